Background: an optimization exercise with open tools, aiming at small area, a short achievable clock period and few clock cycles. Do not read the settings as production practice.
Function was checked by simulation only, so behaviour that the tests miss may differ from the original.
Runs are listed by start time; runs that overlapped did not see each other's results, and the first one shown may already differ from the original design.
Not every run is shown, and edits may drop behaviour that the tests do not exercise.

File: flow/design.v
module fp_round #(
    parameter W = 48
) (
    input  wire              sign,
    input  wire signed [11:0] e,
    input  wire [W-1:0]      m,
    output reg  [31:0]       r
);
    integer i;
    reg [6:0]          lz;
    reg [W-1:0]        mn;
    reg signed [11:0]  en;
    reg [11:0]         rsh;
    reg [W-1:0]        ms;
    reg                st_sh;
    reg [23:0]         top;
    reg                g;
    reg                st;
    reg [30:0]         packed_mag;
    reg                inc;
    reg [30:0]         mag;
    always @* begin
        mn = m;
        lz = 7'd0;
        for (i = 32; i >= 1; i = i / 2) begin
            if (i < W && (mn >> (W - i)) == {W{1'b0}}) begin
                mn = mn << i;
                lz = lz + i[6:0];
            end
        end
        en = e - $signed({5'd0, lz});
        ms    = mn;
        st_sh = 1'b0;
        if (en < 12'sd1) begin
            rsh = 12'd1 - en;
            if (rsh >= W) begin
                ms    = {W{1'b0}};
                st_sh = |mn;
            end else begin
                ms    = mn >> rsh;
                st_sh = |(mn & ~({W{1'b1}} << rsh));
            end
            en = 12'sd0;
        end else begin
            rsh = 12'd0;
        end
        top = ms[W-1:W-24];
        g   = ms[W-25];
        st  = (|ms[W-26:0]) | st_sh;
        packed_mag = {(top[23] ? en[7:0] : 8'd0), top[22:0]};
        inc = g & (st | top[0]);
        mag = packed_mag + {30'd0, inc};
        if (m == {W{1'b0}})
            r = {sign, 31'd0};
        else if (en >= 12'sd255)
            r = {sign, 8'hFF, 23'd0};
        else if (mag[30:23] == 8'hFF)
            r = {sign, 8'hFF, 23'd0};
        else
            r = {sign, mag};
    end
endmodule
module fp_add (
    input  wire [31:0] a,
    input  wire [31:0] b,
    input  wire        sub,
    output reg  [31:0] r
);
    wire [31:0] bb = {b[31] ^ sub, b[30:0]};
    wire        a_nan = (a[30:23] == 8'hFF) && (a[22:0] != 0);
    wire        b_nan = (bb[30:23] == 8'hFF) && (bb[22:0] != 0);
    wire        a_inf = (a[30:23] == 8'hFF) && (a[22:0] == 0);
    wire        b_inf = (bb[30:23] == 8'hFF) && (bb[22:0] == 0);
    wire        swap = bb[30:0] > a[30:0];
    wire [31:0] x = swap ? bb : a;
    wire [31:0] y = swap ? a : bb;
    wire [7:0]  ex = (x[30:23] == 0) ? 8'd1 : x[30:23];
    wire [7:0]  ey = (y[30:23] == 0) ? 8'd1 : y[30:23];
    wire [23:0] mx = {x[30:23] != 0, x[22:0]};
    wire [23:0] my = {y[30:23] != 0, y[22:0]};
    wire [7:0]  d  = ex - ey;
    wire        eff_sub = x[31] ^ y[31];
    wire [50:0] ax = {1'b0, mx, 26'd0};
    wire [50:0] ay = {1'b0, my, 26'd0};
    reg  [50:0] ays;
    reg         st;
    reg  [50:0] sum;
    wire [31:0] rr;
    always @* begin
        if (d > 8'd50) begin
            ays = 51'd0;
            st  = |ay;
        end else begin
            ays = ay >> d;
            st  = |(ay & ~({51{1'b1}} << d));
        end
        ays[0] = ays[0] | st;
        sum = eff_sub ? (ax - ays) : (ax + ays);
    end
    fp_round #(.W(51)) u_round (
        .sign(x[31]), .e($signed({4'd0, ex}) + 12'sd1), .m(sum), .r(rr));
    always @* begin
        if (a_nan || b_nan || (a_inf && b_inf && (a[31] != bb[31])))
            r = 32'h7FC00000;
        else if (a_inf)
            r = a;
        else if (b_inf)
            r = bb;
        else if (sum == 51'd0)
            r = {(a[31] == bb[31]) ? a[31] : 1'b0, 31'd0};
        else
            r = rr;
    end
endmodule
module fp_mul (
    input  wire [31:0] a,
    input  wire [31:0] b,
    output reg  [31:0] r
);
    wire        sa = a[31];
    wire        sb = b[31];
    wire [7:0]  ea = a[30:23];
    wire [7:0]  eb = b[30:23];
    wire        a_nan  = (ea == 8'hFF) && (a[22:0] != 0);
    wire        b_nan  = (eb == 8'hFF) && (b[22:0] != 0);
    wire        a_inf  = (ea == 8'hFF) && (a[22:0] == 0);
    wire        b_inf  = (eb == 8'hFF) && (b[22:0] == 0);
    wire        a_zero = (a[30:0] == 0);
    wire        b_zero = (b[30:0] == 0);
    wire        s = sa ^ sb;
    wire [23:0] ma = {ea != 0, a[22:0]};
    wire [23:0] mb = {eb != 0, b[22:0]};
    wire [47:0] p  = ma * mb;
    wire signed [11:0] ep = $signed({4'd0, (ea == 0) ? 8'd1 : ea})
                          + $signed({4'd0, (eb == 0) ? 8'd1 : eb}) - 12'sd126;
    wire [31:0] rr;
    fp_round #(.W(48)) u_round (.sign(s), .e(ep), .m(p), .r(rr));
    always @* begin
        if (a_nan || b_nan || (a_inf && b_zero) || (b_inf && a_zero))
            r = 32'h7FC00000;
        else if (a_inf || b_inf)
            r = {s, 8'hFF, 23'd0};
        else if (a_zero || b_zero)
            r = {s, 31'd0};
        else
            r = rr;
    end
endmodule
module fp_div (
    input  wire        clk,
    input  wire        rst,
    input  wire        start,
    input  wire [31:0] a,
    input  wire [31:0] b,
    output reg         done,
    output reg  [31:0] r
);
    wire        a_nan  = (a[30:23] == 8'hFF) && (a[22:0] != 0);
    wire        b_nan  = (b[30:23] == 8'hFF) && (b[22:0] != 0);
    wire        a_inf  = (a[30:23] == 8'hFF) && (a[22:0] == 0);
    wire        b_inf  = (b[30:23] == 8'hFF) && (b[22:0] == 0);
    wire        a_zero = (a[30:0] == 0);
    wire        b_zero = (b[30:0] == 0);
    wire        s      = a[31] ^ b[31];
    wire [23:0] ma = {a[30:23] != 0, a[22:0]};
    wire [23:0] mb = {b[30:23] != 0, b[22:0]};
    reg  [4:0]  lza, lzb;
    integer i;
    always @* begin
        lza = 5'd0;
        for (i = 0; i < 24; i = i + 1)
            if (ma[i]) lza = 5'd23 - i[4:0];
        lzb = 5'd0;
        for (i = 0; i < 24; i = i + 1)
            if (mb[i]) lzb = 5'd23 - i[4:0];
    end
    wire signed [11:0] ea = $signed({4'd0, (a[30:23] == 0) ? 8'd1 : a[30:23]}) - $signed({7'd0, lza});
    wire signed [11:0] eb = $signed({4'd0, (b[30:23] == 0) ? 8'd1 : b[30:23]}) - $signed({7'd0, lzb});
    reg                busy;
    reg                special;
    reg  [31:0]        special_r;
    reg                sign_q;
    reg signed [11:0]  eq;
    reg  [24:0]        rem;
    reg  [23:0]        divisor;
    reg  [26:0]        q;
    reg  [4:0]         cnt;
    reg                finish;
    wire [25:0] diff = {1'b0, rem} - {2'b0, divisor};
    wire        ge   = !diff[25];
    wire [31:0] rr;
    fp_round #(.W(28)) u_round (.sign(sign_q), .e(eq), .m({q, |rem}), .r(rr));
    always @(posedge clk) begin
        if (rst) begin
            busy   <= 1'b0;
            finish <= 1'b0;
            done   <= 1'b0;
        end else begin
            done   <= 1'b0;
            finish <= 1'b0;
            if (start) begin
                sign_q  <= s;
                eq      <= ea - eb + 12'sd127;
                rem     <= {1'b0, ma << lza};
                divisor <= mb << lzb;
                q       <= 27'd0;
                cnt     <= 5'd26;
                if (a_nan || b_nan || (a_zero && b_zero) || (a_inf && b_inf)) begin
                    special   <= 1'b1;
                    special_r <= 32'h7FC00000;
                end else if (a_inf || b_zero) begin
                    special   <= 1'b1;
                    special_r <= {s, 8'hFF, 23'd0};
                end else if (a_zero || b_inf) begin
                    special   <= 1'b1;
                    special_r <= {s, 31'd0};
                end else begin
                    special   <= 1'b0;
                end
                busy <= 1'b1;
            end else if (busy) begin
                q   <= {q[25:0], ge};
                rem <= (ge ? diff[24:0] : rem) << 1;
                if (cnt == 5'd0) begin
                    busy   <= 1'b0;
                    finish <= 1'b1;
                end else begin
                    cnt <= cnt - 5'd1;
                end
            end
            if (finish) begin
                r    <= special ? special_r : rr;
                done <= 1'b1;
            end
        end
    end
endmodule
module fp_lt (
    input  wire [31:0] a,
    input  wire [31:0] b,
    output reg         lt
);
    wire a_nan = (a[30:23] == 8'hFF) && (a[22:0] != 0);
    wire b_nan = (b[30:23] == 8'hFF) && (b[22:0] != 0);
    always @* begin
        if (a_nan || b_nan)
            lt = 1'b0;
        else if (a[30:0] == 0 && b[30:0] == 0)
            lt = 1'b0;
        else if (a[31] != b[31])
            lt = a[31];
        else if (!a[31])
            lt = a[30:0] < b[30:0];
        else
            lt = a[30:0] > b[30:0];
    end
endmodule
module ltt_calib (
    input  wire        clk,
    input  wire        rst,
    input  wire        start,
    input  wire [31:0] cal_a,
    input  wire [31:0] cal_b,
    input  wire [31:0] maxi,
    input  wire [31:0] intensity,
    input  wire [31:0] rext,
    output wire        ready,
    output reg         done,
    output reg  [7:0]  code,
    output reg  [1:0]  err
);
    localparam [31:0] F_ZERO = 32'h00000000;
    localparam [31:0] F_TWO  = 32'h40000000;
    localparam [31:0] F_FOUR = 32'h40800000;
    localparam [31:0] F_900  = 32'h44610000;
    localparam [1:0] E_OK = 2'd0, E_ARG = 2'd1, E_NUMERIC = 2'd2;
    localparam [4:0]
        S_IDLE   = 5'd0,
        S_CLAMP  = 5'd1,
        S_A2     = 5'd2,
        S_XX     = 5'd3,
        S_AXX    = 5'd4,
        S_BX     = 5'd5,
        S_SUM    = 5'd6,
        S_NUM    = 5'd7,
        S_A2X    = 5'd8,
        S_DEN    = 5'd9,
        S_DIV    = 5'd10,
        S_DIVW   = 5'd11,
        S_UPD    = 5'd12,
        S_CVT    = 5'd13,
        S_R4     = 5'd14,
        S_R4X    = 5'd15,
        S_SDIV   = 5'd16,
        S_SDIVW  = 5'd17,
        S_FLOOR  = 5'd18,
        S_DONE   = 5'd19;
    reg [4:0]  state;
    reg [3:0]  iter;
    reg [31:0] ra, rb, rmax, ri, rrext;
    reg [31:0] a2, x, t1, t2, num, den;
    reg  [31:0] mul_a, mul_b;
    wire [31:0] mul_r;
    reg  [31:0] add_a, add_b;
    reg         add_sub;
    wire [31:0] add_r;
    reg         div_start;
    reg  [31:0] div_a, div_b;
    wire        div_done;
    wire [31:0] div_r;
    wire [31:0] cvt_r;
    wire        i_lt_zero, max_lt_i;
    fp_mul u_mul (.a(mul_a), .b(mul_b), .r(mul_r));
    fp_add u_add (.a(add_a), .b(add_b), .sub(add_sub), .r(add_r));
    fp_div u_div (.clk(clk), .rst(rst), .start(div_start), .a(div_a), .b(div_b),
                  .done(div_done), .r(div_r));
    fp_round #(.W(32)) u_cvt (.sign(1'b0), .e(12'sd158), .m(rrext), .r(cvt_r));
    fp_lt u_lt0 (.a(ri), .b(F_ZERO), .lt(i_lt_zero));
    fp_lt u_ltm (.a(rmax), .b(ri), .lt(max_lt_i));
    wire i_nan   = (intensity[30:23] == 8'hFF) && (intensity[22:0] != 0);
    wire x_fin   = (x[30:23] != 8'hFF);
    wire y_fin   = (t1[30:23] != 8'hFF);
    assign ready = (state == S_IDLE) || (state == S_DONE);
    always @* begin
        mul_a = x;    mul_b = x;
        add_a = t1;   add_b = t2;   add_sub = 1'b0;
        div_a = num;  div_b = den;
        case (state)
            S_A2:   begin mul_a = F_TWO;  mul_b = ra;   end
            S_XX:   begin mul_a = x;      mul_b = x;    end
            S_AXX:  begin mul_a = ra;     mul_b = t1;   end
            S_BX:   begin mul_a = rb;     mul_b = x;    end
            S_SUM:  begin add_a = t1;     add_b = t2;   add_sub = 1'b0; end
            S_NUM:  begin add_a = t1;     add_b = ri;   add_sub = 1'b1; end
            S_A2X:  begin mul_a = a2;     mul_b = x;    end
            S_DEN:  begin add_a = t2;     add_b = rb;   add_sub = 1'b0; end
            S_UPD:  begin add_a = x;      add_b = t1;   add_sub = 1'b1; end
            S_R4:   begin mul_a = F_FOUR; mul_b = t1;   end
            S_R4X:  begin mul_a = t1;     mul_b = x;    end
            S_SDIV: begin div_a = t1;     div_b = F_900; end
            default: ;
        endcase
    end
    always @* begin
        div_start = (state == S_DIV) || (state == S_SDIV);
    end
    wire [7:0]  ye = t1[30:23];
    wire [23:0] ym = {1'b1, t1[22:0]};
    wire [7:0]  ysh = 8'd150 - ye;
    always @(posedge clk) begin
        if (rst) begin
            state <= S_IDLE;
            done  <= 1'b0;
        end else begin
            done <= 1'b0;
            case (state)
                S_IDLE, S_DONE: begin
                    if (start) begin
                        ra    <= cal_a;
                        rb    <= cal_b;
                        rmax  <= maxi;
                        ri    <= intensity;
                        rrext <= rext;
                        if (i_nan) begin
                            err   <= E_ARG;
                            code  <= 8'd0;
                            done  <= 1'b1;
                            state <= S_DONE;
                        end else begin
                            state <= S_CLAMP;
                        end
                    end else begin
                        state <= S_IDLE;
                    end
                end
                S_CLAMP: begin
                    if (i_lt_zero)
                        ri <= F_ZERO;
                    else if (max_lt_i)
                        ri <= rmax;
                    x     <= F_ZERO;
                    iter  <= 4'd0;
                    state <= S_A2;
                end
                S_A2:  begin a2 <= mul_r;  state <= S_XX;  end
                S_XX:  begin t1 <= mul_r;  state <= S_AXX; end
                S_AXX: begin t1 <= mul_r;  state <= S_BX;  end
                S_BX:  begin t2 <= mul_r;  state <= S_SUM; end
                S_SUM: begin t1 <= add_r;  state <= S_NUM; end
                S_NUM: begin num <= add_r; state <= S_A2X; end
                S_A2X: begin t2 <= mul_r;  state <= S_DEN; end
                S_DEN: begin den <= add_r; state <= S_DIV; end
                S_DIV: state <= S_DIVW;
                S_DIVW: begin
                    if (div_done) begin
                        t1    <= div_r;
                        state <= S_UPD;
                    end
                end
                S_UPD: begin
                    x <= add_r;
                    if (iter == 4'd9) begin
                        state <= S_CVT;
                    end else begin
                        iter  <= iter + 4'd1;
                        state <= S_XX;
                    end
                end
                S_CVT: begin
                    if (!x_fin) begin
                        err   <= E_NUMERIC;
                        code  <= 8'd0;
                        done  <= 1'b1;
                        state <= S_DONE;
                    end else begin
                        t1    <= cvt_r;
                        state <= S_R4;
                    end
                end
                S_R4:  begin t1 <= mul_r; state <= S_R4X; end
                S_R4X: begin t1 <= mul_r; state <= S_SDIV; end
                S_SDIV: state <= S_SDIVW;
                S_SDIVW: begin
                    if (div_done) begin
                        t1    <= div_r;
                        state <= S_FLOOR;
                    end
                end
                S_FLOOR: begin
                    done  <= 1'b1;
                    state <= S_DONE;
                    if (!y_fin) begin
                        err  <= E_NUMERIC;
                        code <= 8'd0;
                    end else if (t1[31] && t1[30:0] != 0) begin
                        err  <= E_NUMERIC;
                        code <= 8'd0;
                    end else if (ye >= 8'd135) begin
                        err  <= E_NUMERIC;
                        code <= 8'd0;
                    end else if (ye < 8'd127) begin
                        err  <= E_OK;
                        code <= 8'd0;
                    end else begin
                        err  <= E_OK;
                        code <= ym >> ysh;
                    end
                end
                default: state <= S_IDLE;
            endcase
        end
    end
endmodule
File: flow/run.sh
#!/bin/bash
# synth_recipe.tcl (not shown) runs the flow's synth.tcl, then flattens the netlist and writes it again
# the make line also repeats each setting of config.mk as NAME=value (left out here)
make -C /OpenROAD-flow-scripts/flow DESIGN_CONFIG=/design/flow/config.mk WORK_HOME=/design/flow/orfs CLKGATE_MAP_FILE= SYNTH_SCRIPT=/design/flow/synth_recipe.tcl finish
File: flow/config.mk
export PLATFORM = sky130hd
export DESIGN_NAME = ltt_calib
export DESIGN_NICKNAME = ltt_calib
export VERILOG_FILES = /design/flow/design.v
export SDC_FILE = /design/flow/constraint.sdc
export NUM_CORES = 4
export LEC_CHECK = 0
export CAP_MARGIN = 20
export CORE_MARGIN = 2
export CORE_UTILIZATION = 40
export PLACE_DENSITY = 0.6
export SLEW_MARGIN = 20
File: flow/constraint.sdc
create_clock -name core_clock -period 22.0 [get_ports {clk}]
set_input_delay 4.4000 -clock core_clock [delete_from_list [all_inputs] [get_ports {clk}]]
set_output_delay 4.4000 -clock core_clock [all_outputs]
set_load 0.01 [all_outputs]
==> results.toml, run 1 <==
[clock_tree]
hold_bufs_at_cts = 0
tritoncts = "built"
clockBufferDepth = 3
cts.reportedPaths.clkPinSlew_ns = 0.07
clock_tree.htree_level_count = 2
worst_skew_pair.late_latency_ns = 0.71
cts_made_buffers = 59
clk_root_buffer_cell = "clkbuf_16"
clkSinkCount = 505

[grt]
grt_start_max_net_pins = 72
first_global_vias = 83700
globalRouteTotalUtil = 0.359
initial_antenna_violation_count = 29
grt_overflow_total = 0
grt_pass1_wl_mm = 571

[final_layout]
finish.net_count = 11600
area_growth_from_synthesis_to_final_layout_pct = 10.6
drive_gt1_frac = 0.0928

[die]
die_h_um = 456
design.die.area_sq_um = 208000
initial_util = 0.403
floorplan.rows = 165
die_w_um = 456
core_area_sq_um = 203000
boundaryPins = 175

[outcome]
outcome = "complete, no violations"

[sta]
finalHoldViolCount = 0
tightestPinTransition_ns = 1.33
timing.max_slew.rel_slack = 0.108
period_needed_ns = 21.03
setup-violations-final = 0
slew_viol_final = 0
clock.fmax_mhz = 47.5
finalSetupTns_ns = 0
share_of_the_cycle_needed_by_the_critical_path_after_routing = 0.956
fin_worst_skew_ns = 0.0736

[synth]
mappedNetlistArea_sq_um = 81700
synthArstFlopShare = 0
synth.top_cells.by_area = "edfxtp_1, fa_1, nor2_1"
number_of_enable_type_register_cells_in_the_synthesized_netlist = 496
synthFlopType = "edfxtp_1"
post_synthesis_area_per_instance_sq_um = 7.75
netlist.top_cell.by_area = "edfxtp_1"
synth.lib_cells_used.distinct = 138
netlist_instances = 10600
synth_largest_type_area_fraction = 0.182
synth-seq-area-share = 0.184
synth.net_count = 11600
ys.warnings.count = 9
post_synthesis_sequential_element_count = 505

[worst_setup_path]
required_ns = 22.43
timing.critical_path.to_type = "register"
most_common_cell_type_on_the_critical_path = "a21oi_1"
worst_path_largest_cell_delay_ns = 1.03
criticalPathCategory = "reg -> reg"
critPathSlowestCell = "a222oi_1"
critPathArrivalTime_ns = 21.46
setup.worst_path.start_class = "register"
timing.critical_path.fanout_max = 44

[drt]
drt_pass1_iterations = 12
viasPerCell = 6.60
detail_route.drc_violations = 0
routed_wl_mm = 393
avg_wl_per_cell_um = 29.5
detail_route.iter0.violations = 12100
number_of_nets_still_failing_antenna_checks_after_routing = 0
route.vias.total = 87700

[placement]
numPortBuffers = 174
place_congestion = 1.05
hpwlAfterDp_mm = 311

[flow_run]
cap_viol_max_count = 0

[min_path]
min_path_type = "reg -> reg"
-- cells in the final DEF (no fill, tap or decap), types with 124 or more instances in the layout --
| master | n |
|---|---|
| nor2_1 | 1366 |
| nand2_1 | 986 |
| inv_1 | 752 |
| a21oi_1 | 682 |
| o21ai_0 | 539 |
| edfxtp_1 | 496 |
| fa_1 | 490 |
| buf_4 | 428 |
| ha_1 | 385 |
| nor3_1 | 341 |
| mux2i_1 | 319 |
| nand3_1 | 268 |
| clkdlybuf4s50_1 | 173 |
| xnor2_1 | 165 |
| a22oi_1 | 153 |
| a21o_1 | 153 |
| nand4_1 | 132 |
| o22ai_1 | 130 |
| and2_1 | 124 |
-- cell families (layout without fill, tap and decap cells) --
group | Yosys count | in the layout | synth area share
simple gates | 4023 | 4027 | 0.232
compound gates | 3008 | 3008 | 0.251
buf+inv | 1444 | 1493 | 0.0692
fa+ha+maj | 881 | 881 | 0.180
flops | 505 | 505 | 0.184
mux | 414 | 414 | 0.0543
xor+xnor | 276 | 276 | 0.0298
other cells | 0 | 19 | 0
-- routing by layer --
layer	global-route usage	up-vias	routed length, um	part of all wire
met2	0.589	5210	181000	0.46
met4	0.192	8	24600	0.063
met5	0	-	55	0.00014
met3	0.0476	1036	33900	0.086
met1	0.459	42900	153000	0.39
li1	-	38600	-	-
-- cell type report --
type                            instances  area (sq um)
Antenna cell                           19          47.5
Timing Repair Buffer                  610          5080
Clock inverter                         35           459
Multi-Input combinational cell       8606         61900
Fill cell                           20600        112000
Sequential cell                       505         15100
Inverter                              771          2900
Clock buffer                           77          1560
Tap cell                             2672          3340
-- cell usage after synthesis, drive strengths merged (90+ instances only) --
cell type,number
mux2i,321
o22ai,130
buf,158
and2,128
xnor2,169
a21oi,731
inv,765
nand3,272
a22oi,154
or2,102
clkbuf,515
a31oi,122
xor2,107
a211oi,119
edfxtp,496
o211ai,90
a21o,154
nand2b,107
ha,388
nand2,991
nand4,136
fa,491
nor2,1389
nor4,144
nor3,355
o21ai,576
and3,97
-- stage by stage --
stage	util	hold slack, ns	worst slack [ns]	cells	instance area (sq um)
floorplan	-	0.430	1.32	10600	81700
finish	0.446	0.530	0.967	13300	90400
global route	0.446	0.543	-0.0183	13300	90400
detailed placement	0.433	0.522	0.151	13200	87800
CTS	0.443	0.538	0.0884	13300	89800
global placement	0.433	0.502	0.410	13200	87800
-- flip-flops by register name, summed over array words and instances, names as in the netlist, 25 cells and up --
name,count
a2,32
den,32
num,32
ra,32
rb,32
ri,32
rmax,32
rrext,32
t1,32
t2,32
u_div.r,32
x,32
u_div.q,27
u_div.rem,25
-- final timing paths --
kind	from	end	slack [ns]	depth (start not counted)
max	state[2]	t1[9]	0.97	84
min	u_div.busy	u_div.finish	0.53	1
max reg2reg	state[2]	t1[9]	0.97	84
min reg2reg	u_div.busy	u_div.finish	0.53	1
-- worst max-delay path: cells and delay by family (launching register included) --
kind,cells,cell delay (ns)
AO/OA/AOI/OAI,39,9.28
XOR/XNOR,1,0.36
flip-flops,1,0.32
AND/OR/NAND/NOR,27,6.31
multiplexers,3,0.85
buffers and inverters,10,2.24
adder cells (fa/ha/maj),4,1.25
-- timing repair --
| item | CTS | global route |
|---|---|---|
| setup buffers | 0 | 7 |
| gates resized for setup | 0 | 72 |
| setup endpoints to repair | 0 | 180 |
Testbench counts, summed over its fixed seeds: cycles 400,320.
Power of run 1 is left out: the tool's default activity adds up to more than one toggle a clock period on the data nets, which glitch-free logic cannot reach.
==> run 2, diff against run 1 <==
--- a/flow/design.v
+++ b/flow/design.v
@@ -148,11 +148,15 @@
 endmodule
-module fp_div (
+module fp_div #(
+    parameter K = 13
+) (
     input  wire        clk,
-    input  wire        rst,
     input  wire        start,
+    input  wire        step,
     input  wire [31:0] a,
     input  wire [31:0] b,
-    output reg         done,
-    output reg  [31:0] r
+    output wire [31:0] r
 );
+    localparam NC = (26 + K - 1) / K;    
+    localparam NB = NC * K;              
+    localparam RW = 28;                  
     wire        a_nan  = (a[30:23] == 8'hFF) && (a[22:0] != 0);
@@ -178,3 +182,2 @@
     wire signed [11:0] eb = $signed({4'd0, (b[30:23] == 0) ? 8'd1 : b[30:23]}) - $signed({7'd0, lzb});
-    reg                busy;
     reg                special;
@@ -183,53 +186,69 @@
     reg signed [11:0]  eq;
-    reg  [24:0]        rem;
-    reg  [23:0]        divisor;
-    reg  [26:0]        q;
-    reg  [4:0]         cnt;
-    reg                finish;
-    wire [25:0] diff = {1'b0, rem} - {2'b0, divisor};
-    wire        ge   = !diff[25];
+    reg  [RW-1:0]      ws, wc;       
+    reg  [RW-1:0]      dd;           
+    reg  [NB-1:0]      q, qm;        
+    reg  [RW-1:0] s2, c2, ad, sn, cn;
+    reg  [NB-1:0] qn, qmn;
+    reg  [3:0]    y;
+    reg           qp, qz;
+    integer j;
+    always @* begin
+        sn  = ws;
+        cn  = wc;
+        qn  = q;
+        qmn = qm;
+        for (j = 0; j < K; j = j + 1) begin
+            s2 = sn << 1;
+            c2 = cn << 1;
+            y  = s2[RW-1:RW-4] + c2[RW-1:RW-4];
+            qp = !y[3];                  
+            qz = (y == 4'b1111);         
+            ad = qp ? ~dd : (qz ? {RW{1'b0}} : dd);
+            sn = s2 ^ c2 ^ ad;
+            cn = {((s2 & c2) | (s2 & ad) | (c2 & ad)), qp};
+            if (qp) begin
+                qmn = {qn[NB-2:0], 1'b0};
+                qn  = {qn[NB-2:0], 1'b1};
+            end else if (qz) begin
+                qmn = {qmn[NB-2:0], 1'b1};
+                qn  = {qn[NB-2:0], 1'b0};
+            end else begin
+                qn  = {qmn[NB-2:0], 1'b1};
+                qmn = {qmn[NB-2:0], 1'b0};
+            end
+        end
+    end
+    wire [RW-1:0] wsum = ws + wc;
+    wire          wneg = wsum[RW-1];
+    wire          wnz  = wneg ? (wsum != (~dd + 1'b1)) : (wsum != {RW{1'b0}});
+    wire [NB-1:0] qf   = wneg ? qm : q;
     wire [31:0] rr;
-    fp_round #(.W(28)) u_round (.sign(sign_q), .e(eq), .m({q, |rem}), .r(rr));
+    fp_round #(.W(NB + 1)) u_round (.sign(sign_q), .e(eq), .m({qf, wnz}), .r(rr));
+    assign r = special ? special_r : rr;
     always @(posedge clk) begin
-        if (rst) begin
-            busy   <= 1'b0;
-            finish <= 1'b0;
-            done   <= 1'b0;
-        end else begin
-            done   <= 1'b0;
-            finish <= 1'b0;
-            if (start) begin
-                sign_q  <= s;
-                eq      <= ea - eb + 12'sd127;
-                rem     <= {1'b0, ma << lza};
-                divisor <= mb << lzb;
-                q       <= 27'd0;
-                cnt     <= 5'd26;
-                if (a_nan || b_nan || (a_zero && b_zero) || (a_inf && b_inf)) begin
-                    special   <= 1'b1;
-                    special_r <= 32'h7FC00000;
-                end else if (a_inf || b_zero) begin
-                    special   <= 1'b1;
-                    special_r <= {s, 8'hFF, 23'd0};
-                end else if (a_zero || b_inf) begin
-                    special   <= 1'b1;
-                    special_r <= {s, 31'd0};
-                end else begin
-                    special   <= 1'b0;
-                end
-                busy <= 1'b1;
-            end else if (busy) begin
-                q   <= {q[25:0], ge};
-                rem <= (ge ? diff[24:0] : rem) << 1;
-                if (cnt == 5'd0) begin
-                    busy   <= 1'b0;
-                    finish <= 1'b1;
-                end else begin
-                    cnt <= cnt - 5'd1;
-                end
-            end
-            if (finish) begin
-                r    <= special ? special_r : rr;
-                done <= 1'b1;
+        if (start) begin
+            sign_q  <= s;
+            eq      <= ea - eb + 12'sd127;
+            ws      <= {4'd0, ma << lza};
+            wc      <= {RW{1'b0}};
+            dd      <= {3'd0, mb << lzb, 1'b0};
+            q       <= {NB{1'b0}};
+            qm      <= {NB{1'b0}};
+            if (a_nan || b_nan || (a_zero && b_zero) || (a_inf && b_inf)) begin
+                special   <= 1'b1;
+                special_r <= 32'h7FC00000;
+            end else if (a_inf || b_zero) begin
+                special   <= 1'b1;
+                special_r <= {s, 8'hFF, 23'd0};
+            end else if (a_zero || b_inf) begin
+                special   <= 1'b1;
+                special_r <= {s, 31'd0};
+            end else begin
+                special   <= 1'b0;
             end
+        end else if (step) begin
+            ws <= sn;
+            wc <= cn;
+            q  <= qn;
+            qm <= qmn;
         end
@@ -273,30 +292,29 @@
     localparam [31:0] F_TWO  = 32'h40000000;
-    localparam [31:0] F_FOUR = 32'h40800000;
     localparam [31:0] F_900  = 32'h44610000;
     localparam [1:0] E_OK = 2'd0, E_ARG = 2'd1, E_NUMERIC = 2'd2;
+    localparam DK  = 9;                       
+    localparam DNC = (26 + DK - 1) / DK;      
     localparam [4:0]
         S_IDLE   = 5'd0,
-        S_CLAMP  = 5'd1,
-        S_A2     = 5'd2,
-        S_XX     = 5'd3,
+        S_INIT   = 5'd1,
+        S_XX     = 5'd2,
+        S_BX     = 5'd3,
         S_AXX    = 5'd4,
-        S_BX     = 5'd5,
-        S_SUM    = 5'd6,
-        S_NUM    = 5'd7,
-        S_A2X    = 5'd8,
-        S_DEN    = 5'd9,
-        S_DIV    = 5'd10,
-        S_DIVW   = 5'd11,
-        S_UPD    = 5'd12,
-        S_CVT    = 5'd13,
-        S_R4     = 5'd14,
-        S_R4X    = 5'd15,
-        S_SDIV   = 5'd16,
-        S_SDIVW  = 5'd17,
-        S_FLOOR  = 5'd18,
-        S_DONE   = 5'd19;
+        S_A2X    = 5'd5,
+        S_NUM    = 5'd6,
+        S_DEN    = 5'd7,
+        S_DIVL   = 5'd8,
+        S_DIVS   = 5'd9,
+        S_DIVR   = 5'd10,
+        S_UPD    = 5'd11,
+        S_FIN    = 5'd12,
+        S_SDIVL  = 5'd13,
+        S_SDIVS  = 5'd14,
+        S_FLOOR  = 5'd15,
+        S_NUM1   = 5'd16;
     reg [4:0]  state;
     reg [3:0]  iter;
-    reg [31:0] ra, rb, rmax, ri, rrext;
-    reg [31:0] a2, x, t1, t2, num, den;
+    reg [1:0]  dcnt;
+    reg [31:0] ra, rb, rmax, ri, rr4;
+    reg [31:0] a2, x, xp, t1, t2, num, den;
     reg  [31:0] mul_a, mul_b;
@@ -306,5 +324,3 @@
     wire [31:0] add_r;
-    reg         div_start;
     reg  [31:0] div_a, div_b;
-    wire        div_done;
     wire [31:0] div_r;
@@ -314,11 +330,12 @@
     fp_add u_add (.a(add_a), .b(add_b), .sub(add_sub), .r(add_r));
-    fp_div u_div (.clk(clk), .rst(rst), .start(div_start), .a(div_a), .b(div_b),
-                  .done(div_done), .r(div_r));
-    fp_round #(.W(32)) u_cvt (.sign(1'b0), .e(12'sd158), .m(rrext), .r(cvt_r));
+    fp_div #(.K(DK)) u_div (.clk(clk), .start(state == S_DIVL || state == S_SDIVL),
+                  .step(state == S_DIVS || state == S_SDIVS),
+                  .a(div_a), .b(div_b), .r(div_r));
+    fp_round #(.W(32)) u_cvt (.sign(1'b0), .e(12'sd160), .m(rr4), .r(cvt_r));
     fp_lt u_lt0 (.a(ri), .b(F_ZERO), .lt(i_lt_zero));
     fp_lt u_ltm (.a(rmax), .b(ri), .lt(max_lt_i));
-    wire i_nan   = (intensity[30:23] == 8'hFF) && (intensity[22:0] != 0);
+    wire i_nan   = (ri[30:23] == 8'hFF) && (ri[22:0] != 0);
     wire x_fin   = (x[30:23] != 8'hFF);
-    wire y_fin   = (t1[30:23] != 8'hFF);
-    assign ready = (state == S_IDLE) || (state == S_DONE);
+    wire y_fin   = (div_r[30:23] != 8'hFF);
+    assign ready = (state == S_IDLE);
     always @* begin
@@ -328,14 +345,15 @@
         case (state)
-            S_A2:   begin mul_a = F_TWO;  mul_b = ra;   end
+            S_INIT: begin mul_a = F_TWO;  mul_b = ra;
+                          add_a = a2x0;   add_b = rb;   add_sub = 1'b0; end
+            S_NUM1: begin add_a = s0;     add_b = ri;   add_sub = 1'b1; end
             S_XX:   begin mul_a = x;      mul_b = x;    end
-            S_AXX:  begin mul_a = ra;     mul_b = t1;   end
             S_BX:   begin mul_a = rb;     mul_b = x;    end
-            S_SUM:  begin add_a = t1;     add_b = t2;   add_sub = 1'b0; end
+            S_AXX:  begin mul_a = ra;     mul_b = t1;   end
+            S_A2X:  begin mul_a = a2;     mul_b = x;
+                          add_a = t1;     add_b = t2;   add_sub = 1'b0; end
             S_NUM:  begin add_a = t1;     add_b = ri;   add_sub = 1'b1; end
-            S_A2X:  begin mul_a = a2;     mul_b = x;    end
             S_DEN:  begin add_a = t2;     add_b = rb;   add_sub = 1'b0; end
             S_UPD:  begin add_a = x;      add_b = t1;   add_sub = 1'b1; end
-            S_R4:   begin mul_a = F_FOUR; mul_b = t1;   end
-            S_R4X:  begin mul_a = t1;     mul_b = x;    end
-            S_SDIV: begin div_a = t1;     div_b = F_900; end
+            S_FIN:  begin mul_a = rr4;    mul_b = x;    end
+            S_SDIVL: begin div_a = t1;    div_b = F_900; end
             default: ;
@@ -343,9 +361,21 @@
     end
-    always @* begin
-        div_start = (state == S_DIV) || (state == S_SDIV);
-    end
-    wire [7:0]  ye = t1[30:23];
-    wire [23:0] ym = {1'b1, t1[22:0]};
+    wire [7:0]  ye = div_r[30:23];
+    wire [23:0] ym = {1'b1, div_r[22:0]};
     wire [7:0]  ysh = 8'd150 - ye;
+    wire a_big  = (ra[30:23] >= 8'd254);             
+    wire a_spec = (ra[30:23] == 8'hFF);
+    wire b_spec = (rb[30:23] == 8'hFF);
+    wire [31:0] a2x0 = a_big ? 32'h7FC00000 : {ra[31], 31'd0};
+    wire [31:0] s0   = (a_spec || b_spec) ? 32'h7FC00000 : {ra[31] & rb[31], 31'd0};
+    wire [3:0]  iter1 = iter + 4'd1;
+    wire        same1 = (add_r == x);
+    wire        same2 = (add_r == xp) && (iter != 4'd0);
     always @(posedge clk) begin
+        if (state == S_IDLE) begin
+            ra   <= cal_a;
+            rb   <= cal_b;
+            rmax <= maxi;
+            ri   <= intensity;
+            rr4  <= rext;
+        end
         if (rst) begin
@@ -356,22 +386,16 @@
             case (state)
-                S_IDLE, S_DONE: begin
-                    if (start) begin
-                        ra    <= cal_a;
-                        rb    <= cal_b;
-                        rmax  <= maxi;
-                        ri    <= intensity;
-                        rrext <= rext;
-                        if (i_nan) begin
-                            err   <= E_ARG;
-                            code  <= 8'd0;
-                            done  <= 1'b1;
-                            state <= S_DONE;
-                        end else begin
-                            state <= S_CLAMP;
-                        end
-                    end else begin
+                S_IDLE: begin
+                    if (start)
+                        state <= S_INIT;
+                end
+                S_INIT: begin
+                    if (i_nan) begin
+                        err   <= E_ARG;
+                        code  <= 8'd0;
+                        done  <= 1'b1;
                         state <= S_IDLE;
+                    end else begin
+                        state <= S_NUM1;
                     end
-                end
-                S_CLAMP: begin
+                    den   <= add_r;
                     if (i_lt_zero)
@@ -380,27 +404,32 @@
                         ri <= rmax;
+                    a2    <= mul_r;
+                    rr4   <= cvt_r;
                     x     <= F_ZERO;
                     iter  <= 4'd0;
-                    state <= S_A2;
                 end
-                S_A2:  begin a2 <= mul_r;  state <= S_XX;  end
-                S_XX:  begin t1 <= mul_r;  state <= S_AXX; end
-                S_AXX: begin t1 <= mul_r;  state <= S_BX;  end
-                S_BX:  begin t2 <= mul_r;  state <= S_SUM; end
-                S_SUM: begin t1 <= add_r;  state <= S_NUM; end
-                S_NUM: begin num <= add_r; state <= S_A2X; end
-                S_A2X: begin t2 <= mul_r;  state <= S_DEN; end
-                S_DEN: begin den <= add_r; state <= S_DIV; end
-                S_DIV: state <= S_DIVW;
-                S_DIVW: begin
-                    if (div_done) begin
-                        t1    <= div_r;
-                        state <= S_UPD;
-                    end
+                S_XX:  begin t1 <= mul_r;  state <= S_BX;  end
+                S_BX:  begin t2 <= mul_r;  state <= S_AXX; end
+                S_AXX: begin t1 <= mul_r;  state <= S_A2X; end
+                S_A2X: begin t2 <= mul_r;  t1 <= add_r; state <= S_NUM; end
+                S_NUM: begin num <= add_r; state <= S_DEN; end
+                S_NUM1: begin num <= add_r; state <= S_DIVL; end
+                S_DEN: begin den <= add_r; state <= S_DIVL; end
+                S_DIVL: begin dcnt <= 2'd0; state <= S_DIVS; end
+                S_DIVS: begin
+                    dcnt <= dcnt + 2'd1;
+                    if (dcnt == DNC - 1)
+                        state <= S_DIVR;
                 end
+                S_DIVR: begin t1 <= div_r; state <= S_UPD; end
                 S_UPD: begin
-                    x <= add_r;
-                    if (iter == 4'd9) begin
-                        state <= S_CVT;
+                    iter <= iter1;
+                    xp   <= x;
+                    if (same1 || iter1 == 4'd10) begin
+                        x     <= add_r;
+                        state <= S_FIN;
+                    end else if (same2) begin
+                        x     <= iter1[0] ? x : add_r;
+                        state <= S_FIN;
                     end else begin
-                        iter  <= iter + 4'd1;
+                        x     <= add_r;
                         state <= S_XX;
@@ -408,3 +437,3 @@
                 end
-                S_CVT: begin
+                S_FIN: begin
                     if (!x_fin) begin
@@ -413,16 +442,13 @@
                         done  <= 1'b1;
-                        state <= S_DONE;
+                        state <= S_IDLE;
                     end else begin
-                        t1    <= cvt_r;
-                        state <= S_R4;
+                        t1    <= mul_r;
+                        state <= S_SDIVL;
                     end
                 end
-                S_R4:  begin t1 <= mul_r; state <= S_R4X; end
-                S_R4X: begin t1 <= mul_r; state <= S_SDIV; end
-                S_SDIV: state <= S_SDIVW;
-                S_SDIVW: begin
-                    if (div_done) begin
-                        t1    <= div_r;
+                S_SDIVL: begin dcnt <= 2'd0; state <= S_SDIVS; end
+                S_SDIVS: begin
+                    dcnt <= dcnt + 2'd1;
+                    if (dcnt == DNC - 1)
                         state <= S_FLOOR;
-                    end
                 end
@@ -430,3 +456,3 @@
                     done  <= 1'b1;
-                    state <= S_DONE;
+                    state <= S_IDLE;
                     if (!y_fin) begin
@@ -434,3 +460,3 @@
                         code <= 8'd0;
-                    end else if (t1[31] && t1[30:0] != 0) begin
+                    end else if (div_r[31] && div_r[30:0] != 0) begin
                         err  <= E_NUMERIC;
==> results.toml, run 2 <==
[outcome]
outcome = "complete, no violations"

[synth]
yosys.cell_count.top_type = "nor2_1"
synth_largest_type_area_fraction = 0.142
synth.top_cells.by_area = "fa_1, edfxtp_1, nor2_1"
synth-seq-area-share = 0.152
post_synthesis_sequential_element_count = 556
synth.net_count = 14200
ys.warnings.count = 9
synth_commonest_cells = "nor2_1, nand2_1, inv_1"
number_of_enable_type_register_cells_in_the_synthesized_netlist = 401
synthFlopType = "edfxtp_1"
synthArstFlopShare = 0
netlist_instances = 12900
post_synthesis_area_per_instance_sq_um = 7.70
netlist.top_cell.by_area = "fa_1"
mappedNetlistArea_sq_um = 99500
synth.lib_cells_used.distinct = 142

[worst_setup_path]
criticalPathCategory = "reg -> reg"
worst_path_dominant_cell_family = "simple AND/OR/NAND/NOR gates"
timing.critical_path.fanout_max = 55
setup.worst_path.start_class = "register"
required_ns = 22.40
timing.critical_path.buf_inv = 15
timing.critical_path.to_type = "register"
critPathSlowestCell = "or4_1"
worst_path_largest_cell_delay_ns = 0.77
critPathArrivalTime_ns = 21.40

[drt]
detail_route.drc_violations = 0
route.vias.total = 107000
detail_route.iter0.violations = 14800
number_of_nets_still_failing_antenna_checks_after_routing = 0
met3RoutedLength_mm = 48.2
routed_wl_mm = 499
highest_layer = "met5"
viasPerCell = 6.55
met2RoutedLength_mm = 215
met1Wirelength_mm = 198
drt_pass1_iterations = 9
avg_wl_per_cell_um = 30.4

[final_layout]
area_growth_from_synthesis_to_final_layout_pct = 11.3
finalNonFillerCells = 16400
drive_gt1_frac = 0.107
fillerInstances = 25200
finish.net_count = 14300
final_cell_mix = "nor2_1, nand2_1, inv_1, a21oi_1, fa_1"
layout_commonest_cell = "nor2_1"

[clock_tree]
hold_bufs_at_cts = 0
clockBufferDepth = 3
clk_root_buffer_cell = "clkbuf_16"
clkSinkCount = 556
cts.reportedPaths.clkPinSlew_ns = 0.06
tritoncts = "built"
cts_made_buffers = 61
clock_tree.htree_level_count = 2
worst_skew_pair.late_latency_ns = 0.71

[grt]
initial_antenna_violation_count = 35
grt_overflow_total = 0
first_global_vias = 101000
globalRouteTotalUtil = 0.383
grt_pass1_wl_mm = 724
grt_start_max_net_pins = 93

[die]
initial_util = 0.401
boundaryPins = 175
design.die.area_sq_um = 253000
core_area_sq_um = 248000
die_h_um = 503
die_w_um = 503
floorplan.rows = 183

[min_path]
min_path_type = "reg -> reg"

[sta]
clock.fmax_mhz = 47.6
timing.max_slew.rel_slack = 0.192
setup-violations-final = 0
tightestPinTransition_ns = 1.21
share_of_the_cycle_needed_by_the_critical_path_after_routing = 0.954
slew_viol_final = 0
finalHoldViolCount = 0
period_needed_ns = 20.99
finalWorstSetupSlack_ns = 1.01
fin_worst_skew_ns = 0.0489

[placement]
dpl_worst_slack_ns = -0.0436
place_congestion = 1.07
hpwlAfterDp_mm = 400
numPortBuffers = 174
place.detailed.instances = 16200

[flow_run]
cap_viol_max_count = 0
-- run 2: cell count changes after synthesis, moves of 146 or more --
cell | before | now
nand2_1 | 990 | 1178
clkbuf_1 | 514 | 670
mux2i_1 | 319 | 475
inv_1 | 752 | 964
nor2_1 | 1384 | 1694
fa_1 | 491 | 704
a21oi_1 | 728 | 954
dfxtp_1 | 9 | 155
-- run 2: what timing repair did --
item	in CTS	in global routing
pin swaps	0	16
setup buffers	0	21
resized for setup	3	101
setup endpoints to repair	28	264
gates cloned	0	2
-- run 2: metrics by stage --
step | util | hold WS, ns | cell area [sq um] | setup TNS (ns)
2_1_floorplan | - | 0.421 | 99600 | 0
3_3_place_gp | 0.435 | 0.453 | 108000 | -1.73
3_5_place_dp | 0.435 | 0.455 | 108000 | -0.871
4_1_cts | 0.444 | 0.464 | 110000 | 0
5_1_grt | 0.446 | 0.494 | 111000 | -0.383
6_report | 0.446 | 0.464 | 111000 | 0
-- run 2: cells by family after synthesis --
family / count (synthesis) / share of synthesized area
multiplexers: 657 / 0.0750
adder cells (fa/ha/maj): 1132 / 0.196
AO/OA/AOI/OAI: 3643 / 0.249
XOR/XNOR: 401 / 0.0364
AND/OR/NAND/NOR: 4683 / 0.219
buffers and inverters: 1849 / 0.0724
flip-flops: 556 / 0.152
-- run 2: worst paths after layout --
path | from | to | slack (ns) | cells after the start
worst max-delay path | state[3] | t1[6] | 1.01 | 69
worst min-delay path | u_div.wc[25] | u_div.wc[25] | 0.46 | 2
worst min register to register | u_div.wc[25] | u_div.wc[25] | 0.46 | 2
worst max register to register | state[3] | t1[6] | 1.01 | 69
-- run 2: area by class of cell --
class | count | area [sq um] | share of cell area
clock inverters | 40 | 395 | 0.00357
multi-input cells | 10500 | 78300 | 0.708
well taps | 3330 | 4170 | 0.0376
clock buffers | 74 | 1680 | 0.0152
repair buffers | 881 | 7210 | 0.0651
diodes | 24 | 60.1 | 0.000542
repair inverters | 1 | 5.00 | 0.0000452
inverters | 986 | 3720 | 0.0336
flip-flops and latches | 556 | 15100 | 0.137
-- run 2: tightest hold or removal path, cell delays in order (launching register included) --
cell and delay, ns:
dfxtp_1 0.31, nand3_1 0.06, nand2_1 0.05
-- run 2: routing by layer --
layer,vias up,GRT usage
met5,-,0
met4,18,0.234
met1,52100,0.502
met2,6612,0.581
li1,47200,-
met3,1486,0.0735
Testbench counts for the RTL of run 2, summed over its fixed seeds: cycles 55,392.
Power of run 2 is left out for the same reason.
==> run 3, diff against run 2 <==
==> flow/design.v (replaced) <==
module nif_round (
    input  wire               sign,
    input  wire signed [11:0] e,
    input  wire [25:0]        c,
    output reg  [33:0]        r
);
    wire signed [11:0] pe = 12'sd65 - e;
    wire [4:0] p = (pe <= 12'sd0) ? 5'd0 : (pe >= 12'sd26) ? 5'd26 : pe[4:0];
    reg  [27:0] lowm, gm, stm, lsbm;
    reg  [27:0] cx, t, ru;
    reg         g, st, lsb, inc;
    reg  [11:0] en;
    always @* begin
        cx   = {2'b00, c};
        lowm = ~(28'hFFFFFFF << (p + 5'd2));    
        stm  = ~(28'hFFFFFFF << (p + 5'd1));    
        gm   = 28'd1 << (p + 5'd1);
        lsbm = 28'd1 << (p + 5'd2);
        t    = cx & ~lowm;
        g    = |(cx & gm);
        st   = |(cx & stm);
        lsb  = |(cx & lsbm);
        inc  = g & (st | lsb);
        ru   = inc ? (((t | lowm) + 28'd1) & ~lowm) : t;
        if (ru[26]) begin
            en = e + 12'sd1;
            r  = {sign, en[9:0], 23'd0};
        end else begin
            en = e;
            r  = {sign, en[9:0], ru[24:2]};
        end
        if (ru[26:0] == 27'd0)
            r = {sign, 33'd0};
        else if ($signed(en) > 12'sd318)
            r = {sign, 10'h3FF, 23'd0};
    end
endmodule
module fp_add (
    input  wire [33:0] a,
    input  wire [33:0] b,
    input  wire        sub,
    input  wire        norm,
    output reg  [33:0] r
);
    wire        sa = a[33];
    wire        sb = b[33] ^ sub;
    wire [9:0]  ea = a[32:23], eb = b[32:23];
    wire        a_inf  = (ea == 10'h3FF) && (a[22:0] == 0);
    wire        b_inf  = (eb == 10'h3FF) && (b[22:0] == 0);
    wire        a_nan  = (ea == 10'h3FF) && (a[22:0] != 0);
    wire        b_nan  = (eb == 10'h3FF) && (b[22:0] != 0);
    wire        swap = b[32:0] > a[32:0];
    wire        sx = swap ? sb : sa;
    wire [9:0]  ex = swap ? eb : ea;
    wire [9:0]  ey = swap ? ea : eb;
    wire        hx = swap ? (eb != 0) : ((ea != 0) && !norm);
    wire        hy = swap ? ((ea != 0) && !norm) : (eb != 0);
    wire [22:0] fx = swap ? b[22:0] : a[22:0];
    wire [22:0] fy = swap ? a[22:0] : b[22:0];
    wire [9:0]  d  = ex - ey;
    wire        eff_sub = sa ^ sb;
    reg  [26:0] mys;
    reg  [27:0] sum;
    reg  [4:0]  lz;
    reg  [26:0] nrm;
    reg  [11:0] en;
    reg  [24:0] mr;
    reg         inc;
    integer i;
    always @* begin
        if (d > 10'd26) begin
            mys = {26'd0, (hy | (|fy))};
        end else begin
            mys = {hy, fy, 3'b000} >> d[4:0];
            mys[0] = mys[0] | (|({hy, fy, 3'b000} & ~(27'h7FFFFFF << d[4:0])));
        end
        sum = eff_sub ? ({1'b0, hx, fx, 3'b000} - {1'b0, mys})
                      : ({1'b0, hx, fx, 3'b000} + {1'b0, mys});
        lz = 5'd0;
        for (i = 0; i < 27; i = i + 1)
            if (sum[i]) lz = 5'd26 - i[4:0];
        if (sum[27]) begin
            nrm = {sum[27:2], sum[1] | sum[0]};
            en  = {2'b0, ex} + 12'd1;
        end else begin
            nrm = sum[26:0] << lz;
            en  = {2'b0, ex} - {7'd0, lz};
        end
        inc = nrm[2] & (nrm[1] | nrm[0] | nrm[3]);
        mr  = {1'b0, nrm[26:3]} + {24'd0, inc};
        if (mr[24])
            en = en + 12'd1;
    end
    always @* begin
        if (a_nan || b_nan || (a_inf && b_inf && (sa != sb)))
            r = {1'b0, 10'h3FF, 23'h400000};
        else if (a_inf)
            r = {sa, 10'h3FF, 23'd0};
        else if (b_inf)
            r = {sb, 10'h3FF, 23'd0};
        else if (sum == 28'd0)
            r = {sa & sb, 33'd0};
        else if ($signed(en) > 12'sd318)
            r = {sx, 10'h3FF, 23'd0};
        else
            r = {sx, en[9:0], mr[22:0]};
    end
endmodule
module fp_mul (
    input  wire [33:0] a,
    input  wire [33:0] b,
    output reg  [33:0] r
);
    wire        sa = a[33], sb = b[33];
    wire [9:0]  ea = a[32:23], eb = b[32:23];
    wire        a_zero = (ea == 10'd0);
    wire        b_zero = (eb == 10'd0);
    wire        a_inf  = (ea == 10'h3FF) && (a[22:0] == 0);
    wire        b_inf  = (eb == 10'h3FF) && (b[22:0] == 0);
    wire        a_nan  = (ea == 10'h3FF) && (a[22:0] != 0);
    wire        b_nan  = (eb == 10'h3FF) && (b[22:0] != 0);
    wire        s = sa ^ sb;
    wire [47:0] p = {1'b1, a[22:0]} * {1'b1, b[22:0]};
    wire signed [11:0] e = $signed({2'd0, ea}) + $signed({2'd0, eb}) - 12'sd191
                         + $signed({11'd0, p[47]});
    wire [25:0] c = p[47] ? {p[47:23], |p[22:0]} : {p[46:22], |p[21:0]};
    wire [33:0] rr;
    nif_round u_round (.sign(s), .e(e), .c(c), .r(rr));
    always @* begin
        if (a_nan || b_nan || (a_inf && b_zero) || (b_inf && a_zero))
            r = {1'b0, 10'h3FF, 23'h400000};
        else if (a_inf || b_inf)
            r = {s, 10'h3FF, 23'd0};
        else if (a_zero || b_zero)
            r = {s, 33'd0};
        else
            r = rr;
    end
endmodule
module fp_div #(
    parameter K = 5
) (
    input  wire        clk,
    input  wire        first,
    input  wire        step,
    input  wire [33:0] a,
    input  wire [33:0] b,
    output reg  [33:0] r
);
    localparam NC = (26 + K - 1) / K;    
    localparam NB = NC * K;              
    localparam RW = 28;                  
    wire        sa = a[33], sb = b[33];
    wire [9:0]  ea = a[32:23], eb = b[32:23];
    wire        a_zero = (ea == 10'd0);
    wire        b_zero = (eb == 10'd0);
    wire        a_inf  = (ea == 10'h3FF) && (a[22:0] == 0);
    wire        b_inf  = (eb == 10'h3FF) && (b[22:0] == 0);
    wire        a_nan  = (ea == 10'h3FF) && (a[22:0] != 0);
    wire        b_nan  = (eb == 10'h3FF) && (b[22:0] != 0);
    wire        s = sa ^ sb;
    reg  [RW-1:0] ws, wc;            
    reg  [NB-1:0] qp, qn;            
    wire [RW-1:0] dd = {3'd0, 1'b1, b[22:0], 1'b0};    
    reg  [RW-1:0] s2, c2, ad, sn, cn;
    reg  [NB-1:0] qpn, qnn;
    reg  [3:0]    y;
    reg           dp, dz;
    integer j;
    always @* begin
        sn  = first ? {4'd0, 1'b1, a[22:0]} : ws;    
        cn  = first ? {RW{1'b0}} : wc;
        qpn = qp;
        qnn = qn;
        for (j = 0; j < K; j = j + 1) begin
            s2 = sn << 1;
            c2 = cn << 1;
            y  = s2[RW-1:RW-4] + c2[RW-1:RW-4];
            dp = !y[3];                  
            dz = (y == 4'b1111);         
            ad = dp ? ~dd : (dz ? {RW{1'b0}} : dd);
            sn = s2 ^ c2 ^ ad;
            cn = {((s2 & c2) | (s2 & ad) | (c2 & ad)), dp};
            qpn = {qpn[NB-2:0], dp};
            qnn = {qnn[NB-2:0], !dp && !dz};
        end
    end
    always @(posedge clk) begin
        if (step) begin
            ws <= sn;
            wc <= cn;
            qp <= qpn;
            qn <= qnn;
        end
    end
    wire [RW-1:0] wsum = ws + wc;
    wire          wneg = wsum[RW-1];
    wire          wnz  = wneg ? (wsum != (~dd + 1'b1)) : (wsum != {RW{1'b0}});
    wire [NB-1:0] q    = qp - qn - {{(NB-1){1'b0}}, wneg};
    wire [NB+1:0] qx   = {q, 2'b00};
    wire [25:0]   c    = q[NB-1] ? {qx[NB+1:NB-23], (|qx[NB-24:0]) | wnz}
                                 : {qx[NB:NB-24],   (|qx[NB-25:0]) | wnz};
    wire signed [11:0] e = $signed({2'd0, ea}) - $signed({2'd0, eb}) + 12'sd190
                         + $signed({11'd0, q[NB-1]});
    wire [33:0] rr;
    nif_round u_round (.sign(s), .e(e), .c(c), .r(rr));
    always @* begin
        if (a_nan || b_nan || (a_zero && b_zero) || (a_inf && b_inf))
            r = {1'b0, 10'h3FF, 23'h400000};
        else if (a_inf || b_zero)
            r = {s, 10'h3FF, 23'd0};
        else if (a_zero || b_inf)
            r = {s, 33'd0};
        else
            r = rr;
    end
endmodule
module fp_lt (
    input  wire [31:0] a,
    input  wire [31:0] b,
    output reg         lt
);
    wire a_nan = (a[30:23] == 8'hFF) && (a[22:0] != 0);
    wire b_nan = (b[30:23] == 8'hFF) && (b[22:0] != 0);
    always @* begin
        if (a_nan || b_nan)
            lt = 1'b0;
        else if (a[30:0] == 0 && b[30:0] == 0)
            lt = 1'b0;
        else if (a[31] != b[31])
            lt = a[31];
        else if (!a[31])
            lt = a[30:0] < b[30:0];
        else
            lt = a[30:0] > b[30:0];
    end
endmodule
module ltt_calib (
    input  wire        clk,
    input  wire        rst,
    input  wire        start,
    input  wire [31:0] cal_a,
    input  wire [31:0] cal_b,
    input  wire [31:0] maxi,
    input  wire [31:0] intensity,
    input  wire [31:0] rext,
    output wire        ready,
    output reg         done,
    output reg  [7:0]  code,
    output reg  [1:0]  err
);
    localparam [33:0] N_ZERO = 34'd0;
    localparam [33:0] N_NAN  = {1'b0, 10'h3FF, 23'h400000};
    localparam [33:0] N_900  = {1'b0, 10'd200, 23'h610000};    
    localparam [1:0] E_OK = 2'd0, E_ARG = 2'd1, E_NUMERIC = 2'd2;
    localparam DK  = 5;                       
    localparam DNC = (26 + DK - 1) / DK;      
    localparam [3:0]
        S_IDLE   = 4'd0,
        S_NORM   = 4'd1,
        S_INIT   = 4'd2,
        S_NUM1   = 4'd3,
        S_DIV    = 4'd4,
        S_DIVR   = 4'd5,
        S_UPD    = 4'd6,
        S_XX     = 4'd7,
        S_BX     = 4'd8,
        S_AXX    = 4'd9,
        S_A2X    = 4'd10,
        S_NUM    = 4'd11,
        S_DEN    = 4'd12,
        S_FIN    = 4'd13,
        S_SDIV   = 4'd14,
        S_FLOOR  = 4'd15;
    function [33:0] to_int(input [31:0] v);
        if (v[30:23] == 8'hFF)
            to_int = {v[31], 10'h3FF, v[22:0]};
        else if (v[30:23] == 8'd0)
            to_int = {v[31], (v[22:0] == 0) ? 10'd0 : 10'd65, v[22:0]};
        else
            to_int = {v[31], {2'b00, v[30:23]} + 10'd64, v[22:0]};
    endfunction
    reg [3:0]  state;
    reg [3:0]  iter;
    reg [2:0]  dcnt;
    reg [33:0] ra, rb, ri, rr4;
    reg [33:0] x, xp, xpp, t1, t2;
    reg        sub_a, sub_b, sub_i;        
    reg        r4_ok;                      
    reg [4:0]  r4_sh;                      
    reg  [33:0] mul_a, mul_b;
    wire [33:0] mul_r;
    reg  [33:0] add_a, add_b;
    reg         add_sub, add_norm;
    wire [33:0] add_r;
    wire [33:0] div_r;
    fp_mul u_mul (.a(mul_a), .b(mul_b), .r(mul_r));
    fp_add u_add (.a(add_a), .b(add_b), .sub(add_sub), .norm(add_norm), .r(add_r));
    fp_div #(.K(DK)) u_div (.clk(clk), .first(dcnt == 3'd0),
                  .step(state == S_DIV || state == S_SDIV),
                  .a(t1), .b(t2), .r(div_r));
    wire        i_lt_zero, max_lt_i;
    fp_lt u_lt0 (.a(intensity), .b(32'd0), .lt(i_lt_zero));
    fp_lt u_ltm (.a(maxi), .b(intensity), .lt(max_lt_i));
    wire [31:0] i_clamped = i_lt_zero ? 32'd0 : (max_lt_i ? maxi : intensity);
    wire i_nan = (ri[32:23] == 10'h3FF) && (ri[22:0] != 0);
    wire x_fin = (x[32:23] != 10'h3FF);
    wire        a_spec = (ra[32:23] == 10'h3FF);
    wire        a_top  = (ra[32:23] == 10'd318);
    wire [33:0] a2 = (ra[32:23] == 10'd0 || a_spec) ? ra :
                     a_top ? {ra[33], 10'h3FF, 23'd0} : {ra[33], ra[32:23] + 10'd1, ra[22:0]};
    wire        b_spec = (rb[32:23] == 10'h3FF);
    wire [33:0] a2x0 = (a_spec || a_top) ? N_NAN : {ra[33], 33'd0};
    wire [33:0] s0   = (a_spec || b_spec) ? N_NAN : {ra[33] & rb[33], 33'd0};
    assign ready = (state == S_IDLE);
    always @* begin
        mul_a = x;    mul_b = x;
        add_a = t1;   add_b = t2;   add_sub = 1'b0;   add_norm = 1'b0;
        case (state)
            S_NORM: begin
                add_a = sub_a ? ra : (sub_b ? rb : ri);
                add_b = N_ZERO; add_norm = 1'b1;
            end
            S_INIT: begin add_a = a2x0;  add_b = rb;  end
            S_NUM1: begin add_a = s0;    add_b = ri;  add_sub = 1'b1; end
            S_UPD:  begin add_a = x;     add_b = t1;  add_sub = 1'b1; end
            S_BX:   begin mul_a = rb; end
            S_AXX:  begin mul_a = ra;    mul_b = t1;  end
            S_A2X:  begin mul_a = a2; end
            S_NUM:  begin add_b = ri;    add_sub = 1'b1; end
            S_DEN:  begin add_a = rb; end
            S_FIN:  begin mul_a = rr4; end
            default: ;
        endcase
    end
    wire same1 = (x == xp);
    wire same2 = (x == xpp) && (iter >= 4'd2);
    wire [9:0]  ye  = div_r[32:23];
    wire [23:0] ym  = {1'b1, div_r[22:0]};
    wire [4:0]  ysh = 5'd22 - ye[4:0];       
    wire [24:0] r4_m = {1'b0, rr4[31:8]} + {24'd0, rr4[7] & ((|rr4[6:0]) | rr4[8])};
    always @(posedge clk) begin
        if (state == S_IDLE) begin
            ra    <= to_int(cal_a);
            rb    <= to_int(cal_b);
            ri    <= to_int(i_clamped);
            sub_a <= (cal_a[30:23] == 8'd0) && (cal_a[22:0] != 0);
            sub_b <= (cal_b[30:23] == 8'd0) && (cal_b[22:0] != 0);
            sub_i <= (i_clamped[30:23] == 8'd0) && (i_clamped[22:0] != 0);
            rr4   <= {2'b00, rext};
            r4_ok <= 1'b0;
            r4_sh <= 5'd0;
        end else if (!r4_ok) begin
            if (rr4[31:0] == 32'd0) begin
                r4_ok <= 1'b1;
            end else if (rr4[31]) begin
                r4_ok <= 1'b1;
                rr4   <= {1'b0, 10'd224 - {5'd0, r4_sh} + {9'd0, r4_m[24]}, r4_m[22:0]};
            end else if (rr4[31:24] == 8'd0) begin
                rr4[31:0] <= {rr4[23:0], 8'd0};
                r4_sh     <= r4_sh + 5'd8;
            end else begin
                rr4[31:0] <= {rr4[30:0], 1'b0};
                r4_sh     <= r4_sh + 5'd1;
            end
        end
        if (state == S_DIV || state == S_SDIV)
            dcnt <= dcnt + 3'd1;
        else
            dcnt <= 3'd0;
        if (rst) begin
            state <= S_IDLE;
            done  <= 1'b0;
        end else begin
            done <= 1'b0;
            case (state)
                S_IDLE: begin
                    if (start)
                        state <= S_NORM;
                end
                S_NORM: begin
                    if (sub_a) begin
                        ra <= add_r;  sub_a <= 1'b0;
                    end else if (sub_b) begin
                        rb <= add_r;  sub_b <= 1'b0;
                    end else if (sub_i) begin
                        ri <= add_r;  sub_i <= 1'b0;
                    end else begin
                        state <= S_INIT;
                    end
                end
                S_INIT: begin
                    if (i_nan) begin
                        err   <= E_ARG;
                        code  <= 8'd0;
                        done  <= 1'b1;
                        state <= S_IDLE;
                    end else begin
                        state <= S_NUM1;
                    end
                    t2   <= add_r;             
                    x    <= N_ZERO;
                    iter <= 4'd0;
                end
                S_NUM1: begin t1 <= add_r; state <= S_DIV; end
                S_DIV: begin
                    if (dcnt == DNC - 1)
                        state <= S_DIVR;
                end
                S_DIVR: begin t1 <= div_r; state <= S_UPD; end
                S_UPD: begin
                    x    <= add_r;
                    xp   <= x;
                    xpp  <= xp;
                    iter <= iter + 4'd1;
                    state <= S_XX;
                end
                S_XX: begin
                    if (same1 || same2 || iter == 4'd10) begin
                        if (!same1 && same2 && iter[0])
                            x <= xp;
                        state <= S_FIN;
                    end else begin
                        t1    <= mul_r;
                        state <= S_BX;
                    end
                end
                S_BX:  begin t2 <= mul_r;  state <= S_AXX; end
                S_AXX: begin t1 <= mul_r;  state <= S_A2X; end
                S_A2X: begin t2 <= mul_r;  t1 <= add_r; state <= S_NUM; end
                S_NUM: begin t1 <= add_r;  state <= S_DEN; end
                S_DEN: begin t2 <= add_r;  state <= S_DIV; end
                S_FIN: begin
                    if (!x_fin) begin
                        err   <= E_NUMERIC;
                        code  <= 8'd0;
                        done  <= 1'b1;
                        state <= S_IDLE;
                    end else if (r4_ok) begin
                        t1    <= mul_r;
                        t2    <= N_900;
                        state <= S_SDIV;
                    end
                end
                S_SDIV: begin
                    if (dcnt == DNC - 1)
                        state <= S_FLOOR;
                end
                S_FLOOR: begin
                    done  <= 1'b1;
                    state <= S_IDLE;
                    if (ye == 10'h3FF) begin
                        err  <= E_NUMERIC;
                        code <= 8'd0;
                    end else if (div_r[33] && ye != 10'd0) begin
                        err  <= E_NUMERIC;
                        code <= 8'd0;
                    end else if (ye >= 10'd199) begin
                        err  <= E_NUMERIC;
                        code <= 8'd0;
                    end else if (ye < 10'd191) begin
                        err  <= E_OK;
                        code <= 8'd0;
                    end else begin
                        err  <= E_OK;
                        code <= ym >> (5'd16 + ysh[2:0]);
                    end
                end
                default: state <= S_IDLE;
            endcase
        end
    end
endmodule
==> results.toml, run 3 <==
[final_layout]
finish.net_count = 10400
layout_commonest_cell = "nand2_1"
layout.core_utilization = 0.437
area_growth_from_synthesis_to_final_layout_pct = 8.34
drive_gt1_frac = 0.0635
final_cell_mix = "nand2_1, inv_1, nor2_1, a21oi_1, fa_1"
fillerInstances = 18300

[worst_setup_path]
timing.critical_path.buf_inv = 9
timing.critical_path.fanout_max = 36
setup.worst_path.start_class = "register"
worst_path_dominant_cell_family = "simple AND/OR/NAND/NOR gates"
criticalPathCategory = "reg -> reg"
required_ns = 22.42
critPathArrivalTime_ns = 20.46
critPathSlowestCell = "nor4_1"
timing.critical_path.to_type = "register"
worst_path_largest_cell_delay_ns = 1.02

[sta]
finalHoldViolCount = 0
clock.fmax_mhz = 49.9
worst_case_hold_slack_ns = 0.454
timing.max_slew.rel_slack = 0.166
rsz0062_at_grt = "false"
finalSetupTns_ns = 0
fin_worst_skew_ns = 0.0438
tightestPinTransition_ns = 1.24
setup-violations-final = 0
period_needed_ns = 20.04
slew_viol_final = 0
share_of_the_cycle_needed_by_the_critical_path_after_routing = 0.911

[grt]
met1_usage = 0.451
grt.met3_usage = 0.0915
globalRouteMet2Util = 0.488
initial_antenna_violation_count = 19
grt_pass1_wl_mm = 470
globalRouteTotalUtil = 0.332
grt_overflow_total = 0
most_crowded_layer_gr = "met2"
first_global_vias = 71000
grt_start_max_net_pins = 94

[synth]
ys.warnings.count = 6
yosys.cell_count.top_type = "nand2_1"
synth_largest_type_area_fraction = 0.165
number_of_enable_type_register_cells_in_the_synthesized_netlist = 329
synth-seq-area-share = 0.166
post_synthesis_sequential_element_count = 448
netlist_instances = 9246
post_synthesis_area_per_instance_sq_um = 8.00
synth.top_cells.by_area = "fa_1, edfxtp_1, ha_1"
synth.lib_cells_used.distinct = 143
synth_commonest_cells = "nand2_1, inv_1, nor2_1"
mappedNetlistArea_sq_um = 73900
synthFlopType = "edfxtp_1"
synthArstFlopShare = 0
synth.net_count = 10500
netlist.top_cell.by_area = "fa_1"

[die]
floorplan.rows = 157
initial_util = 0.403
die_w_um = 434
boundaryPins = 175
design.die.area_sq_um = 188000
core_area_sq_um = 183000
die_h_um = 434

[clock_tree]
cts.reportedPaths.clkPinSlew_ns = 0.07
cts_made_buffers = 50
hold_bufs_at_cts = 0
clockBufferDepth = 3
tritoncts = "built"
clock_tree.htree_level_count = 2
clkSinkCount = 448
postCtsResizedCells = 0
clk_root_buffer_cell = "clkbuf_16"
worst_skew_pair.late_latency_ns = 0.68
cts_post_setup_buffers_inserted = 0

[drt]
routed_wl_mm = 321
detail_route.iter0.violations = 10400
detail_route.drc_violations = 0
drt_pass1_iterations = 11
avg_wl_per_cell_um = 27.5
viasPerCell = 6.37
number_of_nets_still_failing_antenna_checks_after_routing = 0
route.vias.total = 74300

[placement]
numPortBuffers = 174
hpwlAfterDp_mm = 255
place_congestion = 1.06

[min_path]
min_path_type = "reg -> reg"

[outcome]
outcome = "complete, no violations"

[flow_run]
cap_viol_max_count = 0
[run 3: cell types whose count changed after synthesis, sizes merged, moves of 62 or more]
| cell | delta |
|---|---|
| nor2 | -964 |
| mux2i | -344 |
| a21oi | -339 |
| o21ai | -310 |
| clkbuf | -297 |
| nand3 | -119 |
| nor3 | -101 |
| o22ai | -101 |
| fa | -94 |
| inv | +76 |
| nand2 | -73 |
| edfxtp | -72 |
| a221o | -62 |
[run 3: layout make-up]
class                   instances  area, sq um  share of cell area
clock buffers                  59         1320              0.0164
clock inverters                32          307             0.00383
diodes                          3         7.51           0.0000937
multi-input cells            7217        55800               0.697
flip-flops and latches        448        12300               0.153
well taps                    2464         3080              0.0385
inverters                    1073         4040              0.0504
repair buffers                372         3240              0.0405
[run 3: logic make-up (layout without fill, tap and decap cells)]
family	after synthesis	in the layout	share of synthesized area
other	0	3	0
XOR/XNOR	404	404	0.0489
flip-flops	448	448	0.166
buffers and inverters	1581	1536	0.0836
adder cells (fa/ha/maj)	1098	1098	0.248
AND/OR/NAND/NOR	3249	3249	0.212
multiplexers	235	235	0.0355
AO/OA/AOI/OAI	2231	2231	0.206
[run 3: path summary, 6_finish.rpt]
path | startpoint | end | slack (ns) | cells after the start
setup / recovery | state[1] | t1[32] | 1.96 | 63
hold reg to reg | u_div.qp[2] | u_div.qp[7] | 0.45 | 0
hold / removal | u_div.qp[2] | u_div.qp[7] | 0.45 | 0
setup reg to reg | state[1] | t1[32] | 1.96 | 63
[run 3: worst reg2reg max path, delay by kind of cell, from the launching register on]
kind	cells	cell delay [ns]
AND/OR/NAND/NOR	20	6.27
AO/OA/AOI/OAI	21	5.70
adder cells (fa/ha/maj)	12	5.24
buffers and inverters	9	1.51
flip-flops	1	0.85
XOR/XNOR	1	0.24
[run 3: through the flow]
step | instance area [sq um] | cells | setup WS (ns)
after CTS | 80100 | 11700 | 2.50
after detailed placement | 78400 | 11600 | 2.57
after floorplan | 73900 | 9246 | 4.08
final | 80100 | 11700 | 1.96
after global routing | 80100 | 11700 | 1.12
after global placement | 78400 | 11600 | 1.75
[run 3: per-layer routing]
metal / wire [um] / part of all wire / vias to the layer above
li1: - / - / 32500
met1: 131000 / 0.41 / 36100
met2: 133000 / 0.41 / 4773
met3: 39300 / 0.12 / 918
met4: 18200 / 0.057 / 14
met5: 88 / 0.00027 / -
Testbench counts for the RTL of run 3, summed over its fixed seeds: cycles 67,984.
Power of run 3 is not shown: the default activity estimate is doubtful for this run.
==> run 4, diff against run 3 <==
--- a/flow/design.v
+++ b/flow/design.v
@@ -111,2 +111,3 @@
     input  wire [33:0] b,
+    input  wire        dbl,
     output reg  [33:0] r
@@ -117,3 +118,3 @@
     wire        b_zero = (eb == 10'd0);
-    wire        a_inf  = (ea == 10'h3FF) && (a[22:0] == 0);
+    wire        a_inf  = ((ea == 10'h3FF) && (a[22:0] == 0)) || (dbl && ea == 10'd318);
     wire        b_inf  = (eb == 10'h3FF) && (b[22:0] == 0);
@@ -124,3 +125,3 @@
     wire signed [11:0] e = $signed({2'd0, ea}) + $signed({2'd0, eb}) - 12'sd191
-                         + $signed({11'd0, p[47]});
+                         + $signed({11'd0, p[47]}) + $signed({11'd0, dbl});
     wire [25:0] c = p[47] ? {p[47:23], |p[22:0]} : {p[46:22], |p[21:0]};
@@ -140,3 +141,3 @@
 module fp_div #(
-    parameter K = 5
+    parameter K = 6
 ) (
@@ -150,3 +151,3 @@
     localparam NC = (26 + K - 1) / K;    
-    localparam NB = NC * K;              
+    localparam L  = 26 - K * (NC - 1);   
     localparam RW = 28;                  
@@ -162,6 +163,6 @@
     reg  [RW-1:0] ws, wc;            
-    reg  [NB-1:0] qp, qn;            
+    reg  [25:0]   qp, qn;            
     wire [RW-1:0] dd = {3'd0, 1'b1, b[22:0], 1'b0};    
-    reg  [RW-1:0] s2, c2, ad, sn, cn;
-    reg  [NB-1:0] qpn, qnn;
+    reg  [RW-1:0] s2, c2, ad, sn, cn, sl, cl;
+    reg  [25:0]   qpn, qnn, qpl, qnl;
     reg  [3:0]    y;
@@ -174,2 +175,3 @@
         qnn = qn;
+        sl  = sn;  cl = cn;  qpl = qpn;  qnl = qnn;
         for (j = 0; j < K; j = j + 1) begin
@@ -183,4 +185,7 @@
             cn = {((s2 & c2) | (s2 & ad) | (c2 & ad)), dp};
-            qpn = {qpn[NB-2:0], dp};
-            qnn = {qnn[NB-2:0], !dp && !dz};
+            qpn = {qpn[24:0], dp};
+            qnn = {qnn[24:0], !dp && !dz};
+            if (j == L - 1) begin
+                sl = sn;  cl = cn;  qpl = qpn;  qnl = qnn;
+            end
         end
@@ -195,11 +200,11 @@
     end
-    wire [RW-1:0] wsum = ws + wc;
+    wire [RW-1:0] wsum = sl + cl;
     wire          wneg = wsum[RW-1];
     wire          wnz  = wneg ? (wsum != (~dd + 1'b1)) : (wsum != {RW{1'b0}});
-    wire [NB-1:0] q    = qp - qn - {{(NB-1){1'b0}}, wneg};
-    wire [NB+1:0] qx   = {q, 2'b00};
-    wire [25:0]   c    = q[NB-1] ? {qx[NB+1:NB-23], (|qx[NB-24:0]) | wnz}
-                                 : {qx[NB:NB-24],   (|qx[NB-25:0]) | wnz};
+    wire [25:0]   qd   = qpl - qnl;
+    wire [25:0]   qdm  = qd - 26'd1;
+    wire [25:0]   q    = wneg ? qdm : qd;
+    wire [25:0]   c    = q[25] ? {q[25:1], q[0] | wnz} : {q[24:0], wnz};
     wire signed [11:0] e = $signed({2'd0, ea}) - $signed({2'd0, eb}) + 12'sd190
-                         + $signed({11'd0, q[NB-1]});
+                         + $signed({11'd0, q[25]});
     wire [33:0] rr;
@@ -255,21 +260,20 @@
     localparam [1:0] E_OK = 2'd0, E_ARG = 2'd1, E_NUMERIC = 2'd2;
-    localparam DK  = 5;                       
+    localparam DK  = 6;                       
     localparam DNC = (26 + DK - 1) / DK;      
-    localparam [3:0]
-        S_IDLE   = 4'd0,
-        S_NORM   = 4'd1,
-        S_INIT   = 4'd2,
-        S_NUM1   = 4'd3,
-        S_DIV    = 4'd4,
-        S_DIVR   = 4'd5,
-        S_UPD    = 4'd6,
-        S_XX     = 4'd7,
-        S_BX     = 4'd8,
-        S_AXX    = 4'd9,
-        S_A2X    = 4'd10,
-        S_NUM    = 4'd11,
-        S_DEN    = 4'd12,
-        S_FIN    = 4'd13,
-        S_SDIV   = 4'd14,
-        S_FLOOR  = 4'd15;
+    localparam
+        S_IDLE  = 0,
+        S_NORM  = 1,      
+        S_INIT  = 2,      
+        S_NUM1  = 3,      
+        S_DIV   = 4,      
+        S_UPD   = 5,      
+        S_XX    = 6,      
+        S_BX    = 7,
+        S_AXX   = 8,
+        S_A2X   = 9,      
+        S_NUM   = 10,
+        S_DEN   = 11,
+        S_FIN   = 12,     
+        S_SDIV  = 13;     
+    localparam NS = 14;
     function [33:0] to_int(input [31:0] v);
@@ -282,3 +286,3 @@
     endfunction
-    reg [3:0]  state;
+    reg [NS-1:0] st, nst;
     reg [3:0]  iter;
@@ -293,10 +297,10 @@
     reg  [33:0] add_a, add_b;
-    reg         add_sub, add_norm;
     wire [33:0] add_r;
     wire [33:0] div_r;
-    fp_mul u_mul (.a(mul_a), .b(mul_b), .r(mul_r));
-    fp_add u_add (.a(add_a), .b(add_b), .sub(add_sub), .norm(add_norm), .r(add_r));
+    wire        div_last = (dcnt == DNC - 1);
+    fp_mul u_mul (.a(mul_a), .b(mul_b), .dbl(st[S_A2X]), .r(mul_r));
+    fp_add u_add (.a(add_a), .b(add_b), .sub(st[S_NUM1] | st[S_NUM] | st[S_UPD]),
+                  .norm(st[S_NORM]), .r(add_r));
     fp_div #(.K(DK)) u_div (.clk(clk), .first(dcnt == 3'd0),
-                  .step(state == S_DIV || state == S_SDIV),
-                  .a(t1), .b(t2), .r(div_r));
+                  .step(st[S_DIV] | st[S_SDIV]), .a(t1), .b(t2), .r(div_r));
     wire        i_lt_zero, max_lt_i;
@@ -305,2 +309,6 @@
     wire [31:0] i_clamped = i_lt_zero ? 32'd0 : (max_lt_i ? maxi : intensity);
+    wire in_sub_a = (cal_a[30:23] == 8'd0) && (cal_a[22:0] != 0);
+    wire in_sub_b = (cal_b[30:23] == 8'd0) && (cal_b[22:0] != 0);
+    wire in_sub_i = (i_clamped[30:23] == 8'd0) && (i_clamped[22:0] != 0);
+    wire in_sub   = in_sub_a | in_sub_b | in_sub_i;
     wire i_nan = (ri[32:23] == 10'h3FF) && (ri[22:0] != 0);
@@ -308,28 +316,22 @@
     wire        a_spec = (ra[32:23] == 10'h3FF);
-    wire        a_top  = (ra[32:23] == 10'd318);
-    wire [33:0] a2 = (ra[32:23] == 10'd0 || a_spec) ? ra :
-                     a_top ? {ra[33], 10'h3FF, 23'd0} : {ra[33], ra[32:23] + 10'd1, ra[22:0]};
     wire        b_spec = (rb[32:23] == 10'h3FF);
-    wire [33:0] a2x0 = (a_spec || a_top) ? N_NAN : {ra[33], 33'd0};
+    wire [33:0] a2x0 = (a_spec || ra[32:23] == 10'd318) ? N_NAN : {ra[33], 33'd0};
     wire [33:0] s0   = (a_spec || b_spec) ? N_NAN : {ra[33] & rb[33], 33'd0};
-    assign ready = (state == S_IDLE);
+    assign ready = st[S_IDLE];
     always @* begin
-        mul_a = x;    mul_b = x;
-        add_a = t1;   add_b = t2;   add_sub = 1'b0;   add_norm = 1'b0;
-        case (state)
-            S_NORM: begin
-                add_a = sub_a ? ra : (sub_b ? rb : ri);
-                add_b = N_ZERO; add_norm = 1'b1;
-            end
-            S_INIT: begin add_a = a2x0;  add_b = rb;  end
-            S_NUM1: begin add_a = s0;    add_b = ri;  add_sub = 1'b1; end
-            S_UPD:  begin add_a = x;     add_b = t1;  add_sub = 1'b1; end
-            S_BX:   begin mul_a = rb; end
-            S_AXX:  begin mul_a = ra;    mul_b = t1;  end
-            S_A2X:  begin mul_a = a2; end
-            S_NUM:  begin add_b = ri;    add_sub = 1'b1; end
-            S_DEN:  begin add_a = rb; end
-            S_FIN:  begin mul_a = rr4; end
-            default: ;
-        endcase
+        mul_a = ({34{st[S_XX]}} & x)
+              | ({34{st[S_BX]}}  & rb)
+              | ({34{st[S_AXX] | st[S_A2X]}} & ra)
+              | ({34{st[S_FIN]}} & rr4);
+        mul_b = st[S_AXX] ? t1 : x;
+        add_a = ({34{st[S_NORM]}} & (sub_a ? ra : (sub_b ? rb : ri)))
+              | ({34{st[S_INIT]}} & a2x0)
+              | ({34{st[S_NUM1]}} & s0)
+              | ({34{st[S_UPD]}}  & x)
+              | ({34{st[S_A2X] | st[S_NUM]}} & t1)
+              | ({34{st[S_DEN]}}  & rb);
+        add_b = ({34{st[S_INIT]}} & rb)
+              | ({34{st[S_NUM1] | st[S_NUM]}} & ri)
+              | ({34{st[S_UPD]}}  & t1)
+              | ({34{st[S_A2X] | st[S_DEN]}} & t2);
     end
@@ -337,2 +339,20 @@
     wire same2 = (x == xpp) && (iter >= 4'd2);
+    wire conv  = same1 || same2 || iter == 4'd10;
+    always @* begin
+        nst = {NS{1'b0}};
+        if (st[S_IDLE])  nst[!start ? S_IDLE : (in_sub ? S_NORM : S_INIT)] = 1'b1;
+        if (st[S_NORM])  nst[(sub_a | sub_b | sub_i) ? S_NORM : S_INIT] = 1'b1;
+        if (st[S_INIT])  nst[i_nan ? S_IDLE : S_NUM1] = 1'b1;
+        if (st[S_NUM1])  nst[S_DIV] = 1'b1;
+        if (st[S_DIV])   nst[div_last ? S_UPD : S_DIV] = 1'b1;
+        if (st[S_UPD])   nst[S_XX] = 1'b1;
+        if (st[S_XX])    nst[conv ? S_FIN : S_BX] = 1'b1;
+        if (st[S_BX])    nst[S_AXX] = 1'b1;
+        if (st[S_AXX])   nst[S_A2X] = 1'b1;
+        if (st[S_A2X])   nst[S_NUM] = 1'b1;
+        if (st[S_NUM])   nst[S_DEN] = 1'b1;
+        if (st[S_DEN])   nst[S_DIV] = 1'b1;
+        if (st[S_FIN])   nst[!x_fin ? S_IDLE : (r4_ok ? S_SDIV : S_FIN)] = 1'b1;
+        if (st[S_SDIV])  nst[div_last ? S_IDLE : S_SDIV] = 1'b1;
+    end
     wire [9:0]  ye  = div_r[32:23];
@@ -342,3 +362,3 @@
     always @(posedge clk) begin
-        if (state == S_IDLE) begin
+        if (st[S_IDLE]) begin
             ra    <= to_int(cal_a);
@@ -346,5 +366,5 @@
             ri    <= to_int(i_clamped);
-            sub_a <= (cal_a[30:23] == 8'd0) && (cal_a[22:0] != 0);
-            sub_b <= (cal_b[30:23] == 8'd0) && (cal_b[22:0] != 0);
-            sub_i <= (i_clamped[30:23] == 8'd0) && (i_clamped[22:0] != 0);
+            sub_a <= in_sub_a;
+            sub_b <= in_sub_b;
+            sub_i <= in_sub_i;
             rr4   <= {2'b00, rext};
@@ -366,3 +386,3 @@
         end
-        if (state == S_DIV || state == S_SDIV)
+        if (st[S_DIV] | st[S_SDIV])
             dcnt <= dcnt + 3'd1;
@@ -370,102 +390,66 @@
             dcnt <= 3'd0;
+        if (st[S_NORM]) begin
+            if (sub_a) begin
+                ra <= add_r;  sub_a <= 1'b0;
+            end else if (sub_b) begin
+                rb <= add_r;  sub_b <= 1'b0;
+            end else if (sub_i) begin
+                ri <= add_r;  sub_i <= 1'b0;
+            end
+        end
+        if (st[S_INIT]) begin
+            t2   <= add_r;                 
+            x    <= N_ZERO;
+            iter <= 4'd0;
+        end
+        if (st[S_NUM1] | st[S_A2X] | st[S_NUM])
+            t1 <= add_r;
+        if ((st[S_XX] & !conv) | st[S_AXX])
+            t1 <= mul_r;
+        if (st[S_BX] | st[S_A2X])
+            t2 <= mul_r;
+        if (st[S_DEN])
+            t2 <= add_r;
+        if (st[S_DIV] & div_last)
+            t1 <= div_r;
+        if (st[S_UPD]) begin
+            x    <= add_r;
+            xp   <= x;
+            xpp  <= xp;
+            iter <= iter + 4'd1;
+        end
+        if (st[S_XX] & !same1 & same2 & iter[0])
+            x <= xp;
+        if (st[S_FIN]) begin
+            t1 <= mul_r;
+            t2 <= N_900;
+        end
         if (rst) begin
-            state <= S_IDLE;
-            done  <= 1'b0;
-        end else begin
+            st   <= {{(NS-1){1'b0}}, 1'b1};
             done <= 1'b0;
-            case (state)
-                S_IDLE: begin
-                    if (start)
-                        state <= S_NORM;
-                end
-                S_NORM: begin
-                    if (sub_a) begin
-                        ra <= add_r;  sub_a <= 1'b0;
-                    end else if (sub_b) begin
-                        rb <= add_r;  sub_b <= 1'b0;
-                    end else if (sub_i) begin
-                        ri <= add_r;  sub_i <= 1'b0;
-                    end else begin
-                        state <= S_INIT;
-                    end
-                end
-                S_INIT: begin
-                    if (i_nan) begin
-                        err   <= E_ARG;
-                        code  <= 8'd0;
-                        done  <= 1'b1;
-                        state <= S_IDLE;
-                    end else begin
-                        state <= S_NUM1;
-                    end
-                    t2   <= add_r;             
-                    x    <= N_ZERO;
-                    iter <= 4'd0;
-                end
-                S_NUM1: begin t1 <= add_r; state <= S_DIV; end
-                S_DIV: begin
-                    if (dcnt == DNC - 1)
-                        state <= S_DIVR;
-                end
-                S_DIVR: begin t1 <= div_r; state <= S_UPD; end
-                S_UPD: begin
-                    x    <= add_r;
-                    xp   <= x;
-                    xpp  <= xp;
-                    iter <= iter + 4'd1;
-                    state <= S_XX;
-                end
-                S_XX: begin
-                    if (same1 || same2 || iter == 4'd10) begin
-                        if (!same1 && same2 && iter[0])
-                            x <= xp;
-                        state <= S_FIN;
-                    end else begin
-                        t1    <= mul_r;
-                        state <= S_BX;
-                    end
-                end
-                S_BX:  begin t2 <= mul_r;  state <= S_AXX; end
-                S_AXX: begin t1 <= mul_r;  state <= S_A2X; end
-                S_A2X: begin t2 <= mul_r;  t1 <= add_r; state <= S_NUM; end
-                S_NUM: begin t1 <= add_r;  state <= S_DEN; end
-                S_DEN: begin t2 <= add_r;  state <= S_DIV; end
-                S_FIN: begin
-                    if (!x_fin) begin
-                        err   <= E_NUMERIC;
-                        code  <= 8'd0;
-                        done  <= 1'b1;
-                        state <= S_IDLE;
-                    end else if (r4_ok) begin
-                        t1    <= mul_r;
-                        t2    <= N_900;
-                        state <= S_SDIV;
-                    end
-                end
-                S_SDIV: begin
-                    if (dcnt == DNC - 1)
-                        state <= S_FLOOR;
-                end
-                S_FLOOR: begin
-                    done  <= 1'b1;
-                    state <= S_IDLE;
-                    if (ye == 10'h3FF) begin
-                        err  <= E_NUMERIC;
-                        code <= 8'd0;
-                    end else if (div_r[33] && ye != 10'd0) begin
-                        err  <= E_NUMERIC;
-                        code <= 8'd0;
-                    end else if (ye >= 10'd199) begin
-                        err  <= E_NUMERIC;
-                        code <= 8'd0;
-                    end else if (ye < 10'd191) begin
-                        err  <= E_OK;
-                        code <= 8'd0;
-                    end else begin
-                        err  <= E_OK;
-                        code <= ym >> (5'd16 + ysh[2:0]);
-                    end
+        end else begin
+            st   <= nst;
+            done <= (st[S_INIT] & i_nan) | (st[S_FIN] & !x_fin) | (st[S_SDIV] & div_last);
+            if (st[S_INIT] | st[S_FIN]) begin
+                err  <= st[S_INIT] ? E_ARG : E_NUMERIC;
+                code <= 8'd0;
+            end
+            if (st[S_SDIV] & div_last) begin
+                if (ye == 10'h3FF) begin
+                    err  <= E_NUMERIC;
+                    code <= 8'd0;
+                end else if (div_r[33] && ye != 10'd0) begin
+                    err  <= E_NUMERIC;
+                    code <= 8'd0;
+                end else if (ye >= 10'd199) begin
+                    err  <= E_NUMERIC;
+                    code <= 8'd0;
+                end else if (ye < 10'd191) begin
+                    err  <= E_OK;
+                    code <= 8'd0;
+                end else begin
+                    err  <= E_OK;
+                    code <= ym >> (5'd16 + ysh[2:0]);
                 end
-                default: state <= S_IDLE;
-            endcase
+            end
         end
--- a/flow/config.mk
+++ b/flow/config.mk
@@ -11,2 +11,3 @@
 export PLACE_DENSITY = 0.6
+export SETUP_SLACK_MARGIN = 5
 export SLEW_MARGIN = 20
==> results.toml, run 4 <==
[drt]
viasPerCell = 6.35
detail_route.iter0.violations = 9383
route.vias.total = 74100
number_of_nets_still_failing_antenna_checks_after_routing = 0
drt_pass1_iterations = 13
routed_wl_mm = 333
detail_route.drc_violations = 0
avg_wl_per_cell_um = 28.5

[clock_tree]
cts.reportedPaths.clkPinSlew_ns = 0.07
clkSinkCount = 444
clk_root_buffer_cell = "clkbuf_16"
cts_made_buffers = 53
clockBufferDepth = 3
hold_bufs_at_cts = 0
clock_tree.htree_level_count = 2
tritoncts = "built"
worst_skew_pair.late_latency_ns = 0.67

[die]
die_h_um = 431
die_w_um = 431
boundaryPins = 175
initial_util = 0.403
floorplan.rows = 156
design.die.area_sq_um = 186000
core_area_sq_um = 181000

[sta]
period_needed_ns = 16.58
share_of_the_cycle_needed_by_the_critical_path_after_routing = 0.754
worst_case_hold_slack_ns = 0.449
finalSetupTns_ns = 0
setup-violations-final = 0
timing.max_slew.rel_slack = 0.115
slew_viol_final = 0
tightestPinTransition_ns = 1.32
fin_worst_skew_ns = 0.0534
clock.fmax_mhz = 60.3
rsz0062_at_grt = "true"
finalHoldViolCount = 0

[synth]
post_synthesis_sequential_element_count = 444
netlist.top_cell.by_area = "fa_1"
synth.lib_cells_used.distinct = 122
synthFlopType = "edfxtp_1"
netlist_instances = 9122
synth_commonest_cells = "nand2_1, inv_1, nor2_1"
synth_largest_type_area_fraction = 0.174
number_of_enable_type_register_cells_in_the_synthesized_netlist = 281
ys.warnings.count = 6
post_synthesis_area_per_instance_sq_um = 7.99
synthArstFlopShare = 0
yosys.cell_count.top_type = "nand2_1"
synth.net_count = 10400
synth-seq-area-share = 0.161
mappedNetlistArea_sq_um = 72800
synth.top_cells.by_area = "fa_1, edfxtp_1, ha_1"

[grt]
grt_pass1_wl_mm = 481
grt_start_max_net_pins = 80
first_global_vias = 70600
globalRouteTotalUtil = 0.346
initial_antenna_violation_count = 13
grt_overflow_total = 0

[worst_setup_path]
critPathArrivalTime_ns = 16.96
timing.critical_path.to_type = "register"
worst_r2r_path_depth = 68
setup.worst_path.start_class = "register"
required_ns = 22.38
most_common_cell_type_on_the_critical_path = "fa_1"
timing.critical_path.buf_inv = 17
worst_path_largest_cell_delay_ns = 0.69
criticalPathCategory = "reg -> reg"
timing.critical_path.depth = 68
critPathSlowestCell = "a222oi_1"
timing.critical_path.fanout_max = 22
worst_path_dominant_cell_family = "adder cells"

[min_path]
min_path_type = "reg -> reg"
min_delay_path_depth = 0

[final_layout]
final_cell_mix = "nand2_1, inv_1, nor2_1, fa_1, a21oi_1"
fillerInstances = 17800
finish.net_count = 10500
layout_commonest_cell = "nand2_1"
area_growth_from_synthesis_to_final_layout_pct = 13.8
drive_gt1_frac = 0.112

[placement]
numPortBuffers = 174
hpwlAfterDp_mm = 253
place_congestion = 1.04

[flow_run]
cap_viol_max_count = 0

[outcome]
outcome = "complete, no violations"
run 4: cell count changes after synthesis, moves of 62 or more:
cell,delta
nor2_1,+82
inv_1,-62
nand3_1,-80
o21ai_0,+76
mux2i_1,+82
a21oi_1,-84
run 4: worst reg2reg max path, delay by kind of cell, from the launching register on:
kind	cells	cell delay (ns)
adders and majority gates	14	5.54
and+or+nand+nor	16	3.56
buffers and inverters	17	1.91
muxes	1	0.07
AOI/OAI and AO/OA	20	4.74
DFF	1	0.50
run 4: area by class of cell:
cell class	count	area [sq um]	share of cell area
diodes	5	12.5	0.000151
clock buffers	67	1480	0.0179
clock inverters	32	473	0.00571
inverters	1009	3970	0.0479
multi-input cells	7180	57100	0.689
flip-flops and latches	444	11700	0.142
well taps	2370	2970	0.0358
repair buffers	570	5100	0.0615
repair inverters	1	7.51	0.0000906
run 4: through the flow:
step,worst slack [ns],std cells,utilization,instance area (sq um)
after floorplan,5.00,9122,-,73000
after global placement,2.00,11300,0.426,77100
after detailed placement,1.58,11300,0.426,77100
after CTS,5.00,11600,0.448,81000
after global routing,4.87,11700,0.458,82900
final,5.42,11700,0.458,82900
run 4: cell families after synthesis:
| logic type | count (synthesis) | synth area share |
|---|---|---|
| AO/OA/AOI/OAI | 2100 | 0.196 |
| buffers and inverters | 1509 | 0.0793 |
| multiplexers | 330 | 0.0493 |
| AND/OR/NAND/NOR | 3229 | 0.211 |
| flip-flops | 444 | 0.161 |
| XOR/XNOR | 424 | 0.0522 |
| adder cells (fa/ha/maj) | 1086 | 0.252 |
run 4: path summary, 6_finish.rpt:
path	from	endpoint	slack, ns
worst min register to register	u_div.qn[11]	u_div.qn[17]	0.45
worst max register to register	x[3]	t1[4]	5.42
worst min-delay path	u_div.qn[11]	u_div.qn[17]	0.45
worst max-delay path	x[3]	t1[4]	5.42
run 4: routing by layer:
layer,global-route usage,routed length (um),share of wire,vias up
met3,0.0773,35900,0.11,965
li1,-,-,-,32300
met1,0.461,132000,0.40,36400
met2,0.519,142000,0.43,4444
met4,0.187,22900,0.069,14
met5,0.00234,132,0.00040,-
run 4: repair_timing:
item	CTS	global route
pin swaps	38	66
endpoints found under the setup margin	257	252
resized for setup	226	184
gates cloned	13	6
setup buffers	120	116
Testbench counts for the RTL of run 4, summed over its fixed seeds: cycles 56,364.
Power of run 4 is left out: the tool's default activity adds up to more than one toggle a clock period on the data nets, which glitch-free logic cannot reach.
==> run 5, diff against run 4 <==
--- a/flow/design.v
+++ b/flow/design.v
@@ -10,4 +10,3 @@
     reg  [27:0] cx, t, ru;
-    reg         g, st, lsb, inc;
-    reg  [11:0] en;
+    reg         g, st, lsb, inc, carry, zero, ovf;
     always @* begin
@@ -24,13 +23,13 @@
         ru   = inc ? (((t | lowm) + 28'd1) & ~lowm) : t;
-        if (ru[26]) begin
-            en = e + 12'sd1;
-            r  = {sign, en[9:0], 23'd0};
-        end else begin
-            en = e;
-            r  = {sign, en[9:0], ru[24:2]};
-        end
-        if (ru[26:0] == 27'd0)
+        carry = inc & (&(c | lowm[25:0]));
+        zero  = (p >= 5'd24) & !inc;
+        ovf   = (e > 12'sd318) || (e == 12'sd318 && carry);
+        if (zero)
             r = {sign, 33'd0};
-        else if ($signed(en) > 12'sd318)
+        else if (ovf)
             r = {sign, 10'h3FF, 23'd0};
+        else if (carry)
+            r = {sign, e[9:0] + 10'd1, 23'd0};
+        else
+            r = {sign, e[9:0], ru[24:2]};
     end
@@ -61,3 +60,4 @@
     wire        eff_sub = sa ^ sb;
-    reg  [26:0] mys;
+    reg  [26:0] mys, v;
+    reg         st;
     reg  [27:0] sum;
@@ -68,15 +68,24 @@
     reg         inc;
-    integer i;
     always @* begin
-        if (d > 10'd26) begin
-            mys = {26'd0, (hy | (|fy))};
-        end else begin
-            mys = {hy, fy, 3'b000} >> d[4:0];
-            mys[0] = mys[0] | (|({hy, fy, 3'b000} & ~(27'h7FFFFFF << d[4:0])));
+        v  = {hy, fy, 3'b000};
+        st = 1'b0;
+        if (|d[9:5]) begin
+            st = |v;
+            v  = 27'd0;
         end
+        if (d[4]) begin st = st | (|v[15:0]); v = v >> 16; end
+        if (d[3]) begin st = st | (|v[7:0]);  v = v >> 8;  end
+        if (d[2]) begin st = st | (|v[3:0]);  v = v >> 4;  end
+        if (d[1]) begin st = st | (|v[1:0]);  v = v >> 2;  end
+        if (d[0]) begin st = st | v[0];       v = v >> 1;  end
+        mys = {v[26:1], v[0] | st};
         sum = eff_sub ? ({1'b0, hx, fx, 3'b000} - {1'b0, mys})
                       : ({1'b0, hx, fx, 3'b000} + {1'b0, mys});
-        lz = 5'd0;
-        for (i = 0; i < 27; i = i + 1)
-            if (sum[i]) lz = 5'd26 - i[4:0];
+        nrm = sum[26:0];
+        lz  = 5'd0;
+        if (nrm[26:11] == 16'd0) begin nrm = nrm << 16; lz = lz + 5'd16; end
+        if (nrm[26:19] == 8'd0)  begin nrm = nrm << 8;  lz = lz + 5'd8;  end
+        if (nrm[26:23] == 4'd0)  begin nrm = nrm << 4;  lz = lz + 5'd4;  end
+        if (nrm[26:25] == 2'd0)  begin nrm = nrm << 2;  lz = lz + 5'd2;  end
+        if (nrm[26] == 1'b0)     begin nrm = nrm << 1;  lz = lz + 5'd1;  end
         if (sum[27]) begin
@@ -85,3 +94,2 @@
         end else begin
-            nrm = sum[26:0] << lz;
             en  = {2'b0, ex} - {7'd0, lz};
@@ -112,2 +120,6 @@
     input  wire        dbl,
+    output wire        rs,
+    output wire signed [11:0] re,
+    output wire [25:0] rc,
+    input  wire [33:0] rnd,
     output reg  [33:0] r
@@ -123,3 +135,4 @@
     wire        s = sa ^ sb;
-    wire [47:0] p = {1'b1, a[22:0]} * {1'b1, b[22:0]};
+    wire [47:0] p;
+    mul24 u_m (.a({1'b1, a[22:0]}), .b({1'b1, b[22:0]}), .p(p));
     wire signed [11:0] e = $signed({2'd0, ea}) + $signed({2'd0, eb}) - 12'sd191
@@ -127,4 +140,6 @@
     wire [25:0] c = p[47] ? {p[47:23], |p[22:0]} : {p[46:22], |p[21:0]};
-    wire [33:0] rr;
-    nif_round u_round (.sign(s), .e(e), .c(c), .r(rr));
+    wire [33:0] rr = rnd;
+    assign rs = s;
+    assign re = e;
+    assign rc = c;
     always @* begin
@@ -140,4 +155,1021 @@
 endmodule
+module mul24 (
+    input  wire [23:0] a,
+    input  wire [23:0] b,
+    output wire [47:0] p
+);
+    wire w0 = b[0] ^ 1'b0;
+    wire w1 = (b[1] & ~b[0] & ~1'b0) | (~b[1] & b[0] & 1'b0);
+    wire w2 = b[1] & ~(b[0] & 1'b0);
+    wire w3 = ((w0 & a[0]) | (w1 & 1'b0)) ^ w2;
+    wire w4 = ((w0 & a[1]) | (w1 & a[0])) ^ w2;
+    wire w5 = ((w0 & a[2]) | (w1 & a[1])) ^ w2;
+    wire w6 = ((w0 & a[3]) | (w1 & a[2])) ^ w2;
+    wire w7 = ((w0 & a[4]) | (w1 & a[3])) ^ w2;
+    wire w8 = ((w0 & a[5]) | (w1 & a[4])) ^ w2;
+    wire w9 = ((w0 & a[6]) | (w1 & a[5])) ^ w2;
+    wire w10 = ((w0 & a[7]) | (w1 & a[6])) ^ w2;
+    wire w11 = ((w0 & a[8]) | (w1 & a[7])) ^ w2;
+    wire w12 = ((w0 & a[9]) | (w1 & a[8])) ^ w2;
+    wire w13 = ((w0 & a[10]) | (w1 & a[9])) ^ w2;
+    wire w14 = ((w0 & a[11]) | (w1 & a[10])) ^ w2;
+    wire w15 = ((w0 & a[12]) | (w1 & a[11])) ^ w2;
+    wire w16 = ((w0 & a[13]) | (w1 & a[12])) ^ w2;
+    wire w17 = ((w0 & a[14]) | (w1 & a[13])) ^ w2;
+    wire w18 = ((w0 & a[15]) | (w1 & a[14])) ^ w2;
+    wire w19 = ((w0 & a[16]) | (w1 & a[15])) ^ w2;
+    wire w20 = ((w0 & a[17]) | (w1 & a[16])) ^ w2;
+    wire w21 = ((w0 & a[18]) | (w1 & a[17])) ^ w2;
+    wire w22 = ((w0 & a[19]) | (w1 & a[18])) ^ w2;
+    wire w23 = ((w0 & a[20]) | (w1 & a[19])) ^ w2;
+    wire w24 = ((w0 & a[21]) | (w1 & a[20])) ^ w2;
+    wire w25 = ((w0 & a[22]) | (w1 & a[21])) ^ w2;
+    wire w26 = ((w0 & a[23]) | (w1 & a[22])) ^ w2;
+    wire w27 = ((w0 & 1'b0) | (w1 & a[23])) ^ w2;
+    wire w28 = ((w0 & 1'b0) | (w1 & 1'b0)) ^ w2;
+    wire w29 = ~w2;
+    wire w30 = b[2] ^ b[1];
+    wire w31 = (b[3] & ~b[2] & ~b[1]) | (~b[3] & b[2] & b[1]);
+    wire w32 = b[3] & ~(b[2] & b[1]);
+    wire w33 = ((w30 & a[0]) | (w31 & 1'b0)) ^ w32;
+    wire w34 = ((w30 & a[1]) | (w31 & a[0])) ^ w32;
+    wire w35 = ((w30 & a[2]) | (w31 & a[1])) ^ w32;
+    wire w36 = ((w30 & a[3]) | (w31 & a[2])) ^ w32;
+    wire w37 = ((w30 & a[4]) | (w31 & a[3])) ^ w32;
+    wire w38 = ((w30 & a[5]) | (w31 & a[4])) ^ w32;
+    wire w39 = ((w30 & a[6]) | (w31 & a[5])) ^ w32;
+    wire w40 = ((w30 & a[7]) | (w31 & a[6])) ^ w32;
+    wire w41 = ((w30 & a[8]) | (w31 & a[7])) ^ w32;
+    wire w42 = ((w30 & a[9]) | (w31 & a[8])) ^ w32;
+    wire w43 = ((w30 & a[10]) | (w31 & a[9])) ^ w32;
+    wire w44 = ((w30 & a[11]) | (w31 & a[10])) ^ w32;
+    wire w45 = ((w30 & a[12]) | (w31 & a[11])) ^ w32;
+    wire w46 = ((w30 & a[13]) | (w31 & a[12])) ^ w32;
+    wire w47 = ((w30 & a[14]) | (w31 & a[13])) ^ w32;
+    wire w48 = ((w30 & a[15]) | (w31 & a[14])) ^ w32;
+    wire w49 = ((w30 & a[16]) | (w31 & a[15])) ^ w32;
+    wire w50 = ((w30 & a[17]) | (w31 & a[16])) ^ w32;
+    wire w51 = ((w30 & a[18]) | (w31 & a[17])) ^ w32;
+    wire w52 = ((w30 & a[19]) | (w31 & a[18])) ^ w32;
+    wire w53 = ((w30 & a[20]) | (w31 & a[19])) ^ w32;
+    wire w54 = ((w30 & a[21]) | (w31 & a[20])) ^ w32;
+    wire w55 = ((w30 & a[22]) | (w31 & a[21])) ^ w32;
+    wire w56 = ((w30 & a[23]) | (w31 & a[22])) ^ w32;
+    wire w57 = ((w30 & 1'b0) | (w31 & a[23])) ^ w32;
+    wire w58 = ((w30 & 1'b0) | (w31 & 1'b0)) ^ w32;
+    wire w59 = ~w32;
+    wire w60 = b[4] ^ b[3];
+    wire w61 = (b[5] & ~b[4] & ~b[3]) | (~b[5] & b[4] & b[3]);
+    wire w62 = b[5] & ~(b[4] & b[3]);
+    wire w63 = ((w60 & a[0]) | (w61 & 1'b0)) ^ w62;
+    wire w64 = ((w60 & a[1]) | (w61 & a[0])) ^ w62;
+    wire w65 = ((w60 & a[2]) | (w61 & a[1])) ^ w62;
+    wire w66 = ((w60 & a[3]) | (w61 & a[2])) ^ w62;
+    wire w67 = ((w60 & a[4]) | (w61 & a[3])) ^ w62;
+    wire w68 = ((w60 & a[5]) | (w61 & a[4])) ^ w62;
+    wire w69 = ((w60 & a[6]) | (w61 & a[5])) ^ w62;
+    wire w70 = ((w60 & a[7]) | (w61 & a[6])) ^ w62;
+    wire w71 = ((w60 & a[8]) | (w61 & a[7])) ^ w62;
+    wire w72 = ((w60 & a[9]) | (w61 & a[8])) ^ w62;
+    wire w73 = ((w60 & a[10]) | (w61 & a[9])) ^ w62;
+    wire w74 = ((w60 & a[11]) | (w61 & a[10])) ^ w62;
+    wire w75 = ((w60 & a[12]) | (w61 & a[11])) ^ w62;
+    wire w76 = ((w60 & a[13]) | (w61 & a[12])) ^ w62;
+    wire w77 = ((w60 & a[14]) | (w61 & a[13])) ^ w62;
+    wire w78 = ((w60 & a[15]) | (w61 & a[14])) ^ w62;
+    wire w79 = ((w60 & a[16]) | (w61 & a[15])) ^ w62;
+    wire w80 = ((w60 & a[17]) | (w61 & a[16])) ^ w62;
+    wire w81 = ((w60 & a[18]) | (w61 & a[17])) ^ w62;
+    wire w82 = ((w60 & a[19]) | (w61 & a[18])) ^ w62;
+    wire w83 = ((w60 & a[20]) | (w61 & a[19])) ^ w62;
+    wire w84 = ((w60 & a[21]) | (w61 & a[20])) ^ w62;
+    wire w85 = ((w60 & a[22]) | (w61 & a[21])) ^ w62;
+    wire w86 = ((w60 & a[23]) | (w61 & a[22])) ^ w62;
+    wire w87 = ((w60 & 1'b0) | (w61 & a[23])) ^ w62;
+    wire w88 = ((w60 & 1'b0) | (w61 & 1'b0)) ^ w62;
+    wire w89 = ~w62;
+    wire w90 = b[6] ^ b[5];
+    wire w91 = (b[7] & ~b[6] & ~b[5]) | (~b[7] & b[6] & b[5]);
+    wire w92 = b[7] & ~(b[6] & b[5]);
+    wire w93 = ((w90 & a[0]) | (w91 & 1'b0)) ^ w92;
+    wire w94 = ((w90 & a[1]) | (w91 & a[0])) ^ w92;
+    wire w95 = ((w90 & a[2]) | (w91 & a[1])) ^ w92;
+    wire w96 = ((w90 & a[3]) | (w91 & a[2])) ^ w92;
+    wire w97 = ((w90 & a[4]) | (w91 & a[3])) ^ w92;
+    wire w98 = ((w90 & a[5]) | (w91 & a[4])) ^ w92;
+    wire w99 = ((w90 & a[6]) | (w91 & a[5])) ^ w92;
+    wire w100 = ((w90 & a[7]) | (w91 & a[6])) ^ w92;
+    wire w101 = ((w90 & a[8]) | (w91 & a[7])) ^ w92;
+    wire w102 = ((w90 & a[9]) | (w91 & a[8])) ^ w92;
+    wire w103 = ((w90 & a[10]) | (w91 & a[9])) ^ w92;
+    wire w104 = ((w90 & a[11]) | (w91 & a[10])) ^ w92;
+    wire w105 = ((w90 & a[12]) | (w91 & a[11])) ^ w92;
+    wire w106 = ((w90 & a[13]) | (w91 & a[12])) ^ w92;
+    wire w107 = ((w90 & a[14]) | (w91 & a[13])) ^ w92;
+    wire w108 = ((w90 & a[15]) | (w91 & a[14])) ^ w92;
+    wire w109 = ((w90 & a[16]) | (w91 & a[15])) ^ w92;
+    wire w110 = ((w90 & a[17]) | (w91 & a[16])) ^ w92;
+    wire w111 = ((w90 & a[18]) | (w91 & a[17])) ^ w92;
+    wire w112 = ((w90 & a[19]) | (w91 & a[18])) ^ w92;
+    wire w113 = ((w90 & a[20]) | (w91 & a[19])) ^ w92;
+    wire w114 = ((w90 & a[21]) | (w91 & a[20])) ^ w92;
+    wire w115 = ((w90 & a[22]) | (w91 & a[21])) ^ w92;
+    wire w116 = ((w90 & a[23]) | (w91 & a[22])) ^ w92;
+    wire w117 = ((w90 & 1'b0) | (w91 & a[23])) ^ w92;
+    wire w118 = ((w90 & 1'b0) | (w91 & 1'b0)) ^ w92;
+    wire w119 = ~w92;
+    wire w120 = b[8] ^ b[7];
+    wire w121 = (b[9] & ~b[8] & ~b[7]) | (~b[9] & b[8] & b[7]);
+    wire w122 = b[9] & ~(b[8] & b[7]);
+    wire w123 = ((w120 & a[0]) | (w121 & 1'b0)) ^ w122;
+    wire w124 = ((w120 & a[1]) | (w121 & a[0])) ^ w122;
+    wire w125 = ((w120 & a[2]) | (w121 & a[1])) ^ w122;
+    wire w126 = ((w120 & a[3]) | (w121 & a[2])) ^ w122;
+    wire w127 = ((w120 & a[4]) | (w121 & a[3])) ^ w122;
+    wire w128 = ((w120 & a[5]) | (w121 & a[4])) ^ w122;
+    wire w129 = ((w120 & a[6]) | (w121 & a[5])) ^ w122;
+    wire w130 = ((w120 & a[7]) | (w121 & a[6])) ^ w122;
+    wire w131 = ((w120 & a[8]) | (w121 & a[7])) ^ w122;
+    wire w132 = ((w120 & a[9]) | (w121 & a[8])) ^ w122;
+    wire w133 = ((w120 & a[10]) | (w121 & a[9])) ^ w122;
+    wire w134 = ((w120 & a[11]) | (w121 & a[10])) ^ w122;
+    wire w135 = ((w120 & a[12]) | (w121 & a[11])) ^ w122;
+    wire w136 = ((w120 & a[13]) | (w121 & a[12])) ^ w122;
+    wire w137 = ((w120 & a[14]) | (w121 & a[13])) ^ w122;
+    wire w138 = ((w120 & a[15]) | (w121 & a[14])) ^ w122;
+    wire w139 = ((w120 & a[16]) | (w121 & a[15])) ^ w122;
+    wire w140 = ((w120 & a[17]) | (w121 & a[16])) ^ w122;
+    wire w141 = ((w120 & a[18]) | (w121 & a[17])) ^ w122;
+    wire w142 = ((w120 & a[19]) | (w121 & a[18])) ^ w122;
+    wire w143 = ((w120 & a[20]) | (w121 & a[19])) ^ w122;
+    wire w144 = ((w120 & a[21]) | (w121 & a[20])) ^ w122;
+    wire w145 = ((w120 & a[22]) | (w121 & a[21])) ^ w122;
+    wire w146 = ((w120 & a[23]) | (w121 & a[22])) ^ w122;
+    wire w147 = ((w120 & 1'b0) | (w121 & a[23])) ^ w122;
+    wire w148 = ((w120 & 1'b0) | (w121 & 1'b0)) ^ w122;
+    wire w149 = ~w122;
+    wire w150 = b[10] ^ b[9];
+    wire w151 = (b[11] & ~b[10] & ~b[9]) | (~b[11] & b[10] & b[9]);
+    wire w152 = b[11] & ~(b[10] & b[9]);
+    wire w153 = ((w150 & a[0]) | (w151 & 1'b0)) ^ w152;
+    wire w154 = ((w150 & a[1]) | (w151 & a[0])) ^ w152;
+    wire w155 = ((w150 & a[2]) | (w151 & a[1])) ^ w152;
+    wire w156 = ((w150 & a[3]) | (w151 & a[2])) ^ w152;
+    wire w157 = ((w150 & a[4]) | (w151 & a[3])) ^ w152;
+    wire w158 = ((w150 & a[5]) | (w151 & a[4])) ^ w152;
+    wire w159 = ((w150 & a[6]) | (w151 & a[5])) ^ w152;
+    wire w160 = ((w150 & a[7]) | (w151 & a[6])) ^ w152;
+    wire w161 = ((w150 & a[8]) | (w151 & a[7])) ^ w152;
+    wire w162 = ((w150 & a[9]) | (w151 & a[8])) ^ w152;
+    wire w163 = ((w150 & a[10]) | (w151 & a[9])) ^ w152;
+    wire w164 = ((w150 & a[11]) | (w151 & a[10])) ^ w152;
+    wire w165 = ((w150 & a[12]) | (w151 & a[11])) ^ w152;
+    wire w166 = ((w150 & a[13]) | (w151 & a[12])) ^ w152;
+    wire w167 = ((w150 & a[14]) | (w151 & a[13])) ^ w152;
+    wire w168 = ((w150 & a[15]) | (w151 & a[14])) ^ w152;
+    wire w169 = ((w150 & a[16]) | (w151 & a[15])) ^ w152;
+    wire w170 = ((w150 & a[17]) | (w151 & a[16])) ^ w152;
+    wire w171 = ((w150 & a[18]) | (w151 & a[17])) ^ w152;
+    wire w172 = ((w150 & a[19]) | (w151 & a[18])) ^ w152;
+    wire w173 = ((w150 & a[20]) | (w151 & a[19])) ^ w152;
+    wire w174 = ((w150 & a[21]) | (w151 & a[20])) ^ w152;
+    wire w175 = ((w150 & a[22]) | (w151 & a[21])) ^ w152;
+    wire w176 = ((w150 & a[23]) | (w151 & a[22])) ^ w152;
+    wire w177 = ((w150 & 1'b0) | (w151 & a[23])) ^ w152;
+    wire w178 = ((w150 & 1'b0) | (w151 & 1'b0)) ^ w152;
+    wire w179 = ~w152;
+    wire w180 = b[12] ^ b[11];
+    wire w181 = (b[13] & ~b[12] & ~b[11]) | (~b[13] & b[12] & b[11]);
+    wire w182 = b[13] & ~(b[12] & b[11]);
+    wire w183 = ((w180 & a[0]) | (w181 & 1'b0)) ^ w182;
+    wire w184 = ((w180 & a[1]) | (w181 & a[0])) ^ w182;
+    wire w185 = ((w180 & a[2]) | (w181 & a[1])) ^ w182;
+    wire w186 = ((w180 & a[3]) | (w181 & a[2])) ^ w182;
+    wire w187 = ((w180 & a[4]) | (w181 & a[3])) ^ w182;
+    wire w188 = ((w180 & a[5]) | (w181 & a[4])) ^ w182;
+    wire w189 = ((w180 & a[6]) | (w181 & a[5])) ^ w182;
+    wire w190 = ((w180 & a[7]) | (w181 & a[6])) ^ w182;
+    wire w191 = ((w180 & a[8]) | (w181 & a[7])) ^ w182;
+    wire w192 = ((w180 & a[9]) | (w181 & a[8])) ^ w182;
+    wire w193 = ((w180 & a[10]) | (w181 & a[9])) ^ w182;
+    wire w194 = ((w180 & a[11]) | (w181 & a[10])) ^ w182;
+    wire w195 = ((w180 & a[12]) | (w181 & a[11])) ^ w182;
+    wire w196 = ((w180 & a[13]) | (w181 & a[12])) ^ w182;
+    wire w197 = ((w180 & a[14]) | (w181 & a[13])) ^ w182;
+    wire w198 = ((w180 & a[15]) | (w181 & a[14])) ^ w182;
+    wire w199 = ((w180 & a[16]) | (w181 & a[15])) ^ w182;
+    wire w200 = ((w180 & a[17]) | (w181 & a[16])) ^ w182;
+    wire w201 = ((w180 & a[18]) | (w181 & a[17])) ^ w182;
+    wire w202 = ((w180 & a[19]) | (w181 & a[18])) ^ w182;
+    wire w203 = ((w180 & a[20]) | (w181 & a[19])) ^ w182;
+    wire w204 = ((w180 & a[21]) | (w181 & a[20])) ^ w182;
+    wire w205 = ((w180 & a[22]) | (w181 & a[21])) ^ w182;
+    wire w206 = ((w180 & a[23]) | (w181 & a[22])) ^ w182;
+    wire w207 = ((w180 & 1'b0) | (w181 & a[23])) ^ w182;
+    wire w208 = ((w180 & 1'b0) | (w181 & 1'b0)) ^ w182;
+    wire w209 = ~w182;
+    wire w210 = b[14] ^ b[13];
+    wire w211 = (b[15] & ~b[14] & ~b[13]) | (~b[15] & b[14] & b[13]);
+    wire w212 = b[15] & ~(b[14] & b[13]);
+    wire w213 = ((w210 & a[0]) | (w211 & 1'b0)) ^ w212;
+    wire w214 = ((w210 & a[1]) | (w211 & a[0])) ^ w212;
+    wire w215 = ((w210 & a[2]) | (w211 & a[1])) ^ w212;
+    wire w216 = ((w210 & a[3]) | (w211 & a[2])) ^ w212;
+    wire w217 = ((w210 & a[4]) | (w211 & a[3])) ^ w212;
+    wire w218 = ((w210 & a[5]) | (w211 & a[4])) ^ w212;
+    wire w219 = ((w210 & a[6]) | (w211 & a[5])) ^ w212;
+    wire w220 = ((w210 & a[7]) | (w211 & a[6])) ^ w212;
+    wire w221 = ((w210 & a[8]) | (w211 & a[7])) ^ w212;
+    wire w222 = ((w210 & a[9]) | (w211 & a[8])) ^ w212;
+    wire w223 = ((w210 & a[10]) | (w211 & a[9])) ^ w212;
+    wire w224 = ((w210 & a[11]) | (w211 & a[10])) ^ w212;
+    wire w225 = ((w210 & a[12]) | (w211 & a[11])) ^ w212;
+    wire w226 = ((w210 & a[13]) | (w211 & a[12])) ^ w212;
+    wire w227 = ((w210 & a[14]) | (w211 & a[13])) ^ w212;
+    wire w228 = ((w210 & a[15]) | (w211 & a[14])) ^ w212;
+    wire w229 = ((w210 & a[16]) | (w211 & a[15])) ^ w212;
+    wire w230 = ((w210 & a[17]) | (w211 & a[16])) ^ w212;
+    wire w231 = ((w210 & a[18]) | (w211 & a[17])) ^ w212;
+    wire w232 = ((w210 & a[19]) | (w211 & a[18])) ^ w212;
+    wire w233 = ((w210 & a[20]) | (w211 & a[19])) ^ w212;
+    wire w234 = ((w210 & a[21]) | (w211 & a[20])) ^ w212;
+    wire w235 = ((w210 & a[22]) | (w211 & a[21])) ^ w212;
+    wire w236 = ((w210 & a[23]) | (w211 & a[22])) ^ w212;
+    wire w237 = ((w210 & 1'b0) | (w211 & a[23])) ^ w212;
+    wire w238 = ((w210 & 1'b0) | (w211 & 1'b0)) ^ w212;
+    wire w239 = ~w212;
+    wire w240 = b[16] ^ b[15];
+    wire w241 = (b[17] & ~b[16] & ~b[15]) | (~b[17] & b[16] & b[15]);
+    wire w242 = b[17] & ~(b[16] & b[15]);
+    wire w243 = ((w240 & a[0]) | (w241 & 1'b0)) ^ w242;
+    wire w244 = ((w240 & a[1]) | (w241 & a[0])) ^ w242;
+    wire w245 = ((w240 & a[2]) | (w241 & a[1])) ^ w242;
+    wire w246 = ((w240 & a[3]) | (w241 & a[2])) ^ w242;
+    wire w247 = ((w240 & a[4]) | (w241 & a[3])) ^ w242;
+    wire w248 = ((w240 & a[5]) | (w241 & a[4])) ^ w242;
+    wire w249 = ((w240 & a[6]) | (w241 & a[5])) ^ w242;
+    wire w250 = ((w240 & a[7]) | (w241 & a[6])) ^ w242;
+    wire w251 = ((w240 & a[8]) | (w241 & a[7])) ^ w242;
+    wire w252 = ((w240 & a[9]) | (w241 & a[8])) ^ w242;
+    wire w253 = ((w240 & a[10]) | (w241 & a[9])) ^ w242;
+    wire w254 = ((w240 & a[11]) | (w241 & a[10])) ^ w242;
+    wire w255 = ((w240 & a[12]) | (w241 & a[11])) ^ w242;
+    wire w256 = ((w240 & a[13]) | (w241 & a[12])) ^ w242;
+    wire w257 = ((w240 & a[14]) | (w241 & a[13])) ^ w242;
+    wire w258 = ((w240 & a[15]) | (w241 & a[14])) ^ w242;
+    wire w259 = ((w240 & a[16]) | (w241 & a[15])) ^ w242;
+    wire w260 = ((w240 & a[17]) | (w241 & a[16])) ^ w242;
+    wire w261 = ((w240 & a[18]) | (w241 & a[17])) ^ w242;
+    wire w262 = ((w240 & a[19]) | (w241 & a[18])) ^ w242;
+    wire w263 = ((w240 & a[20]) | (w241 & a[19])) ^ w242;
+    wire w264 = ((w240 & a[21]) | (w241 & a[20])) ^ w242;
+    wire w265 = ((w240 & a[22]) | (w241 & a[21])) ^ w242;
+    wire w266 = ((w240 & a[23]) | (w241 & a[22])) ^ w242;
+    wire w267 = ((w240 & 1'b0) | (w241 & a[23])) ^ w242;
+    wire w268 = ((w240 & 1'b0) | (w241 & 1'b0)) ^ w242;
+    wire w269 = ~w242;
+    wire w270 = b[18] ^ b[17];
+    wire w271 = (b[19] & ~b[18] & ~b[17]) | (~b[19] & b[18] & b[17]);
+    wire w272 = b[19] & ~(b[18] & b[17]);
+    wire w273 = ((w270 & a[0]) | (w271 & 1'b0)) ^ w272;
+    wire w274 = ((w270 & a[1]) | (w271 & a[0])) ^ w272;
+    wire w275 = ((w270 & a[2]) | (w271 & a[1])) ^ w272;
+    wire w276 = ((w270 & a[3]) | (w271 & a[2])) ^ w272;
+    wire w277 = ((w270 & a[4]) | (w271 & a[3])) ^ w272;
+    wire w278 = ((w270 & a[5]) | (w271 & a[4])) ^ w272;
+    wire w279 = ((w270 & a[6]) | (w271 & a[5])) ^ w272;
+    wire w280 = ((w270 & a[7]) | (w271 & a[6])) ^ w272;
+    wire w281 = ((w270 & a[8]) | (w271 & a[7])) ^ w272;
+    wire w282 = ((w270 & a[9]) | (w271 & a[8])) ^ w272;
+    wire w283 = ((w270 & a[10]) | (w271 & a[9])) ^ w272;
+    wire w284 = ((w270 & a[11]) | (w271 & a[10])) ^ w272;
+    wire w285 = ((w270 & a[12]) | (w271 & a[11])) ^ w272;
+    wire w286 = ((w270 & a[13]) | (w271 & a[12])) ^ w272;
+    wire w287 = ((w270 & a[14]) | (w271 & a[13])) ^ w272;
+    wire w288 = ((w270 & a[15]) | (w271 & a[14])) ^ w272;
+    wire w289 = ((w270 & a[16]) | (w271 & a[15])) ^ w272;
+    wire w290 = ((w270 & a[17]) | (w271 & a[16])) ^ w272;
+    wire w291 = ((w270 & a[18]) | (w271 & a[17])) ^ w272;
+    wire w292 = ((w270 & a[19]) | (w271 & a[18])) ^ w272;
+    wire w293 = ((w270 & a[20]) | (w271 & a[19])) ^ w272;
+    wire w294 = ((w270 & a[21]) | (w271 & a[20])) ^ w272;
+    wire w295 = ((w270 & a[22]) | (w271 & a[21])) ^ w272;
+    wire w296 = ((w270 & a[23]) | (w271 & a[22])) ^ w272;
+    wire w297 = ((w270 & 1'b0) | (w271 & a[23])) ^ w272;
+    wire w298 = ((w270 & 1'b0) | (w271 & 1'b0)) ^ w272;
+    wire w299 = ~w272;
+    wire w300 = b[20] ^ b[19];
+    wire w301 = (b[21] & ~b[20] & ~b[19]) | (~b[21] & b[20] & b[19]);
+    wire w302 = b[21] & ~(b[20] & b[19]);
+    wire w303 = ((w300 & a[0]) | (w301 & 1'b0)) ^ w302;
+    wire w304 = ((w300 & a[1]) | (w301 & a[0])) ^ w302;
+    wire w305 = ((w300 & a[2]) | (w301 & a[1])) ^ w302;
+    wire w306 = ((w300 & a[3]) | (w301 & a[2])) ^ w302;
+    wire w307 = ((w300 & a[4]) | (w301 & a[3])) ^ w302;
+    wire w308 = ((w300 & a[5]) | (w301 & a[4])) ^ w302;
+    wire w309 = ((w300 & a[6]) | (w301 & a[5])) ^ w302;
+    wire w310 = ((w300 & a[7]) | (w301 & a[6])) ^ w302;
+    wire w311 = ((w300 & a[8]) | (w301 & a[7])) ^ w302;
+    wire w312 = ((w300 & a[9]) | (w301 & a[8])) ^ w302;
+    wire w313 = ((w300 & a[10]) | (w301 & a[9])) ^ w302;
+    wire w314 = ((w300 & a[11]) | (w301 & a[10])) ^ w302;
+    wire w315 = ((w300 & a[12]) | (w301 & a[11])) ^ w302;
+    wire w316 = ((w300 & a[13]) | (w301 & a[12])) ^ w302;
+    wire w317 = ((w300 & a[14]) | (w301 & a[13])) ^ w302;
+    wire w318 = ((w300 & a[15]) | (w301 & a[14])) ^ w302;
+    wire w319 = ((w300 & a[16]) | (w301 & a[15])) ^ w302;
+    wire w320 = ((w300 & a[17]) | (w301 & a[16])) ^ w302;
+    wire w321 = ((w300 & a[18]) | (w301 & a[17])) ^ w302;
+    wire w322 = ((w300 & a[19]) | (w301 & a[18])) ^ w302;
+    wire w323 = ((w300 & a[20]) | (w301 & a[19])) ^ w302;
+    wire w324 = ((w300 & a[21]) | (w301 & a[20])) ^ w302;
+    wire w325 = ((w300 & a[22]) | (w301 & a[21])) ^ w302;
+    wire w326 = ((w300 & a[23]) | (w301 & a[22])) ^ w302;
+    wire w327 = ((w300 & 1'b0) | (w301 & a[23])) ^ w302;
+    wire w328 = ((w300 & 1'b0) | (w301 & 1'b0)) ^ w302;
+    wire w329 = ~w302;
+    wire w330 = b[22] ^ b[21];
+    wire w331 = (b[23] & ~b[22] & ~b[21]) | (~b[23] & b[22] & b[21]);
+    wire w332 = b[23] & ~(b[22] & b[21]);
+    wire w333 = ((w330 & a[0]) | (w331 & 1'b0)) ^ w332;
+    wire w334 = ((w330 & a[1]) | (w331 & a[0])) ^ w332;
+    wire w335 = ((w330 & a[2]) | (w331 & a[1])) ^ w332;
+    wire w336 = ((w330 & a[3]) | (w331 & a[2])) ^ w332;
+    wire w337 = ((w330 & a[4]) | (w331 & a[3])) ^ w332;
+    wire w338 = ((w330 & a[5]) | (w331 & a[4])) ^ w332;
+    wire w339 = ((w330 & a[6]) | (w331 & a[5])) ^ w332;
+    wire w340 = ((w330 & a[7]) | (w331 & a[6])) ^ w332;
+    wire w341 = ((w330 & a[8]) | (w331 & a[7])) ^ w332;
+    wire w342 = ((w330 & a[9]) | (w331 & a[8])) ^ w332;
+    wire w343 = ((w330 & a[10]) | (w331 & a[9])) ^ w332;
+    wire w344 = ((w330 & a[11]) | (w331 & a[10])) ^ w332;
+    wire w345 = ((w330 & a[12]) | (w331 & a[11])) ^ w332;
+    wire w346 = ((w330 & a[13]) | (w331 & a[12])) ^ w332;
+    wire w347 = ((w330 & a[14]) | (w331 & a[13])) ^ w332;
+    wire w348 = ((w330 & a[15]) | (w331 & a[14])) ^ w332;
+    wire w349 = ((w330 & a[16]) | (w331 & a[15])) ^ w332;
+    wire w350 = ((w330 & a[17]) | (w331 & a[16])) ^ w332;
+    wire w351 = ((w330 & a[18]) | (w331 & a[17])) ^ w332;
+    wire w352 = ((w330 & a[19]) | (w331 & a[18])) ^ w332;
+    wire w353 = ((w330 & a[20]) | (w331 & a[19])) ^ w332;
+    wire w354 = ((w330 & a[21]) | (w331 & a[20])) ^ w332;
+    wire w355 = ((w330 & a[22]) | (w331 & a[21])) ^ w332;
+    wire w356 = ((w330 & a[23]) | (w331 & a[22])) ^ w332;
+    wire w357 = ((w330 & 1'b0) | (w331 & a[23])) ^ w332;
+    wire w358 = ((w330 & 1'b0) | (w331 & 1'b0)) ^ w332;
+    wire w359 = 1'b0 ^ b[23];
+    wire w360 = (1'b0 & ~1'b0 & ~b[23]) | (~1'b0 & 1'b0 & b[23]);
+    wire w361 = 1'b0 & ~(1'b0 & b[23]);
+    wire w362 = ((w359 & a[0]) | (w360 & 1'b0)) ^ w361;
+    wire w363 = ((w359 & a[1]) | (w360 & a[0])) ^ w361;
+    wire w364 = ((w359 & a[2]) | (w360 & a[1])) ^ w361;
+    wire w365 = ((w359 & a[3]) | (w360 & a[2])) ^ w361;
+    wire w366 = ((w359 & a[4]) | (w360 & a[3])) ^ w361;
+    wire w367 = ((w359 & a[5]) | (w360 & a[4])) ^ w361;
+    wire w368 = ((w359 & a[6]) | (w360 & a[5])) ^ w361;
+    wire w369 = ((w359 & a[7]) | (w360 & a[6])) ^ w361;
+    wire w370 = ((w359 & a[8]) | (w360 & a[7])) ^ w361;
+    wire w371 = ((w359 & a[9]) | (w360 & a[8])) ^ w361;
+    wire w372 = ((w359 & a[10]) | (w360 & a[9])) ^ w361;
+    wire w373 = ((w359 & a[11]) | (w360 & a[10])) ^ w361;
+    wire w374 = ((w359 & a[12]) | (w360 & a[11])) ^ w361;
+    wire w375 = ((w359 & a[13]) | (w360 & a[12])) ^ w361;
+    wire w376 = ((w359 & a[14]) | (w360 & a[13])) ^ w361;
+    wire w377 = ((w359 & a[15]) | (w360 & a[14])) ^ w361;
+    wire w378 = ((w359 & a[16]) | (w360 & a[15])) ^ w361;
+    wire w379 = ((w359 & a[17]) | (w360 & a[16])) ^ w361;
+    wire w380 = ((w359 & a[18]) | (w360 & a[17])) ^ w361;
+    wire w381 = ((w359 & a[19]) | (w360 & a[18])) ^ w361;
+    wire w382 = ((w359 & a[20]) | (w360 & a[19])) ^ w361;
+    wire w383 = ((w359 & a[21]) | (w360 & a[20])) ^ w361;
+    wire w384 = ((w359 & a[22]) | (w360 & a[21])) ^ w361;
+    wire w385 = ((w359 & a[23]) | (w360 & a[22])) ^ w361;
+    wire w386 = ((w359 & 1'b0) | (w360 & a[23])) ^ w361;
+    wire w387 = ((w359 & 1'b0) | (w360 & 1'b0)) ^ w361;
+    wire w388 = w27 ^ w55;
+    wire w389 = w27 & w55;
+    wire w390 = w28 ^ w56;
+    wire w391 = w28 & w56;
+    wire w392 = w29 ^ w57 ^ w85;
+    wire w393 = (w29 & w57) | (w29 & w85) | (w57 & w85);
+    wire w394 = w58 ^ w86;
+    wire w395 = w58 & w86;
+    wire w396 = w19 ^ w47;
+    wire w397 = w19 & w47;
+    wire w398 = w20 ^ w48;
+    wire w399 = w20 & w48;
+    wire w400 = w21 ^ w49 ^ w77;
+    wire w401 = (w21 & w49) | (w21 & w77) | (w49 & w77);
+    wire w402 = w105 ^ w133;
+    wire w403 = w105 & w133;
+    wire w404 = w22 ^ w50 ^ w78;
+    wire w405 = (w22 & w50) | (w22 & w78) | (w50 & w78);
+    wire w406 = w106 ^ w134;
+    wire w407 = w106 & w134;
+    wire w408 = w23 ^ w51 ^ w79;
+    wire w409 = (w23 & w51) | (w23 & w79) | (w51 & w79);
+    wire w410 = w107 ^ w135 ^ w163;
+    wire w411 = (w107 & w135) | (w107 & w163) | (w135 & w163);
+    wire w412 = w191 ^ w219;
+    wire w413 = w191 & w219;
+    wire w414 = w24 ^ w52 ^ w80;
+    wire w415 = (w24 & w52) | (w24 & w80) | (w52 & w80);
+    wire w416 = w108 ^ w136 ^ w164;
+    wire w417 = (w108 & w136) | (w108 & w164) | (w136 & w164);
+    wire w418 = w192 ^ w220;
+    wire w419 = w192 & w220;
+    wire w420 = w25 ^ w53 ^ w81;
+    wire w421 = (w25 & w53) | (w25 & w81) | (w53 & w81);
+    wire w422 = w109 ^ w137 ^ w165;
+    wire w423 = (w109 & w137) | (w109 & w165) | (w137 & w165);
+    wire w424 = w193 ^ w221 ^ w249;
+    wire w425 = (w193 & w221) | (w193 & w249) | (w221 & w249);
+    wire w426 = w277 ^ w305;
+    wire w427 = w277 & w305;
+    wire w428 = w26 ^ w54 ^ w82;
+    wire w429 = (w26 & w54) | (w26 & w82) | (w54 & w82);
+    wire w430 = w110 ^ w138 ^ w166;
+    wire w431 = (w110 & w138) | (w110 & w166) | (w138 & w166);
+    wire w432 = w194 ^ w222 ^ w250;
+    wire w433 = (w194 & w222) | (w194 & w250) | (w222 & w250);
+    wire w434 = w278 ^ w306;
+    wire w435 = w278 & w306;
+    wire w436 = w388 ^ w83 ^ w111;
+    wire w437 = (w388 & w83) | (w388 & w111) | (w83 & w111);
+    wire w438 = w139 ^ w167 ^ w195;
+    wire w439 = (w139 & w167) | (w139 & w195) | (w167 & w195);
+    wire w440 = w223 ^ w251 ^ w279;
+    wire w441 = (w223 & w251) | (w223 & w279) | (w251 & w279);
+    wire w442 = w307 ^ w335 ^ w362;
+    wire w443 = (w307 & w335) | (w307 & w362) | (w335 & w362);
+    wire w444 = w389 ^ w390 ^ w84;
+    wire w445 = (w389 & w390) | (w389 & w84) | (w390 & w84);
+    wire w446 = w112 ^ w140 ^ w168;
+    wire w447 = (w112 & w140) | (w112 & w168) | (w140 & w168);
+    wire w448 = w196 ^ w224 ^ w252;
+    wire w449 = (w196 & w224) | (w196 & w252) | (w224 & w252);
+    wire w450 = w280 ^ w308 ^ w336;
+    wire w451 = (w280 & w308) | (w280 & w336) | (w308 & w336);
+    wire w452 = w391 ^ w392 ^ w113;
+    wire w453 = (w391 & w392) | (w391 & w113) | (w392 & w113);
+    wire w454 = w141 ^ w169 ^ w197;
+    wire w455 = (w141 & w169) | (w141 & w197) | (w169 & w197);
+    wire w456 = w225 ^ w253 ^ w281;
+    wire w457 = (w225 & w253) | (w225 & w281) | (w253 & w281);
+    wire w458 = w309 ^ w337 ^ w364;
+    wire w459 = (w309 & w337) | (w309 & w364) | (w337 & w364);
+    wire w460 = w393 ^ w394 ^ w114;
+    wire w461 = (w393 & w394) | (w393 & w114) | (w394 & w114);
+    wire w462 = w142 ^ w170 ^ w198;
+    wire w463 = (w142 & w170) | (w142 & w198) | (w170 & w198);
+    wire w464 = w226 ^ w254 ^ w282;
+    wire w465 = (w226 & w254) | (w226 & w282) | (w254 & w282);
+    wire w466 = w310 ^ w338 ^ w365;
+    wire w467 = (w310 & w338) | (w310 & w365) | (w338 & w365);
+    wire w468 = w395 ^ w59 ^ w87;
+    wire w469 = (w395 & w59) | (w395 & w87) | (w59 & w87);
+    wire w470 = w115 ^ w143 ^ w171;
+    wire w471 = (w115 & w143) | (w115 & w171) | (w143 & w171);
+    wire w472 = w199 ^ w227 ^ w255;
+    wire w473 = (w199 & w227) | (w199 & w255) | (w227 & w255);
+    wire w474 = w283 ^ w311 ^ w339;
+    wire w475 = (w283 & w311) | (w283 & w339) | (w311 & w339);
+    wire w476 = w88 ^ w116 ^ w144;
+    wire w477 = (w88 & w116) | (w88 & w144) | (w116 & w144);
+    wire w478 = w172 ^ w200 ^ w228;
+    wire w479 = (w172 & w200) | (w172 & w228) | (w200 & w228);
+    wire w480 = w256 ^ w284 ^ w312;
+    wire w481 = (w256 & w284) | (w256 & w312) | (w284 & w312);
+    wire w482 = w340 ^ w367;
+    wire w483 = w340 & w367;
+    wire w484 = w89 ^ w117 ^ w145;
+    wire w485 = (w89 & w117) | (w89 & w145) | (w117 & w145);
+    wire w486 = w173 ^ w201 ^ w229;
+    wire w487 = (w173 & w201) | (w173 & w229) | (w201 & w229);
+    wire w488 = w257 ^ w285 ^ w313;
+    wire w489 = (w257 & w285) | (w257 & w313) | (w285 & w313);
+    wire w490 = w118 ^ w146 ^ w174;
+    wire w491 = (w118 & w146) | (w118 & w174) | (w146 & w174);
+    wire w492 = w202 ^ w230 ^ w258;
+    wire w493 = (w202 & w230) | (w202 & w258) | (w230 & w258);
+    wire w494 = w286 ^ w314;
+    wire w495 = w286 & w314;
+    wire w496 = w119 ^ w147 ^ w175;
+    wire w497 = (w119 & w147) | (w119 & w175) | (w147 & w175);
+    wire w498 = w203 ^ w231 ^ w259;
+    wire w499 = (w203 & w231) | (w203 & w259) | (w231 & w259);
+    wire w500 = w148 ^ w176 ^ w204;
+    wire w501 = (w148 & w176) | (w148 & w204) | (w176 & w204);
+    wire w502 = w232 ^ w260;
+    wire w503 = w232 & w260;
+    wire w504 = w149 ^ w177 ^ w205;
+    wire w505 = (w149 & w177) | (w149 & w205) | (w177 & w205);
+    wire w506 = w178 ^ w206;
+    wire w507 = w178 & w206;
+    wire w508 = w13 ^ w41;
+    wire w509 = w13 & w41;
+    wire w510 = w14 ^ w42;
+    wire w511 = w14 & w42;
+    wire w512 = w15 ^ w43 ^ w71;
+    wire w513 = (w15 & w43) | (w15 & w71) | (w43 & w71);
+    wire w514 = w99 ^ w127;
+    wire w515 = w99 & w127;
+    wire w516 = w16 ^ w44 ^ w72;
+    wire w517 = (w16 & w44) | (w16 & w72) | (w44 & w72);
+    wire w518 = w100 ^ w128;
+    wire w519 = w100 & w128;
+    wire w520 = w17 ^ w45 ^ w73;
+    wire w521 = (w17 & w45) | (w17 & w73) | (w45 & w73);
+    wire w522 = w101 ^ w129 ^ w157;
+    wire w523 = (w101 & w129) | (w101 & w157) | (w129 & w157);
+    wire w524 = w185 ^ w213;
+    wire w525 = w185 & w213;
+    wire w526 = w18 ^ w46 ^ w74;
+    wire w527 = (w18 & w46) | (w18 & w74) | (w46 & w74);
+    wire w528 = w102 ^ w130 ^ w158;
+    wire w529 = (w102 & w130) | (w102 & w158) | (w130 & w158);
+    wire w530 = w186 ^ w214;
+    wire w531 = w186 & w214;
+    wire w532 = w396 ^ w75 ^ w103;
+    wire w533 = (w396 & w75) | (w396 & w103) | (w75 & w103);
+    wire w534 = w131 ^ w159 ^ w187;
+    wire w535 = (w131 & w159) | (w131 & w187) | (w159 & w187);
+    wire w536 = w215 ^ w243 ^ w242;
+    wire w537 = (w215 & w243) | (w215 & w242) | (w243 & w242);
+    wire w538 = w397 ^ w398 ^ w76;
+    wire w539 = (w397 & w398) | (w397 & w76) | (w398 & w76);
+    wire w540 = w104 ^ w132 ^ w160;
+    wire w541 = (w104 & w132) | (w104 & w160) | (w132 & w160);
+    wire w542 = w188 ^ w216 ^ w244;
+    wire w543 = (w188 & w216) | (w188 & w244) | (w216 & w244);
+    wire w544 = w399 ^ w400 ^ w402;
+    wire w545 = (w399 & w400) | (w399 & w402) | (w400 & w402);
+    wire w546 = w161 ^ w189 ^ w217;
+    wire w547 = (w161 & w189) | (w161 & w217) | (w189 & w217);
+    wire w548 = w245 ^ w273 ^ w272;
+    wire w549 = (w245 & w273) | (w245 & w272) | (w273 & w272);
+    wire w550 = w401 ^ w403 ^ w404;
+    wire w551 = (w401 & w403) | (w401 & w404) | (w403 & w404);
+    wire w552 = w406 ^ w162 ^ w190;
+    wire w553 = (w406 & w162) | (w406 & w190) | (w162 & w190);
+    wire w554 = w218 ^ w246 ^ w274;
+    wire w555 = (w218 & w246) | (w218 & w274) | (w246 & w274);
+    wire w556 = w405 ^ w407 ^ w408;
+    wire w557 = (w405 & w407) | (w405 & w408) | (w407 & w408);
+    wire w558 = w410 ^ w412 ^ w247;
+    wire w559 = (w410 & w412) | (w410 & w247) | (w412 & w247);
+    wire w560 = w275 ^ w303 ^ w302;
+    wire w561 = (w275 & w303) | (w275 & w302) | (w303 & w302);
+    wire w562 = w409 ^ w411 ^ w413;
+    wire w563 = (w409 & w411) | (w409 & w413) | (w411 & w413);
+    wire w564 = w414 ^ w416 ^ w418;
+    wire w565 = (w414 & w416) | (w414 & w418) | (w416 & w418);
+    wire w566 = w248 ^ w276 ^ w304;
+    wire w567 = (w248 & w276) | (w248 & w304) | (w276 & w304);
+    wire w568 = w415 ^ w417 ^ w419;
+    wire w569 = (w415 & w417) | (w415 & w419) | (w417 & w419);
+    wire w570 = w420 ^ w422 ^ w424;
+    wire w571 = (w420 & w422) | (w420 & w424) | (w422 & w424);
+    wire w572 = w426 ^ w333 ^ w332;
+    wire w573 = (w426 & w333) | (w426 & w332) | (w333 & w332);
+    wire w574 = w421 ^ w423 ^ w425;
+    wire w575 = (w421 & w423) | (w421 & w425) | (w423 & w425);
+    wire w576 = w427 ^ w428 ^ w430;
+    wire w577 = (w427 & w428) | (w427 & w430) | (w428 & w430);
+    wire w578 = w432 ^ w434 ^ w334;
+    wire w579 = (w432 & w434) | (w432 & w334) | (w434 & w334);
+    wire w580 = w429 ^ w431 ^ w433;
+    wire w581 = (w429 & w431) | (w429 & w433) | (w431 & w433);
+    wire w582 = w435 ^ w436 ^ w438;
+    wire w583 = (w435 & w436) | (w435 & w438) | (w436 & w438);
+    wire w584 = w440 ^ w442 ^ w361;
+    wire w585 = (w440 & w442) | (w440 & w361) | (w442 & w361);
+    wire w586 = w437 ^ w439 ^ w441;
+    wire w587 = (w437 & w439) | (w437 & w441) | (w439 & w441);
+    wire w588 = w443 ^ w444 ^ w446;
+    wire w589 = (w443 & w444) | (w443 & w446) | (w444 & w446);
+    wire w590 = w448 ^ w450 ^ w363;
+    wire w591 = (w448 & w450) | (w448 & w363) | (w450 & w363);
+    wire w592 = w445 ^ w447 ^ w449;
+    wire w593 = (w445 & w447) | (w445 & w449) | (w447 & w449);
+    wire w594 = w451 ^ w452 ^ w454;
+    wire w595 = (w451 & w452) | (w451 & w454) | (w452 & w454);
+    wire w596 = w456 ^ w458 ^ 1'b1;
+    wire w597 = (w456 & w458) | (w456 & 1'b1) | (w458 & 1'b1);
+    wire w598 = w453 ^ w455 ^ w457;
+    wire w599 = (w453 & w455) | (w453 & w457) | (w455 & w457);
+    wire w600 = w459 ^ w460 ^ w462;
+    wire w601 = (w459 & w460) | (w459 & w462) | (w460 & w462);
+    wire w602 = w464 ^ w466 ^ 1'b1;
+    wire w603 = (w464 & w466) | (w464 & 1'b1) | (w466 & 1'b1);
+    wire w604 = w461 ^ w463 ^ w465;
+    wire w605 = (w461 & w463) | (w461 & w465) | (w463 & w465);
+    wire w606 = w467 ^ w468 ^ w470;
+    wire w607 = (w467 & w468) | (w467 & w470) | (w468 & w470);
+    wire w608 = w472 ^ w474 ^ w366;
+    wire w609 = (w472 & w474) | (w472 & w366) | (w474 & w366);
+    wire w610 = w469 ^ w471 ^ w473;
+    wire w611 = (w469 & w471) | (w469 & w473) | (w471 & w473);
+    wire w612 = w475 ^ w476 ^ w478;
+    wire w613 = (w475 & w476) | (w475 & w478) | (w476 & w478);
+    wire w614 = w480 ^ w482 ^ 1'b1;
+    wire w615 = (w480 & w482) | (w480 & 1'b1) | (w482 & 1'b1);
+    wire w616 = w477 ^ w479 ^ w481;
+    wire w617 = (w477 & w479) | (w477 & w481) | (w479 & w481);
+    wire w618 = w483 ^ w484 ^ w486;
+    wire w619 = (w483 & w484) | (w483 & w486) | (w484 & w486);
+    wire w620 = w488 ^ w341 ^ w368;
+    wire w621 = (w488 & w341) | (w488 & w368) | (w341 & w368);
+    wire w622 = w485 ^ w487 ^ w489;
+    wire w623 = (w485 & w487) | (w485 & w489) | (w487 & w489);
+    wire w624 = w490 ^ w492 ^ w494;
+    wire w625 = (w490 & w492) | (w490 & w494) | (w492 & w494);
+    wire w626 = w342 ^ w369 ^ 1'b1;
+    wire w627 = (w342 & w369) | (w342 & 1'b1) | (w369 & 1'b1);
+    wire w628 = w491 ^ w493 ^ w495;
+    wire w629 = (w491 & w493) | (w491 & w495) | (w493 & w495);
+    wire w630 = w496 ^ w498 ^ w287;
+    wire w631 = (w496 & w498) | (w496 & w287) | (w498 & w287);
+    wire w632 = w315 ^ w343 ^ w370;
+    wire w633 = (w315 & w343) | (w315 & w370) | (w343 & w370);
+    wire w634 = w497 ^ w499 ^ w500;
+    wire w635 = (w497 & w499) | (w497 & w500) | (w499 & w500);
+    wire w636 = w502 ^ w288 ^ w316;
+    wire w637 = (w502 & w288) | (w502 & w316) | (w288 & w316);
+    wire w638 = w344 ^ w371 ^ 1'b1;
+    wire w639 = (w344 & w371) | (w344 & 1'b1) | (w371 & 1'b1);
+    wire w640 = w501 ^ w503 ^ w504;
+    wire w641 = (w501 & w503) | (w501 & w504) | (w503 & w504);
+    wire w642 = w233 ^ w261 ^ w289;
+    wire w643 = (w233 & w261) | (w233 & w289) | (w261 & w289);
+    wire w644 = w317 ^ w345 ^ w372;
+    wire w645 = (w317 & w345) | (w317 & w372) | (w345 & w372);
+    wire w646 = w505 ^ w506 ^ w234;
+    wire w647 = (w505 & w506) | (w505 & w234) | (w506 & w234);
+    wire w648 = w262 ^ w290 ^ w318;
+    wire w649 = (w262 & w290) | (w262 & w318) | (w290 & w318);
+    wire w650 = w346 ^ w373 ^ 1'b1;
+    wire w651 = (w346 & w373) | (w346 & 1'b1) | (w373 & 1'b1);
+    wire w652 = w507 ^ w179 ^ w207;
+    wire w653 = (w507 & w179) | (w507 & w207) | (w179 & w207);
+    wire w654 = w235 ^ w263 ^ w291;
+    wire w655 = (w235 & w263) | (w235 & w291) | (w263 & w291);
+    wire w656 = w319 ^ w347 ^ w374;
+    wire w657 = (w319 & w347) | (w319 & w374) | (w347 & w374);
+    wire w658 = w208 ^ w236 ^ w264;
+    wire w659 = (w208 & w236) | (w208 & w264) | (w236 & w264);
+    wire w660 = w292 ^ w320 ^ w348;
+    wire w661 = (w292 & w320) | (w292 & w348) | (w320 & w348);
+    wire w662 = w375 ^ 1'b1;
+    wire w663 = w375 & 1'b1;
+    wire w664 = w209 ^ w237 ^ w265;
+    wire w665 = (w209 & w237) | (w209 & w265) | (w237 & w265);
+    wire w666 = w293 ^ w321 ^ w349;
+    wire w667 = (w293 & w321) | (w293 & w349) | (w321 & w349);
+    wire w668 = w238 ^ w266 ^ w294;
+    wire w669 = (w238 & w266) | (w238 & w294) | (w266 & w294);
+    wire w670 = w322 ^ w350;
+    wire w671 = w322 & w350;
+    wire w672 = w239 ^ w267 ^ w295;
+    wire w673 = (w239 & w267) | (w239 & w295) | (w267 & w295);
+    wire w674 = w268 ^ w296;
+    wire w675 = w268 & w296;
+    wire w676 = w9 ^ w37;
+    wire w677 = w9 & w37;
+    wire w678 = w10 ^ w38;
+    wire w679 = w10 & w38;
+    wire w680 = w11 ^ w39 ^ w67;
+    wire w681 = (w11 & w39) | (w11 & w67) | (w39 & w67);
+    wire w682 = w95 ^ w123;
+    wire w683 = w95 & w123;
+    wire w684 = w12 ^ w40 ^ w68;
+    wire w685 = (w12 & w40) | (w12 & w68) | (w40 & w68);
+    wire w686 = w96 ^ w124;
+    wire w687 = w96 & w124;
+    wire w688 = w508 ^ w69 ^ w97;
+    wire w689 = (w508 & w69) | (w508 & w97) | (w69 & w97);
+    wire w690 = w125 ^ w153 ^ w152;
+    wire w691 = (w125 & w153) | (w125 & w152) | (w153 & w152);
+    wire w692 = w509 ^ w510 ^ w70;
+    wire w693 = (w509 & w510) | (w509 & w70) | (w510 & w70);
+    wire w694 = w98 ^ w126 ^ w154;
+    wire w695 = (w98 & w126) | (w98 & w154) | (w126 & w154);
+    wire w696 = w511 ^ w512 ^ w514;
+    wire w697 = (w511 & w512) | (w511 & w514) | (w512 & w514);
+    wire w698 = w155 ^ w183 ^ w182;
+    wire w699 = (w155 & w183) | (w155 & w182) | (w183 & w182);
+    wire w700 = w513 ^ w515 ^ w516;
+    wire w701 = (w513 & w515) | (w513 & w516) | (w515 & w516);
+    wire w702 = w518 ^ w156 ^ w184;
+    wire w703 = (w518 & w156) | (w518 & w184) | (w156 & w184);
+    wire w704 = w517 ^ w519 ^ w520;
+    wire w705 = (w517 & w519) | (w517 & w520) | (w519 & w520);
+    wire w706 = w522 ^ w524 ^ w212;
+    wire w707 = (w522 & w524) | (w522 & w212) | (w524 & w212);
+    wire w708 = w521 ^ w523 ^ w525;
+    wire w709 = (w521 & w523) | (w521 & w525) | (w523 & w525);
+    wire w710 = w526 ^ w528 ^ w530;
+    wire w711 = (w526 & w528) | (w526 & w530) | (w528 & w530);
+    wire w712 = w527 ^ w529 ^ w531;
+    wire w713 = (w527 & w529) | (w527 & w531) | (w529 & w531);
+    wire w714 = w532 ^ w534 ^ w536;
+    wire w715 = (w532 & w534) | (w532 & w536) | (w534 & w536);
+    wire w716 = w533 ^ w535 ^ w537;
+    wire w717 = (w533 & w535) | (w533 & w537) | (w535 & w537);
+    wire w718 = w538 ^ w540 ^ w542;
+    wire w719 = (w538 & w540) | (w538 & w542) | (w540 & w542);
+    wire w720 = w539 ^ w541 ^ w543;
+    wire w721 = (w539 & w541) | (w539 & w543) | (w541 & w543);
+    wire w722 = w544 ^ w546 ^ w548;
+    wire w723 = (w544 & w546) | (w544 & w548) | (w546 & w548);
+    wire w724 = w545 ^ w547 ^ w549;
+    wire w725 = (w545 & w547) | (w545 & w549) | (w547 & w549);
+    wire w726 = w550 ^ w552 ^ w554;
+    wire w727 = (w550 & w552) | (w550 & w554) | (w552 & w554);
+    wire w728 = w551 ^ w553 ^ w555;
+    wire w729 = (w551 & w553) | (w551 & w555) | (w553 & w555);
+    wire w730 = w556 ^ w558 ^ w560;
+    wire w731 = (w556 & w558) | (w556 & w560) | (w558 & w560);
+    wire w732 = w557 ^ w559 ^ w561;
+    wire w733 = (w557 & w559) | (w557 & w561) | (w559 & w561);
+    wire w734 = w562 ^ w564 ^ w566;
+    wire w735 = (w562 & w564) | (w562 & w566) | (w564 & w566);
+    wire w736 = w563 ^ w565 ^ w567;
+    wire w737 = (w563 & w565) | (w563 & w567) | (w565 & w567);
+    wire w738 = w568 ^ w570 ^ w572;
+    wire w739 = (w568 & w570) | (w568 & w572) | (w570 & w572);
+    wire w740 = w569 ^ w571 ^ w573;
+    wire w741 = (w569 & w571) | (w569 & w573) | (w571 & w573);
+    wire w742 = w574 ^ w576 ^ w578;
+    wire w743 = (w574 & w576) | (w574 & w578) | (w576 & w578);
+    wire w744 = w575 ^ w577 ^ w579;
+    wire w745 = (w575 & w577) | (w575 & w579) | (w577 & w579);
+    wire w746 = w580 ^ w582 ^ w584;
+    wire w747 = (w580 & w582) | (w580 & w584) | (w582 & w584);
+    wire w748 = w581 ^ w583 ^ w585;
+    wire w749 = (w581 & w583) | (w581 & w585) | (w583 & w585);
+    wire w750 = w586 ^ w588 ^ w590;
+    wire w751 = (w586 & w588) | (w586 & w590) | (w588 & w590);
+    wire w752 = w587 ^ w589 ^ w591;
+    wire w753 = (w587 & w589) | (w587 & w591) | (w589 & w591);
+    wire w754 = w592 ^ w594 ^ w596;
+    wire w755 = (w592 & w594) | (w592 & w596) | (w594 & w596);
+    wire w756 = w593 ^ w595 ^ w597;
+    wire w757 = (w593 & w595) | (w593 & w597) | (w595 & w597);
+    wire w758 = w598 ^ w600 ^ w602;
+    wire w759 = (w598 & w600) | (w598 & w602) | (w600 & w602);
+    wire w760 = w599 ^ w601 ^ w603;
+    wire w761 = (w599 & w601) | (w599 & w603) | (w601 & w603);
+    wire w762 = w604 ^ w606 ^ w608;
+    wire w763 = (w604 & w606) | (w604 & w608) | (w606 & w608);
+    wire w764 = w605 ^ w607 ^ w609;
+    wire w765 = (w605 & w607) | (w605 & w609) | (w607 & w609);
+    wire w766 = w610 ^ w612 ^ w614;
+    wire w767 = (w610 & w612) | (w610 & w614) | (w612 & w614);
+    wire w768 = w611 ^ w613 ^ w615;
+    wire w769 = (w611 & w613) | (w611 & w615) | (w613 & w615);
+    wire w770 = w616 ^ w618 ^ w620;
+    wire w771 = (w616 & w618) | (w616 & w620) | (w618 & w620);
+    wire w772 = w617 ^ w619 ^ w621;
+    wire w773 = (w617 & w619) | (w617 & w621) | (w619 & w621);
+    wire w774 = w622 ^ w624 ^ w626;
+    wire w775 = (w622 & w624) | (w622 & w626) | (w624 & w626);
+    wire w776 = w623 ^ w625 ^ w627;
+    wire w777 = (w623 & w625) | (w623 & w627) | (w625 & w627);
+    wire w778 = w628 ^ w630 ^ w632;
+    wire w779 = (w628 & w630) | (w628 & w632) | (w630 & w632);
+    wire w780 = w629 ^ w631 ^ w633;
+    wire w781 = (w629 & w631) | (w629 & w633) | (w631 & w633);
+    wire w782 = w634 ^ w636 ^ w638;
+    wire w783 = (w634 & w636) | (w634 & w638) | (w636 & w638);
+    wire w784 = w635 ^ w637 ^ w639;
+    wire w785 = (w635 & w637) | (w635 & w639) | (w637 & w639);
+    wire w786 = w640 ^ w642 ^ w644;
+    wire w787 = (w640 & w642) | (w640 & w644) | (w642 & w644);
+    wire w788 = w641 ^ w643 ^ w645;
+    wire w789 = (w641 & w643) | (w641 & w645) | (w643 & w645);
+    wire w790 = w646 ^ w648 ^ w650;
+    wire w791 = (w646 & w648) | (w646 & w650) | (w648 & w650);
+    wire w792 = w647 ^ w649 ^ w651;
+    wire w793 = (w647 & w649) | (w647 & w651) | (w649 & w651);
+    wire w794 = w652 ^ w654 ^ w656;
+    wire w795 = (w652 & w654) | (w652 & w656) | (w654 & w656);
+    wire w796 = w653 ^ w655 ^ w657;
+    wire w797 = (w653 & w655) | (w653 & w657) | (w655 & w657);
+    wire w798 = w658 ^ w660 ^ w662;
+    wire w799 = (w658 & w660) | (w658 & w662) | (w660 & w662);
+    wire w800 = w659 ^ w661 ^ w663;
+    wire w801 = (w659 & w661) | (w659 & w663) | (w661 & w663);
+    wire w802 = w664 ^ w666 ^ w376;
+    wire w803 = (w664 & w666) | (w664 & w376) | (w666 & w376);
+    wire w804 = w665 ^ w667 ^ w668;
+    wire w805 = (w665 & w667) | (w665 & w668) | (w667 & w668);
+    wire w806 = w670 ^ w377 ^ 1'b1;
+    wire w807 = (w670 & w377) | (w670 & 1'b1) | (w377 & 1'b1);
+    wire w808 = w669 ^ w671 ^ w672;
+    wire w809 = (w669 & w671) | (w669 & w672) | (w671 & w672);
+    wire w810 = w323 ^ w351 ^ w378;
+    wire w811 = (w323 & w351) | (w323 & w378) | (w351 & w378);
+    wire w812 = w673 ^ w674 ^ w324;
+    wire w813 = (w673 & w674) | (w673 & w324) | (w674 & w324);
+    wire w814 = w352 ^ w379 ^ 1'b1;
+    wire w815 = (w352 & w379) | (w352 & 1'b1) | (w379 & 1'b1);
+    wire w816 = w675 ^ w269 ^ w297;
+    wire w817 = (w675 & w269) | (w675 & w297) | (w269 & w297);
+    wire w818 = w325 ^ w353 ^ w380;
+    wire w819 = (w325 & w353) | (w325 & w380) | (w353 & w380);
+    wire w820 = w298 ^ w326 ^ w354;
+    wire w821 = (w298 & w326) | (w298 & w354) | (w326 & w354);
+    wire w822 = w381 ^ 1'b1;
+    wire w823 = w381 & 1'b1;
+    wire w824 = w299 ^ w327 ^ w355;
+    wire w825 = (w299 & w327) | (w299 & w355) | (w327 & w355);
+    wire w826 = w328 ^ w356;
+    wire w827 = w328 & w356;
+    wire w828 = w7 ^ w35;
+    wire w829 = w7 & w35;
+    wire w830 = w8 ^ w36;
+    wire w831 = w8 & w36;
+    wire w832 = w676 ^ w65 ^ w93;
+    wire w833 = (w676 & w65) | (w676 & w93) | (w65 & w93);
+    wire w834 = w677 ^ w678 ^ w66;
+    wire w835 = (w677 & w678) | (w677 & w66) | (w678 & w66);
+    wire w836 = w679 ^ w680 ^ w682;
+    wire w837 = (w679 & w680) | (w679 & w682) | (w680 & w682);
+    wire w838 = w681 ^ w683 ^ w684;
+    wire w839 = (w681 & w683) | (w681 & w684) | (w683 & w684);
+    wire w840 = w685 ^ w687 ^ w688;
+    wire w841 = (w685 & w687) | (w685 & w688) | (w687 & w688);
+    wire w842 = w689 ^ w691 ^ w692;
+    wire w843 = (w689 & w691) | (w689 & w692) | (w691 & w692);
+    wire w844 = w693 ^ w695 ^ w696;
+    wire w845 = (w693 & w695) | (w693 & w696) | (w695 & w696);
+    wire w846 = w697 ^ w699 ^ w700;
+    wire w847 = (w697 & w699) | (w697 & w700) | (w699 & w700);
+    wire w848 = w701 ^ w703 ^ w704;
+    wire w849 = (w701 & w703) | (w701 & w704) | (w703 & w704);
+    wire w850 = w705 ^ w707 ^ w708;
+    wire w851 = (w705 & w707) | (w705 & w708) | (w707 & w708);
+    wire w852 = w709 ^ w711 ^ w712;
+    wire w853 = (w709 & w711) | (w709 & w712) | (w711 & w712);
+    wire w854 = w713 ^ w715 ^ w716;
+    wire w855 = (w713 & w715) | (w713 & w716) | (w715 & w716);
+    wire w856 = w717 ^ w719 ^ w720;
+    wire w857 = (w717 & w719) | (w717 & w720) | (w719 & w720);
+    wire w858 = w721 ^ w723 ^ w724;
+    wire w859 = (w721 & w723) | (w721 & w724) | (w723 & w724);
+    wire w860 = w725 ^ w727 ^ w728;
+    wire w861 = (w725 & w727) | (w725 & w728) | (w727 & w728);
+    wire w862 = w729 ^ w731 ^ w732;
+    wire w863 = (w729 & w731) | (w729 & w732) | (w731 & w732);
+    wire w864 = w733 ^ w735 ^ w736;
+    wire w865 = (w733 & w735) | (w733 & w736) | (w735 & w736);
+    wire w866 = w737 ^ w739 ^ w740;
+    wire w867 = (w737 & w739) | (w737 & w740) | (w739 & w740);
+    wire w868 = w741 ^ w743 ^ w744;
+    wire w869 = (w741 & w743) | (w741 & w744) | (w743 & w744);
+    wire w870 = w745 ^ w747 ^ w748;
+    wire w871 = (w745 & w747) | (w745 & w748) | (w747 & w748);
+    wire w872 = w749 ^ w751 ^ w752;
+    wire w873 = (w749 & w751) | (w749 & w752) | (w751 & w752);
+    wire w874 = w753 ^ w755 ^ w756;
+    wire w875 = (w753 & w755) | (w753 & w756) | (w755 & w756);
+    wire w876 = w757 ^ w759 ^ w760;
+    wire w877 = (w757 & w759) | (w757 & w760) | (w759 & w760);
+    wire w878 = w761 ^ w763 ^ w764;
+    wire w879 = (w761 & w763) | (w761 & w764) | (w763 & w764);
+    wire w880 = w765 ^ w767 ^ w768;
+    wire w881 = (w765 & w767) | (w765 & w768) | (w767 & w768);
+    wire w882 = w769 ^ w771 ^ w772;
+    wire w883 = (w769 & w771) | (w769 & w772) | (w771 & w772);
+    wire w884 = w773 ^ w775 ^ w776;
+    wire w885 = (w773 & w775) | (w773 & w776) | (w775 & w776);
+    wire w886 = w777 ^ w779 ^ w780;
+    wire w887 = (w777 & w779) | (w777 & w780) | (w779 & w780);
+    wire w888 = w781 ^ w783 ^ w784;
+    wire w889 = (w781 & w783) | (w781 & w784) | (w783 & w784);
+    wire w890 = w785 ^ w787 ^ w788;
+    wire w891 = (w785 & w787) | (w785 & w788) | (w787 & w788);
+    wire w892 = w789 ^ w791 ^ w792;
+    wire w893 = (w789 & w791) | (w789 & w792) | (w791 & w792);
+    wire w894 = w793 ^ w795 ^ w796;
+    wire w895 = (w793 & w795) | (w793 & w796) | (w795 & w796);
+    wire w896 = w797 ^ w799 ^ w800;
+    wire w897 = (w797 & w799) | (w797 & w800) | (w799 & w800);
+    wire w898 = w801 ^ w803 ^ w804;
+    wire w899 = (w801 & w803) | (w801 & w804) | (w803 & w804);
+    wire w900 = w805 ^ w807 ^ w808;
+    wire w901 = (w805 & w807) | (w805 & w808) | (w807 & w808);
+    wire w902 = w809 ^ w811 ^ w812;
+    wire w903 = (w809 & w811) | (w809 & w812) | (w811 & w812);
+    wire w904 = w813 ^ w815 ^ w816;
+    wire w905 = (w813 & w815) | (w813 & w816) | (w815 & w816);
+    wire w906 = w817 ^ w819 ^ w820;
+    wire w907 = (w817 & w819) | (w817 & w820) | (w819 & w820);
+    wire w908 = w821 ^ w823 ^ w824;
+    wire w909 = (w821 & w823) | (w821 & w824) | (w823 & w824);
+    wire w910 = w825 ^ w826 ^ w383;
+    wire w911 = (w825 & w826) | (w825 & w383) | (w826 & w383);
+    wire w912 = w827 ^ w329 ^ w357;
+    wire w913 = (w827 & w329) | (w827 & w357) | (w329 & w357);
+    wire w914 = w358 ^ w385;
+    wire w915 = w358 & w385;
+    wire w916 = w5 ^ w33;
+    wire w917 = w5 & w33;
+    wire w918 = w6 ^ w34;
+    wire w919 = w6 & w34;
+    wire w920 = w828 ^ w63 ^ w62;
+    wire w921 = (w828 & w63) | (w828 & w62) | (w63 & w62);
+    wire w922 = w829 ^ w830 ^ w64;
+    wire w923 = (w829 & w830) | (w829 & w64) | (w830 & w64);
+    wire w924 = w831 ^ w832 ^ w92;
+    wire w925 = (w831 & w832) | (w831 & w92) | (w832 & w92);
+    wire w926 = w833 ^ w834 ^ w94;
+    wire w927 = (w833 & w834) | (w833 & w94) | (w834 & w94);
+    wire w928 = w835 ^ w836 ^ w122;
+    wire w929 = (w835 & w836) | (w835 & w122) | (w836 & w122);
+    wire w930 = w837 ^ w838 ^ w686;
+    wire w931 = (w837 & w838) | (w837 & w686) | (w838 & w686);
+    wire w932 = w839 ^ w840 ^ w690;
+    wire w933 = (w839 & w840) | (w839 & w690) | (w840 & w690);
+    wire w934 = w841 ^ w842 ^ w694;
+    wire w935 = (w841 & w842) | (w841 & w694) | (w842 & w694);
+    wire w936 = w843 ^ w844 ^ w698;
+    wire w937 = (w843 & w844) | (w843 & w698) | (w844 & w698);
+    wire w938 = w845 ^ w846 ^ w702;
+    wire w939 = (w845 & w846) | (w845 & w702) | (w846 & w702);
+    wire w940 = w847 ^ w848 ^ w706;
+    wire w941 = (w847 & w848) | (w847 & w706) | (w848 & w706);
+    wire w942 = w849 ^ w850 ^ w710;
+    wire w943 = (w849 & w850) | (w849 & w710) | (w850 & w710);
+    wire w944 = w851 ^ w852 ^ w714;
+    wire w945 = (w851 & w852) | (w851 & w714) | (w852 & w714);
+    wire w946 = w853 ^ w854 ^ w718;
+    wire w947 = (w853 & w854) | (w853 & w718) | (w854 & w718);
+    wire w948 = w855 ^ w856 ^ w722;
+    wire w949 = (w855 & w856) | (w855 & w722) | (w856 & w722);
+    wire w950 = w857 ^ w858 ^ w726;
+    wire w951 = (w857 & w858) | (w857 & w726) | (w858 & w726);
+    wire w952 = w859 ^ w860 ^ w730;
+    wire w953 = (w859 & w860) | (w859 & w730) | (w860 & w730);
+    wire w954 = w861 ^ w862 ^ w734;
+    wire w955 = (w861 & w862) | (w861 & w734) | (w862 & w734);
+    wire w956 = w863 ^ w864 ^ w738;
+    wire w957 = (w863 & w864) | (w863 & w738) | (w864 & w738);
+    wire w958 = w865 ^ w866 ^ w742;
+    wire w959 = (w865 & w866) | (w865 & w742) | (w866 & w742);
+    wire w960 = w867 ^ w868 ^ w746;
+    wire w961 = (w867 & w868) | (w867 & w746) | (w868 & w746);
+    wire w962 = w869 ^ w870 ^ w750;
+    wire w963 = (w869 & w870) | (w869 & w750) | (w870 & w750);
+    wire w964 = w871 ^ w872 ^ w754;
+    wire w965 = (w871 & w872) | (w871 & w754) | (w872 & w754);
+    wire w966 = w873 ^ w874 ^ w758;
+    wire w967 = (w873 & w874) | (w873 & w758) | (w874 & w758);
+    wire w968 = w875 ^ w876 ^ w762;
+    wire w969 = (w875 & w876) | (w875 & w762) | (w876 & w762);
+    wire w970 = w877 ^ w878 ^ w766;
+    wire w971 = (w877 & w878) | (w877 & w766) | (w878 & w766);
+    wire w972 = w879 ^ w880 ^ w770;
+    wire w973 = (w879 & w880) | (w879 & w770) | (w880 & w770);
+    wire w974 = w881 ^ w882 ^ w774;
+    wire w975 = (w881 & w882) | (w881 & w774) | (w882 & w774);
+    wire w976 = w883 ^ w884 ^ w778;
+    wire w977 = (w883 & w884) | (w883 & w778) | (w884 & w778);
+    wire w978 = w885 ^ w886 ^ w782;
+    wire w979 = (w885 & w886) | (w885 & w782) | (w886 & w782);
+    wire w980 = w887 ^ w888 ^ w786;
+    wire w981 = (w887 & w888) | (w887 & w786) | (w888 & w786);
+    wire w982 = w889 ^ w890 ^ w790;
+    wire w983 = (w889 & w890) | (w889 & w790) | (w890 & w790);
+    wire w984 = w891 ^ w892 ^ w794;
+    wire w985 = (w891 & w892) | (w891 & w794) | (w892 & w794);
+    wire w986 = w893 ^ w894 ^ w798;
+    wire w987 = (w893 & w894) | (w893 & w798) | (w894 & w798);
+    wire w988 = w895 ^ w896 ^ w802;
+    wire w989 = (w895 & w896) | (w895 & w802) | (w896 & w802);
+    wire w990 = w897 ^ w898 ^ w806;
+    wire w991 = (w897 & w898) | (w897 & w806) | (w898 & w806);
+    wire w992 = w899 ^ w900 ^ w810;
+    wire w993 = (w899 & w900) | (w899 & w810) | (w900 & w810);
+    wire w994 = w901 ^ w902 ^ w814;
+    wire w995 = (w901 & w902) | (w901 & w814) | (w902 & w814);
+    wire w996 = w903 ^ w904 ^ w818;
+    wire w997 = (w903 & w904) | (w903 & w818) | (w904 & w818);
+    wire w998 = w905 ^ w906 ^ w822;
+    wire w999 = (w905 & w906) | (w905 & w822) | (w906 & w822);
+    wire w1000 = w907 ^ w908 ^ w382;
+    wire w1001 = (w907 & w908) | (w907 & w382) | (w908 & w382);
+    wire w1002 = w909 ^ w910 ^ 1'b1;
+    wire w1003 = (w909 & w910) | (w909 & 1'b1) | (w910 & 1'b1);
+    wire w1004 = w911 ^ w912 ^ w384;
+    wire w1005 = (w911 & w912) | (w911 & w384) | (w912 & w384);
+    wire w1006 = w913 ^ w914 ^ 1'b1;
+    wire w1007 = (w913 & w914) | (w913 & 1'b1) | (w914 & 1'b1);
+    wire [47:0] r0 = {w1005, w1003, w1001, w999, w997, w995, w993, w991, w989, w987, w985, w983, w981, w979, w977, w975, w973, w971, w969, w967, w965, w963, w961, w959, w957, w955, w953, w951, w949, w947, w945, w943, w941, w939, w937, w935, w933, w931, w929, w927, w925, w923, w921, w919, w917, w916, w4, w3};
+    wire [47:0] r1 = {w1006, w1004, w1002, w1000, w998, w996, w994, w992, w990, w988, w986, w984, w982, w980, w978, w976, w974, w972, w970, w968, w966, w964, w962, w960, w958, w956, w954, w952, w950, w948, w946, w944, w942, w940, w938, w936, w934, w932, w930, w928, w926, w924, w922, w920, w918, w32, 1'b0, w2};
+    assign p = r0 + r1;
+endmodule
 module fp_div #(
-    parameter K = 6
+    parameter K = 5
 ) (
@@ -146,9 +1178,16 @@
     input  wire        step,
+    input  wire        lt,
+    input  wire        cdiv,
     input  wire [33:0] a,
     input  wire [33:0] b,
+    output wire        rs,
+    output wire signed [11:0] re,
+    output wire [25:0] rc,
+    input  wire [33:0] rnd,
     output reg  [33:0] r
 );
-    localparam NC = (26 + K - 1) / K;    
-    localparam L  = 26 - K * (NC - 1);   
-    localparam RW = 28;                  
+    localparam ND = 13;                  
+    localparam NC = (ND + K - 1) / K;    
+    localparam L  = ND - K * (NC - 1);   
+    localparam RW = 29;                  
     wire        sa = a[33], sb = b[33];
@@ -164,10 +1203,26 @@
     reg  [25:0]   qp, qn;            
-    wire [RW-1:0] dd = {3'd0, 1'b1, b[22:0], 1'b0};    
-    reg  [RW-1:0] s2, c2, ad, sn, cn, sl, cl;
+    wire [RW-1:0] d1 = {3'd0, 1'b1, b[22:0], 2'b00};   
+    wire [RW-1:0] d2 = {2'd0, 1'b1, b[22:0], 3'b000};  
+    reg  signed [6:0] m2, m1, m0, mm1;
+    always @* begin
+        case (b[22:20])
+            3'd0: begin mm1 = -7'sd13; m0 = -7'sd4; m1 = 7'sd3; m2 = 7'sd12; end
+            3'd1: begin mm1 = -7'sd15; m0 = -7'sd5; m1 = 7'sd4; m2 = 7'sd14; end
+            3'd2: begin mm1 = -7'sd16; m0 = -7'sd5; m1 = 7'sd4; m2 = 7'sd15; end
+            3'd3: begin mm1 = -7'sd17; m0 = -7'sd6; m1 = 7'sd4; m2 = 7'sd16; end
+            3'd4: begin mm1 = -7'sd19; m0 = -7'sd6; m1 = 7'sd6; m2 = 7'sd18; end
+            3'd5: begin mm1 = -7'sd20; m0 = -7'sd6; m1 = 7'sd6; m2 = 7'sd20; end
+            3'd6: begin mm1 = -7'sd22; m0 = -7'sd8; m1 = 7'sd7; m2 = 7'sd21; end
+            default: begin mm1 = -7'sd24; m0 = -7'sd8; m1 = 7'sd8; m2 = 7'sd24; end
+        endcase
+    end
+    reg           lt_r;
+    wire          a_lt_b = !first ? lt_r : cdiv ? (a[22:0] < 23'h610000) : lt;
+    reg  [RW-1:0] s4, c4, ad, sn, cn, sl, cl;
     reg  [25:0]   qpn, qnn, qpl, qnl;
-    reg  [3:0]    y;
-    reg           dp, dz;
+    reg  signed [6:0] y;
+    reg           gp2, gp1, gp0, gm1, neg;
     integer j;
     always @* begin
-        sn  = first ? {4'd0, 1'b1, a[22:0]} : ws;    
+        sn  = !first ? ws : (a_lt_b ? {4'd0, 1'b1, a[22:0], 1'b0} : {5'd0, 1'b1, a[22:0]});
         cn  = first ? {RW{1'b0}} : wc;
@@ -177,12 +1232,15 @@
         for (j = 0; j < K; j = j + 1) begin
-            s2 = sn << 1;
-            c2 = cn << 1;
-            y  = s2[RW-1:RW-4] + c2[RW-1:RW-4];
-            dp = !y[3];                  
-            dz = (y == 4'b1111);         
-            ad = dp ? ~dd : (dz ? {RW{1'b0}} : dd);
-            sn = s2 ^ c2 ^ ad;
-            cn = {((s2 & c2) | (s2 & ad) | (c2 & ad)), dp};
-            qpn = {qpn[24:0], dp};
-            qnn = {qnn[24:0], !dp && !dz};
+            s4  = sn << 2;
+            c4  = cn << 2;
+            y   = s4[RW-1:RW-7] + c4[RW-1:RW-7];
+            gp2 = (y >= m2);
+            gp1 = (y >= m1);
+            gp0 = (y >= m0);
+            gm1 = (y >= mm1);
+            neg = gp1;                                   
+            ad  = gp2 ? ~d2 : gp1 ? ~d1 : gp0 ? {RW{1'b0}} : gm1 ? d1 : d2;
+            sn  = s4 ^ c4 ^ ad;
+            cn  = {((s4 & c4) | (s4 & ad) | (c4 & ad)), neg};
+            qpn = {qpn[23:0], gp2, gp1 & !gp2};
+            qnn = {qnn[23:0], !gm1, gm1 & !gp0};
             if (j == L - 1) begin
@@ -193,8 +1251,7 @@
     always @(posedge clk) begin
-        if (step) begin
-            ws <= sn;
-            wc <= cn;
-            qp <= qpn;
-            qn <= qnn;
-        end
+        ws <= sn;
+        wc <= cn;
+        qp <= qpn;
+        qn <= qnn;
+        lt_r <= a_lt_b;
     end
@@ -202,3 +1259,3 @@
     wire          wneg = wsum[RW-1];
-    wire          wnz  = wneg ? (wsum != (~dd + 1'b1)) : (wsum != {RW{1'b0}});
+    wire          wnz  = wneg | (wsum != {RW{1'b0}});
     wire [25:0]   qd   = qpl - qnl;
@@ -206,7 +1263,9 @@
     wire [25:0]   q    = wneg ? qdm : qd;
-    wire [25:0]   c    = q[25] ? {q[25:1], q[0] | wnz} : {q[24:0], wnz};
-    wire signed [11:0] e = $signed({2'd0, ea}) - $signed({2'd0, eb}) + 12'sd190
-                         + $signed({11'd0, q[25]});
-    wire [33:0] rr;
-    nif_round u_round (.sign(s), .e(e), .c(c), .r(rr));
+    wire [25:0]   c    = {q[24:0], wnz};
+    wire signed [11:0] e = $signed({2'd0, ea}) - $signed({2'd0, eb}) + 12'sd191
+                         - $signed({11'd0, a_lt_b});
+    wire [33:0] rr = rnd;
+    assign rs = s;
+    assign re = e;
+    assign rc = c;
     always @* begin
@@ -260,4 +1319,4 @@
     localparam [1:0] E_OK = 2'd0, E_ARG = 2'd1, E_NUMERIC = 2'd2;
-    localparam DK  = 6;                       
-    localparam DNC = (26 + DK - 1) / DK;      
+    localparam DK  = 4;                       
+    localparam DNC = (13 + DK - 1) / DK;      
     localparam
@@ -266,3 +1325,3 @@
         S_INIT  = 2,      
-        S_NUM1  = 3,      
+        S_SPARE = 3,
         S_DIV   = 4,      
@@ -293,2 +1352,4 @@
     reg        r4_ok;                      
+    reg        lt;                         
+    reg        argerr;                     
     reg [4:0]  r4_sh;                      
@@ -300,7 +1361,18 @@
     wire        div_last = (dcnt == DNC - 1);
-    fp_mul u_mul (.a(mul_a), .b(mul_b), .dbl(st[S_A2X]), .r(mul_r));
-    fp_add u_add (.a(add_a), .b(add_b), .sub(st[S_NUM1] | st[S_NUM] | st[S_UPD]),
+    reg         lt_unsure;
+    wire        div_wait = (dcnt == 3'd0) & lt_unsure;    
+    wire        m_rs, d_rs;
+    wire signed [11:0] m_re, d_re;
+    wire [25:0] m_rc, d_rc;
+    wire [33:0] rnd;
+    wire        use_div = st[S_DIV] | st[S_SDIV];
+    nif_round u_rnd (.sign(use_div ? d_rs : m_rs), .e(use_div ? d_re : m_re),
+                     .c(use_div ? d_rc : m_rc), .r(rnd));
+    fp_mul u_mul (.a(mul_a), .b(mul_b), .dbl(st[S_A2X]),
+                  .rs(m_rs), .re(m_re), .rc(m_rc), .rnd(rnd), .r(mul_r));
+    fp_add u_add (.a(add_a), .b(add_b), .sub(st[S_NUM] | st[S_UPD]),
                   .norm(st[S_NORM]), .r(add_r));
     fp_div #(.K(DK)) u_div (.clk(clk), .first(dcnt == 3'd0),
-                  .step(st[S_DIV] | st[S_SDIV]), .a(t1), .b(t2), .r(div_r));
+                  .step(st[S_DIV] | st[S_SDIV]), .lt(lt), .cdiv(st[S_SDIV]),
+                  .a(t1), .b(t2), .rs(d_rs), .re(d_re), .rc(d_rc), .rnd(rnd), .r(div_r));
     wire        i_lt_zero, max_lt_i;
@@ -313,8 +1385,33 @@
     wire in_sub   = in_sub_a | in_sub_b | in_sub_i;
-    wire i_nan = (ri[32:23] == 10'h3FF) && (ri[22:0] != 0);
     wire x_fin = (x[32:23] != 10'h3FF);
-    wire        a_spec = (ra[32:23] == 10'h3FF);
-    wire        b_spec = (rb[32:23] == 10'h3FF);
-    wire [33:0] a2x0 = (a_spec || ra[32:23] == 10'd318) ? N_NAN : {ra[33], 33'd0};
-    wire [33:0] s0   = (a_spec || b_spec) ? N_NAN : {ra[33] & rb[33], 33'd0};
+    function [33:0] num_first(input [33:0] va, input [33:0] vb, input [33:0] vi);
+        reg s0_nan, s0_s;
+        begin
+            s0_nan = (va[32:23] == 10'h3FF) || (vb[32:23] == 10'h3FF);
+            s0_s   = va[33] & vb[33];
+            if (s0_nan || (vi[32:23] == 10'h3FF && vi[22:0] != 0))
+                num_first = N_NAN;
+            else if (vi[32:23] == 10'd0)
+                num_first = {s0_s & !vi[33], 33'd0};
+            else
+                num_first = {!vi[33], vi[32:0]};
+        end
+    endfunction
+    function [33:0] den_first(input [33:0] va, input [33:0] vb);
+        reg a2_nan, a2_s;
+        begin
+            a2_nan = (va[32:23] == 10'h3FF) || (va[32:23] == 10'd318);
+            a2_s   = va[33];
+            if (a2_nan || (vb[32:23] == 10'h3FF && vb[22:0] != 0))
+                den_first = N_NAN;
+            else if (vb[32:23] == 10'd0)
+                den_first = {a2_s & vb[33], 33'd0};
+            else
+                den_first = vb;
+        end
+    endfunction
+    wire [33:0] in_a = to_int(cal_a);
+    wire [33:0] in_b = to_int(cal_b);
+    wire [33:0] in_i = to_int(i_clamped);
+    wire        in_nan = (intensity[30:23] == 8'hFF) && (intensity[22:0] != 0);
     assign ready = st[S_IDLE];
@@ -327,4 +1424,2 @@
         add_a = ({34{st[S_NORM]}} & (sub_a ? ra : (sub_b ? rb : ri)))
-              | ({34{st[S_INIT]}} & a2x0)
-              | ({34{st[S_NUM1]}} & s0)
               | ({34{st[S_UPD]}}  & x)
@@ -332,4 +1427,3 @@
               | ({34{st[S_DEN]}}  & rb);
-        add_b = ({34{st[S_INIT]}} & rb)
-              | ({34{st[S_NUM1] | st[S_NUM]}} & ri)
+        add_b = ({34{st[S_NUM]}} & ri)
               | ({34{st[S_UPD]}}  & t1)
@@ -340,9 +1434,17 @@
     wire conv  = same1 || same2 || iter == 4'd10;
+    wire        n_zero = (t1[32:23] == 10'd0);
+    wire        n_fin  = (t1[32:23] != 10'h3FF);
+    wire        d_ok   = (t2[32:23] != 10'd0) && (t2[32:23] != 10'h3FF);
+    wire        x_nz   = (x[32:23] != 10'd0);
+    wire signed [11:0] q_mag = $signed({2'd0, t1[32:23]}) - $signed({2'd0, t2[32:23]})
+                             - $signed({2'd0, x[32:23]}) + 12'sd217;
+    wire        small_q = n_fin && d_ok && x_fin &&
+                          (n_zero ? !(x[33] && !x_nz) : (x_nz && q_mag <= 12'sd0));
+    wire        skip   = (dcnt == 3'd0) && small_q;
     always @* begin
         nst = {NS{1'b0}};
-        if (st[S_IDLE])  nst[!start ? S_IDLE : (in_sub ? S_NORM : S_INIT)] = 1'b1;
+        if (st[S_IDLE])  nst[(!start || in_nan) ? S_IDLE : (in_sub ? S_NORM : S_DIV)] = 1'b1;
         if (st[S_NORM])  nst[(sub_a | sub_b | sub_i) ? S_NORM : S_INIT] = 1'b1;
-        if (st[S_INIT])  nst[i_nan ? S_IDLE : S_NUM1] = 1'b1;
-        if (st[S_NUM1])  nst[S_DIV] = 1'b1;
-        if (st[S_DIV])   nst[div_last ? S_UPD : S_DIV] = 1'b1;
+        if (st[S_INIT])  nst[S_DIV] = 1'b1;
+        if (st[S_DIV])   nst[skip ? S_FIN : (!div_last ? S_DIV : (iter == 4'd0 ? S_XX : S_UPD))] = 1'b1;
         if (st[S_UPD])   nst[S_XX] = 1'b1;
@@ -357,4 +1459,4 @@
     end
-    wire [9:0]  ye  = div_r[32:23];
-    wire [23:0] ym  = {1'b1, div_r[22:0]};
+    wire [9:0]  ye  = t1[32:23];
+    wire [23:0] ym  = {1'b1, t1[22:0]};
     wire [4:0]  ysh = 5'd22 - ye[4:0];       
@@ -363,5 +1465,11 @@
         if (st[S_IDLE]) begin
-            ra    <= to_int(cal_a);
-            rb    <= to_int(cal_b);
-            ri    <= to_int(i_clamped);
+            ra    <= in_a;
+            rb    <= in_b;
+            ri    <= in_i;
+            t1    <= num_first(in_a, in_b, in_i);
+            t2    <= den_first(in_a, in_b);
+            lt    <= in_i[22:0] < in_b[22:0];
+            lt_unsure <= 1'b0;
+            x     <= N_ZERO;
+            iter  <= 4'd0;
             sub_a <= in_sub_a;
@@ -386,3 +1494,3 @@
         end
-        if (st[S_DIV] | st[S_SDIV])
+        if ((st[S_DIV] & !div_wait) | st[S_SDIV])
             dcnt <= dcnt + 3'd1;
@@ -400,7 +1508,8 @@
         if (st[S_INIT]) begin
-            t2   <= add_r;                 
-            x    <= N_ZERO;
-            iter <= 4'd0;
+            t1   <= num_first(ra, rb, ri);
+            t2   <= den_first(ra, rb);
+            lt   <= ri[22:0] < rb[22:0];
+            lt_unsure <= 1'b0;
         end
-        if (st[S_NUM1] | st[S_A2X] | st[S_NUM])
+        if (st[S_A2X] | st[S_NUM])
             t1 <= add_r;
@@ -410,6 +1519,19 @@
             t2 <= mul_r;
-        if (st[S_DEN])
+        if (st[S_DEN]) begin
             t2 <= add_r;
-        if (st[S_DIV] & div_last)
+            lt        <= t1[22:15] < add_r[22:15];
+            lt_unsure <= t1[22:15] == add_r[22:15];
+        end
+        if (st[S_DIV] & div_wait) begin
+            lt        <= t1[22:0] < t2[22:0];
+            lt_unsure <= 1'b0;
+        end
+        if ((st[S_DIV] & div_last & (iter != 4'd0)) | (st[S_SDIV] & div_last))
             t1 <= div_r;
+        if (st[S_DIV] & div_last & (iter == 4'd0)) begin
+            x    <= {!div_r[33] && (div_r[32:23] != 10'd0), div_r[32:0]};
+            xp   <= x;
+            xpp  <= xp;
+            iter <= 4'd1;
+        end
         if (st[S_UPD]) begin
@@ -423,5 +1545,7 @@
         if (st[S_FIN]) begin
-            t1 <= mul_r;
+            t1 <= x_fin ? mul_r : N_NAN;
             t2 <= N_900;
         end
+        if (st[S_IDLE])
+            argerr <= in_nan;
         if (rst) begin
@@ -431,25 +1555,24 @@
             st   <= nst;
-            done <= (st[S_INIT] & i_nan) | (st[S_FIN] & !x_fin) | (st[S_SDIV] & div_last);
-            if (st[S_INIT] | st[S_FIN]) begin
-                err  <= st[S_INIT] ? E_ARG : E_NUMERIC;
-                code <= 8'd0;
-            end
-            if (st[S_SDIV] & div_last) begin
-                if (ye == 10'h3FF) begin
-                    err  <= E_NUMERIC;
-                    code <= 8'd0;
-                end else if (div_r[33] && ye != 10'd0) begin
-                    err  <= E_NUMERIC;
-                    code <= 8'd0;
-                end else if (ye >= 10'd199) begin
-                    err  <= E_NUMERIC;
-                    code <= 8'd0;
-                end else if (ye < 10'd191) begin
-                    err  <= E_OK;
-                    code <= 8'd0;
-                end else begin
-                    err  <= E_OK;
-                    code <= ym >> (5'd16 + ysh[2:0]);
-                end
-            end
+            done <= (st[S_IDLE] & start & in_nan) | (st[S_FIN] & !x_fin) | (st[S_SDIV] & div_last);
+        end
+    end
+    always @* begin
+        if (argerr) begin
+            err  = E_ARG;
+            code = 8'd0;
+        end else if (ye == 10'h3FF) begin
+            err  = E_NUMERIC;
+            code = 8'd0;
+        end else if (t1[33] && ye != 10'd0) begin
+            err  = E_NUMERIC;
+            code = 8'd0;
+        end else if (ye >= 10'd199) begin
+            err  = E_NUMERIC;
+            code = 8'd0;
+        end else if (ye < 10'd191) begin
+            err  = E_OK;
+            code = 8'd0;
+        end else begin
+            err  = E_OK;
+            code = ym >> (5'd16 + ysh[2:0]);
         end
==> results.toml, run 5 <==
[grt]
first_global_vias = 70500
grt_pass1_wl_mm = 489
globalRouteTotalUtil = 0.375
grt_overflow_total = 0
grt_start_max_net_pins = 189
initial_antenna_violation_count = 17

[synth]
synth.top_cells.by_area = "fa_1, ha_1, dfxtp_1"
synth_commonest_cells = "nand2_1, inv_1, a21oi_1"
synth-seq-area-share = 0.152
post_synthesis_sequential_element_count = 435
post_synthesis_area_per_instance_sq_um = 7.60
yosys.cell_count.top_type = "nand2_1"
post_synthesis_xor_xnor_area_fraction = 0.0787
synth.lib_cells_used.distinct = 112
post_synth_and_or_nand_nor_area_fraction = 0.182
synth.net_count = 10100
ys.warnings.count = 6
post_synthesis_compound_gate_area_fraction = 0.273
synthArstFlopShare = 0
synth_fa_ha_area_frac = 0.203
mappedNetlistArea_sq_um = 68600
synth_largest_type_area_fraction = 0.103
netlist.top_cell.by_area = "fa_1"
number_of_enable_type_register_cells_in_the_synthesized_netlist = 174
netlist_instances = 9026
synthFlopType = "dfxtp_1"
synth.area.mux_share = 0.0312
synth_comb_area_leader = "compound AO/OA/AOI/OAI gates"

[final_layout]
layout_commonest_cell = "inv_1"
finish.net_count = 10100
final_cell_mix = "inv_1, nand2_1, a21oi_1, nor2_1, ha_1"
area_growth_from_synthesis_to_final_layout_pct = 13.1
fillerInstances = 16900
layout.core_utilization = 0.457
drive_gt1_frac = 0.0988

[worst_setup_path]
timing.critical_path.to_type = "register"
required_ns = 22.44
critPathSlowestCell = "edfxtp_1"
criticalPathCategory = "reg -> reg"
most_common_cell_type_on_the_critical_path = "o21bai_1"
timing.critical_path.fanout_max = 25
setup.worst_path.start_class = "register"
critPathArrivalTime_ns = 16.92
worst_path_largest_cell_delay_ns = 0.74
worst-r2r-setup-slack_ns = 5.52

[drt]
number_of_nets_still_failing_antenna_checks_after_routing = 0
avg_wl_per_cell_um = 30.5
detail_route.drc_violations = 0
routed_wl_mm = 346
route.vias.total = 75500
detail_route.iter0.violations = 11700
viasPerCell = 6.66
drt_pass1_iterations = 11

[placement]
numPortBuffers = 174
dpl_worst_slack_ns = 1.94
hpwlAfterDp_mm = 260
place_congestion = 1.10

[clock_tree]
clock_tree.htree_level_count = 2
clockBufferDepth = 3
cts.reportedPaths.clkPinSlew_ns = 0.07
tritoncts = "built"
cts_made_buffers = 57
clkSinkCount = 435
clk_root_buffer_cell = "clkbuf_16"
worst_skew_pair.late_latency_ns = 0.74

[sta]
clock.fmax_mhz = 60.7
slew_viol_final = 0
period_needed_ns = 16.48
tightestPinTransition_ns = 1.46
rsz0062_at_grt = "false"
finalWorstSetupSlack_ns = 5.52
setup-violations-final = 0
fin_worst_skew_ns = 0.0990
finalHoldViolCount = 0
share_of_the_cycle_needed_by_the_critical_path_after_routing = 0.749
timing.max_slew.rel_slack = 0.0218
finalSetupTns_ns = 0

[outcome]
outcome = "complete, no violations"

[die]
boundaryPins = 175
initial_util = 0.404
die_w_um = 418
floorplan.rows = 151
core_area_sq_um = 170000
design.die.area_sq_um = 175000
die_h_um = 418

[flow_run]
cap_viol_max_count = 0

[min_path]
min_path_type = "reg -> reg"
-- run 5: timing repair --
action,4_1_cts,5_1_grt
hold endpoints to repair,0,0
gates resized for setup,129,205
cloned,4,11
setup endpoints to repair,250,235
pin swaps,20,64
hold buffers,0,0
setup buffers,38,102
-- run 5: logic make-up (layout without fill, tap and decap cells) --
kind of cell | after synthesis | count (layout)
compound gates | 2856 | 2857
other cells | 0 | 13
mux | 201 | 201
fa+ha+maj | 900 | 900
simple gates | 2584 | 2589
buf+inv | 1434 | 1507
xor+xnor | 616 | 616
flops | 435 | 435
-- run 5: final timing paths --
| check | start | end | cells past startpoint |
|---|---|---|---|
| min reg2reg | u_div.qp[10] | u_div.qp[18] | 0 |
| max | t1[1] | lt | 77 |
| min | u_div.qp[10] | u_div.qp[18] | 0 |
| max reg2reg | t1[1] | lt | 77 |
-- run 5: worst max-delay path: cells and delay by family, from the launching register on --
kind	cells	cell delay, ns
DFF	1	0.74
and+or+nand+nor	25	4.96
adders and majority gates	7	1.83
AOI/OAI and AO/OA	36	6.91
muxes	2	0.43
xor gates and xnor gates	1	0.18
buffers and inverters	6	1.21
-- run 5: stage by stage --
stage               instances  area, sq um  hold WS (ns)
floorplan                9026        68600         0.331
global placement        11100        72800         0.339
detailed placement      11100        72800         0.345
CTS                     11200        75700         0.342
global route            11300        77500         0.357
finish                  11300        77600         0.341
-- run 5: area by class of cell --
cell class	count	area [sq um]	share of cell area
Tap cell	2218	2780	0.0358
Clock buffer	79	1610	0.0208
Clock inverter	29	389	0.00502
Antenna cell	13	32.5	0.000419
Sequential cell	435	10500	0.135
Timing Repair inverter	1	7.51	0.0000968
Timing Repair Buffer	560	4920	0.0635
Inverter	838	3180	0.0410
Multi-Input combinational cell	7163	54200	0.698
-- run 5: per-layer routing --
metal / global-route usage / part of all wire / vias up
li1: - / - / 32600
met1: 0.483 / 0.38 / 36500
met2: 0.570 / 0.42 / 5242
met3: 0.103 / 0.12 / 1163
met4: 0.199 / 0.069 / 18
met5: 0 / 0.00055 / -
Testbench counts for the RTL of run 5, summed over its fixed seeds: cycles 45,368.
Power of run 5 is left out for the same reason.
==> run 6, diff against run 5 <==
==> flow/flow/run.sh (new file) <==
#!/bin/bash
# The standard layout, with repair_timing aiming 8 ns below the clock period
# (a setup margin) so that the achieved period comes out shorter. The
# clock period and constraints are the design's.
set -euo pipefail
bash standard.sh SETUP_SLACK_MARGIN=8 finish > standard_flow.log 2>&1
==> flow/standard.sh (new file) <==
#!/bin/bash
# synth_recipe.tcl (not shown) runs the flow's synth.tcl, then flattens the netlist and writes it again
# the make line also repeats each setting of config.mk as NAME=value (left out here)
make -C /OpenROAD-flow-scripts/flow DESIGN_CONFIG=/design/flow/config.mk WORK_HOME=/design/flow/orfs CLKGATE_MAP_FILE= SYNTH_SCRIPT=/design/flow/synth_recipe.tcl "${@:-finish}"
--- a/flow/config.mk
+++ b/flow/config.mk
@@ -11,3 +11,2 @@
 export PLACE_DENSITY = 0.6
-export SETUP_SLACK_MARGIN = 5
 export SLEW_MARGIN = 20
removed: flow/run.sh
==> results.toml, run 6 <==
[grt]
grt_start_max_net_pins = 72
globalRouteTotalUtil = 0.404
initial_antenna_violation_count = 17
grt_pass1_wl_mm = 522
grt_overflow_total = 0
first_global_vias = 74400

[worst_setup_path]
critPathSlowestCell = "or4_4"
required_ns = 22.53
critPathArrivalTime_ns = 16.69
setup.worst_path.start_class = "register"
worst_setup_ep = "lt"
most_common_cell_type_on_the_critical_path = "a21oi_1"
worst_r2r_path_depth = 89
worstSetupStartpoint = "st[10]"
worst_path_largest_cell_delay_ns = 0.46
criticalPathCategory = "reg -> reg"
rr_endpoint = "lt"
timing.critical_path.to_type = "register"
rr_startpoint = "st[10]"
worst-r2r-setup-slack_ns = 5.84
timing.critical_path.fanout_max = 20

[sta]
rsz0062_at_grt = "true"
clock.fmax_mhz = 61.9
finalSetupTns_ns = 0
setup-violations-final = 0
timing.max_slew.rel_slack = 0.0789
period_needed_ns = 16.16
fin_worst_skew_ns = 0.111
share_of_the_cycle_needed_by_the_critical_path_after_routing = 0.735
finalHoldViolCount = 0
worst_case_hold_slack_ns = 0.334
tightestPinTransition_ns = 1.38
slew_viol_final = 0

[final_layout]
area_growth_from_synthesis_to_final_layout_pct = 30.5
finish.net_count = 10800
drive_gt1_frac = 0.226
layout_commonest_cell = "inv_1"
final_cell_mix = "inv_1, nand2_1, buf_4, a21oi_1, nor2_1"
fillerInstances = 15900
regArea_sq_um = 10500
finalNonFillerCells = 12000
multi_input_area_sq_um = 58900

[synth]
mappedNetlistArea_sq_um = 68600
netlist.top_cell.by_area = "fa_1"
yosys.cell_count.top_type = "nand2_1"
synth_largest_type_area_fraction = 0.103
synth.net_count = 10100
post_synthesis_sequential_element_count = 435
ys.warnings.count = 6
netlist_instances = 9026
synth-seq-area-share = 0.152
post_synthesis_area_per_instance_sq_um = 7.60
synthArstFlopShare = 0
synth.lib_cells_used.distinct = 112
synth_commonest_cells = "nand2_1, inv_1, a21oi_1"
synth.top_cells.by_area = "fa_1, ha_1, dfxtp_1"
synthFlopType = "dfxtp_1"
number_of_enable_type_register_cells_in_the_synthesized_netlist = 174

[clock_tree]
worst_skew_pair.late_latency_ns = 0.76
hold_bufs_at_cts = 0
clkSinkCount = 435
cts.reportedPaths.clkPinSlew_ns = 0.07
clk_root_buffer_cell = "clkbuf_16"
clockBufferDepth = 3
tritoncts = "built"
clock_tree.htree_level_count = 2
cts_made_buffers = 56

[die]
floorplan.rows = 151
die_w_um = 418
design.die.area_sq_um = 175000
core_area_sq_um = 170000
boundaryPins = 175
die_h_um = 418
initial_util = 0.404

[drt]
number_of_nets_still_failing_antenna_checks_after_routing = 0
detail_route.iter0.violations = 12000
viasPerCell = 6.66
detail_route.drc_violations = 0
avg_wl_per_cell_um = 31.1
route.vias.total = 79800
drt_pass1_iterations = 11
routed_wl_mm = 373

[min_path]
min_path_type = "reg -> reg"

[outcome]
outcome = "complete, no violations"

[flow_run]
cap_viol_max_count = 0

[placement]
numPortBuffers = 174
hpwlAfterDp_mm = 261
place_congestion = 1.10
place.detailed.instances = 11000
[run 6: cell counts after synthesis]
No cell type changed its count.
[run 6: layer usage]
layer	vias to the layer above	GRT usage	routed length, um
met5	-	0	410
met4	20	0.255	31300
met3	1555	0.122	48200
met2	5893	0.596	154000
met1	38400	0.511	139000
li1	33900	-	-
[run 6: cell type report]
| class | instances | share of cell area |
|---|---|---|
| Timing Repair inverter | 3 | 0.000363 |
| Inverter | 838 | 0.0364 |
| Clock buffer | 81 | 0.0175 |
| Clock inverter | 25 | 0.00319 |
| Timing Repair Buffer | 1197 | 0.136 |
| Tap cell | 2218 | 0.0310 |
| Multi-Input combinational cell | 7169 | 0.658 |
| Sequential cell | 435 | 0.117 |
| Antenna cell | 17 | 0.000475 |
[run 6: worst min path at each step]
| stage | from | to | cells past startpoint |
|---|---|---|---|
| 6_report | u_div.qn[10] | u_div.qn[18] | 0 |
| 5_1_grt | u_div.qn[10] | u_div.qn[18] | 0 |
| 4_1_cts | u_div.qn[10] | u_div.qn[18] | 0 |
| 3_5_place_dp | u_div.qn[7] | u_div.qn[15] | 0 |
| 3_3_place_gp | u_div.qn[14] | u_div.qn[22] | 0 |
| 2_1_floorplan | u_div.qn[2] | u_div.qn[10] | 0 |
[run 6: through the flow]
stage                     worst slack, ns  instance area, sq um   util
after floorplan                      7.53                 69700      -
final                                5.84                 89500  0.527
after global routing                 5.43                 89500  0.527
after detailed placement             2.41                 73300  0.431
after CTS                            6.55                 84700  0.498
after global placement               2.51                 73200  0.431
[run 6: worst max-delay path, delay by kind of cell, from the launching register on]
family,cells,cell delay [ns]
flops,1,0.35
buf+inv,12,1.75
simple gates,23,3.74
mux,2,0.33
xor+xnor,1,0.23
compound gates,44,7.97
fa+ha+maj,7,1.55
[run 6: repair_timing]
action	4_1_cts	5_1_grt
setup endpoints to repair	257	256
pin swaps	348	353
resized for setup	991	574
setup buffers	528	243
cloned	41	8
[run 6: cells by family (layout without fill, tap and decap cells)]
group | Yosys count | after routing | synth area share
compound gates | 2856 | 2861 | 0.273
xor+xnor | 616 | 617 | 0.0787
fa+ha+maj | 900 | 900 | 0.203
buf+inv | 1434 | 2144 | 0.0802
flops | 435 | 435 | 0.152
mux | 201 | 201 | 0.0312
other cells | 0 | 17 | 0
simple gates | 2584 | 2590 | 0.182
Power of run 6 is left out for the same reason.

==> static timing again, ports no longer ideal <==
The results above use ideal ports. As a check the final layouts listed here were re-extracted and re-timed, cells and wires unchanged.
Step 1, drivers: a clkbuf_16 drives clk and a buf_2 each remaining input, both assumed.
Step 2, shift: input delay + t, output delay - t, t = (earliest + latest rising clock arrival at the registers) / 2. This alone moves slack from input paths to output paths.
Slacks: ideal ports / drivers / drivers and shift; pairs: ideal ports / drivers.
run	shift t [ns]	setup slack, ns	latest minus earliest clock arrival (ns)
run 1	0.740	0.967 / 0.967 / 0.967	0.076 / 0.075
run 2	0.770	1.006 / 1.006 / 1.006	0.052 / 0.052
run 3	0.744	1.964 / 1.964 / 1.964	0.052 / 0.052
run 4	0.723	5.419 / 5.419 / 5.419	0.054 / 0.054
run 5	0.775	5.518 / 5.518 / 5.518	0.099 / 0.099
run 6	0.786	5.840 / 5.840 / 5.840	0.111 / 0.111
After both steps every run listed still meets setup and hold.
